Context: an optimization exercise on an open-source flow, tuned for small area, a short achievable clock period and few clock cycles per item. The choices shown serve that exercise and are no tape-out recipe. Function was checked by simulation only, so behaviour that the tests miss may differ from the original. Runs are listed by start time; runs that overlapped did not see each other's results, and the first one shown may already differ from the original design. Not every run is shown, and edits may drop behaviour that the tests do not exercise.

<file path="run.sh">
#!/bin/bash
# synth_recipe.tcl (not shown) runs the flow's synth.tcl, then flattens the netlist and writes it again
# the make line also repeats each setting of config.mk as NAME=value (left out here)
make -C /OpenROAD-flow-scripts/flow DESIGN_CONFIG=/design/flow/config.mk WORK_HOME=/design/flow/orfs CLKGATE_MAP_FILE= SYNTH_SCRIPT=/design/flow/synth_recipe.tcl finish
</file>
<file path="config.mk">
export PLATFORM = sky130hd
export DESIGN_NAME = radix_codec_engine
export DESIGN_NICKNAME = radix_codec_engine
export VERILOG_FILES = /design/flow/design.v
export SDC_FILE = /design/flow/constraint.sdc
export NUM_CORES = 4
export LEC_CHECK = 0
export CAP_MARGIN = 20
export CORE_MARGIN = 2
export CORE_UTILIZATION = 40
export SLEW_MARGIN = 20
</file>
<file path="constraint.sdc">
create_clock -name core_clock -period 100.0 [get_ports {clk}]
set_input_delay 20.0000 -clock core_clock [delete_from_list [all_inputs] [get_ports {clk}]]
set_output_delay 20.0000 -clock core_clock [all_outputs]
set_load 0.01 [all_outputs]
</file>
<file path="design.v">
module rce_vw_check (
    input  wire [135:0] vw,
    output reg          legal
);
    wire [2:0]   tag = vw[135:133];
    wire [4:0]   len = vw[132:128];
    wire [127:0] p   = vw[127:0];
    reg          pad_zero;
    integer      i;
    always @* begin
        pad_zero = 1'b1;
        for (i = 0; i < 16; i = i + 1)
            if (i >= len && p[127-8*i -: 8] != 8'h00)
                pad_zero = 1'b0;
    end
    always @* begin
        case (tag)
            3'b000:  legal = (len == 5'd0) && (p == 128'd0);               
            3'b001:  legal = (len == 5'd0) && (p[127:1] == 127'd0);        
            3'b010:  legal = (len == 5'd0) && (p[127:64] == 64'd0);        
            3'b011:  legal = (len == 5'd0) && (p == 128'd0);               
            3'b100:  legal = (len <= 5'd16) && pad_zero;                   
            3'b101:  legal = (len == 5'd0) && (p[127:8] == 120'd0) && (p[7:0] != 8'h00);  
            3'b110:  legal = (len == 5'd0) && (p == 128'd0);               
            default: legal = 1'b0;                                         
        endcase
    end
endmodule
module rce_coerce_int (
    input  wire [135:0] vw,
    output reg  [1:0]   cls,
    output reg  [63:0]  n
);
    localparam USE = 2'd0, PROP = 2'd1, VERR = 2'd2, NERR = 2'd3;
    wire [2:0]   tag = vw[135:133];
    wire [4:0]   len = vw[132:128];
    reg          neg;
    reg          txt_ok;
    reg  [63:0]  acc;
    reg  [7:0]   c;
    integer      i;
    always @* begin
        neg    = (len != 5'd0) && (vw[127:120] == 8'h2D);
        txt_ok = (len != 5'd0) && (len <= 5'd16) && !(neg && len == 5'd1);
        acc    = 64'd0;
        for (i = 0; i < 16; i = i + 1) begin
            c = vw[127-8*i -: 8];
            if (i < len && !(i == 0 && neg)) begin
                if (c >= 8'h30 && c <= 8'h39)
                    acc = acc * 64'd10 + {60'd0, c[3:0]};
                else
                    txt_ok = 1'b0;
            end
        end
    end
    always @* begin
        n = 64'd0;
        case (tag)
            3'b000: cls = USE;                        
            3'b001: cls = VERR;                       
            3'b010: begin cls = USE; n = vw[63:0]; end  
            3'b011: cls = NERR;                       
            3'b100: begin                             
                cls = txt_ok ? USE : VERR;
                n   = neg ? (64'd0 - acc) : acc;
            end
            3'b101: cls = PROP;                       
            default: cls = VERR;                      
        endcase
    end
endmodule
module rce_coerce_digits (
    input  wire [135:0] vw,
    output reg  [1:0]   cls,
    output reg  [4:0]   slen,
    output reg  [127:0] str
);
    localparam USE = 2'd0, PROP = 2'd1, VERR = 2'd2, NERR = 2'd3;
    wire [2:0]  tag = vw[135:133];
    wire [63:0] n   = vw[63:0];
    reg  [39:0]  bcd;
    reg  [4:0]   ndig;
    reg  [127:0] dstr;
    integer      i, j;
    always @* begin
        bcd = 40'd0;
        for (i = 33; i >= 0; i = i - 1) begin
            for (j = 0; j < 10; j = j + 1)
                if (bcd[4*j +: 4] >= 4'd5)
                    bcd[4*j +: 4] = bcd[4*j +: 4] + 4'd3;
            bcd = {bcd[38:0], n[i]};
        end
        ndig = 5'd1;
        for (j = 1; j < 10; j = j + 1)
            if (bcd[4*j +: 4] != 4'd0)
                ndig = j[4:0] + 5'd1;
        dstr = 128'd0;
        for (i = 0; i < 10; i = i + 1)
            for (j = 0; j < 10; j = j + 1)
                if (i < ndig && j == ndig - 1 - i)
                    dstr[127-8*i -: 8] = {4'h3, bcd[4*j +: 4]};
    end
    always @* begin
        slen = 5'd0;
        str  = 128'd0;
        case (tag)
            3'b000: begin cls = USE; slen = 5'd1; str[127:120] = 8'h30; end  
            3'b001: cls = VERR;                                              
            3'b010: begin                                                    
                if (n[63] || n >= 64'd10000000000)
                    cls = NERR;       
                else begin
                    cls  = USE;
                    slen = ndig;
                    str  = dstr;
                end
            end
            3'b011: cls = NERR;                                              
            3'b100: begin cls = USE; slen = vw[132:128]; str = vw[127:0]; end  
            3'b101: cls = PROP;                                              
            default: cls = VERR;                                             
        endcase
    end
endmodule
module rce_radix_decode (
    input  wire [4:0]   slen,
    input  wire [127:0] str,
    input  wire [1:0]   rc,
    output reg          err,
    output reg  [63:0]  n
);
    reg  [39:0] u;
    reg  [7:0]  c;
    reg  [4:0]  v;        
    integer     i;
    always @* begin
        err = (slen == 5'd0) || (slen > 5'd10);
        u   = 40'd0;
        for (i = 0; i < 10; i = i + 1) begin
            if (i < slen) begin
                c = str[127-8*i -: 8];
                if (c >= 8'h30 && c <= 8'h39)
                    v = {1'b1, c[3:0]};
                else if (c >= 8'h41 && c <= 8'h46)
                    v = {1'b1, c[3:0] + 4'd9};
                else
                    v = 5'd0;
                case (rc)
                    2'b01:   begin if (!v[4] || v[3:0] > 4'd1) err = 1'b1; u = {u[38:0], v[0]};   end
                    2'b10:   begin if (!v[4] || v[3:0] > 4'd7) err = 1'b1; u = {u[36:0], v[2:0]}; end
                    default: begin if (!v[4])                  err = 1'b1; u = {u[35:0], v[3:0]}; end
                endcase
            end
        end
        case (rc)
            2'b01:   n = {{54{u[9]}},  u[9:0]};
            2'b10:   n = {{34{u[29]}}, u[29:0]};
            default: n = {{24{u[39]}}, u[39:0]};
        endcase
    end
endmodule
module rce_radix_encode (
    input  wire [63:0]  n,
    input  wire [1:0]   rc,
    input  wire         use_places,
    input  wire [63:0]  places,
    output reg          err,
    output reg  [4:0]   slen,
    output reg  [127:0] str
);
    reg  [39:0] u;
    reg  [3:0]  d [0:9];
    reg  [4:0]  ndig;
    reg  [3:0]  dsel;
    integer     i, k;
    always @* begin
        case (rc)
            2'b01: begin
                err = !((n[63:9]  == {55{1'b0}}) || (n[63:9]  == {55{1'b1}}));
                u   = {30'd0, n[9:0]};
            end
            2'b10: begin
                err = !((n[63:29] == {35{1'b0}}) || (n[63:29] == {35{1'b1}}));
                u   = {10'd0, n[29:0]};
            end
            default: begin
                err = !((n[63:39] == {25{1'b0}}) || (n[63:39] == {25{1'b1}}));
                u   = n[39:0];
            end
        endcase
        for (k = 0; k < 10; k = k + 1) begin
            case (rc)
                2'b01:   d[k] = {3'd0, u[k]};
                2'b10:   d[k] = {1'b0, u[3*k +: 3]};
                default: d[k] = u[4*k +: 4];
            endcase
        end
        ndig = 5'd1;
        for (k = 1; k < 10; k = k + 1)
            if (d[k] != 4'd0)
                ndig = k[4:0] + 5'd1;
        slen = ndig;
        if (use_places) begin
            if (places[63] || places > 64'd10 || places[4:0] < ndig)
                err = 1'b1;
            slen = places[4:0];
        end
        str = 128'd0;
        for (i = 0; i < 10; i = i + 1) begin
            dsel = 4'd0;
            for (k = 0; k < 10; k = k + 1)
                if (k == slen - 1 - i)
                    dsel = d[k];
            if (i < slen)
                str[127-8*i -: 8] = (dsel < 4'd10) ? {4'h3, dsel} : {4'h4, dsel - 4'd9};
        end
    end
endmodule
module rce_alu48 (
    input  wire [3:0]  op,
    input  wire [63:0] x,
    input  wire [63:0] y,
    output reg         err,
    output reg  [47:0] r
);
    wire        x_in = (x[63:48] == 16'd0);
    wire        y_in = (y[63:48] == 16'd0);
    wire signed [63:0] k = y;
    wire        k_ok = (k <= 64'sd53) && (k >= -64'sd53);
    reg  signed [7:0]  amt;
    reg  [100:0] wide;
    always @* begin
        err  = 1'b0;
        r    = 48'd0;
        amt  = 8'sd0;
        wide = 101'd0;
        case (op)
            4'h8: begin err = !x_in || !y_in; r = x[47:0] & y[47:0]; end
            4'h9: begin err = !x_in || !y_in; r = x[47:0] | y[47:0]; end
            4'hA: begin err = !x_in || !y_in; r = x[47:0] ^ y[47:0]; end
            default: begin
                amt = (op == 4'hC) ? -$signed(y[7:0]) : $signed(y[7:0]);
                if (!x_in || !k_ok)
                    err = 1'b1;
                else if (amt >= 0) begin
                    wide = {53'd0, x[47:0]} << amt;
                    err  = (wide[100:48] != 53'd0);
                    r    = wide[47:0];
                end else
                    r = x[47:0] >> (-amt);
            end
        endcase
    end
endmodule
module rce_exec (
    input  wire [279:0] cw,
    output reg  [139:0] rw
);
    localparam USE = 2'd0, PROP = 2'd1, VERR = 2'd2, NERR = 2'd3;
    localparam OP_DEC  = 4'h1, OP_ENC  = 4'h2, OP_ENCP = 4'h3, OP_CVT  = 4'h4;
    localparam OP_BAND = 4'h8, OP_BOR  = 4'h9, OP_BXOR = 4'hA, OP_BLSH = 4'hB,
               OP_BRSH = 4'hC;
    wire [3:0]   op   = cw[279:276];
    wire [1:0]   rin  = cw[275:274];
    wire [1:0]   rout = cw[273:272];
    wire [135:0] a    = cw[271:136];
    wire [135:0] b    = cw[135:0];
    wire a_legal, b_legal;
    rce_vw_check u_chk_a (.vw(a), .legal(a_legal));
    rce_vw_check u_chk_b (.vw(b), .legal(b_legal));
    wire is_digit_op = (op == OP_DEC) || (op == OP_CVT);
    wire is_enc_op   = (op == OP_ENC) || (op == OP_ENCP) || (op == OP_CVT);
    wire one_operand = (op == OP_DEC) || (op == OP_ENC)  || (op == OP_CVT);
    wire op_legal    = is_digit_op || is_enc_op ||
                       (op >= OP_BAND && op <= OP_BRSH);
    wire rin_ok      = is_digit_op ? (rin  != 2'b00) : (rin  == 2'b00);
    wire rout_ok     = is_enc_op   ? (rout != 2'b00) : (rout == 2'b00);
    wire b_ok        = one_operand ? (b == 136'd0) : b_legal;
    wire wf          = op_legal && rin_ok && rout_ok && a_legal && b_ok;
    wire [1:0]   cd_cls;
    wire [4:0]   cd_len;
    wire [127:0] cd_str;
    rce_coerce_digits u_cd (.vw(a), .cls(cd_cls), .slen(cd_len), .str(cd_str));
    wire [1:0]   ca_cls, cb_cls;
    wire [63:0]  na, nb;
    rce_coerce_int u_ca (.vw(a), .cls(ca_cls), .n(na));
    rce_coerce_int u_cb (.vw(b), .cls(cb_cls), .n(nb));
    wire         dec_err;
    wire [63:0]  dec_n;
    rce_radix_decode u_dec (.slen(cd_len), .str(cd_str), .rc(rin),
                            .err(dec_err), .n(dec_n));
    wire         enc_err;
    wire [4:0]   enc_len;
    wire [127:0] enc_str;
    rce_radix_encode u_enc (.n((op == OP_CVT) ? dec_n : na), .rc(rout),
                            .use_places(op == OP_ENCP), .places(nb),
                            .err(enc_err), .slen(enc_len), .str(enc_str));
    wire         alu_err;
    wire [47:0]  alu_r;
    rce_alu48 u_alu (.op(op), .x(na), .y(nb), .err(alu_err), .r(alu_r));
    reg  [1:0]   c1, c2;
    reg  [135:0] v;
    always @* begin
        c1 = is_digit_op ? cd_cls : ca_cls;
        c2 = one_operand ? USE : cb_cls;
        if (c1 == PROP)
            v = {3'b101, 5'd0, 120'd0, a[7:0]};
        else if (c2 == PROP)
            v = {3'b101, 5'd0, 120'd0, b[7:0]};
        else if (c1 == VERR || c2 == VERR)
            v = {3'b101, 5'd0, 120'd0, 8'h01};
        else if (c1 == NERR || c2 == NERR)
            v = {3'b101, 5'd0, 120'd0, 8'h02};
        else begin
            case (op)
                OP_DEC:
                    v = dec_err ? {3'b101, 5'd0, 120'd0, 8'h02}
                                : {3'b010, 5'd0, 64'd0, dec_n};
                OP_ENC, OP_ENCP:
                    v = enc_err ? {3'b101, 5'd0, 120'd0, 8'h02}
                                : {3'b100, enc_len, enc_str};
                OP_CVT:
                    v = (dec_err || enc_err) ? {3'b101, 5'd0, 120'd0, 8'h02}
                                             : {3'b100, enc_len, enc_str};
                default:
                    v = alu_err ? {3'b101, 5'd0, 120'd0, 8'h02}
                                : {3'b010, 5'd0, 64'd0, 16'd0, alu_r};
            endcase
        end
        rw = wf ? {4'h0, v} : {4'h1, 136'd0};
    end
endmodule
module radix_codec_engine (
    input  wire         clk,
    input  wire         rst,
    input  wire         cmd_valid,
    output wire         cmd_ready,
    input  wire [279:0] cmd_word,
    output wire         rsp_valid,
    input  wire         rsp_ready,
    output wire [139:0] rsp_word
);
    reg          busy;       
    reg  [139:0] rsp_q;
    wire [139:0] exec_rw;
    rce_exec u_exec (.cw(cmd_word), .rw(exec_rw));
    assign cmd_ready = !busy && !rst;
    assign rsp_valid = busy && !rst;
    assign rsp_word  = rsp_valid ? rsp_q : 140'd0;
    always @(posedge clk) begin
        if (rst)
            busy <= 1'b0;
        else if (cmd_valid && cmd_ready)
            busy <= 1'b1;
        else if (rsp_valid && rsp_ready)
            busy <= 1'b0;
    end
    always @(posedge clk)
        if (!rst && cmd_valid && cmd_ready)
            rsp_q <= exec_rw;
endmodule
</file>
==> results of run 1 <==
per-stage QoR:
stage | util | instances | hold slack [ps] | worst slack [ps]
5_1_grt | 0.431 | 29200 | 771 | 8890
2_1_floorplan | - | 23900 | 790 | 25450
3_3_place_gp | 0.429 | 29100 | 725 | 16660
6_report | 0.431 | 29200 | 738 | 14240
3_5_place_dp | 0.429 | 29100 | 725 | 15340
4_1_cts | 0.430 | 29100 | 739 | 15470
flip-flops by register name, summed over array words and instances (netlist names):
signal and count:
busy 1, rsp_q 118
cells in the mapped netlist (50+ instances only):
| library cell | instances | area share |
|---|---|---|
| a21o_1 | 262 | 0.012 |
| nand3_1 | 586 | 0.018 |
| a21boi_0 | 312 | 0.015 |
| mux2i_1 | 429 | 0.027 |
| nor4_1 | 177 | 0.0069 |
| nand2b_1 | 267 | 0.010 |
| o21bai_1 | 299 | 0.014 |
| ha_1 | 2832 | 0.22 |
| o211ai_1 | 143 | 0.0067 |
| o22ai_1 | 164 | 0.0064 |
| o21a_1 | 118 | 0.0055 |
| inv_1 | 1772 | 0.041 |
| nor2b_1 | 217 | 0.0085 |
| nor2_1 | 2348 | 0.055 |
| or3_1 | 146 | 0.0057 |
| xnor2_1 | 1281 | 0.070 |
| and3_1 | 395 | 0.015 |
| a211oi_1 | 193 | 0.0090 |
| o221ai_1 | 59 | 0.0032 |
| o21ai_0 | 2015 | 0.063 |
| nor3_1 | 402 | 0.013 |
| a21oi_1 | 1774 | 0.055 |
| clkbuf_1 | 634 | 0.015 |
| a22oi_1 | 220 | 0.010 |
| nor3b_1 | 56 | 0.0026 |
| and2_1 | 434 | 0.017 |
| or4_1 | 70 | 0.0033 |
| o31ai_1 | 119 | 0.0056 |
| edfxtp_1 | 118 | 0.022 |
| a211o_1 | 63 | 0.0034 |
| fa_1 | 60 | 0.0075 |
| mux2_2 | 213 | 0.015 |
| nand2_1 | 2690 | 0.063 |
| xor2_1 | 823 | 0.045 |
| a31oi_1 | 175 | 0.0068 |
| inv_2 | 73 | 0.0017 |
| o21ai_1 | 124 | 0.0039 |
| a221oi_1 | 73 | 0.0040 |
| o31a_1 | 50 | 0.0027 |
| buf_1 | 96 | 0.0022 |
| nand4_1 | 235 | 0.0092 |
| o2111ai_1 | 57 | 0.0031 |
| or2_2 | 69 | 0.0027 |
worst min-delay path, delay by kind of cell (launching register included):
family / cells / cell delay [ps]
AND/OR/NAND/NOR: 1 / 190
AO/OA/AOI/OAI: 1 / 190
flip-flops: 1 / 310
layer usage:
layer | vias to the layer above | track usage
met5 | - | 0
met4 | 54 | 0.144
met3 | 1208 | 0.0468
met2 | 5906 | 0.489
met1 | 81500 | 0.410
li1 | 85700 | -
path summary, 6_finish.rpt:
path / to / from / slack, ps / cells after the start
hold reg to reg: busy / busy / 740 / 2
setup reg to reg: rsp_q[126] / busy / 97640 / 3
hold / removal: busy / busy / 740 / 2
setup / recovery: rsp_q[82] / cmd_word[168] / 14240 / 270
cell type report:
type | count | area [um2] | area share
diodes | 61 | 153 | 0.000887
multi-input cells | 21100 | 147000 | 0.856
flip-flops and latches | 119 | 3560 | 0.0207
clock inverters | 13 | 169 | 0.000982
inverters | 1860 | 6980 | 0.0406
clock buffers | 19 | 443 | 0.00257
well taps | 5265 | 6590 | 0.0383
repair buffers | 786 | 6950 | 0.0404
kinds of logic (layout without fill, tap and decap cells):
kind of cell	Yosys count	after routing	share of synthesized area
simple gates	8358	8358	0.245
compound gates	6977	6977	0.277
fa+ha+maj	2895	2895	0.229
buf+inv	2668	2678	0.0638
xor+xnor	2117	2117	0.116
mux	690	690	0.0466
flops	119	119	0.0222
other cells	1	93	0.0000234
==> summary.txt, run 1 <==
Outcome
  – Outcome: finished clean

Global routing
  – Overflow after GRT: 0
  – First-pass GRT wire length: ~990 mm
  – Largest net degree at the start of global routing: 118
  – Global Route Usage Sum: 0.309
  – Initial antenna violation count: 96
  – Vias in the first global route: 161000

Critical path
  – WP buf/inv: 32
  – Crit end category: register
  – Slowest stage delay, CP: 860 ps
  – Crit path DAT: 86010 ps
  – Worst setup SP type: input port
  – CP max FO: 54
  – Cell family with most CP delay: compound AO/OA/AOI/OAI gates
  – CP Data Required Time: 100260 ps
  – Slowest stage cell, crit path: a2111oi_1
  – Most frequent CP cell: ha_1
  – CP Class: input port to register

Placed design
  – Dpl cell area: 171000 um2
  – Final HPWL DP: about 550 mm
  – Buffers on Ports: 414
  – RD Place Congestion: about 1.0

Die
  – Core area: 399000 um2
  – # rows: 232
  – Die W: 637 um
  – IO Count: around 430
  – Initial core utilization: 0.402
  – Die Y: 637 um
  – Die area: approximately 410000 um2

Clock tree
  – H-tree depth: 4
  – Post-cts sizing count: 0
  – Clock tree buffer depth: 2
  – Root buffer cell: clkbuf_16
  – Number of setup buffers added after CTS: 0
  – CTS tree: done
  – Worst-skew pair later-pin latency: ~430 ps
  – # clock sinks: about 120
  – CTS buffer count: 17
  – Register clock-pin slew on the reported worst setup and hold paths: 60 ps
  – Hold Buf Count CTS: 0

Timing
  – Slew Limit Fails: 0
  – Unrepaired setup endpoints after global routing: false
  – Min cycle time layout: 85760 ps
  – Worst slew margin: 0.141
  – Tightest Pin Transition: 1290 ps
  – Setup TNS: 0 ps
  – Final Hold Fails: 0
  – Final clock skew: 9.71 ps
  – Setup violators final: 0
  – Crit share post-route: 0.858
  – Fmax achieved: about 0.012 GHz

Drt
  – Via count: 174000
  – Antenna Nets Post-Route: 0
  – 1st-iter DRT viols: 15500
  – Routed WL: 662 mm
  – DR WL met3: 48.5 mm
  – Remaining DRCs: 0
  – Vias per inst: 5.97
  – Pre-Repair DR Iteration Count: 9
  – Routed met1 length: 293 mm
  – WL met2: 284 mm
  – Post-DR wirelength/cell: 22.7 um
  – Top sig layer: met5

Final layout
  – Most frequent cells in the layout: ha_1 (2824), nand2_1 (2689), nor2_1 (2335), o21ai_0 (2002), inv_1 (1770)
  – Layout area overhead: 7.33%
  – # fillers: approximately 42000
  – Commonest non-fill, non-tap cell in the layout: ha_1
  – Nets: 27000
  – Cell area after layout: around 170000 um2
  – Share of cells above drive strength 1: 0.0481

Run
  – Maxcap violations: 0

Synth
  – Synthesized area per cell: 6.73 um2
  – Number of synthesized register bits: around 120
  – Count of cell types in the netlist: 153
  – Main flop type after synthesis: edfxtp_1
  – Synth Instances: around 24000
  – Number of synthesized flops with an enable pin: 118
  – Synth Warn #: 9
  – Syn Std Cell Area: 160000 um2
  – Asr flop ratio synth: 0
  – Register area share after synthesis: 0.0222

Hold path
  – Min-Delay Path Class: register to register
Testbench counts, summed over its fixed seeds: cycles 48,000, items 24,000.
Power of run 1 is left out: the tool's default activity adds up to more than one toggle a clock period on the data nets, which glitch-free logic cannot reach.
--- run 2: outline of the changes from run 1 ---
design.v: 361 -> 1468 lines; modules unchanged: 0
  rce_vw_check: edited, 28 -> 30 lines
  rce_horner: new, 961 lines, shown in part
  rce_bcd: new, 178 lines
  rce_radix_decode: edited, 37 -> 18 lines
  rce_radix_encode: edited, 57 -> 25 lines
  rce_alu48: edited, 36 -> 26 lines
  rce_exec: edited, 78 -> 161 lines
  radix_codec_engine: edited, 29 -> 36 lines
  rce_format: new, 33 lines
  removed: rce_coerce_int, rce_coerce_digits
==> module rce_vw_check as of run 2 <==
module rce_vw_check (
    input  wire [135:0] vw,
    output wire         legal,
    output wire         zero,       
    output wire [15:0]  lt          
);
    wire [2:0]   tag = vw[135:133];
    wire [4:0]   len = vw[132:128];
    wire [15:0]  nz;
    genvar i;
    generate
        for (i = 0; i < 16; i = i + 1) begin : g
            assign nz[i] = |vw[127-8*i -: 8];
            assign lt[i] = (len > i);
        end
    endgenerate
    wire len0   = (len == 5'd0);
    wire hi0    = ~|nz[7:0];                  
    wire mid0   = ~|nz[14:8];                 
    wire p0     = hi0 & mid0 & ~nz[15];
    wire pad_ok = &(lt | ~nz);
    wire len_ok = ~len[4] | (len[3:0] == 4'd0);
    assign zero = (tag == 3'b000) & len0 & p0;
    assign legal =
        ((tag == 3'b000) | (tag == 3'b011) | (tag == 3'b110)) ? (len0 & p0) :
        (tag == 3'b001) ? (len0 & hi0 & mid0 & (vw[7:1] == 7'd0)) :
        (tag == 3'b010) ? (len0 & hi0) :
        (tag == 3'b100) ? (len_ok & pad_ok) :
        (tag == 3'b101) ? (len0 & hi0 & mid0 & nz[15]) : 1'b0;
endmodule
==> module rce_horner as of run 2, first 44 of 961 lines <==
module rce_horner (
    input  wire [63:0] r,       
    output wire [47:0] v
);
    wire [3:0] a0 = r[63:60];
    wire [3:0] d1 = r[59:56];
    wire [6:0] z1, c1;
    assign z1[0] = a0[0] ^ d1[1];
    assign c1[0] = a0[0] & d1[1];
    assign z1[1] = a0[1] ^ d1[2] ^ c1[0];
    assign c1[1] = (a0[1] & d1[2]) | (a0[1] & c1[0]) | (d1[2] & c1[0]);
    wire ci1 = d1[3] | c1[1];
    assign z1[2] = a0[2] ^ a0[0] ^ ci1;
    assign c1[2] = (a0[2] & a0[0]) | (a0[2] & ci1) | (a0[0] & ci1);
    assign z1[3] = a0[3] ^ a0[1] ^ c1[2];
    assign c1[3] = (a0[3] & a0[1]) | (a0[3] & c1[2]) | (a0[1] & c1[2]);
    assign z1[4] = a0[2] ^ c1[3];
    assign c1[4] = a0[2] & c1[3];
    assign z1[5] = a0[3] ^ c1[4];
    assign c1[5] = a0[3] & c1[4];
    assign z1[6] = c1[5];
    assign c1[6] = 1'b0;
    wire [6:0] a1 = {z1, d1[0]};
    wire [3:0] d2 = r[55:52];
    wire [9:0] z2, c2;
    assign z2[0] = a1[0] ^ d2[1];
    assign c2[0] = a1[0] & d2[1];
    assign z2[1] = a1[1] ^ d2[2] ^ c2[0];
    assign c2[1] = (a1[1] & d2[2]) | (a1[1] & c2[0]) | (d2[2] & c2[0]);
    wire ci2 = d2[3] | c2[1];
    assign z2[2] = a1[2] ^ a1[0] ^ ci2;
    assign c2[2] = (a1[2] & a1[0]) | (a1[2] & ci2) | (a1[0] & ci2);
    assign z2[3] = a1[3] ^ a1[1] ^ c2[2];
    assign c2[3] = (a1[3] & a1[1]) | (a1[3] & c2[2]) | (a1[1] & c2[2]);
    assign z2[4] = a1[4] ^ a1[2] ^ c2[3];
    assign c2[4] = (a1[4] & a1[2]) | (a1[4] & c2[3]) | (a1[2] & c2[3]);
    assign z2[5] = a1[5] ^ a1[3] ^ c2[4];
    assign c2[5] = (a1[5] & a1[3]) | (a1[5] & c2[4]) | (a1[3] & c2[4]);
    assign z2[6] = a1[6] ^ a1[4] ^ c2[5];
    assign c2[6] = (a1[6] & a1[4]) | (a1[6] & c2[5]) | (a1[4] & c2[5]);
    assign z2[7] = a1[5] ^ c2[6];
    assign c2[7] = a1[5] & c2[6];
    assign z2[8] = a1[6] ^ c2[7];
    assign c2[8] = a1[6] & c2[7];
==> module rce_bcd as of run 2 <==
module rce_bcd (
    input  wire [33:0] n,
    output wire [43:0] bcd
);
    function [3:0] add3;           
        input [3:0] d;
        begin
            add3[3] = d[3] | (d[2] & (d[1] | d[0]));
            add3[2] = (d[2] & ~d[1] & ~d[0]) | (d[3] & d[0]);
            add3[1] = (~d[2] & d[1]) | (d[1] & d[0]) | (d[3] & ~d[0]);
            add3[0] = (~d[3] & ~d[2] & d[0]) | (d[2] & d[1] & ~d[0]) | (d[3] & ~d[0]);
        end
    endfunction
    wire [3:0] t0 = add3({1'b0, n[33], n[32], n[31]});
    wire [3:0] t1 = add3({t0[2], t0[1], t0[0], n[30]});
    wire [3:0] t2 = add3({t1[2], t1[1], t1[0], n[29]});
    wire [3:0] t3 = add3({t2[2], t2[1], t2[0], n[28]});
    wire [3:0] t4 = add3({1'b0, t0[3], t1[3], t2[3]});
    wire [3:0] t5 = add3({t3[2], t3[1], t3[0], n[27]});
    wire [3:0] t6 = add3({t4[2], t4[1], t4[0], t3[3]});
    wire [3:0] t7 = add3({t5[2], t5[1], t5[0], n[26]});
    wire [3:0] t8 = add3({t6[2], t6[1], t6[0], t5[3]});
    wire [3:0] t9 = add3({t7[2], t7[1], t7[0], n[25]});
    wire [3:0] t10 = add3({t8[2], t8[1], t8[0], t7[3]});
    wire [3:0] t11 = add3({1'b0, t4[3], t6[3], t8[3]});
    wire [3:0] t12 = add3({t9[2], t9[1], t9[0], n[24]});
    wire [3:0] t13 = add3({t10[2], t10[1], t10[0], t9[3]});
    wire [3:0] t14 = add3({t11[2], t11[1], t11[0], t10[3]});
    wire [3:0] t15 = add3({t12[2], t12[1], t12[0], n[23]});
    wire [3:0] t16 = add3({t13[2], t13[1], t13[0], t12[3]});
    wire [3:0] t17 = add3({t14[2], t14[1], t14[0], t13[3]});
    wire [3:0] t18 = add3({t15[2], t15[1], t15[0], n[22]});
    wire [3:0] t19 = add3({t16[2], t16[1], t16[0], t15[3]});
    wire [3:0] t20 = add3({t17[2], t17[1], t17[0], t16[3]});
    wire [3:0] t21 = add3({t18[2], t18[1], t18[0], n[21]});
    wire [3:0] t22 = add3({t19[2], t19[1], t19[0], t18[3]});
    wire [3:0] t23 = add3({t20[2], t20[1], t20[0], t19[3]});
    wire [3:0] t24 = add3({t11[3], t14[3], t17[3], t20[3]});
    wire [3:0] t25 = add3({t21[2], t21[1], t21[0], n[20]});
    wire [3:0] t26 = add3({t22[2], t22[1], t22[0], t21[3]});
    wire [3:0] t27 = add3({t23[2], t23[1], t23[0], t22[3]});
    wire [3:0] t28 = add3({t24[2], t24[1], t24[0], t23[3]});
    wire [3:0] t29 = add3({t25[2], t25[1], t25[0], n[19]});
    wire [3:0] t30 = add3({t26[2], t26[1], t26[0], t25[3]});
    wire [3:0] t31 = add3({t27[2], t27[1], t27[0], t26[3]});
    wire [3:0] t32 = add3({t28[2], t28[1], t28[0], t27[3]});
    wire [3:0] t33 = add3({t29[2], t29[1], t29[0], n[18]});
    wire [3:0] t34 = add3({t30[2], t30[1], t30[0], t29[3]});
    wire [3:0] t35 = add3({t31[2], t31[1], t31[0], t30[3]});
    wire [3:0] t36 = add3({t32[2], t32[1], t32[0], t31[3]});
    wire [3:0] t37 = add3({1'b0, t24[3], t28[3], t32[3]});
    wire [3:0] t38 = add3({t33[2], t33[1], t33[0], n[17]});
    wire [3:0] t39 = add3({t34[2], t34[1], t34[0], t33[3]});
    wire [3:0] t40 = add3({t35[2], t35[1], t35[0], t34[3]});
    wire [3:0] t41 = add3({t36[2], t36[1], t36[0], t35[3]});
    wire [3:0] t42 = add3({t37[2], t37[1], t37[0], t36[3]});
    wire [3:0] t43 = add3({t38[2], t38[1], t38[0], n[16]});
    wire [3:0] t44 = add3({t39[2], t39[1], t39[0], t38[3]});
    wire [3:0] t45 = add3({t40[2], t40[1], t40[0], t39[3]});
    wire [3:0] t46 = add3({t41[2], t41[1], t41[0], t40[3]});
    wire [3:0] t47 = add3({t42[2], t42[1], t42[0], t41[3]});
    wire [3:0] t48 = add3({t43[2], t43[1], t43[0], n[15]});
    wire [3:0] t49 = add3({t44[2], t44[1], t44[0], t43[3]});
    wire [3:0] t50 = add3({t45[2], t45[1], t45[0], t44[3]});
    wire [3:0] t51 = add3({t46[2], t46[1], t46[0], t45[3]});
    wire [3:0] t52 = add3({t47[2], t47[1], t47[0], t46[3]});
    wire [3:0] t53 = add3({1'b0, t37[3], t42[3], t47[3]});
    wire [3:0] t54 = add3({t48[2], t48[1], t48[0], n[14]});
    wire [3:0] t55 = add3({t49[2], t49[1], t49[0], t48[3]});
    wire [3:0] t56 = add3({t50[2], t50[1], t50[0], t49[3]});
    wire [3:0] t57 = add3({t51[2], t51[1], t51[0], t50[3]});
    wire [3:0] t58 = add3({t52[2], t52[1], t52[0], t51[3]});
    wire [3:0] t59 = add3({t53[2], t53[1], t53[0], t52[3]});
    wire [3:0] t60 = add3({t54[2], t54[1], t54[0], n[13]});
    wire [3:0] t61 = add3({t55[2], t55[1], t55[0], t54[3]});
    wire [3:0] t62 = add3({t56[2], t56[1], t56[0], t55[3]});
    wire [3:0] t63 = add3({t57[2], t57[1], t57[0], t56[3]});
    wire [3:0] t64 = add3({t58[2], t58[1], t58[0], t57[3]});
    wire [3:0] t65 = add3({t59[2], t59[1], t59[0], t58[3]});
    wire [3:0] t66 = add3({t60[2], t60[1], t60[0], n[12]});
    wire [3:0] t67 = add3({t61[2], t61[1], t61[0], t60[3]});
    wire [3:0] t68 = add3({t62[2], t62[1], t62[0], t61[3]});
    wire [3:0] t69 = add3({t63[2], t63[1], t63[0], t62[3]});
    wire [3:0] t70 = add3({t64[2], t64[1], t64[0], t63[3]});
    wire [3:0] t71 = add3({t65[2], t65[1], t65[0], t64[3]});
    wire [3:0] t72 = add3({t66[2], t66[1], t66[0], n[11]});
    wire [3:0] t73 = add3({t67[2], t67[1], t67[0], t66[3]});
    wire [3:0] t74 = add3({t68[2], t68[1], t68[0], t67[3]});
    wire [3:0] t75 = add3({t69[2], t69[1], t69[0], t68[3]});
    wire [3:0] t76 = add3({t70[2], t70[1], t70[0], t69[3]});
    wire [3:0] t77 = add3({t71[2], t71[1], t71[0], t70[3]});
    wire [3:0] t78 = add3({t53[3], t59[3], t65[3], t71[3]});
    wire [3:0] t79 = add3({t72[2], t72[1], t72[0], n[10]});
    wire [3:0] t80 = add3({t73[2], t73[1], t73[0], t72[3]});
    wire [3:0] t81 = add3({t74[2], t74[1], t74[0], t73[3]});
    wire [3:0] t82 = add3({t75[2], t75[1], t75[0], t74[3]});
    wire [3:0] t83 = add3({t76[2], t76[1], t76[0], t75[3]});
    wire [3:0] t84 = add3({t77[2], t77[1], t77[0], t76[3]});
    wire [3:0] t85 = add3({t78[2], t78[1], t78[0], t77[3]});
    wire [3:0] t86 = add3({t79[2], t79[1], t79[0], n[9]});
    wire [3:0] t87 = add3({t80[2], t80[1], t80[0], t79[3]});
    wire [3:0] t88 = add3({t81[2], t81[1], t81[0], t80[3]});
    wire [3:0] t89 = add3({t82[2], t82[1], t82[0], t81[3]});
    wire [3:0] t90 = add3({t83[2], t83[1], t83[0], t82[3]});
    wire [3:0] t91 = add3({t84[2], t84[1], t84[0], t83[3]});
    wire [3:0] t92 = add3({t85[2], t85[1], t85[0], t84[3]});
    wire [3:0] t93 = add3({t86[2], t86[1], t86[0], n[8]});
    wire [3:0] t94 = add3({t87[2], t87[1], t87[0], t86[3]});
    wire [3:0] t95 = add3({t88[2], t88[1], t88[0], t87[3]});
    wire [3:0] t96 = add3({t89[2], t89[1], t89[0], t88[3]});
    wire [3:0] t97 = add3({t90[2], t90[1], t90[0], t89[3]});
    wire [3:0] t98 = add3({t91[2], t91[1], t91[0], t90[3]});
    wire [3:0] t99 = add3({t92[2], t92[1], t92[0], t91[3]});
    wire [3:0] t100 = add3({1'b0, t78[3], t85[3], t92[3]});
    wire [3:0] t101 = add3({t93[2], t93[1], t93[0], n[7]});
    wire [3:0] t102 = add3({t94[2], t94[1], t94[0], t93[3]});
    wire [3:0] t103 = add3({t95[2], t95[1], t95[0], t94[3]});
    wire [3:0] t104 = add3({t96[2], t96[1], t96[0], t95[3]});
    wire [3:0] t105 = add3({t97[2], t97[1], t97[0], t96[3]});
    wire [3:0] t106 = add3({t98[2], t98[1], t98[0], t97[3]});
    wire [3:0] t107 = add3({t99[2], t99[1], t99[0], t98[3]});
    wire [3:0] t108 = add3({t100[2], t100[1], t100[0], t99[3]});
    wire [3:0] t109 = add3({t101[2], t101[1], t101[0], n[6]});
    wire [3:0] t110 = add3({t102[2], t102[1], t102[0], t101[3]});
    wire [3:0] t111 = add3({t103[2], t103[1], t103[0], t102[3]});
    wire [3:0] t112 = add3({t104[2], t104[1], t104[0], t103[3]});
    wire [3:0] t113 = add3({t105[2], t105[1], t105[0], t104[3]});
    wire [3:0] t114 = add3({t106[2], t106[1], t106[0], t105[3]});
    wire [3:0] t115 = add3({t107[2], t107[1], t107[0], t106[3]});
    wire [3:0] t116 = add3({t108[2], t108[1], t108[0], t107[3]});
    wire [3:0] t117 = add3({t109[2], t109[1], t109[0], n[5]});
    wire [3:0] t118 = add3({t110[2], t110[1], t110[0], t109[3]});
    wire [3:0] t119 = add3({t111[2], t111[1], t111[0], t110[3]});
    wire [3:0] t120 = add3({t112[2], t112[1], t112[0], t111[3]});
    wire [3:0] t121 = add3({t113[2], t113[1], t113[0], t112[3]});
    wire [3:0] t122 = add3({t114[2], t114[1], t114[0], t113[3]});
    wire [3:0] t123 = add3({t115[2], t115[1], t115[0], t114[3]});
    wire [3:0] t124 = add3({t116[2], t116[1], t116[0], t115[3]});
    wire [3:0] t125 = add3({1'b0, t100[3], t108[3], t116[3]});
    wire [3:0] t126 = add3({t117[2], t117[1], t117[0], n[4]});
    wire [3:0] t127 = add3({t118[2], t118[1], t118[0], t117[3]});
    wire [3:0] t128 = add3({t119[2], t119[1], t119[0], t118[3]});
    wire [3:0] t129 = add3({t120[2], t120[1], t120[0], t119[3]});
    wire [3:0] t130 = add3({t121[2], t121[1], t121[0], t120[3]});
    wire [3:0] t131 = add3({t122[2], t122[1], t122[0], t121[3]});
    wire [3:0] t132 = add3({t123[2], t123[1], t123[0], t122[3]});
    wire [3:0] t133 = add3({t124[2], t124[1], t124[0], t123[3]});
    wire [3:0] t134 = add3({t125[2], t125[1], t125[0], t124[3]});
    wire [3:0] t135 = add3({t126[2], t126[1], t126[0], n[3]});
    wire [3:0] t136 = add3({t127[2], t127[1], t127[0], t126[3]});
    wire [3:0] t137 = add3({t128[2], t128[1], t128[0], t127[3]});
    wire [3:0] t138 = add3({t129[2], t129[1], t129[0], t128[3]});
    wire [3:0] t139 = add3({t130[2], t130[1], t130[0], t129[3]});
    wire [3:0] t140 = add3({t131[2], t131[1], t131[0], t130[3]});
    wire [3:0] t141 = add3({t132[2], t132[1], t132[0], t131[3]});
    wire [3:0] t142 = add3({t133[2], t133[1], t133[0], t132[3]});
    wire [3:0] t143 = add3({t134[2], t134[1], t134[0], t133[3]});
    wire [3:0] t144 = add3({t135[2], t135[1], t135[0], n[2]});
    wire [3:0] t145 = add3({t136[2], t136[1], t136[0], t135[3]});
    wire [3:0] t146 = add3({t137[2], t137[1], t137[0], t136[3]});
    wire [3:0] t147 = add3({t138[2], t138[1], t138[0], t137[3]});
    wire [3:0] t148 = add3({t139[2], t139[1], t139[0], t138[3]});
    wire [3:0] t149 = add3({t140[2], t140[1], t140[0], t139[3]});
    wire [3:0] t150 = add3({t141[2], t141[1], t141[0], t140[3]});
    wire [3:0] t151 = add3({t142[2], t142[1], t142[0], t141[3]});
    wire [3:0] t152 = add3({t143[2], t143[1], t143[0], t142[3]});
    wire [3:0] t153 = add3({t144[2], t144[1], t144[0], n[1]});
    wire [3:0] t154 = add3({t145[2], t145[1], t145[0], t144[3]});
    wire [3:0] t155 = add3({t146[2], t146[1], t146[0], t145[3]});
    wire [3:0] t156 = add3({t147[2], t147[1], t147[0], t146[3]});
    wire [3:0] t157 = add3({t148[2], t148[1], t148[0], t147[3]});
    wire [3:0] t158 = add3({t149[2], t149[1], t149[0], t148[3]});
    wire [3:0] t159 = add3({t150[2], t150[1], t150[0], t149[3]});
    wire [3:0] t160 = add3({t151[2], t151[1], t151[0], t150[3]});
    wire [3:0] t161 = add3({t152[2], t152[1], t152[0], t151[3]});
    wire [3:0] t162 = add3({t125[3], t134[3], t143[3], t152[3]});
    assign bcd = {1'b0, 1'b0, 1'b0, t162[3], t162[2], t162[1], t162[0], t161[3], t161[2], t161[1], t161[0], t160[3], t160[2], t160[1], t160[0], t159[3], t159[2], t159[1], t159[0], t158[3], t158[2], t158[1], t158[0], t157[3], t157[2], t157[1], t157[0], t156[3], t156[2], t156[1], t156[0], t155[3], t155[2], t155[1], t155[0], t154[3], t154[2], t154[1], t154[0], t153[3], t153[2], t153[1], t153[0], n[0]};
endmodule
==> module rce_radix_decode as of run 2 <==
module rce_radix_decode (
    input  wire [39:0] dn,
    input  wire [1:0]  rc,
    output wire [47:0] n
);
    wire [9:0]  u2;
    wire [29:0] u8;
    genvar j;
    generate
        for (j = 0; j < 10; j = j + 1) begin : g
            assign u2[j]          = dn[4*j];
            assign u8[3*j +: 3]   = dn[4*j +: 3];
        end
    endgenerate
    assign n = (rc == 2'b01) ? {{38{u2[9]}},  u2} :
               (rc == 2'b10) ? {{18{u8[29]}}, u8} :
                               {{8{dn[39]}},  dn};
endmodule
==> module rce_radix_encode as of run 2 <==
module rce_radix_encode (
    input  wire [39:0] p,
    input  wire        ok40,
    input  wire [1:0]  rc,
    output wire        ok,
    output wire [39:0] d,
    output wire [3:0]  ndig
);
    wire r10 = (p[39:9]  == 31'd0) | (p[39:9]  == {31{1'b1}});
    wire r30 = (p[39:29] == 11'd0) | (p[39:29] == {11{1'b1}});
    assign ok = ok40 & ((rc == 2'b01) ? r10 : (rc == 2'b10) ? r30 : 1'b1);
    wire [9:0] nz;
    genvar k;
    generate
        for (k = 0; k < 10; k = k + 1) begin : g
            assign d[4*k +: 4] = (rc == 2'b01) ? {3'd0, p[k]} :
                                 (rc == 2'b10) ? {1'b0, p[3*k +: 3]} :
                                                 p[4*k +: 4];
            assign nz[k] = |d[4*k +: 4];
        end
    endgenerate
    assign ndig = nz[9] ? 4'd10 : nz[8] ? 4'd9 : nz[7] ? 4'd8 : nz[6] ? 4'd7 :
                  nz[5] ? 4'd6  : nz[4] ? 4'd5 : nz[3] ? 4'd4 : nz[2] ? 4'd3 :
                  nz[1] ? 4'd2  : 4'd1;
endmodule
==> module rce_alu48 as of run 2 <==
module rce_alu48 (
    input  wire [1:0]  lop,     
    input  wire [47:0] x,
    input  wire [47:0] y,
    input  wire        left,
    input  wire [5:0]  m,
    output wire        ovf,     
    output wire [47:0] r
);
    function [47:0] rev;
        input [47:0] a;
        integer i;
        begin
            for (i = 0; i < 48; i = i + 1)
                rev[i] = a[47-i];
        end
    endfunction
    wire [47:0] xr  = left ? x : rev(x);
    wire [47:0] t   = xr << m;
    wire [47:0] msk = ~({48{1'b1}} << m);         
    assign ovf = |(rev(x) & msk);
    assign r = (lop == 2'd0) ? (x & y) :
               (lop == 2'd1) ? (x | y) :
               (lop == 2'd2) ? (x ^ y) :
               (left ? t : rev(t));
endmodule
==> module rce_exec as of run 2 <==
module rce_exec (
    input  wire [279:0] cw,
    output wire [1:0]   k,
    output wire         s,
    output wire [47:0]  v
);
    localparam USE = 2'd0, PROP = 2'd1, VERR = 2'd2, NERR = 2'd3;
    wire [3:0]   op   = cw[279:276];
    wire [1:0]   rin  = cw[275:274];
    wire [1:0]   rout = cw[273:272];
    wire [135:0] a    = cw[271:136];
    wire [135:0] b    = cw[135:0];
    wire [2:0]   ta   = a[135:133];
    wire [2:0]   tb   = b[135:133];
    wire [4:0]   la   = a[132:128];
    wire [4:0]   lb   = b[132:128];
    wire op_dec  = (op == 4'h1);
    wire op_enc  = (op == 4'h2);
    wire op_encp = (op == 4'h3);
    wire op_cvt  = (op == 4'h4);
    wire op_bit  = (op >= 4'h8) && (op <= 4'hC);
    wire op_sh   = (op == 4'hB) || (op == 4'hC);
    wire digit_op = op_dec | op_cvt;
    wire enc_op   = op_enc | op_encp | op_cvt;
    wire one_op   = op_dec | op_enc | op_cvt;
    wire a_legal, a_zero, b_legal, b_zero;
    wire [15:0] lta, ltb;
    rce_vw_check u_chk_a (.vw(a), .legal(a_legal), .zero(a_zero), .lt(lta));
    rce_vw_check u_chk_b (.vw(b), .legal(b_legal), .zero(b_zero), .lt(ltb));
    wire wf = (digit_op | enc_op | op_bit) &
              (digit_op ? (rin  != 2'b00) : (rin  == 2'b00)) &
              (enc_op   ? (rout != 2'b00) : (rout == 2'b00)) &
              a_legal & (one_op ? b_zero : b_legal);
    wire [15:0] dga, dgb;         
    wire [15:0] hla;              
    wire [63:0] nba, nbb;         
    genvar i;
    generate
        for (i = 0; i < 16; i = i + 1) begin : g
            wire [7:0] ca = a[127-8*i -: 8];
            wire [7:0] cb = b[127-8*i -: 8];
            assign dga[i] = (ca[7:4] == 4'h3) & (ca[3:0] <= 4'd9);
            assign dgb[i] = (cb[7:4] == 4'h3) & (cb[3:0] <= 4'd9);
            assign hla[i] = (ca[7:4] == 4'h4) & (ca[3:0] >= 4'd1) & (ca[3:0] <= 4'd6);
            if (i == 0) begin : s0
                assign nba[63:60] = (ca == 8'h2D) ? 4'd0 : ca[3:0];
                assign nbb[63:60] = (cb == 8'h2D) ? 4'd0 : cb[3:0];
            end else if (i < 10) begin : s1
                assign nba[63-4*i -: 4] = hla[i] ? (ca[3:0] + 4'd9) : ca[3:0];
                assign nbb[63-4*i -: 4] = cb[3:0];
            end else begin : s2
                assign nba[63-4*i -: 4] = ca[3:0];
                assign nbb[63-4*i -: 4] = cb[3:0];
            end
        end
    endgenerate
    wire nega = (a[127:120] == 8'h2D);
    wire negb = (b[127:120] == 8'h2D);
    wire [3:0] a0hex = a[123:120] + 4'd9;
    wire txa = (la != 5'd0) & ~(nega & (la == 5'd1)) &
               (&(~lta | dga | {15'd0, nega}));
    wire txb = (lb != 5'd0) & ~(negb & (lb == 5'd1)) &
               (&(~ltb | dgb | {15'd0, negb}));
    wire [3:0]  sha = 5'd16 - la;
    wire [3:0]  shb = 5'd16 - lb;
    wire [63:0] nba_h = {(hla[0] ? a0hex : nba[63:60]), nba[59:0]};
    wire [63:0] ra = nba_h >> {sha, 2'b00};
    wire [63:0] rb = nbb   >> {shb, 2'b00};
    wire [47:0] ma, mb;           
    rce_horner u_hza (.r(ra), .v(ma));
    rce_horner u_hzb (.r(rb), .v(mb));
    wire biga = (ra >= 64'h0281474976710656);    
    wire bigb = (rb >= 64'h0281474976710656);
    wire a_int = (ta == 3'b010);
    wire a_txt = (ta == 3'b100);
    wire a_abs = (ta == 3'b000);
    wire [1:0] cia = a_abs ? USE : (ta == 3'b001) ? VERR : a_int ? USE :
                     (ta == 3'b011) ? NERR : a_txt ? (txa ? USE : VERR) :
                     (ta == 3'b101) ? PROP : VERR;
    wire nza = |ma;
    wire xok = a_int ? (a[63:48] == 16'd0) : a_txt ? (~biga & ~(nega & nza)) : 1'b1;
    wire [47:0] x = a_int ? a[47:0] : a_txt ? ma : 48'd0;
    wire b_int = (tb == 3'b010);
    wire b_txt = (tb == 3'b100);
    wire b_abs = (tb == 3'b000);
    wire [1:0] cib = b_abs ? USE : (tb == 3'b001) ? VERR : b_int ? USE :
                     (tb == 3'b011) ? NERR : b_txt ? (txb ? USE : VERR) :
                     (tb == 3'b101) ? PROP : VERR;
    wire nzb = |mb;
    wire yok = b_int ? (b[63:48] == 16'd0) : b_txt ? (~bigb & ~(negb & nzb)) : 1'b1;
    wire [47:0] y = b_int ? b[47:0] : b_txt ? mb : 48'd0;
    wire kpos_i = (b[63:6] == 58'd0) & (b[5:0] <= 6'd53);
    wire kneg_i = (b[63:6] == {58{1'b1}}) & (b[5:0] >= 6'd11);
    wire [5:0] bneg6 = 6'd0 - b[5:0];
    wire kok = b_int ? (kpos_i | kneg_i) : b_txt ? (~bigb & (mb <= 48'd53)) : 1'b1;
    wire kn  = b_int ? b[63] : b_txt ? negb : 1'b0;
    wire [5:0] km = b_int ? (b[63] ? bneg6 : b[5:0]) : b_txt ? mb[5:0] : 6'd0;
    wire plok = b_int ? ((b[63:4] == 60'd0) & (b[3:0] <= 4'd10)) :
                b_txt ? (~bigb & ~(negb & nzb) & (mb <= 48'd10)) : 1'b1;
    wire [3:0] pl = b_int ? b[3:0] : b_txt ? mb[3:0] : 4'd0;
    wire [43:0] bcd;
    rce_bcd u_bcd (.n(a[33:0]), .bcd(bcd));
    wire big10 = (a[63:34] != 30'd0) | (bcd[43:40] != 4'd0);    
    wire [1:0] cda = a_abs ? USE : (ta == 3'b001) ? VERR :
                     a_int ? ((a[63] | big10) ? NERR : USE) :
                     (ta == 3'b011) ? NERR : a_txt ? USE :
                     (ta == 3'b101) ? PROP : VERR;
    wire [15:0] dva;
    generate
        for (i = 0; i < 16; i = i + 1) begin : gv
            wire [7:0] ca = a[127-8*i -: 8];
            assign dva[i] = (rin == 2'b01) ? (dga[i] & (ca[3:1] == 3'd0)) :
                            (rin == 2'b10) ? (dga[i] & ~ca[3]) :
                                             (dga[i] | hla[i]);
        end
    endgenerate
    wire [9:0] bd_ok;
    generate
        for (i = 0; i < 10; i = i + 1) begin : gb
            assign bd_ok[i] = (rin == 2'b01) ? (bcd[4*i+3 -: 3] == 3'd0) :
                              (rin == 2'b10) ? ~bcd[4*i+3] : 1'b1;
        end
    endgenerate
    wire dec_ok = a_txt ? ((la != 5'd0) & (la <= 5'd10) & (&(~lta | dva))) :
                  a_int ? (&bd_ok) : 1'b1;
    wire [39:0] dn = a_txt ? ra[39:0] : a_int ? bcd[39:0] : 40'd0;
    wire [47:0] dv;
    rce_radix_decode u_dec (.dn(dn), .rc(rin), .n(dv));
    wire [39:0] nma = 40'd0 - ma[39:0];
    wire a40_ok = a_int ? ((a[63:39] == 25'd0) | (a[63:39] == {25{1'b1}})) :
                  a_txt ? (~biga & ((ma[47:39] == 9'd0) |
                                    (nega & (ma[47:39] == 9'd1) & (ma[38:0] == 39'd0)))) :
                  1'b1;
    wire [39:0] pa = a_int ? a[39:0] : a_txt ? (nega ? nma : ma[39:0]) : 40'd0;
    wire [39:0] pe = op_cvt ? dv[39:0] : pa;
    wire        ok40 = op_cvt ? 1'b1 : a40_ok;
    wire        enc_rng;
    wire [39:0] dig;
    wire [3:0]  ndig;
    rce_radix_encode u_enc (.p(pe), .ok40(ok40), .rc(rout), .ok(enc_rng), .d(dig), .ndig(ndig));
    wire enc_ok = enc_rng & (~op_encp | (plok & (pl >= ndig)));
    wire [3:0] slen = op_encp ? pl : ndig;
    wire left = (op == 4'hB) ? ~kn : kn;
    wire ovf;
    wire [47:0] alu_r;
    rce_alu48 u_alu (.lop(op_sh ? 2'd3 : op[1:0]), .x(x), .y(y), .left(left), .m(km),
                     .ovf(ovf), .r(alu_r));
    wire alu_ok = xok & (op_sh ? (kok & ~(left & ovf)) : yok);
    wire [1:0] c1 = digit_op ? cda : cia;
    wire [1:0] c2 = one_op ? USE : cib;
    wire op_ok = op_dec ? dec_ok : op_cvt ? (dec_ok & enc_ok) : enc_op ? enc_ok : alu_ok;
    wire is_err = (c1 != USE) | (c2 != USE) | ~op_ok;
    wire [7:0] code = (c1 == PROP) ? a[7:0] : (c2 == PROP) ? b[7:0] :
                      ((c1 == VERR) | (c2 == VERR)) ? 8'h01 : 8'h02;
    assign k = ~wf ? 2'd0 : is_err ? 2'd1 : (op_dec | op_bit) ? 2'd2 : 2'd3;
    assign s = op_dec & dv[47];
    assign v = is_err ? {40'd0, code} :
               op_dec ? dv :
               op_bit ? alu_r :
               {4'd0, slen, dig};
endmodule
==> module radix_codec_engine as of run 2 <==
module radix_codec_engine (
    input  wire         clk,
    input  wire         rst,
    input  wire         cmd_valid,
    output wire         cmd_ready,
    input  wire [279:0] cmd_word,
    output wire         rsp_valid,
    input  wire         rsp_ready,
    output wire [139:0] rsp_word
);
    reg          busy;
    reg  [1:0]   rk;
    reg          rs;
    reg  [47:0]  rv;
    wire [1:0]   nk;
    wire         ns;
    wire [47:0]  nv;
    rce_exec u_exec (.cw(cmd_word), .k(nk), .s(ns), .v(nv));
    assign cmd_ready = !busy && !rst;
    assign rsp_valid = busy && !rst;
    always @(posedge clk) begin
        if (rst)
            busy <= 1'b0;
        else if (!busy)
            busy <= cmd_valid;
        else if (rsp_ready)
            busy <= 1'b0;
    end
    always @(posedge clk)
        if (!busy) begin
            rk <= nk;
            rs <= ns;
            rv <= nv;
        end
    rce_format u_fmt (.vld(rsp_valid), .k(rk), .s(rs), .v(rv), .rw(rsp_word));
endmodule
==> module rce_format as of run 2 <==
module rce_format (
    input  wire         vld,
    input  wire [1:0]   k,
    input  wire         s,
    input  wire [47:0]  v,
    output wire [139:0] rw
);
    wire k_ill = vld & (k == 2'd0);
    wire k_err = vld & (k == 2'd1);
    wire k_int = vld & (k == 2'd2);
    wire k_txt = vld & (k == 2'd3);
    wire [3:0]  sl = v[43:40];
    wire [3:0]  sh = 4'd10 - sl;
    wire [39:0] cd = v[39:0] << {sh, 2'b00};
    wire [79:0] chars;
    genvar i;
    generate
        for (i = 0; i < 10; i = i + 1) begin : g
            wire [3:0] d  = cd[39-4*i -: 4];
            wire       on = k_txt & (sl > i);
            wire       lo = (d <= 4'd9);
            assign chars[79-8*i -: 8] = on ? {1'b0, ~lo, lo, lo, (lo ? d : (d - 4'd9))} : 8'd0;
        end
    endgenerate
    assign rw[139:137] = 3'd0;
    assign rw[136]     = k_ill;
    assign rw[135:133] = {k_err | k_txt, k_int, k_err};
    assign rw[132:128] = k_txt ? {1'b0, sl} : 5'd0;
    assign rw[127:64]  = chars[79:16];
    assign rw[63:48]   = chars[15:0] | {16{k_int & s}};
    assign rw[47:8]    = k_int ? v[47:8] : 40'd0;
    assign rw[7:0]     = (k_int | k_err) ? v[7:0] : 8'd0;
endmodule
--- a/config.mk
+++ b/config.mk
@@ -6,4 +6,5 @@
 export NUM_CORES = 4
 export LEC_CHECK = 0
+export ABC_AREA = 1
 export CAP_MARGIN = 20
 export CORE_MARGIN = 2
==> summary.txt, run 2 <==
Final layout
  – Reg with most FFs: rv
  – Most frequent cells in the layout: nand2_1 (2710), inv_1 (1297), nor2_1 (862), o21ai_0 (843), nand3_1 (788)
  – Multi-input gate area: 51400 um2
  – Share of cells above drive strength 1: 0.0576
  – Regs by FF count: rv: 48 flops, rk: 2 flops
  – FF/Latch Area: 1550 um2
  – Number of flip-flops in the largest register: 48
  – # fillers: 15900
  – Layout area overhead: 10.6%
  – Nets: 11200
  – Commonest non-fill, non-tap cell in the layout: nand2_1

Global routing
  – Initial antenna violation count: 17
  – Vias in the first global route: 63200
  – First-pass GRT wire length: 397 mm
  – Global Route Usage Sum: 0.343
  – Overflow after GRT: 0
  – Largest net degree at the start of global routing: 82

Clock tree
  – # clock sinks: 52
  – Clock tree buffer depth: 2
  – CTS tree: done
  – Root buffer cell: clkbuf_16
  – Register clock-pin slew on the reported worst setup and hold paths: 70 ps
  – Hold Buf Count CTS: 0
  – Number of setup buffers added after CTS: 0
  – Worst-skew pair later-pin latency: between 300 and 400 ps
  – Post-cts sizing count: 0
  – CTS buffer count: 5
  – H-tree depth: 2

Drt
  – 1st-iter DRT viols: approximately 7000
  – Post-DR wirelength/cell: 22.6 um
  – Remaining DRCs: 0
  – Pre-Repair DR Iteration Count: 7
  – Routed met1 length: 120 mm
  – WL met2: 112 mm
  – Antenna Nets Post-Route: 0
  – Top sig layer: met5
  – Routed WL: ~270 mm
  – Via count: 67400
  – Vias per inst: 5.70
  – DR WL met3: 23.4 mm

Timing
  – Min cycle time layout: around 48000 ps
  – Setup violators final: 0
  – Unrepaired setup endpoints after global routing: false
  – Crit share post-route: 0.476
  – Final clock skew: between 8 and 9 ps
  – Final Hold Fails: 0
  – Tightest Pin Transition: 1330 ps
  – Worst slew margin: 0.107
  – Setup TNS: 0 ps
  – Slew Limit Fails: 0
  – Fmax achieved: 0.0210 GHz

Die
  – Initial core utilization: 0.403
  – IO Count: 426
  – Die Y: 389 um
  – Core area: 148000 um2
  – Die area: about 150000 um2
  – Die W: 389 um
  – # rows: 141

Critical path
  – CP max FO: between 80 and 90
  – CP Class: input port to register
  – Worst setup SP type: input port
  – WP buf/inv: 13
  – Reg2Reg Setup Slack: 98650 ps
  – Slowest stage cell, crit path: buf_4
  – CP Data Required Time: 100150 ps
  – Most frequent CP cell: fa_1
  – Slowest stage delay, CP: ~570 ps
  – Crit end category: register
  – R2R depth: 2
  – Cell family with most CP delay: adder cells
  – Levels on crit path: 86
  – Crit path DAT: 47790 ps

Synth
  – Synth Warn #: 3
  – Synth Instances: 9669
  – Top cell type's share of synthesized area: 0.261
  – Yosys top cell by area: fa_1
  – Register area share after synthesis: 0.0261
  – Synthesized area per cell: ~6 um2
  – Count of cell types in the netlist: 85
  – Ranking of synthesized cells by area: fa_1 (26%), nand2_1 (17%), inv_1 (8.2%), o21ai_0 (7.1%), nand3_1 (6.6%)
  – Most common cell in the synthesized netlist: nand2_1
  – Asr flop ratio synth: 0
  – Number of synthesized flops with an enable pin: 51
  – Main flop type after synthesis: edfxtp_1
  – Number of synthesized register bits: 52
  – Commonest cells in the netlist: nand2_1 (2715), inv_1 (1302), nor2_1 (875)
  – Syn Std Cell Area: 59400 um2

Hold path
  – Worst hold path depth: 3
  – Min-Delay Path Class: register to register

Placed design
  – Buffers on Ports: just over 400
  – RD Place Congestion: 1.10
  – Final HPWL DP: 231 mm

Outcome
  – Outcome: finished clean

Run
  – Maxcap violations: 0
-- run 2: final cells by class --
class,instances,area share
multi-input cells,7898,0.781
inverters,1396,0.0798
repair buffers,526,0.0757
well taps,1930,0.0367
flip-flops and latches,52,0.0236
clock buffers,5,0.00190
diodes,11,0.000419
clock inverters,3,0.000381
-- run 2: path summary, 6_finish.rpt --
check                startpoint      to
setup / recovery  cmd_word[264]   rv[0]
hold / removal             busy    busy
setup reg to reg           busy  rv[17]
hold reg to reg            busy    busy
-- run 2: metal layers --
| layer | vias up | track usage |
|---|---|---|
| li1 | 32000 | - |
| met1 | 32100 | 0.492 |
| met2 | 2935 | 0.519 |
| met3 | 441 | 0.0512 |
| met4 | 14 | 0.130 |
| met5 | - | 0 |
-- run 2: logic make-up after synthesis --
family,count (synthesis),synth area share
multiplexers,29,0.00488
XOR/XNOR,35,0.00516
other,1,0.0000631
buffers and inverters,1730,0.113
flip-flops,52,0.0261
AND/OR/NAND/NOR,5007,0.361
adder cells (fa/ha/maj),1016,0.312
AO/OA/AOI/OAI,1799,0.178
-- run 2: worst register-to-register path, delay by kind of cell (launching register included) --
| family | cells | cell delay (ps) |
|---|---|---|
| flip-flops | 1 | 320 |
| buffers and inverters | 2 | 590 |
-- run 2: metrics by stage --
stage	setup slack, ps	area, um2	hold WS [ps]	utilization	std cells
final	52360	65700	580	0.445	11800
after global routing	50920	65700	666	0.445	11800
after CTS	52410	65700	585	0.445	11800
after detailed placement	52130	65500	572	0.444	11800
after global placement	52530	65500	574	0.444	11800
after floorplan	53990	59500	545	-	9680
Testbench counts for the RTL of run 2, summed over its fixed seeds: cycles 48,000, items 24,000.
Power of run 2 is left out for the same reason.
==> inputs of run 3 (changes only) <==
--- a/design.v
+++ b/design.v
@@ -1168,4 +1168,16 @@
     assign bcd = {1'b0, 1'b0, 1'b0, t162[3], t162[2], t162[1], t162[0], t161[3], t161[2], t161[1], t161[0], t160[3], t160[2], t160[1], t160[0], t159[3], t159[2], t159[1], t159[0], t158[3], t158[2], t158[1], t158[0], t157[3], t157[2], t157[1], t157[0], t156[3], t156[2], t156[1], t156[0], t155[3], t155[2], t155[1], t155[0], t154[3], t154[2], t154[1], t154[0], t153[3], t153[2], t153[1], t153[0], n[0]};
 endmodule
+module rce_dconv (
+    input  wire [63:0] nib,       
+    input  wire [4:0]  len,
+    output wire [63:0] r,         
+    output wire [47:0] m,
+    output wire        big
+);
+    wire [3:0] sh = 5'd16 - len;
+    assign r   = nib >> {sh, 2'b00};
+    assign big = (r >= 64'h0281474976710656);
+    rce_horner u_hz (.r(r), .v(m));
+endmodule
 module rce_radix_decode (
     input  wire [39:0] dn,
@@ -1239,4 +1251,17 @@
 module rce_exec (
     input  wire [279:0] cw,
+    input  wire         pend,       
+    input  wire [63:0]  p_nib,      
+    input  wire [4:0]   p_len,
+    input  wire         p_negb,
+    input  wire         p_nega,
+    input  wire [3:0]   p_op,
+    input  wire [1:0]   p_rout,
+    input  wire [47:0]  r_v,        
+    input  wire         r_s,        
+    output wire [63:0]  n_nib,      
+    output wire         n_negb,
+    output wire         n_nega,
+    output wire         need2,
     output wire [1:0]   k,
     output wire         s,
@@ -1244,7 +1269,7 @@
 );
     localparam USE = 2'd0, PROP = 2'd1, VERR = 2'd2, NERR = 2'd3;
-    wire [3:0]   op   = cw[279:276];
+    wire [3:0]   op_c = cw[279:276];
     wire [1:0]   rin  = cw[275:274];
-    wire [1:0]   rout = cw[273:272];
+    wire [1:0]   rout_c = cw[273:272];
     wire [135:0] a    = cw[271:136];
     wire [135:0] b    = cw[135:0];
@@ -1253,6 +1278,7 @@
     wire [4:0]   la   = a[132:128];
     wire [4:0]   lb   = b[132:128];
+    wire [3:0]   op   = pend ? p_op   : op_c;
+    wire [1:0]   rout = pend ? p_rout : rout_c;
     wire op_dec  = (op == 4'h1);
-    wire op_enc  = (op == 4'h2);
     wire op_encp = (op == 4'h3);
     wire op_cvt  = (op == 4'h4);
@@ -1260,6 +1286,6 @@
     wire op_sh   = (op == 4'hB) || (op == 4'hC);
     wire digit_op = op_dec | op_cvt;
-    wire enc_op   = op_enc | op_encp | op_cvt;
-    wire one_op   = op_dec | op_enc | op_cvt;
+    wire enc_op   = (op == 4'h2) | op_encp | op_cvt;
+    wire one_op   = op_dec | (op == 4'h2) | op_cvt;
     wire a_legal, a_zero, b_legal, b_zero;
     wire [15:0] lta, ltb;
@@ -1273,4 +1299,6 @@
     wire [15:0] hla;              
     wire [63:0] nba, nbb;         
+    wire nega = (a[127:120] == 8'h2D);
+    wire negb = (b[127:120] == 8'h2D);
     genvar i;
     generate
@@ -1282,6 +1310,6 @@
             assign hla[i] = (ca[7:4] == 4'h4) & (ca[3:0] >= 4'd1) & (ca[3:0] <= 4'd6);
             if (i == 0) begin : s0
-                assign nba[63:60] = (ca == 8'h2D) ? 4'd0 : ca[3:0];
-                assign nbb[63:60] = (cb == 8'h2D) ? 4'd0 : cb[3:0];
+                assign nba[63:60] = nega ? 4'd0 : hla[0] ? (ca[3:0] + 4'd9) : ca[3:0];
+                assign nbb[63:60] = negb ? 4'd0 : cb[3:0];
             end else if (i < 10) begin : s1
                 assign nba[63-4*i -: 4] = hla[i] ? (ca[3:0] + 4'd9) : ca[3:0];
@@ -1293,54 +1321,58 @@
         end
     endgenerate
-    wire nega = (a[127:120] == 8'h2D);
-    wire negb = (b[127:120] == 8'h2D);
-    wire [3:0] a0hex = a[123:120] + 4'd9;
+    assign n_nib  = nbb;
+    assign n_negb = negb;
+    assign n_nega = nega;
     wire txa = (la != 5'd0) & ~(nega & (la == 5'd1)) &
                (&(~lta | dga | {15'd0, nega}));
     wire txb = (lb != 5'd0) & ~(negb & (lb == 5'd1)) &
                (&(~ltb | dgb | {15'd0, negb}));
-    wire [3:0]  sha = 5'd16 - la;
-    wire [3:0]  shb = 5'd16 - lb;
-    wire [63:0] nba_h = {(hla[0] ? a0hex : nba[63:60]), nba[59:0]};
-    wire [63:0] ra = nba_h >> {sha, 2'b00};
-    wire [63:0] rb = nbb   >> {shb, 2'b00};
-    wire [47:0] ma, mb;           
-    rce_horner u_hza (.r(ra), .v(ma));
-    rce_horner u_hzb (.r(rb), .v(mb));
-    wire biga = (ra >= 64'h0281474976710656);    
-    wire bigb = (rb >= 64'h0281474976710656);
-    wire a_int = (ta == 3'b010);
-    wire a_txt = (ta == 3'b100);
-    wire a_abs = (ta == 3'b000);
-    wire [1:0] cia = a_abs ? USE : (ta == 3'b001) ? VERR : a_int ? USE :
-                     (ta == 3'b011) ? NERR : a_txt ? (txa ? USE : VERR) :
+    wire a_txt_c = (ta == 3'b100);
+    wire b_txt_c = (tb == 3'b100);
+    wire [63:0] cv_nib = pend ? p_nib : a_txt_c ? nba : nbb;
+    wire [4:0]  cv_len = pend ? p_len : a_txt_c ? la  : lb;
+    wire [63:0] ra;
+    wire [47:0] cm;
+    wire        cbig;
+    rce_dconv u_cv (.nib(cv_nib), .len(cv_len), .r(ra), .m(cm), .big(cbig));
+    wire a_int = ~pend & (ta == 3'b010);
+    wire a_txt = pend | a_txt_c;
+    wire a_abs = ~pend & (ta == 3'b000);
+    wire [47:0] ma   = pend ? r_v : cm;
+    wire        biga = pend ? r_s : cbig;
+    wire        nga  = pend ? p_nega : nega;
+    wire b_int = ~pend & (tb == 3'b010);
+    wire b_txt = pend | b_txt_c;
+    wire [47:0] mb   = cm;
+    wire        bigb = cbig;
+    wire        ngb  = pend ? p_negb : negb;
+    wire [1:0] cia = (ta == 3'b000) ? USE : (ta == 3'b001) ? VERR : (ta == 3'b010) ? USE :
+                     (ta == 3'b011) ? NERR : a_txt_c ? (txa ? USE : VERR) :
                      (ta == 3'b101) ? PROP : VERR;
     wire nza = |ma;
-    wire xok = a_int ? (a[63:48] == 16'd0) : a_txt ? (~biga & ~(nega & nza)) : 1'b1;
+    wire xok = a_int ? (a[63:48] == 16'd0) : a_txt ? (~biga & ~(nga & nza)) : 1'b1;
     wire [47:0] x = a_int ? a[47:0] : a_txt ? ma : 48'd0;
-    wire b_int = (tb == 3'b010);
-    wire b_txt = (tb == 3'b100);
-    wire b_abs = (tb == 3'b000);
-    wire [1:0] cib = b_abs ? USE : (tb == 3'b001) ? VERR : b_int ? USE :
-                     (tb == 3'b011) ? NERR : b_txt ? (txb ? USE : VERR) :
+    wire [1:0] cib = (tb == 3'b000) ? USE : (tb == 3'b001) ? VERR : (tb == 3'b010) ? USE :
+                     (tb == 3'b011) ? NERR : b_txt_c ? (txb ? USE : VERR) :
                      (tb == 3'b101) ? PROP : VERR;
     wire nzb = |mb;
-    wire yok = b_int ? (b[63:48] == 16'd0) : b_txt ? (~bigb & ~(negb & nzb)) : 1'b1;
+    wire yok = b_int ? (b[63:48] == 16'd0) : b_txt ? (~bigb & ~(ngb & nzb)) : 1'b1;
     wire [47:0] y = b_int ? b[47:0] : b_txt ? mb : 48'd0;
     wire kpos_i = (b[63:6] == 58'd0) & (b[5:0] <= 6'd53);
     wire kneg_i = (b[63:6] == {58{1'b1}}) & (b[5:0] >= 6'd11);
     wire [5:0] bneg6 = 6'd0 - b[5:0];
-    wire kok = b_int ? (kpos_i | kneg_i) : b_txt ? (~bigb & (mb <= 48'd53)) : 1'b1;
-    wire kn  = b_int ? b[63] : b_txt ? negb : 1'b0;
+    wire small53 = (mb[47:6] == 42'd0) & (mb[5:0] <= 6'd53);
+    wire kok = b_int ? (kpos_i | kneg_i) : b_txt ? (~bigb & small53) : 1'b1;
+    wire kn  = b_int ? b[63] : b_txt ? ngb : 1'b0;
     wire [5:0] km = b_int ? (b[63] ? bneg6 : b[5:0]) : b_txt ? mb[5:0] : 6'd0;
     wire plok = b_int ? ((b[63:4] == 60'd0) & (b[3:0] <= 4'd10)) :
-                b_txt ? (~bigb & ~(negb & nzb) & (mb <= 48'd10)) : 1'b1;
+                b_txt ? (~bigb & ~(ngb & nzb) & small53 & (mb[5:0] <= 6'd10)) : 1'b1;
     wire [3:0] pl = b_int ? b[3:0] : b_txt ? mb[3:0] : 4'd0;
     wire [43:0] bcd;
     rce_bcd u_bcd (.n(a[33:0]), .bcd(bcd));
     wire big10 = (a[63:34] != 30'd0) | (bcd[43:40] != 4'd0);    
-    wire [1:0] cda = a_abs ? USE : (ta == 3'b001) ? VERR :
-                     a_int ? ((a[63] | big10) ? NERR : USE) :
-                     (ta == 3'b011) ? NERR : a_txt ? USE :
+    wire [1:0] cda = (ta == 3'b000) ? USE : (ta == 3'b001) ? VERR :
+                     (ta == 3'b010) ? ((a[63] | big10) ? NERR : USE) :
+                     (ta == 3'b011) ? NERR : a_txt_c ? USE :
                      (ta == 3'b101) ? PROP : VERR;
     wire [15:0] dva;
@@ -1360,7 +1392,7 @@
         end
     endgenerate
-    wire dec_ok = a_txt ? ((la != 5'd0) & (la <= 5'd10) & (&(~lta | dva))) :
-                  a_int ? (&bd_ok) : 1'b1;
-    wire [39:0] dn = a_txt ? ra[39:0] : a_int ? bcd[39:0] : 40'd0;
+    wire dec_ok = a_txt_c ? ((la != 5'd0) & (la <= 5'd10) & (&(~lta | dva))) :
+                  (ta == 3'b010) ? (&bd_ok) : 1'b1;
+    wire [39:0] dn = a_txt_c ? ra[39:0] : (ta == 3'b010) ? bcd[39:0] : 40'd0;
     wire [47:0] dv;
     rce_radix_decode u_dec (.dn(dn), .rc(rin), .n(dv));
@@ -1368,7 +1400,7 @@
     wire a40_ok = a_int ? ((a[63:39] == 25'd0) | (a[63:39] == {25{1'b1}})) :
                   a_txt ? (~biga & ((ma[47:39] == 9'd0) |
-                                    (nega & (ma[47:39] == 9'd1) & (ma[38:0] == 39'd0)))) :
+                                    (nga & (ma[47:39] == 9'd1) & (ma[38:0] == 39'd0)))) :
                   1'b1;
-    wire [39:0] pa = a_int ? a[39:0] : a_txt ? (nega ? nma : ma[39:0]) : 40'd0;
+    wire [39:0] pa = a_int ? a[39:0] : a_txt ? (nga ? nma : ma[39:0]) : 40'd0;
     wire [39:0] pe = op_cvt ? dv[39:0] : pa;
     wire        ok40 = op_cvt ? 1'b1 : a40_ok;
@@ -1385,13 +1417,17 @@
                      .ovf(ovf), .r(alu_r));
     wire alu_ok = xok & (op_sh ? (kok & ~(left & ovf)) : yok);
-    wire [1:0] c1 = digit_op ? cda : cia;
-    wire [1:0] c2 = one_op ? USE : cib;
+    wire [1:0] c1 = pend ? USE : digit_op ? cda : cia;
+    wire [1:0] c2 = (pend | one_op) ? USE : cib;
     wire op_ok = op_dec ? dec_ok : op_cvt ? (dec_ok & enc_ok) : enc_op ? enc_ok : alu_ok;
-    wire is_err = (c1 != USE) | (c2 != USE) | ~op_ok;
+    wire cls_err = (c1 != USE) | (c2 != USE);
+    wire is_err = cls_err | ~op_ok;
     wire [7:0] code = (c1 == PROP) ? a[7:0] : (c2 == PROP) ? b[7:0] :
                       ((c1 == VERR) | (c2 == VERR)) ? 8'h01 : 8'h02;
-    assign k = ~wf ? 2'd0 : is_err ? 2'd1 : (op_dec | op_bit) ? 2'd2 : 2'd3;
-    assign s = op_dec & dv[47];
-    assign v = is_err ? {40'd0, code} :
+    assign need2 = ~pend & wf & ~cls_err & a_txt_c & b_txt_c & (op_encp | op_bit);
+    wire wf2 = pend | wf;
+    assign k = ~wf2 ? 2'd0 : is_err ? 2'd1 : (op_dec | op_bit) ? 2'd2 : 2'd3;
+    assign s = need2 ? cbig : (op_dec & dv[47]);
+    assign v = need2 ? cm :
+               is_err ? {40'd0, code} :
                op_dec ? dv :
                op_bit ? alu_r :
@@ -1409,13 +1445,25 @@
 );
     reg          busy;
+    reg          pend;       
     reg  [1:0]   rk;
     reg          rs;
     reg  [47:0]  rv;
+    reg  [63:0]  p_nib;
+    reg  [4:0]   p_len;
+    reg          p_negb, p_nega;
+    reg  [3:0]   p_op;
+    reg  [1:0]   p_rout;
     wire [1:0]   nk;
     wire         ns;
     wire [47:0]  nv;
-    rce_exec u_exec (.cw(cmd_word), .k(nk), .s(ns), .v(nv));
+    wire [63:0]  n_nib;
+    wire         n_negb, n_nega, need2;
+    rce_exec u_exec (.cw(cmd_word), .pend(pend),
+                     .p_nib(p_nib), .p_len(p_len), .p_negb(p_negb), .p_nega(p_nega),
+                     .p_op(p_op), .p_rout(p_rout), .r_v(rv), .r_s(rs),
+                     .n_nib(n_nib), .n_negb(n_negb), .n_nega(n_nega), .need2(need2),
+                     .k(nk), .s(ns), .v(nv));
     assign cmd_ready = !busy && !rst;
-    assign rsp_valid = busy && !rst;
+    assign rsp_valid = busy && !pend && !rst;
     always @(posedge clk) begin
         if (rst)
@@ -1423,13 +1471,22 @@
         else if (!busy)
             busy <= cmd_valid;
-        else if (rsp_ready)
+        else if (!pend && rsp_ready)
             busy <= 1'b0;
+        pend <= !busy && need2;
     end
     always @(posedge clk)
-        if (!busy) begin
+        if (!busy || pend) begin
             rk <= nk;
             rs <= ns;
             rv <= nv;
         end
+    always @(posedge clk) begin
+        p_nib  <= n_nib;
+        p_len  <= cmd_word[132:128];
+        p_negb <= n_negb;
+        p_nega <= n_nega;
+        p_op   <= cmd_word[279:276];
+        p_rout <= cmd_word[273:272];
+    end
     rce_format u_fmt (.vld(rsp_valid), .k(rk), .s(rs), .v(rv), .rw(rsp_word));
 endmodule
==> flow/run.sh (new file) <==
#!/bin/bash
# The standard layout (standard.sh), with one change: ORFS's area-oriented
# ABC mapping script is replaced by flow/abc_area.script, which maps with
# more area recovery. The synthesis script, the registers and every later
# step are the standard ones. Each run's full output goes to a log here.
set -euo pipefail
here=$(pwd)
rm -rf "$here/scripts_x"
cp -r "$FLOW_HOME/scripts" "$here/scripts_x"
cp "$here/flow/abc_area.script" "$here/scripts_x/abc_area.script"
bash "$here/standard.sh" SCRIPTS_DIR="$here/scripts_x" > "$here/standard_flow.log" 2>&1
==> flow/abc_area.script (new file) <==
strash
&get -n
&fraig -x
&put
dc2
strash
&get -n
&dch -f
&nf -R 1000 -p
&put
strash
&get -n
&dch -f
&nf -R 1000 -p
&put
topo
stime -c
buffer -c
upsize -c
dnsize -c
==> standard.sh (new file) <==
#!/bin/bash
# synth_recipe.tcl (not shown) runs the flow's synth.tcl, then flattens the netlist and writes it again
# the make line also repeats each setting of config.mk as NAME=value (left out here)
make -C /OpenROAD-flow-scripts/flow DESIGN_CONFIG=/design/flow/config.mk WORK_HOME=/design/flow/orfs CLKGATE_MAP_FILE= SYNTH_SCRIPT=/design/flow/synth_recipe.tcl "${@:-finish}"
removed: run.sh
==> summary.txt, run 3 <==
Timing
  – Fmax achieved: 0.0197 GHz
  – Setup violators final: 0
  – Slew Limit Fails: 0
  – Min cycle time layout: 50790 ps
  – Worst slew margin: 0.0849
  – Setup ws final: 49210 ps
  – Final clock skew: approximately 17 ps
  – Setup TNS: 0 ps
  – Final Hold Fails: 0
  – Tightest Pin Transition: 1360 ps
  – Unrepaired setup endpoints after global routing: false
  – Crit share post-route: 0.508

Synth
  – Count of cell types in the netlist: between 100 and 150
  – Number of synthesized register bits: 129
  – Synth Warn #: 3
  – Ranking of synthesized cells by area: fa_1 (17%), nor2_1 (7.4%), nand2_1 (7.3%), a21oi_1 (7.2%), ha_1 (5.7%)
  – Number of synthesized flops with an enable pin: 51
  – Yosys top cell by area: fa_1
  – Commonest cells in the netlist: nor2_1 (901), nand2_1 (886), a21oi_1 (657)
  – Main flop type after synthesis: dfxtp_1
  – Syn Std Cell Area: about 45000 um2
  – Synthesized area per cell: 6.75 um2
  – Asr flop ratio synth: 0
  – Register area share after synthesis: 0.0681
  – Top cell type's share of synthesized area: 0.170
  – Most common cell in the synthesized netlist: nor2_1
  – Synth Instances: 6733

Clock tree
  – Root buffer cell: clkbuf_16
  – # clock sinks: 129
  – CTS buffer count: 17
  – Worst-skew pair later-pin latency: between 500 and 600 ps
  – Hold Buf Count CTS: 0
  – H-tree depth: 4
  – Number of setup buffers added after CTS: 0
  – Clock tree buffer depth: 2
  – Register clock-pin slew on the reported worst setup and hold paths: 70 ps
  – Post-cts sizing count: 0
  – CTS tree: done

Final layout
  – Cell area after layout: 51800 um2
  – Number of flip-flops in the largest register: 64
  – Layout area overhead: 14.0%
  – Regs by FF count: p_nib: 64 flops, rv: 48 flops
  – Nets: roughly 7800
  – Most frequent cells in the layout: nor2_1 (889), nand2_1 (884), a21oi_1 (655), o21ai_0 (492), clkdlybuf4s50_1 (413)
  – Share of cells above drive strength 1: 0.0612
  – Reg with most FFs: p_nib
  – Commonest non-fill, non-tap cell in the layout: nor2_1

Critical path
  – Crit path DAT: approximately 50000 ps
  – Most frequent CP cell: fa_1
  – CP Data Required Time: around 100000 ps
  – Crit end category: register
  – Slowest stage cell, crit path: nor2_4
  – CP Class: input port to register
  – Cell family with most CP delay: adder cells
  – Slowest stage delay, CP: 940 ps
  – WP buf/inv: 11
  – Worst setup SP type: input port
  – CP max FO: 67

Drt
  – Antenna Nets Post-Route: 0
  – 1st-iter DRT viols: 7324
  – Remaining DRCs: 0
  – Vias per inst: 6.41
  – Routed WL: 242 mm
  – Post-DR wirelength/cell: 28.5 um
  – Pre-Repair DR Iteration Count: 9
  – Via count: 54400

Global routing
  – Overflow after GRT: 0
  – First-pass GRT wire length: between 300 and 400 mm
  – Initial antenna violation count: between 40 and 50
  – Largest net degree at the start of global routing: 68
  – Global Route Usage Sum: 0.403
  – Vias in the first global route: 50400

Run
  – Maxcap violations: 0

Die
  – IO Count: 426
  – Die Y: 341 um
  – Initial core utilization: 0.403
  – # rows: between 100 and 150
  – Die area: 116000 um2
  – Core area: between 100000 and 150000 um2
  – Die W: 341 um

Placed design
  – RD Place Congestion: 1.07
  – Dpl cell area: between 50000 and 60000 um2
  – Worst slack at placement: 49110 ps
  – Final HPWL DP: 199 mm
  – Buffers on Ports: approximately 410

Hold path
  – Min-Delay Path Class: register to register

Outcome
  – Outcome: finished clean
## run 3: stage by stage
stage | util | cells | hold slack [ps]
floorplan | - | 6744 | 437
global placement | 0.454 | 8432 | 503
detailed placement | 0.454 | 8433 | 522
CTS | 0.459 | 8465 | 523
global route | 0.459 | 8473 | 563
finish | 0.460 | 8485 | 524
## run 3: final cells by class
| cell class | count | area, um2 |
|---|---|---|
| Antenna cell | 20 | 50.0 |
| Clock buffer | 17 | 425 |
| Clock inverter | 15 | 143 |
| Fill cell | 11800 | 60900 |
| Inverter | 428 | 1610 |
| Multi-Input combinational cell | 5837 | 39500 |
| Sequential cell | 129 | 3100 |
| Tap cell | 1500 | 1880 |
| Timing Repair Buffer | 539 | 5080 |
## run 3: logic make-up after synthesis
logic type | synth area share
other | 0.0000825
adders and majority gates | 0.227
DFF | 0.0681
xor gates and xnor gates | 0.00810
muxes | 0.0342
AOI/OAI and AO/OA | 0.312
buffers and inverters | 0.0685
and+or+nand+nor | 0.281
## run 3: worst paths after layout
kind | startpoint | endpoint | slack, ps | depth (start not counted)
worst max-delay path | cmd_word[269] | rv[10] | 49210 | 83
worst min-delay path | busy | pend | 520 | 1
worst min register to register | busy | pend | 520 | 1
worst max register to register | pend | rv[10] | 68530 | 82
## run 3: worst reg2reg max path: cells and delay by family (launching register included)
kind | cells | cell delay [ps]
fa+ha+maj | 47 | 21160
compound gates | 14 | 3890
simple gates | 9 | 3030
buf+inv | 11 | 2560
flops | 1 | 580
xor+xnor | 1 | 140
## run 3: metal layers
layer | wire (um) | part of all wire | vias up | GRT usage
met2 | 100000 | 0.41 | 3290 | 0.595
met5 | 285 | 0.0012 | - | 0
met3 | 32400 | 0.13 | 605 | 0.125
li1 | - | - | 24300 | -
met1 | 96500 | 0.40 | 26200 | 0.536
met4 | 12800 | 0.053 | 42 | 0.182
Testbench counts for the RTL of run 3, summed over its fixed seeds: cycles 48,302, items 24,000.
Power of run 3 is left out for the same reason.
==> inputs of run 4 (changes only) <==
--- a/design.v
+++ b/design.v
@@ -29,4 +29,124 @@
         (tag == 3'b101) ? (len0 & hi0 & mid0 & nz[15]) : 1'b0;
 endmodule
+module rce_front (
+    input  wire [279:0] cw,
+    output wire [3:0]   op,
+    output wire [1:0]   rin,
+    output wire [1:0]   rout,
+    output wire         wf,        
+    output wire         cerr,      
+    output wire [7:0]   code,      
+    output wire         dok,       
+    output wire [63:0]  av,        
+    output wire [4:0]   la,
+    output wire         at,        
+    output wire         ai,        
+    output wire         na,        
+    output wire [63:0]  bv,        
+    output wire [4:0]   lb,
+    output wire         bt,
+    output wire         bi,
+    output wire         nb
+);
+    localparam USE = 2'd0, PROP = 2'd1, VERR = 2'd2, NERR = 2'd3;
+    wire [135:0] a  = cw[271:136];
+    wire [135:0] b  = cw[135:0];
+    wire [2:0]   ta = a[135:133];
+    wire [2:0]   tb = b[135:133];
+    assign op   = cw[279:276];
+    assign rin  = cw[275:274];
+    assign rout = cw[273:272];
+    assign la   = a[132:128];
+    assign lb   = b[132:128];
+    wire op_dec  = (op == 4'h1);
+    wire op_cvt  = (op == 4'h4);
+    wire op_bit  = (op >= 4'h8) && (op <= 4'hC);
+    wire digit_op = op_dec | op_cvt;
+    wire enc_op   = (op == 4'h2) | (op == 4'h3) | op_cvt;
+    wire one_op   = op_dec | (op == 4'h2) | op_cvt;
+    wire a_legal, a_zero, b_legal, b_zero;
+    wire [15:0] lta, ltb;
+    rce_vw_check u_chk_a (.vw(a), .legal(a_legal), .zero(a_zero), .lt(lta));
+    rce_vw_check u_chk_b (.vw(b), .legal(b_legal), .zero(b_zero), .lt(ltb));
+    assign wf = (digit_op | enc_op | op_bit) &
+                (digit_op ? (rin  != 2'b00) : (rin  == 2'b00)) &
+                (enc_op   ? (rout != 2'b00) : (rout == 2'b00)) &
+                a_legal & (one_op ? b_zero : b_legal);
+    wire [15:0] dga, dgb;         
+    wire [15:0] hla;              
+    wire [63:0] nba, nbb;         
+    assign na = (a[127:120] == 8'h2D);
+    assign nb = (b[127:120] == 8'h2D);
+    genvar i;
+    generate
+        for (i = 0; i < 16; i = i + 1) begin : g
+            wire [7:0] ca = a[127-8*i -: 8];
+            wire [7:0] cb = b[127-8*i -: 8];
+            assign dga[i] = (ca[7:4] == 4'h3) & (ca[3:0] <= 4'd9);
+            assign dgb[i] = (cb[7:4] == 4'h3) & (cb[3:0] <= 4'd9);
+            assign hla[i] = (ca[7:4] == 4'h4) & (ca[3:0] >= 4'd1) & (ca[3:0] <= 4'd6);
+            if (i == 0) begin : s0
+                assign nba[63:60] = na ? 4'd0 : hla[0] ? (ca[3:0] + 4'd9) : ca[3:0];
+                assign nbb[63:60] = nb ? 4'd0 : cb[3:0];
+            end else if (i < 10) begin : s1
+                assign nba[63-4*i -: 4] = hla[i] ? (ca[3:0] + 4'd9) : ca[3:0];
+                assign nbb[63-4*i -: 4] = cb[3:0];
+            end else begin : s2
+                assign nba[63-4*i -: 4] = ca[3:0];
+                assign nbb[63-4*i -: 4] = cb[3:0];
+            end
+        end
+    endgenerate
+    wire txa = (la != 5'd0) & ~(na & (la == 5'd1)) &
+               (&(~lta | dga | {15'd0, na}));
+    wire txb = (lb != 5'd0) & ~(nb & (lb == 5'd1)) &
+               (&(~ltb | dgb | {15'd0, nb}));
+    wire a_txt = (ta == 3'b100);
+    wire b_txt = (tb == 3'b100);
+    wire a_int = (ta == 3'b010);
+    wire b_int = (tb == 3'b010);
+    wire [1:0] cia = (ta == 3'b000) ? USE : (ta == 3'b001) ? VERR : a_int ? USE :
+                     (ta == 3'b011) ? NERR : a_txt ? (txa ? USE : VERR) :
+                     (ta == 3'b101) ? PROP : VERR;
+    wire [1:0] cib = (tb == 3'b000) ? USE : (tb == 3'b001) ? VERR : b_int ? USE :
+                     (tb == 3'b011) ? NERR : b_txt ? (txb ? USE : VERR) :
+                     (tb == 3'b101) ? PROP : VERR;
+    wire [43:0] bcd;
+    rce_bcd u_bcd (.n(a[33:0]), .bcd(bcd));
+    wire big10 = (a[63:34] != 30'd0) | (bcd[43:40] != 4'd0);    
+    wire [1:0] cda = (ta == 3'b000) ? USE : (ta == 3'b001) ? VERR :
+                     a_int ? ((a[63] | big10) ? NERR : USE) :
+                     (ta == 3'b011) ? NERR : a_txt ? USE :
+                     (ta == 3'b101) ? PROP : VERR;
+    wire [1:0] c1 = digit_op ? cda : cia;
+    wire [1:0] c2 = one_op ? USE : cib;
+    assign cerr = (c1 != USE) | (c2 != USE);
+    assign code = (c1 == PROP) ? a[7:0] : (c2 == PROP) ? b[7:0] :
+                  ((c1 == VERR) | (c2 == VERR)) ? 8'h01 : 8'h02;
+    wire [15:0] dva;
+    generate
+        for (i = 0; i < 16; i = i + 1) begin : gv
+            wire [7:0] ca = a[127-8*i -: 8];
+            assign dva[i] = (rin == 2'b01) ? (dga[i] & (ca[3:1] == 3'd0)) :
+                            (rin == 2'b10) ? (dga[i] & ~ca[3]) :
+                                             (dga[i] | hla[i]);
+        end
+    endgenerate
+    wire [9:0] bd_ok;
+    generate
+        for (i = 0; i < 10; i = i + 1) begin : gb
+            assign bd_ok[i] = (rin == 2'b01) ? (bcd[4*i+3 -: 3] == 3'd0) :
+                              (rin == 2'b10) ? ~bcd[4*i+3] : 1'b1;
+        end
+    endgenerate
+    assign dok = a_txt ? ((la != 5'd0) & (la <= 5'd10) & (&(~lta | dva))) :
+                 a_int ? (&bd_ok) : 1'b1;
+    assign at = a_txt;
+    assign ai = a_int & ~digit_op;
+    assign av = a_txt ? nba : (a_int & digit_op) ? {24'd0, bcd[39:0]} : a[63:0];
+    assign bt = b_txt;
+    assign bi = b_int;
+    assign bv = b_txt ? nbb : b[63:0];
+endmodule
 module rce_horner (
     input  wire [63:0] r,       
@@ -1250,17 +1370,24 @@
 endmodule
 module rce_exec (
-    input  wire [279:0] cw,
-    input  wire         pend,       
-    input  wire [63:0]  p_nib,      
-    input  wire [4:0]   p_len,
-    input  wire         p_negb,
-    input  wire         p_nega,
-    input  wire [3:0]   p_op,
-    input  wire [1:0]   p_rout,
+    input  wire         pend,
+    input  wire [3:0]   op,
+    input  wire [1:0]   rin,
+    input  wire [1:0]   rout,
+    input  wire         wf,
+    input  wire         cerr,
+    input  wire [7:0]   code,
+    input  wire         dok,
+    input  wire [63:0]  av,
+    input  wire [4:0]   la,
+    input  wire         at,
+    input  wire         ai,
+    input  wire         na,
+    input  wire [63:0]  bv,
+    input  wire [4:0]   lb,
+    input  wire         bt,
+    input  wire         bi,
+    input  wire         nb,
     input  wire [47:0]  r_v,        
     input  wire         r_s,        
-    output wire [63:0]  n_nib,      
-    output wire         n_negb,
-    output wire         n_nega,
     output wire         need2,
     output wire [1:0]   k,
@@ -1268,16 +1395,4 @@
     output wire [47:0]  v
 );
-    localparam USE = 2'd0, PROP = 2'd1, VERR = 2'd2, NERR = 2'd3;
-    wire [3:0]   op_c = cw[279:276];
-    wire [1:0]   rin  = cw[275:274];
-    wire [1:0]   rout_c = cw[273:272];
-    wire [135:0] a    = cw[271:136];
-    wire [135:0] b    = cw[135:0];
-    wire [2:0]   ta   = a[135:133];
-    wire [2:0]   tb   = b[135:133];
-    wire [4:0]   la   = a[132:128];
-    wire [4:0]   lb   = b[132:128];
-    wire [3:0]   op   = pend ? p_op   : op_c;
-    wire [1:0]   rout = pend ? p_rout : rout_c;
     wire op_dec  = (op == 4'h1);
     wire op_encp = (op == 4'h3);
@@ -1285,122 +1400,45 @@
     wire op_bit  = (op >= 4'h8) && (op <= 4'hC);
     wire op_sh   = (op == 4'hB) || (op == 4'hC);
-    wire digit_op = op_dec | op_cvt;
-    wire enc_op   = (op == 4'h2) | op_encp | op_cvt;
-    wire one_op   = op_dec | (op == 4'h2) | op_cvt;
-    wire a_legal, a_zero, b_legal, b_zero;
-    wire [15:0] lta, ltb;
-    rce_vw_check u_chk_a (.vw(a), .legal(a_legal), .zero(a_zero), .lt(lta));
-    rce_vw_check u_chk_b (.vw(b), .legal(b_legal), .zero(b_zero), .lt(ltb));
-    wire wf = (digit_op | enc_op | op_bit) &
-              (digit_op ? (rin  != 2'b00) : (rin  == 2'b00)) &
-              (enc_op   ? (rout != 2'b00) : (rout == 2'b00)) &
-              a_legal & (one_op ? b_zero : b_legal);
-    wire [15:0] dga, dgb;         
-    wire [15:0] hla;              
-    wire [63:0] nba, nbb;         
-    wire nega = (a[127:120] == 8'h2D);
-    wire negb = (b[127:120] == 8'h2D);
-    genvar i;
-    generate
-        for (i = 0; i < 16; i = i + 1) begin : g
-            wire [7:0] ca = a[127-8*i -: 8];
-            wire [7:0] cb = b[127-8*i -: 8];
-            assign dga[i] = (ca[7:4] == 4'h3) & (ca[3:0] <= 4'd9);
-            assign dgb[i] = (cb[7:4] == 4'h3) & (cb[3:0] <= 4'd9);
-            assign hla[i] = (ca[7:4] == 4'h4) & (ca[3:0] >= 4'd1) & (ca[3:0] <= 4'd6);
-            if (i == 0) begin : s0
-                assign nba[63:60] = nega ? 4'd0 : hla[0] ? (ca[3:0] + 4'd9) : ca[3:0];
-                assign nbb[63:60] = negb ? 4'd0 : cb[3:0];
-            end else if (i < 10) begin : s1
-                assign nba[63-4*i -: 4] = hla[i] ? (ca[3:0] + 4'd9) : ca[3:0];
-                assign nbb[63-4*i -: 4] = cb[3:0];
-            end else begin : s2
-                assign nba[63-4*i -: 4] = ca[3:0];
-                assign nbb[63-4*i -: 4] = cb[3:0];
-            end
-        end
-    endgenerate
-    assign n_nib  = nbb;
-    assign n_negb = negb;
-    assign n_nega = nega;
-    wire txa = (la != 5'd0) & ~(nega & (la == 5'd1)) &
-               (&(~lta | dga | {15'd0, nega}));
-    wire txb = (lb != 5'd0) & ~(negb & (lb == 5'd1)) &
-               (&(~ltb | dgb | {15'd0, negb}));
-    wire a_txt_c = (ta == 3'b100);
-    wire b_txt_c = (tb == 3'b100);
-    wire [63:0] cv_nib = pend ? p_nib : a_txt_c ? nba : nbb;
-    wire [4:0]  cv_len = pend ? p_len : a_txt_c ? la  : lb;
+    wire enc_op  = (op == 4'h2) | op_encp | op_cvt;
+    wire        cvb    = pend | ~at;            
+    wire [63:0] cv_nib = cvb ? bv : av;
+    wire [4:0]  cv_len = cvb ? lb : la;
     wire [63:0] ra;
     wire [47:0] cm;
     wire        cbig;
     rce_dconv u_cv (.nib(cv_nib), .len(cv_len), .r(ra), .m(cm), .big(cbig));
-    wire a_int = ~pend & (ta == 3'b010);
-    wire a_txt = pend | a_txt_c;
-    wire a_abs = ~pend & (ta == 3'b000);
+    wire a_int = ~pend & ai;
+    wire a_txt = pend | at;
     wire [47:0] ma   = pend ? r_v : cm;
     wire        biga = pend ? r_s : cbig;
-    wire        nga  = pend ? p_nega : nega;
-    wire b_int = ~pend & (tb == 3'b010);
-    wire b_txt = pend | b_txt_c;
+    wire b_int = ~pend & bi;
+    wire b_txt = pend | bt;
     wire [47:0] mb   = cm;
     wire        bigb = cbig;
-    wire        ngb  = pend ? p_negb : negb;
-    wire [1:0] cia = (ta == 3'b000) ? USE : (ta == 3'b001) ? VERR : (ta == 3'b010) ? USE :
-                     (ta == 3'b011) ? NERR : a_txt_c ? (txa ? USE : VERR) :
-                     (ta == 3'b101) ? PROP : VERR;
     wire nza = |ma;
-    wire xok = a_int ? (a[63:48] == 16'd0) : a_txt ? (~biga & ~(nga & nza)) : 1'b1;
-    wire [47:0] x = a_int ? a[47:0] : a_txt ? ma : 48'd0;
-    wire [1:0] cib = (tb == 3'b000) ? USE : (tb == 3'b001) ? VERR : (tb == 3'b010) ? USE :
-                     (tb == 3'b011) ? NERR : b_txt_c ? (txb ? USE : VERR) :
-                     (tb == 3'b101) ? PROP : VERR;
+    wire xok = a_int ? (av[63:48] == 16'd0) : a_txt ? (~biga & ~(na & nza)) : 1'b1;
+    wire [47:0] x = a_int ? av[47:0] : a_txt ? ma : 48'd0;
     wire nzb = |mb;
-    wire yok = b_int ? (b[63:48] == 16'd0) : b_txt ? (~bigb & ~(ngb & nzb)) : 1'b1;
-    wire [47:0] y = b_int ? b[47:0] : b_txt ? mb : 48'd0;
-    wire kpos_i = (b[63:6] == 58'd0) & (b[5:0] <= 6'd53);
-    wire kneg_i = (b[63:6] == {58{1'b1}}) & (b[5:0] >= 6'd11);
-    wire [5:0] bneg6 = 6'd0 - b[5:0];
+    wire yok = b_int ? (bv[63:48] == 16'd0) : b_txt ? (~bigb & ~(nb & nzb)) : 1'b1;
+    wire [47:0] y = b_int ? bv[47:0] : b_txt ? mb : 48'd0;
+    wire kpos_i = (bv[63:6] == 58'd0) & (bv[5:0] <= 6'd53);
+    wire kneg_i = (bv[63:6] == {58{1'b1}}) & (bv[5:0] >= 6'd11);
+    wire [5:0] bneg6 = 6'd0 - bv[5:0];
     wire small53 = (mb[47:6] == 42'd0) & (mb[5:0] <= 6'd53);
     wire kok = b_int ? (kpos_i | kneg_i) : b_txt ? (~bigb & small53) : 1'b1;
-    wire kn  = b_int ? b[63] : b_txt ? ngb : 1'b0;
-    wire [5:0] km = b_int ? (b[63] ? bneg6 : b[5:0]) : b_txt ? mb[5:0] : 6'd0;
-    wire plok = b_int ? ((b[63:4] == 60'd0) & (b[3:0] <= 4'd10)) :
-                b_txt ? (~bigb & ~(ngb & nzb) & small53 & (mb[5:0] <= 6'd10)) : 1'b1;
-    wire [3:0] pl = b_int ? b[3:0] : b_txt ? mb[3:0] : 4'd0;
-    wire [43:0] bcd;
-    rce_bcd u_bcd (.n(a[33:0]), .bcd(bcd));
-    wire big10 = (a[63:34] != 30'd0) | (bcd[43:40] != 4'd0);    
-    wire [1:0] cda = (ta == 3'b000) ? USE : (ta == 3'b001) ? VERR :
-                     (ta == 3'b010) ? ((a[63] | big10) ? NERR : USE) :
-                     (ta == 3'b011) ? NERR : a_txt_c ? USE :
-                     (ta == 3'b101) ? PROP : VERR;
-    wire [15:0] dva;
-    generate
-        for (i = 0; i < 16; i = i + 1) begin : gv
-            wire [7:0] ca = a[127-8*i -: 8];
-            assign dva[i] = (rin == 2'b01) ? (dga[i] & (ca[3:1] == 3'd0)) :
-                            (rin == 2'b10) ? (dga[i] & ~ca[3]) :
-                                             (dga[i] | hla[i]);
-        end
-    endgenerate
-    wire [9:0] bd_ok;
-    generate
-        for (i = 0; i < 10; i = i + 1) begin : gb
-            assign bd_ok[i] = (rin == 2'b01) ? (bcd[4*i+3 -: 3] == 3'd0) :
-                              (rin == 2'b10) ? ~bcd[4*i+3] : 1'b1;
-        end
-    endgenerate
-    wire dec_ok = a_txt_c ? ((la != 5'd0) & (la <= 5'd10) & (&(~lta | dva))) :
-                  (ta == 3'b010) ? (&bd_ok) : 1'b1;
-    wire [39:0] dn = a_txt_c ? ra[39:0] : (ta == 3'b010) ? bcd[39:0] : 40'd0;
+    wire kn  = b_int ? bv[63] : b_txt ? nb : 1'b0;
+    wire [5:0] km = b_int ? (bv[63] ? bneg6 : bv[5:0]) : b_txt ? mb[5:0] : 6'd0;
+    wire plok = b_int ? ((bv[63:4] == 60'd0) & (bv[3:0] <= 4'd10)) :
+                b_txt ? (~bigb & ~(nb & nzb) & small53 & (mb[5:0] <= 6'd10)) : 1'b1;
+    wire [3:0] pl = b_int ? bv[3:0] : b_txt ? mb[3:0] : 4'd0;
+    wire [39:0] dn = at ? ra[39:0] : av[39:0];
     wire [47:0] dv;
     rce_radix_decode u_dec (.dn(dn), .rc(rin), .n(dv));
     wire [39:0] nma = 40'd0 - ma[39:0];
-    wire a40_ok = a_int ? ((a[63:39] == 25'd0) | (a[63:39] == {25{1'b1}})) :
+    wire a40_ok = a_int ? ((av[63:39] == 25'd0) | (av[63:39] == {25{1'b1}})) :
                   a_txt ? (~biga & ((ma[47:39] == 9'd0) |
-                                    (nga & (ma[47:39] == 9'd1) & (ma[38:0] == 39'd0)))) :
+                                    (na & (ma[47:39] == 9'd1) & (ma[38:0] == 39'd0)))) :
                   1'b1;
-    wire [39:0] pa = a_int ? a[39:0] : a_txt ? (nga ? nma : ma[39:0]) : 40'd0;
+    wire [39:0] pa = a_int ? av[39:0] : a_txt ? (na ? nma : ma[39:0]) : 40'd0;
     wire [39:0] pe = op_cvt ? dv[39:0] : pa;
     wire        ok40 = op_cvt ? 1'b1 : a40_ok;
@@ -1417,17 +1455,14 @@
                      .ovf(ovf), .r(alu_r));
     wire alu_ok = xok & (op_sh ? (kok & ~(left & ovf)) : yok);
-    wire [1:0] c1 = pend ? USE : digit_op ? cda : cia;
-    wire [1:0] c2 = (pend | one_op) ? USE : cib;
-    wire op_ok = op_dec ? dec_ok : op_cvt ? (dec_ok & enc_ok) : enc_op ? enc_ok : alu_ok;
-    wire cls_err = (c1 != USE) | (c2 != USE);
-    wire is_err = cls_err | ~op_ok;
-    wire [7:0] code = (c1 == PROP) ? a[7:0] : (c2 == PROP) ? b[7:0] :
-                      ((c1 == VERR) | (c2 == VERR)) ? 8'h01 : 8'h02;
-    assign need2 = ~pend & wf & ~cls_err & a_txt_c & b_txt_c & (op_encp | op_bit);
+    wire op_ok = op_dec ? dok : op_cvt ? (dok & enc_ok) : enc_op ? enc_ok : alu_ok;
+    wire c_err = ~pend & cerr;
+    wire is_err = c_err | ~op_ok;
+    assign need2 = ~pend & wf & ~cerr & at & bt & (op_encp | op_bit);
     wire wf2 = pend | wf;
+    wire [7:0] ecode = c_err ? code : 8'h02;
     assign k = ~wf2 ? 2'd0 : is_err ? 2'd1 : (op_dec | op_bit) ? 2'd2 : 2'd3;
     assign s = need2 ? cbig : (op_dec & dv[47]);
     assign v = need2 ? cm :
-               is_err ? {40'd0, code} :
+               is_err ? {40'd0, ecode} :
                op_dec ? dv :
                op_bit ? alu_r :
@@ -1444,37 +1479,66 @@
     output wire [139:0] rsp_word
 );
-    reg          busy;
+    reg          busy;       
+    reg          comp;       
     reg          pend;       
+    reg          sv;         
     reg  [1:0]   rk;
     reg          rs;
     reg  [47:0]  rv;
-    reg  [63:0]  p_nib;
-    reg  [4:0]   p_len;
-    reg          p_negb, p_nega;
-    reg  [3:0]   p_op;
-    reg  [1:0]   p_rout;
+    reg  [3:0]   s_op;
+    reg  [1:0]   s_rin, s_rout;
+    reg          s_wf, s_cerr, s_dok;
+    reg  [7:0]   s_code;
+    reg  [63:0]  s_av, s_bv;
+    reg  [4:0]   s_la, s_lb;
+    reg          s_at, s_ai, s_na, s_bt, s_bi, s_nb;
+    wire [3:0]   f_op;
+    wire [1:0]   f_rin, f_rout;
+    wire         f_wf, f_cerr, f_dok;
+    wire [7:0]   f_code;
+    wire [63:0]  f_av, f_bv;
+    wire [4:0]   f_la, f_lb;
+    wire         f_at, f_ai, f_na, f_bt, f_bi, f_nb;
+    rce_front u_front (.cw(cmd_word), .op(f_op), .rin(f_rin), .rout(f_rout),
+                       .wf(f_wf), .cerr(f_cerr), .code(f_code), .dok(f_dok),
+                       .av(f_av), .la(f_la), .at(f_at), .ai(f_ai), .na(f_na),
+                       .bv(f_bv), .lb(f_lb), .bt(f_bt), .bi(f_bi), .nb(f_nb));
     wire [1:0]   nk;
     wire         ns;
     wire [47:0]  nv;
-    wire [63:0]  n_nib;
-    wire         n_negb, n_nega, need2;
-    rce_exec u_exec (.cw(cmd_word), .pend(pend),
-                     .p_nib(p_nib), .p_len(p_len), .p_negb(p_negb), .p_nega(p_nega),
-                     .p_op(p_op), .p_rout(p_rout), .r_v(rv), .r_s(rs),
-                     .n_nib(n_nib), .n_negb(n_negb), .n_nega(n_nega), .need2(need2),
-                     .k(nk), .s(ns), .v(nv));
+    wire         need2;
+    rce_exec u_exec (.pend(pend), .op(s_op), .rin(s_rin), .rout(s_rout),
+                     .wf(s_wf), .cerr(s_cerr), .code(s_code), .dok(s_dok),
+                     .av(s_av), .la(s_la), .at(s_at), .ai(s_ai), .na(s_na),
+                     .bv(s_bv), .lb(s_lb), .bt(s_bt), .bi(s_bi), .nb(s_nb),
+                     .r_v(rv), .r_s(rs), .need2(need2), .k(nk), .s(ns), .v(nv));
     assign cmd_ready = !busy && !rst;
-    assign rsp_valid = busy && !pend && !rst;
+    assign rsp_valid = busy && !comp && !pend && !rst;
+    wire step1 = (!busy && sv) || comp;
+    wire hold  = step1 && need2;
     always @(posedge clk) begin
-        if (rst)
+        if (rst) begin
             busy <= 1'b0;
-        else if (!busy)
-            busy <= cmd_valid;
-        else if (!pend && rsp_ready)
-            busy <= 1'b0;
-        pend <= !busy && need2;
+            comp <= 1'b0;
+            pend <= 1'b0;
+            sv   <= 1'b0;
+        end else begin
+            if (!busy) begin
+                busy <= cmd_valid;
+                comp <= cmd_valid && !sv;
+                pend <= cmd_valid && sv && need2;
+            end else if (comp) begin
+                comp <= 1'b0;
+                pend <= need2;
+            end else if (pend) begin
+                pend <= 1'b0;
+            end else if (rsp_ready) begin
+                busy <= 1'b0;
+            end
+            sv <= cmd_valid && busy && !hold;
+        end
     end
     always @(posedge clk)
-        if (!busy || pend) begin
+        if (!busy || comp || pend) begin
             rk <= nk;
             rs <= ns;
@@ -1482,11 +1546,25 @@
         end
     always @(posedge clk) begin
-        p_nib  <= n_nib;
-        p_len  <= cmd_word[132:128];
-        p_negb <= n_negb;
-        p_nega <= n_nega;
-        p_op   <= cmd_word[279:276];
-        p_rout <= cmd_word[273:272];
+        s_rin  <= f_rin;
+        s_wf   <= f_wf;
+        s_cerr <= f_cerr;
+        s_code <= f_code;
+        s_dok  <= f_dok;
+        s_av   <= f_av;
+        s_la   <= f_la;
+        s_at   <= f_at;
+        s_ai   <= f_ai;
+        s_bt   <= f_bt;
+        s_bi   <= f_bi;
     end
+    always @(posedge clk)
+        if (!hold) begin
+            s_op   <= f_op;
+            s_rout <= f_rout;
+            s_na   <= f_na;
+            s_bv   <= f_bv;
+            s_lb   <= f_lb;
+            s_nb   <= f_nb;
+        end
     rce_format u_fmt (.vld(rsp_valid), .k(rk), .s(rs), .v(rv), .rw(rsp_word));
 endmodule
==> summary.txt, run 4 <==
Hold path
  – Min-Delay Path Class: register to register
  – Hold Crit Start: sv

Synth
  – Main flop type after synthesis: edfxtp_1
  – Count of cell types in the netlist: 122
  – Most common cell in the synthesized netlist: nor2_1
  – Top cell type's share of synthesized area: 0.158
  – Number of synthesized flops with an enable pin: 127
  – Ranking of synthesized cells by area: fa_1 (16%), edfxtp_1 (7.8%), nor2_1 (7.6%), nand2_1 (6.8%), a21oi_1 (6.4%)
  – Asr flop ratio synth: 0
  – Synth Warn #: 3
  – Synth Instances: 7033
  – Register area share after synthesis: 0.114
  – Syn Std Cell Area: 49100 um2
  – Yosys top cell by area: fa_1
  – Synthesized area per cell: 6.98 um2
  – Commonest cells in the netlist: nor2_1 (1000), nand2_1 (887), a21oi_1 (626)
  – Number of synthesized register bits: 216

Critical path
  – CP Data Required Time: 80000 ps
  – Worst setup SP type: input port
  – Crit end category: output port
  – Slowest stage cell, crit path: clkdlybuf4s50_1
  – Worst r2r src: s_at
  – CP max FO: 7
  – Slowest stage delay, CP: 670 ps
  – Cell family with most CP delay: buffers and inverters
  – CP Class: input port to output port
  – WP buf/inv: 4
  – Cell Chain, Critical Path: clkdlybuf4s50_1 > nor2_1 > nand2_1 > inv_1 > nand3_1 > inv_1 > nor2_1 > o21a_1 > a31o_2 > a2111oi_0 > clkdlybuf4s50_1
  – Crit path DAT: about 24000 ps
  – Worst setup path startpoint: rst

Placed design
  – Buffers on Ports: 413
  – Final HPWL DP: slightly below 200 mm
  – Worst slack at placement: roughly 57000 ps
  – RD Place Congestion: 1.11

Clock tree
  – CTS buffer count: 27
  – Post-cts sizing count: 0
  – Root buffer cell: clkbuf_16
  – Register clock-pin slew on the reported worst setup and hold paths: 50 ps
  – CTS tree: done
  – # clock sinks: 216
  – Worst-skew pair later-pin latency: 640 ps
  – H-tree depth: 1
  – Hold Buf Count CTS: 0
  – Number of setup buffers added after CTS: 0
  – Clock tree buffer depth: 3

Timing
  – Setup ws final: 56500 ps
  – Tightest Pin Transition: 1600 ps
  – Min cycle time layout: 43500 ps
  – Final Hold Fails: 0
  – Fmax achieved: 0.0230 GHz
  – Crit share post-route: 0.435
  – Setup violators final: 0
  – Final clock skew: 54.2 ps
  – Worst slew margin: -0.0699
  – Setup TNS: 0 ps
  – Unrepaired setup endpoints after global routing: false
  – Slew Limit Fails: 3

Final layout
  – Most frequent cells in the layout: nor2_1 (992), nand2_1 (884), a21oi_1 (625), o21ai_0 (566), clkdlybuf4s50_1 (413)
  – # fillers: between 10000 and 15000
  – Nets: 8101
  – Layout area overhead: 13.7%
  – Regs by FF count: s_av: 64 flops, s_bv: 64 flops, rv: 48 flops
  – Commonest non-fill, non-tap cell in the layout: nor2_1
  – Share of cells above drive strength 1: 0.0627

Die
  – # rows: 128
  – Die W: 354 um
  – Die area: 126000 um2
  – Die Y: 354 um
  – IO Count: 426
  – Core area: 122000 um2
  – Initial core utilization: 0.403

Drt
  – Antenna Nets Post-Route: 0
  – 1st-iter DRT viols: 6725
  – Routed WL: between 200 and 250 mm
  – Remaining DRCs: 0
  – Post-DR wirelength/cell: 27.3 um
  – Via count: 56000
  – Pre-Repair DR Iteration Count: 7
  – Vias per inst: 6.28

Outcome
  – Layout check failures: max-capacitance violations, max-slew violations
  – Outcome: finished with violations

Global routing
  – Overflow after GRT: 0
  – First-pass GRT wire length: 353 mm
  – Initial antenna violation count: between 40 and 50
  – Largest net degree at the start of global routing: around 90
  – Vias in the first global route: 53100
  – Global Route Usage Sum: 0.374

Run
  – Maxcap violations: 1
run 4: logic make-up (layout without fill, tap and decap cells):
kind of cell / count (synthesis) / count (layout) / synth area share
xor+xnor: 46 / 46 / 0.00820
buf+inv: 812 / 1013 / 0.0643
compound gates: 2276 / 2276 / 0.294
simple gates: 2912 / 2912 / 0.273
fa+ha+maj: 592 / 592 / 0.210
other cells: 1 / 50 / 0.0000764
flops: 216 / 216 / 0.114
mux: 178 / 178 / 0.0374
run 4: layout make-up:
| type | instances | area [um2] | area share |
|---|---|---|---|
| sequential | 216 | 5600 | 0.100 |
| multi-input combinational | 6016 | 40600 | 0.727 |
| clock buffer | 34 | 753 | 0.0135 |
| clock inverter | 15 | 191 | 0.00343 |
| tap | 1625 | 2030 | 0.0364 |
| inverter | 446 | 1670 | 0.0300 |
| antenna | 38 | 95.1 | 0.00170 |
| timing repair buffer | 518 | 4920 | 0.0881 |
run 4: routing by layer:
layer  track usage  up-vias  share of wire
li1              -    25500              -
met1         0.437    26600           0.37
met2         0.597     3029           0.44
met3        0.0995      802           0.11
met4         0.258       28          0.081
met5       0.00415        -         0.0010
run 4: path summary, 6_finish.rpt:
kind | to | slack [ps] | depth (start not counted)
max | rsp_word[115] | 56500 | 11
min | comp | 470 | 1
max reg2reg | rv[17] | 68290 | 83
min reg2reg | comp | 470 | 1
run 4: through the flow:
stage	utilization	hold WS [ps]	cells	area [um2]
floorplan	-	398	7044	49200
global placement	0.450	426	8818	54800
detailed placement	0.450	431	8820	54800
CTS	0.457	452	8869	55800
global route	0.458	464	8890	55800
finish	0.458	465	8908	55900
Testbench counts for the RTL of run 4, summed over its fixed seeds: cycles 48,310, items 24,000.
Power of run 4 is left out for the same reason.
==> inputs of run 5 (changes only) <==
--- a/design.v
+++ b/design.v
@@ -153,6 +153,6 @@
     output wire [47:0] v
 );
-    wire [3:0] a0 = r[63:60];
-    wire [3:0] d1 = r[59:56];
+    wire [3:0] a0 = r[59:56];
+    wire [3:0] d1 = r[55:52];
     wire [6:0] z1, c1;
     assign z1[0] = a0[0] ^ d1[1];
@@ -172,5 +172,5 @@
     assign c1[6] = 1'b0;
     wire [6:0] a1 = {z1, d1[0]};
-    wire [3:0] d2 = r[55:52];
+    wire [3:0] d2 = r[51:48];
     wire [9:0] z2, c2;
     assign z2[0] = a1[0] ^ d2[1];
@@ -196,5 +196,5 @@
     assign c2[9] = 1'b0;
     wire [9:0] a2 = {z2, d2[0]};
-    wire [3:0] d3 = r[51:48];
+    wire [3:0] d3 = r[47:44];
     wire [13:0] z3, c3;
     assign z3[0] = a2[0] ^ d3[1];
@@ -228,5 +228,5 @@
     assign c3[13] = 1'b0;
     wire [13:0] a3 = {z3, d3[0]};
-    wire [3:0] d4 = r[47:44];
+    wire [3:0] d4 = r[43:40];
     wire [16:0] z4, c4;
     assign z4[0] = a3[0] ^ d4[1];
@@ -266,5 +266,5 @@
     assign c4[16] = 1'b0;
     wire [16:0] a4 = {z4, d4[0]};
-    wire [3:0] d5 = r[43:40];
+    wire [3:0] d5 = r[39:36];
     wire [19:0] z5, c5;
     assign z5[0] = a4[0] ^ d5[1];
@@ -310,5 +310,5 @@
     assign c5[19] = 1'b0;
     wire [19:0] a5 = {z5, d5[0]};
-    wire [3:0] d6 = r[39:36];
+    wire [3:0] d6 = r[35:32];
     wire [23:0] z6, c6;
     assign z6[0] = a5[0] ^ d6[1];
@@ -362,5 +362,5 @@
     assign c6[23] = 1'b0;
     wire [23:0] a6 = {z6, d6[0]};
-    wire [3:0] d7 = r[35:32];
+    wire [3:0] d7 = r[31:28];
     wire [26:0] z7, c7;
     assign z7[0] = a6[0] ^ d7[1];
@@ -420,5 +420,5 @@
     assign c7[26] = 1'b0;
     wire [26:0] a7 = {z7, d7[0]};
-    wire [3:0] d8 = r[31:28];
+    wire [3:0] d8 = r[27:24];
     wire [29:0] z8, c8;
     assign z8[0] = a7[0] ^ d8[1];
@@ -484,5 +484,5 @@
     assign c8[29] = 1'b0;
     wire [29:0] a8 = {z8, d8[0]};
-    wire [3:0] d9 = r[27:24];
+    wire [3:0] d9 = r[23:20];
     wire [33:0] z9, c9;
     assign z9[0] = a8[0] ^ d9[1];
@@ -556,5 +556,5 @@
     assign c9[33] = 1'b0;
     wire [33:0] a9 = {z9, d9[0]};
-    wire [3:0] d10 = r[23:20];
+    wire [3:0] d10 = r[19:16];
     wire [36:0] z10, c10;
     assign z10[0] = a9[0] ^ d10[1];
@@ -634,5 +634,5 @@
     assign c10[36] = 1'b0;
     wire [36:0] a10 = {z10, d10[0]};
-    wire [3:0] d11 = r[19:16];
+    wire [3:0] d11 = r[15:12];
     wire [39:0] z11, c11;
     assign z11[0] = a10[0] ^ d11[1];
@@ -718,5 +718,5 @@
     assign c11[39] = 1'b0;
     wire [39:0] a11 = {z11, d11[0]};
-    wire [3:0] d12 = r[15:12];
+    wire [3:0] d12 = r[11:8];
     wire [43:0] z12, c12;
     assign z12[0] = a11[0] ^ d12[1];
@@ -810,5 +810,5 @@
     assign c12[43] = 1'b0;
     wire [43:0] a12 = {z12, d12[0]};
-    wire [3:0] d13 = r[11:8];
+    wire [3:0] d13 = r[7:4];
     wire [46:0] z13, c13;
     assign z13[0] = a12[0] ^ d13[1];
@@ -908,5 +908,5 @@
     assign c13[46] = 1'b0;
     wire [46:0] a13 = {z13, d13[0]};
-    wire [3:0] d14 = r[7:4];
+    wire [3:0] d14 = r[3:0];
     wire [47:0] z14, c14;
     assign z14[0] = a13[0] ^ d14[1];
@@ -1008,105 +1008,5 @@
     assign c14[47] = 1'b0;
     wire [47:0] a14 = {z14, d14[0]};
-    wire [3:0] d15 = r[3:0];
-    wire [47:0] z15, c15;
-    assign z15[0] = a14[0] ^ d15[1];
-    assign c15[0] = a14[0] & d15[1];
-    assign z15[1] = a14[1] ^ d15[2] ^ c15[0];
-    assign c15[1] = (a14[1] & d15[2]) | (a14[1] & c15[0]) | (d15[2] & c15[0]);
-    wire ci15 = d15[3] | c15[1];
-    assign z15[2] = a14[2] ^ a14[0] ^ ci15;
-    assign c15[2] = (a14[2] & a14[0]) | (a14[2] & ci15) | (a14[0] & ci15);
-    assign z15[3] = a14[3] ^ a14[1] ^ c15[2];
-    assign c15[3] = (a14[3] & a14[1]) | (a14[3] & c15[2]) | (a14[1] & c15[2]);
-    assign z15[4] = a14[4] ^ a14[2] ^ c15[3];
-    assign c15[4] = (a14[4] & a14[2]) | (a14[4] & c15[3]) | (a14[2] & c15[3]);
-    assign z15[5] = a14[5] ^ a14[3] ^ c15[4];
-    assign c15[5] = (a14[5] & a14[3]) | (a14[5] & c15[4]) | (a14[3] & c15[4]);
-    assign z15[6] = a14[6] ^ a14[4] ^ c15[5];
-    assign c15[6] = (a14[6] & a14[4]) | (a14[6] & c15[5]) | (a14[4] & c15[5]);
-    assign z15[7] = a14[7] ^ a14[5] ^ c15[6];
-    assign c15[7] = (a14[7] & a14[5]) | (a14[7] & c15[6]) | (a14[5] & c15[6]);
-    assign z15[8] = a14[8] ^ a14[6] ^ c15[7];
-    assign c15[8] = (a14[8] & a14[6]) | (a14[8] & c15[7]) | (a14[6] & c15[7]);
-    assign z15[9] = a14[9] ^ a14[7] ^ c15[8];
-    assign c15[9] = (a14[9] & a14[7]) | (a14[9] & c15[8]) | (a14[7] & c15[8]);
-    assign z15[10] = a14[10] ^ a14[8] ^ c15[9];
-    assign c15[10] = (a14[10] & a14[8]) | (a14[10] & c15[9]) | (a14[8] & c15[9]);
-    assign z15[11] = a14[11] ^ a14[9] ^ c15[10];
-    assign c15[11] = (a14[11] & a14[9]) | (a14[11] & c15[10]) | (a14[9] & c15[10]);
-    assign z15[12] = a14[12] ^ a14[10] ^ c15[11];
-    assign c15[12] = (a14[12] & a14[10]) | (a14[12] & c15[11]) | (a14[10] & c15[11]);
-    assign z15[13] = a14[13] ^ a14[11] ^ c15[12];
-    assign c15[13] = (a14[13] & a14[11]) | (a14[13] & c15[12]) | (a14[11] & c15[12]);
-    assign z15[14] = a14[14] ^ a14[12] ^ c15[13];
-    assign c15[14] = (a14[14] & a14[12]) | (a14[14] & c15[13]) | (a14[12] & c15[13]);
-    assign z15[15] = a14[15] ^ a14[13] ^ c15[14];
-    assign c15[15] = (a14[15] & a14[13]) | (a14[15] & c15[14]) | (a14[13] & c15[14]);
-    assign z15[16] = a14[16] ^ a14[14] ^ c15[15];
-    assign c15[16] = (a14[16] & a14[14]) | (a14[16] & c15[15]) | (a14[14] & c15[15]);
-    assign z15[17] = a14[17] ^ a14[15] ^ c15[16];
-    assign c15[17] = (a14[17] & a14[15]) | (a14[17] & c15[16]) | (a14[15] & c15[16]);
-    assign z15[18] = a14[18] ^ a14[16] ^ c15[17];
-    assign c15[18] = (a14[18] & a14[16]) | (a14[18] & c15[17]) | (a14[16] & c15[17]);
-    assign z15[19] = a14[19] ^ a14[17] ^ c15[18];
-    assign c15[19] = (a14[19] & a14[17]) | (a14[19] & c15[18]) | (a14[17] & c15[18]);
-    assign z15[20] = a14[20] ^ a14[18] ^ c15[19];
-    assign c15[20] = (a14[20] & a14[18]) | (a14[20] & c15[19]) | (a14[18] & c15[19]);
-    assign z15[21] = a14[21] ^ a14[19] ^ c15[20];
-    assign c15[21] = (a14[21] & a14[19]) | (a14[21] & c15[20]) | (a14[19] & c15[20]);
-    assign z15[22] = a14[22] ^ a14[20] ^ c15[21];
-    assign c15[22] = (a14[22] & a14[20]) | (a14[22] & c15[21]) | (a14[20] & c15[21]);
-    assign z15[23] = a14[23] ^ a14[21] ^ c15[22];
-    assign c15[23] = (a14[23] & a14[21]) | (a14[23] & c15[22]) | (a14[21] & c15[22]);
-    assign z15[24] = a14[24] ^ a14[22] ^ c15[23];
-    assign c15[24] = (a14[24] & a14[22]) | (a14[24] & c15[23]) | (a14[22] & c15[23]);
-    assign z15[25] = a14[25] ^ a14[23] ^ c15[24];
-    assign c15[25] = (a14[25] & a14[23]) | (a14[25] & c15[24]) | (a14[23] & c15[24]);
-    assign z15[26] = a14[26] ^ a14[24] ^ c15[25];
-    assign c15[26] = (a14[26] & a14[24]) | (a14[26] & c15[25]) | (a14[24] & c15[25]);
-    assign z15[27] = a14[27] ^ a14[25] ^ c15[26];
-    assign c15[27] = (a14[27] & a14[25]) | (a14[27] & c15[26]) | (a14[25] & c15[26]);
-    assign z15[28] = a14[28] ^ a14[26] ^ c15[27];
-    assign c15[28] = (a14[28] & a14[26]) | (a14[28] & c15[27]) | (a14[26] & c15[27]);
-    assign z15[29] = a14[29] ^ a14[27] ^ c15[28];
-    assign c15[29] = (a14[29] & a14[27]) | (a14[29] & c15[28]) | (a14[27] & c15[28]);
-    assign z15[30] = a14[30] ^ a14[28] ^ c15[29];
-    assign c15[30] = (a14[30] & a14[28]) | (a14[30] & c15[29]) | (a14[28] & c15[29]);
-    assign z15[31] = a14[31] ^ a14[29] ^ c15[30];
-    assign c15[31] = (a14[31] & a14[29]) | (a14[31] & c15[30]) | (a14[29] & c15[30]);
-    assign z15[32] = a14[32] ^ a14[30] ^ c15[31];
-    assign c15[32] = (a14[32] & a14[30]) | (a14[32] & c15[31]) | (a14[30] & c15[31]);
-    assign z15[33] = a14[33] ^ a14[31] ^ c15[32];
-    assign c15[33] = (a14[33] & a14[31]) | (a14[33] & c15[32]) | (a14[31] & c15[32]);
-    assign z15[34] = a14[34] ^ a14[32] ^ c15[33];
-    assign c15[34] = (a14[34] & a14[32]) | (a14[34] & c15[33]) | (a14[32] & c15[33]);
-    assign z15[35] = a14[35] ^ a14[33] ^ c15[34];
-    assign c15[35] = (a14[35] & a14[33]) | (a14[35] & c15[34]) | (a14[33] & c15[34]);
-    assign z15[36] = a14[36] ^ a14[34] ^ c15[35];
-    assign c15[36] = (a14[36] & a14[34]) | (a14[36] & c15[35]) | (a14[34] & c15[35]);
-    assign z15[37] = a14[37] ^ a14[35] ^ c15[36];
-    assign c15[37] = (a14[37] & a14[35]) | (a14[37] & c15[36]) | (a14[35] & c15[36]);
-    assign z15[38] = a14[38] ^ a14[36] ^ c15[37];
-    assign c15[38] = (a14[38] & a14[36]) | (a14[38] & c15[37]) | (a14[36] & c15[37]);
-    assign z15[39] = a14[39] ^ a14[37] ^ c15[38];
-    assign c15[39] = (a14[39] & a14[37]) | (a14[39] & c15[38]) | (a14[37] & c15[38]);
-    assign z15[40] = a14[40] ^ a14[38] ^ c15[39];
-    assign c15[40] = (a14[40] & a14[38]) | (a14[40] & c15[39]) | (a14[38] & c15[39]);
-    assign z15[41] = a14[41] ^ a14[39] ^ c15[40];
-    assign c15[41] = (a14[41] & a14[39]) | (a14[41] & c15[40]) | (a14[39] & c15[40]);
-    assign z15[42] = a14[42] ^ a14[40] ^ c15[41];
-    assign c15[42] = (a14[42] & a14[40]) | (a14[42] & c15[41]) | (a14[40] & c15[41]);
-    assign z15[43] = a14[43] ^ a14[41] ^ c15[42];
-    assign c15[43] = (a14[43] & a14[41]) | (a14[43] & c15[42]) | (a14[41] & c15[42]);
-    assign z15[44] = a14[44] ^ a14[42] ^ c15[43];
-    assign c15[44] = (a14[44] & a14[42]) | (a14[44] & c15[43]) | (a14[42] & c15[43]);
-    assign z15[45] = a14[45] ^ a14[43] ^ c15[44];
-    assign c15[45] = (a14[45] & a14[43]) | (a14[45] & c15[44]) | (a14[43] & c15[44]);
-    assign z15[46] = a14[46] ^ a14[44] ^ c15[45];
-    assign c15[46] = (a14[46] & a14[44]) | (a14[46] & c15[45]) | (a14[44] & c15[45]);
-    assign z15[47] = a14[47] ^ a14[45] ^ c15[46];
-    assign c15[47] = 1'b0;
-    wire [47:0] a15 = {z15, d15[0]};
-    assign v = a15;
+    assign v = a14;
 endmodule
 module rce_bcd (
@@ -1116,9 +1016,12 @@
     function [3:0] add3;           
         input [3:0] d;
+        reg c, e;
         begin
-            add3[3] = d[3] | (d[2] & (d[1] | d[0]));
-            add3[2] = (d[2] & ~d[1] & ~d[0]) | (d[3] & d[0]);
-            add3[1] = (~d[2] & d[1]) | (d[1] & d[0]) | (d[3] & ~d[0]);
-            add3[0] = (~d[3] & ~d[2] & d[0]) | (d[2] & d[1] & ~d[0]) | (d[3] & ~d[0]);
+            e = d[1] | d[0];
+            c = d[3] | (d[2] & e);
+            add3[3] = c;
+            add3[2] = d[2] ^ (c & e);
+            add3[1] = d[1] ^ (c & ~d[0]);
+            add3[0] = d[0] ^ c;
         end
     endfunction
@@ -1435,10 +1338,19 @@
     wire [47:0] dv;
     rce_radix_decode u_dec (.dn(dn), .rc(rin), .n(dv));
-    wire [39:0] nma = 40'd0 - ma[39:0];
     wire a40_ok = a_int ? ((av[63:39] == 25'd0) | (av[63:39] == {25{1'b1}})) :
                   a_txt ? (~biga & ((ma[47:39] == 9'd0) |
                                     (na & (ma[47:39] == 9'd1) & (ma[38:0] == 39'd0)))) :
                   1'b1;
-    wire [39:0] pa = a_int ? av[39:0] : a_txt ? (na ? nma : ma[39:0]) : 40'd0;
+    wire        ngt = a_txt & na;
+    reg  [39:0] pa;
+    reg         seen;
+    integer     j;
+    always @* begin
+        seen = 1'b0;
+        for (j = 0; j < 40; j = j + 1) begin
+            pa[j] = x[j] ^ (ngt & seen);
+            seen  = seen | x[j];
+        end
+    end
     wire [39:0] pe = op_cvt ? dv[39:0] : pa;
     wire        ok40 = op_cvt ? 1'b1 : a40_ok;
==> flow/run.sh (replaced) <==
#!/bin/bash
# The standard layout (standard.sh), with two changes:
# - ORFS's area-oriented ABC mapping script is replaced by
#   flow/abc_area.script, which maps with more area recovery;
# - every input and output port still gets its buffer, but a plain
#   sky130_fd_sc_hd__buf_1 rather than the delay buffer buffer_ports picks.
# The synthesis script, the registers and every other step are the standard
# ones. The run's full output goes to standard_flow.log here.
set -euo pipefail
here=$(pwd)
rm -rf "$here/scripts_x"
cp -r "$FLOW_HOME/scripts" "$here/scripts_x"
cp "$here/flow/abc_area.script" "$here/scripts_x/abc_area.script"
bash "$here/standard.sh" SCRIPTS_DIR="$here/scripts_x" \
    "BUFFER_PORTS_ARGS=-buffer_cell sky130_fd_sc_hd__buf_1" finish \
    > "$here/standard_flow.log" 2>&1
--- a/flow/abc_area.script
+++ b/flow/abc_area.script
@@ -3,4 +3,15 @@
 &fraig -x
 &put
+dc2
+balance
+rewrite
+refactor
+balance
+rewrite
+rewrite -z
+balance
+refactor -z
+rewrite -z
+balance
 dc2
 strash
==> summary.txt, run 5 <==
Die
  – IO Count: 426
  – Die W: 344 um
  – Die area: about 120000 um2
  – # rows: 124
  – Initial core utilization: 0.404
  – Die Y: 344 um
  – Core area: 115000 um2

Clock tree
  – # clock sinks: 216
  – Post-cts sizing count: 0
  – CTS buffer count: 29
  – Clock tree buffer depth: 3
  – Root buffer cell: clkbuf_16
  – Number of setup buffers added after CTS: 0
  – H-tree depth: 1
  – Worst-skew pair later-pin latency: 670 ps
  – Hold Buf Count CTS: 0
  – CTS tree: done
  – Register clock-pin slew on the reported worst setup and hold paths: roughly 80 ps

Final layout
  – Regs by FF count: s_av: 64 flops, s_bv: 64 flops, rv: 48 flops
  – Multi-input gate area: between 30000 and 40000 um2
  – FF/Latch Area: 5600 um2
  – Commonest non-fill, non-tap cell in the layout: nand2_1
  – Layout area overhead: 9.11%
  – Final core occ: 0.441
  – Nets: 7643
  – Share of cells above drive strength 1: 0.0543
  – # fillers: 12100
  – Cell area after layout: 50500 um2
  – Most frequent cells in the layout: nand2_1 (777), nor2_1 (731), a21oi_1 (591), inv_1 (550), o21ai_0 (541)

Synth
  – Asr flop ratio synth: 0
  – Syn Std Cell Area: 46300 um2
  – Number of synthesized register bits: around 220
  – Synth Warn #: 4
  – Number of synthesized flops with an enable pin: approximately 130
  – Count of cell types in the netlist: 86
  – Commonest cells in the netlist: nand2_1 (780), nor2_1 (737), a21oi_1 (592)
  – Main flop type after synthesis: edfxtp_1
  – Yosys top cell by area: fa_1
  – Ranking of synthesized cells by area: fa_1 (15%), ha_1 (9.9%), edfxtp_1 (8.2%), a21oi_1 (6.4%), nand2_1 (6.3%)
  – Most common cell in the synthesized netlist: nand2_1
  – Register area share after synthesis: 0.121
  – Synth Instances: 6417
  – Synthesized area per cell: slightly above 7 um2
  – Top cell type's share of synthesized area: 0.149

Drt
  – Vias per inst: around 6.3
  – Pre-Repair DR Iteration Count: 7
  – 1st-iter DRT viols: 6522
  – Remaining DRCs: 0
  – Post-DR wirelength/cell: 30.0 um
  – Via count: 51300
  – Routed WL: 246 mm
  – Antenna Nets Post-Route: 0

Global routing
  – Overflow after GRT: 0
  – Global Route Usage Sum: 0.403
  – GRT Max-Usage Layer: met2
  – Vias in the first global route: 47800
  – Initial antenna violation count: 27
  – M2 GR Usage: 0.596
  – First-pass GRT wire length: 346 mm
  – Largest net degree at the start of global routing: 84
  – Met1 usage: 0.556
  – Met3 Usage GRT: 0.0811

Timing
  – Hold slack final: 501 ps
  – Min cycle time layout: ~46000 ps
  – Slew Limit Fails: 0
  – Tightest Pin Transition: 1280 ps
  – Final clock skew: 55.7 ps
  – Unrepaired setup endpoints after global routing: false
  – Setup violators final: 0
  – Final Hold Fails: 0
  – Crit share post-route: 0.460
  – Setup TNS: 0 ps
  – Fmax achieved: 0.0217 GHz
  – Worst slew margin: 0.134

Placed design
  – Final HPWL DP: 205 mm
  – RD Place Congestion: ~1.1
  – Dpl cell area: a little under 50000 um2
  – Buffers on Ports: between 400 and 500

Critical path
  – Crit end category: register
  – R2R depth: 78
  – CP max FO: 6
  – Worst setup SP type: input port
  – Most frequent CP cell: ha_1
  – Slowest stage delay, CP: 350 ps
  – Crit path DAT: 46540 ps
  – CP Class: input port to register
  – Slowest stage cell, crit path: nor2_1
  – CP Data Required Time: 100550 ps

Hold path
  – Worst hold path depth: 1
  – Min-Delay Path Class: register to register

Run
  – Maxcap violations: 0

Outcome
  – Outcome: finished clean
## run 5: cell types whose count changed after synthesis, sizes merged, moves of 76 or more
cell,before,now
nor2,1023,741
ha,205,366
inv,443,569
nand2,889,781
xor2,17,121
nor2b,118,36
nand2b,123,44
o21ai,704,628
## run 5: cell families after synthesis
logic type / Yosys count / synth area share
simple gates: 2201 / 0.214
compound gates: 1979 / 0.259
buf+inv: 909 / 0.0759
fa+ha+maj: 710 / 0.248
xor+xnor: 222 / 0.0420
flops: 216 / 0.121
mux: 179 / 0.0397
other cells: 1 / 0.0000810
## run 5: worst paths after layout
check	startpoint	endpoint	slack, ps
max	cmd_word[168]	s_dok	54010
min	sv	comp	500
max reg2reg	s_at	rv[40]	68740
min reg2reg	sv	comp	500
## run 5: cell type report
class / count / share of cell area
timing repair buffer: 527 / 0.0476
tap: 1512 / 0.0375
clock inverter: 24 / 0.00520
antenna: 19 / 0.000941
clock buffer: 30 / 0.0144
multi-input combinational: 5303 / 0.741
inverter: 572 / 0.0425
sequential: 216 / 0.111
## run 5: metrics by stage
stage / cells / setup WS, ps
4_1_cts: 8184 / 54220
3_3_place_gp: 8129 / 54160
6_report: 8203 / 54010
2_1_floorplan: 6428 / 58310
5_1_grt: 8193 / 51050
3_5_place_dp: 8130 / 53770
## run 5: worst max-delay path: cells and delay by family
kind                       cells  cell delay (ps)
AOI/OAI and AO/OA             32             3390
xor gates and xnor gates      28             5710
adders and majority gates     31             6370
buffers and inverters         29             2430
and+or+nand+nor               38             8630
## run 5: metal layers
layer | vias to the layer above | wire length, um
met1 | 24800 | 103000
met2 | 3022 | 102000
met5 | - | 179
met3 | 613 | 24900
met4 | 24 | 14800
li1 | 22900 | -
Testbench counts for the RTL of run 5, summed over its fixed seeds: cycles 48,310, items 24,000.
Power of run 5 is left out for the same reason.
==> inputs of run 6 (changes only) <==
--- a/config.mk
+++ b/config.mk
@@ -7,6 +7,6 @@
 export LEC_CHECK = 0
 export ABC_AREA = 1
-export CAP_MARGIN = 20
+export CAP_MARGIN = 35
 export CORE_MARGIN = 2
 export CORE_UTILIZATION = 40
-export SLEW_MARGIN = 20
+export SLEW_MARGIN = 35
==> summary.txt, run 6 <==
Clock tree
  – Number of setup buffers added after CTS: 0
  – Hold Buf Count CTS: 0
  – Clock tree buffer depth: 3
  – CTS tree: done
  – Post-cts sizing count: 0
  – H-tree depth: 1
  – Worst-skew pair later-pin latency: 660 ps
  – CTS buffer count: 29
  – Root buffer cell: clkbuf_16
  – # clock sinks: about 220
  – Register clock-pin slew on the reported worst setup and hold paths: 70 ps

Global routing
  – First-pass GRT wire length: ~350 mm
  – Overflow after GRT: 0
  – Largest net degree at the start of global routing: 84
  – Initial antenna violation count: 27
  – Vias in the first global route: 47500
  – Global Route Usage Sum: 0.403

Critical path
  – Crit end category: register
  – CP Data Required Time: 100550 ps
  – Cell family with most CP delay: simple AND/OR/NAND/NOR gates
  – CP Class: input port to register
  – Reg2Reg Setup Slack: 68960 ps
  – CP max FO: 6
  – Slowest stage cell, crit path: nor2_1
  – WP buf/inv: 30
  – Slowest stage delay, CP: 380 ps
  – Crit path DAT: 46800 ps
  – Most frequent CP cell: ha_1
  – Worst setup SP type: input port

Final layout
  – Nets: 7646
  – # fillers: 12000
  – Commonest non-fill, non-tap cell in the layout: nand2_1
  – Regs by FF count: s_av: 64 flops, s_bv: 64 flops, rv: 48 flops
  – Most frequent cells in the layout: nand2_1 (777), nor2_1 (731), a21oi_1 (590), inv_1 (549), o21ai_0 (538)
  – Multi-input gate area: 37500 um2
  – Layout area overhead: 9.27%
  – FF/Latch Area: 5600 um2
  – Cell Count, Final, Fillers Out: 8203
  – Final core occ: 0.442
  – Share of cells above drive strength 1: 0.0556

Timing
  – Hold slack final: 488 ps
  – Unrepaired setup endpoints after global routing: false
  – Setup violators final: 0
  – Final Hold Fails: 0
  – Crit share post-route: 0.463
  – Slew Limit Fails: 0
  – Worst slew margin: 0.283
  – Tightest Pin Transition: roughly 1100 ps
  – Final clock skew: roughly 40 ps
  – Fmax achieved: 0.0216 GHz
  – Min cycle time layout: 46260 ps
  – Setup TNS: 0 ps

Placed design
  – Buffers on Ports: 413
  – Final HPWL DP: 205 mm
  – Placed cells: slightly above 8000
  – RD Place Congestion: 1.10

Synth
  – Most common cell in the synthesized netlist: nand2_1
  – Yosys top cell by area: fa_1
  – Register area share after synthesis: 0.121
  – Synthesized area per cell: 7.21 um2
  – Synth Warn #: 4
  – Ranking of synthesized cells by area: fa_1 (15%), ha_1 (9.9%), edfxtp_1 (8.2%), a21oi_1 (6.4%), nand2_1 (6.3%)
  – Count of cell types in the netlist: 86
  – Number of synthesized register bits: 216
  – Commonest cells in the netlist: nand2_1 (780), nor2_1 (737), a21oi_1 (592)
  – Main flop type after synthesis: edfxtp_1
  – Syn Std Cell Area: 46300 um2
  – Top cell type's share of synthesized area: 0.149
  – Asr flop ratio synth: 0
  – Synth Instances: 6417
  – Number of synthesized flops with an enable pin: between 100 and 150

Drt
  – Routed WL: 246 mm
  – Via count: 51300
  – 1st-iter DRT viols: 6691
  – Remaining DRCs: 0
  – Antenna Nets Post-Route: 0
  – Post-DR wirelength/cell: 30.0 um
  – Pre-Repair DR Iteration Count: 10
  – Vias per inst: about 6.2

Die
  – Die W: 344 um
  – Initial core utilization: 0.404
  – # rows: about 120
  – Die area: 118000 um2
  – Die Y: between 300 and 400 um
  – Core area: 115000 um2
  – IO Count: 426

Outcome
  – Outcome: finished clean

Hold path
  – Min-Delay Path Class: register to register

Run
  – Maxcap violations: 0
## run 6: changes by cell type in the layout (fill, tap and decap cells not counted), moves of 3 or more
cell,previous run,this run
clkinv_4,4,1
diode_2,19,16
o21ai_0,541,538
o21ai_1,71,74
## run 6: final timing paths
check,start,endpoint,cells past startpoint
worst max-delay path,cmd_word[168],s_dok,159
worst min-delay path,sv,comp,1
worst max register to register,s_at,rv[40],78
worst min register to register,sv,comp,1
## run 6: cell type report
type | count | share of cell area
inverters | 572 | 0.0424
repair buffers | 530 | 0.0482
clock inverters | 22 | 0.00497
clock buffers | 32 | 0.0146
multi-input cells | 5303 | 0.741
well taps | 1512 | 0.0374
flip-flops and latches | 216 | 0.111
diodes | 16 | 0.000792
## run 6: logic make-up after synthesis
logic type,count (synthesis),share of synthesized area
other,1,0.0000810
buffers and inverters,909,0.0759
flip-flops,216,0.121
AO/OA/AOI/OAI,1979,0.259
multiplexers,179,0.0397
adder cells (fa/ha/maj),710,0.248
XOR/XNOR,222,0.0420
AND/OR/NAND/NOR,2201,0.214
## run 6: per-stage QoR
stage                     area (um2)  worst slack [ps]
after floorplan                46300             58310
after global placement         49500             54160
after detailed placement       49500             53700
after CTS                      50500             54140
after global routing           50600             50890
final                          50600             53740
## run 6: layer usage
metal	share of wire	global-route usage	up-vias
met4	0.062	0.199	24
met5	0.00066	0	-
met2	0.42	0.596	3072
li1	-	-	22900
met1	0.42	0.557	24700
met3	0.10	0.0823	580
Power of run 6 is left out for the same reason.
==> inputs of run 7 (changes only) <==
--- a/design.v
+++ b/design.v
@@ -112,7 +112,5 @@
                      (tb == 3'b011) ? NERR : b_txt ? (txb ? USE : VERR) :
                      (tb == 3'b101) ? PROP : VERR;
-    wire [43:0] bcd;
-    rce_bcd u_bcd (.n(a[33:0]), .bcd(bcd));
-    wire big10 = (a[63:34] != 30'd0) | (bcd[43:40] != 4'd0);    
+    wire big10 = (a[63:34] != 30'd0) | (a[33:0] >= 34'd10000000000);
     wire [1:0] cda = (ta == 3'b000) ? USE : (ta == 3'b001) ? VERR :
                      a_int ? ((a[63] | big10) ? NERR : USE) :
@@ -133,16 +131,8 @@
         end
     endgenerate
-    wire [9:0] bd_ok;
-    generate
-        for (i = 0; i < 10; i = i + 1) begin : gb
-            assign bd_ok[i] = (rin == 2'b01) ? (bcd[4*i+3 -: 3] == 3'd0) :
-                              (rin == 2'b10) ? ~bcd[4*i+3] : 1'b1;
-        end
-    endgenerate
-    assign dok = a_txt ? ((la != 5'd0) & (la <= 5'd10) & (&(~lta | dva))) :
-                 a_int ? (&bd_ok) : 1'b1;
+    assign dok = (la != 5'd0) & (la <= 5'd10) & (&(~lta | dva));
     assign at = a_txt;
     assign ai = a_int & ~digit_op;
-    assign av = a_txt ? nba : (a_int & digit_op) ? {24'd0, bcd[39:0]} : a[63:0];
+    assign av = a_txt ? nba : a[63:0];
     assign bt = b_txt;
     assign bi = b_int;
@@ -1280,5 +1270,5 @@
     input  wire         cerr,
     input  wire [7:0]   code,
-    input  wire         dok,
+    input  wire         dok,        
     input  wire [63:0]  av,
     input  wire [4:0]   la,
@@ -1335,5 +1325,16 @@
                 b_txt ? (~bigb & ~(nb & nzb) & small53 & (mb[5:0] <= 6'd10)) : 1'b1;
     wire [3:0] pl = b_int ? bv[3:0] : b_txt ? mb[3:0] : 4'd0;
-    wire [39:0] dn = at ? ra[39:0] : av[39:0];
+    wire [43:0] bcd;
+    rce_bcd u_bcd (.n(av[33:0]), .bcd(bcd));
+    wire [9:0]  bd_ok;
+    genvar i;
+    generate
+        for (i = 0; i < 10; i = i + 1) begin : gb
+            assign bd_ok[i] = (rin == 2'b01) ? (bcd[4*i+3 -: 3] == 3'd0) :
+                              (rin == 2'b10) ? ~bcd[4*i+3] : 1'b1;
+        end
+    endgenerate
+    wire        dok_e = at ? dok : (&bd_ok);
+    wire [39:0] dn = at ? ra[39:0] : bcd[39:0];
     wire [47:0] dv;
     rce_radix_decode u_dec (.dn(dn), .rc(rin), .n(dv));
@@ -1367,5 +1368,5 @@
                      .ovf(ovf), .r(alu_r));
     wire alu_ok = xok & (op_sh ? (kok & ~(left & ovf)) : yok);
-    wire op_ok = op_dec ? dok : op_cvt ? (dok & enc_ok) : enc_op ? enc_ok : alu_ok;
+    wire op_ok = op_dec ? dok_e : op_cvt ? (dok_e & enc_ok) : enc_op ? enc_ok : alu_ok;
     wire c_err = ~pend & cerr;
     wire is_err = c_err | ~op_ok;
@@ -1412,17 +1413,20 @@
     wire [4:0]   f_la, f_lb;
     wire         f_at, f_ai, f_na, f_bt, f_bi, f_nb;
-    rce_front u_front (.cw(cmd_word), .op(f_op), .rin(f_rin), .rout(f_rout),
-                       .wf(f_wf), .cerr(f_cerr), .code(f_code), .dok(f_dok),
-                       .av(f_av), .la(f_la), .at(f_at), .ai(f_ai), .na(f_na),
-                       .bv(f_bv), .lb(f_lb), .bt(f_bt), .bi(f_bi), .nb(f_nb));
     wire [1:0]   nk;
     wire         ns;
     wire [47:0]  nv;
     wire         need2;
-    rce_exec u_exec (.pend(pend), .op(s_op), .rin(s_rin), .rout(s_rout),
-                     .wf(s_wf), .cerr(s_cerr), .code(s_code), .dok(s_dok),
-                     .av(s_av), .la(s_la), .at(s_at), .ai(s_ai), .na(s_na),
-                     .bv(s_bv), .lb(s_lb), .bt(s_bt), .bi(s_bi), .nb(s_nb),
-                     .r_v(rv), .r_s(rs), .need2(need2), .k(nk), .s(ns), .v(nv));
+    wire [139:0] rw;
+    rce_core u_core (.cw(cmd_word), .pend(pend), .vld(busy && !comp && !pend),
+                     .s_op(s_op), .s_rin(s_rin), .s_rout(s_rout), .s_wf(s_wf),
+                     .s_cerr(s_cerr), .s_code(s_code), .s_dok(s_dok),
+                     .s_av(s_av), .s_la(s_la), .s_at(s_at), .s_ai(s_ai), .s_na(s_na),
+                     .s_bv(s_bv), .s_lb(s_lb), .s_bt(s_bt), .s_bi(s_bi), .s_nb(s_nb),
+                     .rk(rk), .rs(rs), .rv(rv),
+                     .f_op(f_op), .f_rin(f_rin), .f_rout(f_rout), .f_wf(f_wf),
+                     .f_cerr(f_cerr), .f_code(f_code), .f_dok(f_dok),
+                     .f_av(f_av), .f_la(f_la), .f_at(f_at), .f_ai(f_ai), .f_na(f_na),
+                     .f_bv(f_bv), .f_lb(f_lb), .f_bt(f_bt), .f_bi(f_bi), .f_nb(f_nb),
+                     .need2(need2), .nk(nk), .ns(ns), .nv(nv), .rw(rw));
     assign cmd_ready = !busy && !rst;
     assign rsp_valid = busy && !comp && !pend && !rst;
@@ -1479,5 +1483,43 @@
             s_nb   <= f_nb;
         end
-    rce_format u_fmt (.vld(rsp_valid), .k(rk), .s(rs), .v(rv), .rw(rsp_word));
+    assign rsp_word = rst ? 140'd0 : rw;
+endmodule
+module rce_core (
+    input  wire [279:0] cw,
+    input  wire         pend,
+    input  wire         vld,
+    input  wire [3:0]   s_op,
+    input  wire [1:0]   s_rin, s_rout,
+    input  wire         s_wf, s_cerr, s_dok,
+    input  wire [7:0]   s_code,
+    input  wire [63:0]  s_av, s_bv,
+    input  wire [4:0]   s_la, s_lb,
+    input  wire         s_at, s_ai, s_na, s_bt, s_bi, s_nb,
+    input  wire [1:0]   rk,
+    input  wire         rs,
+    input  wire [47:0]  rv,
+    output wire [3:0]   f_op,
+    output wire [1:0]   f_rin, f_rout,
+    output wire         f_wf, f_cerr, f_dok,
+    output wire [7:0]   f_code,
+    output wire [63:0]  f_av, f_bv,
+    output wire [4:0]   f_la, f_lb,
+    output wire         f_at, f_ai, f_na, f_bt, f_bi, f_nb,
+    output wire         need2,
+    output wire [1:0]   nk,
+    output wire         ns,
+    output wire [47:0]  nv,
+    output wire [139:0] rw
+);
+    rce_front u_front (.cw(cw), .op(f_op), .rin(f_rin), .rout(f_rout),
+                       .wf(f_wf), .cerr(f_cerr), .code(f_code), .dok(f_dok),
+                       .av(f_av), .la(f_la), .at(f_at), .ai(f_ai), .na(f_na),
+                       .bv(f_bv), .lb(f_lb), .bt(f_bt), .bi(f_bi), .nb(f_nb));
+    rce_exec u_exec (.pend(pend), .op(s_op), .rin(s_rin), .rout(s_rout),
+                     .wf(s_wf), .cerr(s_cerr), .code(s_code), .dok(s_dok),
+                     .av(s_av), .la(s_la), .at(s_at), .ai(s_ai), .na(s_na),
+                     .bv(s_bv), .lb(s_lb), .bt(s_bt), .bi(s_bi), .nb(s_nb),
+                     .r_v(rv), .r_s(rs), .need2(need2), .k(nk), .s(ns), .v(nv));
+    rce_format u_fmt (.vld(vld), .k(rk), .s(rs), .v(rv), .rw(rw));
 endmodule
 module rce_format (
==> summary.txt, run 7 <==
Outcome
  – Outcome: finished clean

Global routing
  – Global Route Usage Sum: 0.375
  – GRT Max-Usage Layer: met2
  – Met3 Usage GRT: 0.0837
  – First-pass GRT wire length: 334 mm
  – Largest net degree at the start of global routing: 98
  – Met1 usage: 0.484
  – Vias in the first global route: 48300
  – Overflow after GRT: 0
  – M2 GR Usage: 0.570
  – Initial antenna violation count: 31

Clock tree
  – Root buffer cell: clkbuf_16
  – Number of setup buffers added after CTS: 0
  – Hold Buf Count CTS: 0
  – CTS buffer count: 26
  – H-tree depth: 1
  – # clock sinks: 216
  – Post-cts sizing count: 0
  – CTS tree: done
  – Worst-skew pair later-pin latency: just under 600 ps
  – Register clock-pin slew on the reported worst setup and hold paths: approximately 60 ps
  – Clock tree buffer depth: 3

Critical path
  – Worst r2r src: s_av[31]
  – CP max FO: 8
  – Crit path DAT: 22280 ps
  – Reg2Reg Setup Slack: 68210 ps
  – Setup crit end: rsp_word[105]
  – CP Data Required Time: 80000 ps
  – Crit end category: output port
  – CP Class: input port to output port
  – Worst reg2reg endpoint: rv[8]
  – R2R depth: roughly 180
  – Worst setup SP type: input port
  – Worst setup path startpoint: rst

Drt
  – Post-DR wirelength/cell: 28.1 um
  – Pre-Repair DR Iteration Count: 6
  – Vias per inst: 6.11
  – 1st-iter DRT viols: 6132
  – Antenna Nets Post-Route: 0
  – Routed WL: 233 mm
  – Via count: roughly 50000
  – Remaining DRCs: 0

Timing
  – Final clock skew: 26.0 ps
  – Fmax achieved: 0.0237 GHz
  – Setup TNS: 0 ps
  – Worst slew margin: 0.292
  – Final Hold Fails: 0
  – Setup violators final: 0
  – Crit share post-route: 0.423
  – Min cycle time layout: ~42000 ps
  – Unrepaired setup endpoints after global routing: false
  – Slew Limit Fails: 0
  – Tightest Pin Transition: around 1100 ps

Die
  – # rows: around 130
  – Initial core utilization: 0.405
  – Core area: between 100000 and 150000 um2
  – Die W: roughly 350 um
  – Die Y: roughly 350 um
  – Die area: 121000 um2
  – IO Count: 426

Placed design
  – Buffers on Ports: 413
  – Final HPWL DP: 193 mm
  – RD Place Congestion: 1.12

Synth
  – Number of synthesized flops with an enable pin: 127
  – Main flop type after synthesis: edfxtp_1
  – Syn Std Cell Area: approximately 47000 um2
  – Synth Warn #: 4
  – Synth Instances: ~6500
  – Count of cell types in the netlist: 116
  – Top cell type's share of synthesized area: 0.146
  – Number of synthesized register bits: 216
  – Most common cell in the synthesized netlist: nor2_1
  – Synthesized area per cell: 7.26 um2
  – Asr flop ratio synth: 0
  – Register area share after synthesis: 0.119
  – Ranking of synthesized cells by area: fa_1 (15%), ha_1 (9.6%), edfxtp_1 (8.1%), o21ai_0 (6.5%), nor2_1 (6.4%)
  – Commonest cells in the netlist: nor2_1 (804), nand2_1 (757), o21ai_0 (614)
  – Yosys top cell by area: fa_1

Final layout
  – Most frequent cells in the layout: nor2_1 (797), nand2_1 (753), o21ai_0 (600), a21oi_1 (586), inv_1 (545)
  – # fillers: 12300
  – FF/Latch Area: 5600 um2
  – Share of cells above drive strength 1: 0.0731
  – Multi-input gate area: 38000 um2
  – Commonest non-fill, non-tap cell in the layout: nor2_1
  – Regs by FF count: s_av: 64 flops, s_bv: 64 flops, rv: 48 flops
  – Nets: 7716
  – Layout area overhead: 8.41%

Hold path
  – Min-Delay Path Class: register to register

Run
  – Maxcap violations: 0
[run 7: changes by cell type after synthesis, sizes merged, moves of 12 or more]
cell    change
a21boi     -12
nor3       -13
nand3      -21
mux2i      -27
o22ai      -39
and2       -45
o21ai      +86
nor2       +72
and3       +47
inv        -12
a22oi      -26
[run 7: per-layer routing]
metal,routed length (um),share of wire,vias to the layer above
li1,-,-,23100
met1,93500,0.40,24400
met2,99200,0.43,2620
met3,23400,0.10,541
met4,16300,0.070,14
met5,89,0.00038,-
[run 7: how the worst min path moves through the flow]
stage	cells past startpoint	to	slack [ps]	start
after floorplan	1	comp	410	sv
after global placement	1	comp	450	sv
after detailed placement	1	comp	430	sv
after CTS	1	comp	460	sv
after global routing	1	comp	470	sv
final	1	comp	460	sv
[run 7: kinds of logic after synthesis]
logic type | synth area share
DFF | 0.119
adders and majority gates | 0.242
and+or+nand+nor | 0.220
muxes | 0.0368
buffers and inverters | 0.0822
AOI/OAI and AO/OA | 0.258
other | 0.0000796
xor gates and xnor gates | 0.0416
[run 7: through the flow]
step / util / hold WS [ps] / setup WS [ps] / cells / cell area, um2
5_1_grt: 0.438 / 473 / 57460 / 8283 / 51100
6_report: 0.439 / 456 / 57720 / 8291 / 51100
3_3_place_gp: 0.429 / 454 / 57420 / 8217 / 50000
2_1_floorplan: - / 411 / 58550 / 6503 / 47200
4_1_cts: 0.437 / 456 / 57760 / 8267 / 51000
3_5_place_dp: 0.430 / 434 / 57780 / 8219 / 50100
[run 7: worst max-delay path, stage by stage]
cell,delay (ps)
buf_1,330
nor2b_1,180
nand2_1,140
inv_1,160
nor2_1,540
o21ai_0,420
nand2b_1,230
o22ai_1,100
buf_1,160
[run 7: cell type report]
class / instances / area share
Inverter: 566 / 0.0418
Antenna cell: 21 / 0.00103
Multi-Input combinational cell: 5378 / 0.743
Sequential cell: 216 / 0.110
Clock buffer: 31 / 0.0137
Tap cell: 1524 / 0.0373
Clock inverter: 17 / 0.00436
Timing Repair Buffer: 538 / 0.0490
Testbench counts for the RTL of run 7, summed over its fixed seeds: cycles 48,310, items 24,000.
Power of run 7 is left out for the same reason.
==> inputs of run 8 (changes only) <==
--- a/design.v
+++ b/design.v
@@ -1006,10 +1006,9 @@
     function [3:0] add3;           
         input [3:0] d;
-        reg c, e;
+        reg c;
         begin
-            e = d[1] | d[0];
-            c = d[3] | (d[2] & e);
+            c = d[3] | (d[2] & (d[1] | d[0]));
             add3[3] = c;
-            add3[2] = d[2] ^ (c & e);
+            add3[2] = (d[2] & ~(d[1] | d[0])) | (d[3] & d[0]);
             add3[1] = d[1] ^ (c & ~d[0]);
             add3[0] = d[0] ^ c;
@@ -1301,28 +1300,28 @@
     wire        cbig;
     rce_dconv u_cv (.nib(cv_nib), .len(cv_len), .r(ra), .m(cm), .big(cbig));
-    wire a_int = ~pend & ai;
     wire a_txt = pend | at;
+    wire a_int = ~a_txt;
     wire [47:0] ma   = pend ? r_v : cm;
     wire        biga = pend ? r_s : cbig;
-    wire b_int = ~pend & bi;
     wire b_txt = pend | bt;
+    wire b_int = ~b_txt;
     wire [47:0] mb   = cm;
     wire        bigb = cbig;
     wire nza = |ma;
-    wire xok = a_int ? (av[63:48] == 16'd0) : a_txt ? (~biga & ~(na & nza)) : 1'b1;
-    wire [47:0] x = a_int ? av[47:0] : a_txt ? ma : 48'd0;
+    wire xok = a_int ? (av[63:48] == 16'd0) : (~biga & ~(na & nza));
+    wire [47:0] x = a_int ? av[47:0] : ma;
     wire nzb = |mb;
-    wire yok = b_int ? (bv[63:48] == 16'd0) : b_txt ? (~bigb & ~(nb & nzb)) : 1'b1;
-    wire [47:0] y = b_int ? bv[47:0] : b_txt ? mb : 48'd0;
+    wire yok = b_int ? (bv[63:48] == 16'd0) : (~bigb & ~(nb & nzb));
+    wire [47:0] y = b_int ? bv[47:0] : mb;
     wire kpos_i = (bv[63:6] == 58'd0) & (bv[5:0] <= 6'd53);
     wire kneg_i = (bv[63:6] == {58{1'b1}}) & (bv[5:0] >= 6'd11);
     wire [5:0] bneg6 = 6'd0 - bv[5:0];
     wire small53 = (mb[47:6] == 42'd0) & (mb[5:0] <= 6'd53);
-    wire kok = b_int ? (kpos_i | kneg_i) : b_txt ? (~bigb & small53) : 1'b1;
-    wire kn  = b_int ? bv[63] : b_txt ? nb : 1'b0;
-    wire [5:0] km = b_int ? (bv[63] ? bneg6 : bv[5:0]) : b_txt ? mb[5:0] : 6'd0;
+    wire kok = b_int ? (kpos_i | kneg_i) : (~bigb & small53);
+    wire kn  = b_int ? bv[63] : nb;
+    wire [5:0] km = b_int ? (bv[63] ? bneg6 : bv[5:0]) : mb[5:0];
     wire plok = b_int ? ((bv[63:4] == 60'd0) & (bv[3:0] <= 4'd10)) :
-                b_txt ? (~bigb & ~(nb & nzb) & small53 & (mb[5:0] <= 6'd10)) : 1'b1;
-    wire [3:0] pl = b_int ? bv[3:0] : b_txt ? mb[3:0] : 4'd0;
+                (~bigb & ~(nb & nzb) & small53 & (mb[5:0] <= 6'd10));
+    wire [3:0] pl = b_int ? bv[3:0] : mb[3:0];
     wire [43:0] bcd;
     rce_bcd u_bcd (.n(av[33:0]), .bcd(bcd));
@@ -1340,7 +1339,6 @@
     rce_radix_decode u_dec (.dn(dn), .rc(rin), .n(dv));
     wire a40_ok = a_int ? ((av[63:39] == 25'd0) | (av[63:39] == {25{1'b1}})) :
-                  a_txt ? (~biga & ((ma[47:39] == 9'd0) |
-                                    (na & (ma[47:39] == 9'd1) & (ma[38:0] == 39'd0)))) :
-                  1'b1;
+                  (~biga & ((ma[47:39] == 9'd0) |
+                            (na & (ma[47:39] == 9'd1) & (ma[38:0] == 39'd0))));
     wire        ngt = a_txt & na;
     reg  [39:0] pa;
@@ -1376,9 +1374,6 @@
     assign k = ~wf2 ? 2'd0 : is_err ? 2'd1 : (op_dec | op_bit) ? 2'd2 : 2'd3;
     assign s = need2 ? cbig : (op_dec & dv[47]);
-    assign v = need2 ? cm :
-               is_err ? {40'd0, ecode} :
-               op_dec ? dv :
-               op_bit ? alu_r :
-               {4'd0, slen, dig};
+    wire [47:0] vr = op_dec ? dv : op_bit ? alu_r : {4'd0, slen, dig};
+    assign v = need2 ? cm : {vr[47:8], is_err ? ecode : vr[7:0]};
 endmodule
 module radix_codec_engine (
--- a/flow/abc_area.script
+++ b/flow/abc_area.script
@@ -18,10 +18,15 @@
 &get -n
 &dch -f
-&nf -R 1000 -p
+&nf -R 1000 -p -F 8 -A 4
 &put
 strash
 &get -n
 &dch -f
-&nf -R 1000 -p
+&nf -R 1000 -p -F 8 -A 4
+&put
+strash
+&get -n
+&dch -f
+&nf -R 1000 -p -F 8 -A 4
 &put
 topo
==> summary.txt, run 8 <==
Die
  – # rows: 123
  – Initial core utilization: 0.405
  – Die area: 117000 um2
  – Die Y: 342 um
  – Die W: 342 um
  – IO Count: 426
  – Core area: 113000 um2

Synth
  – Ranking of synthesized cells by area: fa_1 (15%), ha_1 (9.9%), edfxtp_1 (8.3%), nand2_1 (7.8%), a21oi_1 (6.8%)
  – Synth Warn #: 4
  – Register area share after synthesis: 0.122
  – Most common cell in the synthesized netlist: nand2_1
  – Commonest cells in the netlist: nand2_1 (948), nor2_1 (789), a21oi_1 (620)
  – Synth Instances: 6412
  – Syn Std Cell Area: approximately 46000 um2
  – Top cell type's share of synthesized area: 0.151
  – Main flop type after synthesis: edfxtp_1
  – Asr flop ratio synth: 0
  – Yosys top cell by area: fa_1
  – Synthesized area per cell: 7.12 um2
  – Number of synthesized register bits: between 200 and 250
  – Number of synthesized flops with an enable pin: 127
  – Count of cell types in the netlist: 82

Timing
  – Slew Limit Fails: 0
  – Min cycle time layout: 42420 ps
  – Setup violators final: 0
  – Tightest Pin Transition: between 1000 and 1500 ps
  – Crit share post-route: 0.424
  – Final clock skew: 44.9 ps
  – Setup TNS: 0 ps
  – Final Hold Fails: 0
  – Fmax achieved: 0.0236 GHz
  – Unrepaired setup endpoints after global routing: false
  – Worst slew margin: 0.298

Placed design
  – RD Place Congestion: 1.07
  – Final HPWL DP: 193 mm
  – Buffers on Ports: 413

Clock tree
  – Register clock-pin slew on the reported worst setup and hold paths: 70 ps
  – Post-cts sizing count: 0
  – Root buffer cell: clkbuf_16
  – Hold Buf Count CTS: 0
  – Number of setup buffers added after CTS: 0
  – # clock sinks: 214
  – CTS buffer count: 29
  – Clock tree buffer depth: 3
  – CTS tree: done
  – Worst-skew pair later-pin latency: about 670 ps
  – H-tree depth: 1

Drt
  – Post-DR wirelength/cell: 28.5 um
  – Antenna Nets Post-Route: 0
  – 1st-iter DRT viols: 5698
  – Remaining DRCs: 0
  – Routed WL: 234 mm
  – Via count: 50500
  – Pre-Repair DR Iteration Count: 7
  – Vias per inst: ~6.1

Hold path
  – Min-Delay Path Class: register to register

Global routing
  – First-pass GRT wire length: 329 mm
  – Vias in the first global route: 46600
  – Largest net degree at the start of global routing: 88
  – Initial antenna violation count: 26
  – Overflow after GRT: 0
  – Global Route Usage Sum: 0.386

Run
  – Maxcap violations: 0

Final layout
  – Most frequent cells in the layout: nand2_1 (944), nor2_1 (782), a21oi_1 (618), o21ai_0 (568), inv_1 (525)
  – Commonest non-fill, non-tap cell in the layout: nand2_1
  – Share of cells above drive strength 1: 0.0569
  – Layout area overhead: 9.76%
  – Regs by FF count: s_av: 64 flops, s_bv: 64 flops, rv: 48 flops
  – Nets: roughly 7700

Critical path
  – CP Class: input port to output port
  – Crit path DAT: 22420 ps
  – Worst setup SP type: input port
  – Crit end category: output port
  – CP max FO: 41
  – CP Data Required Time: about 80000 ps

Outcome
  – Outcome: finished clean
run 8: worst max-delay path, cell delays in order:
cell and delay (ps):
buf_1 470, nor2_1 290, nand3b_1 150, buf_4 440, inv_1 140, nand2_1 310
o21ai_0 240, a22o_1 240, buf_1 120
run 8: through the flow:
stage                     setup slack (ps)  cells  instance area, um2  hold WS (ps)  utilization
final                                57580   8210               50100           467        0.444
after global routing                 57360   8200               50100           471        0.444
after CTS                            57580   8198               50100           463        0.444
after detailed placement             57580   8144               49100           437        0.435
after global placement               57520   8143               49000           450        0.435
after floorplan                      58290   6423               45700           412            -
run 8: layout make-up:
cell class,count,area [um2]
clock inverters,25,263
inverters,534,2000
flip-flops and latches,214,5560
clock buffers,29,726
fillers,11900,62700
diodes,11,27.5
repair buffers,557,2630
multi-input cells,5340,37000
well taps,1500,1880
run 8: worst paths after layout:
check / from / endpoint / slack [ps] / depth (start not counted)
setup / recovery: rst / rsp_word[49] / 57580 / 9
hold / removal: sv / comp / 470 / 1
setup reg to reg: s_av[32] / rk[0] / 68250 / 164
hold reg to reg: sv / comp / 470 / 1
run 8: per-layer routing:
metal | global-route usage | share of wire | vias to the layer above
met5 | 0 | 0.00068 | -
met4 | 0.228 | 0.072 | 24
met3 | 0.0915 | 0.10 | 679
met2 | 0.592 | 0.43 | 2822
met1 | 0.494 | 0.40 | 24000
li1 | - | - | 22900
run 8: cells by family (layout without fill, tap and decap cells):
family | count (synthesis) | count (layout) | share of synthesized area
AO/OA/AOI/OAI | 1919 | 1919 | 0.254
XOR/XNOR | 232 | 232 | 0.0445
adder cells (fa/ha/maj) | 706 | 706 | 0.250
buffers and inverters | 869 | 1145 | 0.0743
flip-flops | 214 | 214 | 0.122
multiplexers | 162 | 162 | 0.0375
other | 1 | 23 | 0.0000821
AND/OR/NAND/NOR | 2309 | 2309 | 0.218
Testbench counts for the RTL of run 8, summed over its fixed seeds: cycles 48,310, items 24,000.
Power of run 8 is left out for the same reason.
==> inputs of run 9 (changes only) <==
--- a/config.mk
+++ b/config.mk
@@ -9,4 +9,5 @@
 export CAP_MARGIN = 35
 export CORE_MARGIN = 2
-export CORE_UTILIZATION = 40
+export CORE_UTILIZATION = 55
+export PLACE_DENSITY = 0.65
 export SLEW_MARGIN = 35
==> summary.txt, run 9 <==
Clock tree
  – Worst-skew pair later-pin latency: 650 ps
  – # clock sinks: around 210
  – Root buffer cell: clkbuf_16
  – CTS tree: done
  – Number of setup buffers added after CTS: 0
  – Register clock-pin slew on the reported worst setup and hold paths: 60 ps
  – Post-cts sizing count: 0
  – CTS buffer count: 27
  – Clock tree buffer depth: 3
  – Hold Buf Count CTS: 0
  – H-tree depth: 1

Final layout
  – Commonest non-fill, non-tap cell in the layout: nand2_1
  – # fillers: 7656
  – Regs by FF count: s_av: 64 flops, s_bv: 64 flops, rv: 48 flops
  – Final core occ: 0.599
  – Layout area overhead: 7.68%
  – Cell area after layout: around 50000 um2
  – Cell Count, Final, Fillers Out: between 7000 and 8000
  – Share of cells above drive strength 1: 0.0488
  – Most frequent cells in the layout: nand2_1 (945), nor2_1 (781), a21oi_1 (618), o21ai_0 (570), inv_1 (525)
  – Nets: 7613

Placed design
  – Dpl cell area: ~48000 um2
  – Final HPWL DP: around 170 mm
  – RD Place Congestion: approximately 1.1
  – Placed cells: 7662
  – Buffers on Ports: 413

Global routing
  – Initial antenna violation count: 35
  – Overflow after GRT: 0
  – First-pass GRT wire length: 317 mm
  – Global Route Usage Sum: 0.498
  – Largest net degree at the start of global routing: 95
  – Vias in the first global route: 49600

Drt
  – Remaining DRCs: 0
  – Vias per inst: 6.72
  – WL met2: 92.9 mm
  – Top sig layer: met5
  – Routed WL: 217 mm
  – Routed met1 length: 75.7 mm
  – Antenna Nets Post-Route: 0
  – Pre-Repair DR Iteration Count: 14
  – Post-DR wirelength/cell: 28.1 um
  – 1st-iter DRT viols: 7451
  – Via count: 52000
  – DR WL met3: 27.6 mm

Critical path
  – Worst setup path startpoint: rst
  – CP Class: input port to output port
  – Reg2Reg Setup Slack: 68200 ps
  – Worst setup SP type: input port
  – R2R depth: 167
  – CP Data Required Time: about 80000 ps
  – Worst reg2reg endpoint: rk[0]
  – Worst r2r src: s_av[31]
  – Crit path DAT: 22870 ps
  – CP max FO: 41
  – Crit end category: output port
  – Setup crit end: rsp_word[49]

Timing
  – Tightest Pin Transition: approximately 1100 ps
  – Min cycle time layout: ~43000 ps
  – Fmax achieved: 0.0233 GHz
  – Setup TNS: 0 ps
  – Crit share post-route: 0.429
  – Unrepaired setup endpoints after global routing: false
  – Setup violators final: 0
  – Final Hold Fails: 0
  – Slew Limit Fails: 0
  – Worst slew margin: 0.270
  – Final clock skew: 36.4 ps

Die
  – Die W: between 200 and 300 um
  – # rows: roughly 110
  – Die Y: 292 um
  – Initial core utilization: 0.556
  – Core area: 82100 um2
  – Die area: 85400 um2
  – IO Count: 426

Synth
  – Top cell type's share of synthesized area: 0.151
  – Ranking of synthesized cells by area: fa_1 (15%), ha_1 (9.9%), edfxtp_1 (8.3%), nand2_1 (7.8%), a21oi_1 (6.8%)
  – Register area share after synthesis: 0.122
  – Commonest cells in the netlist: nand2_1 (948), nor2_1 (789), a21oi_1 (620)
  – Synth Instances: ~6400
  – Asr flop ratio synth: 0
  – Main flop type after synthesis: edfxtp_1
  – Syn Std Cell Area: 45700 um2
  – Number of synthesized flops with an enable pin: 127
  – Synth Warn #: 4
  – Number of synthesized register bits: roughly 210
  – Yosys top cell by area: fa_1
  – Count of cell types in the netlist: between 80 and 90
  – Most common cell in the synthesized netlist: nand2_1
  – Synthesized area per cell: 7.12 um2

Outcome
  – Outcome: finished clean

Hold path
  – Min-Delay Path Class: register to register

Run
  – Maxcap violations: 0
[run 9: cell counts after synthesis]
No cell type changed its count.
[run 9: worst max-delay path, stage by stage]
cell,delay (ps)
buf_1,610
nor2_1,380
nand3b_1,180
buf_4,470
inv_1,130
nand2_1,400
o21ai_0,290
a22o_1,250
buf_1,130
[run 9: how the worst min path moves through the flow]
stage / endpoint / cells after the start / startpoint
after global placement: comp / 1 / sv
after CTS: comp / 1 / sv
after global routing: comp / 1 / sv
final: comp / 1 / sv
after floorplan: comp / 1 / sv
after detailed placement: comp / 1 / sv
[run 9: cells by family (layout without fill, tap and decap cells)]
| kind of cell | after synthesis | count (layout) | share of synthesized area |
|---|---|---|---|
| and+or+nand+nor | 2309 | 2309 | 0.218 |
| muxes | 162 | 162 | 0.0375 |
| other | 1 | 33 | 0.0000821 |
| AOI/OAI and AO/OA | 1919 | 1919 | 0.254 |
| buffers and inverters | 869 | 1090 | 0.0743 |
| adders and majority gates | 706 | 706 | 0.250 |
| DFF | 214 | 214 | 0.122 |
| xor gates and xnor gates | 232 | 232 | 0.0445 |
[run 9: per-layer routing]
layer / GRT usage / vias up
met5: 0.00170 / -
met4: 0.390 / 18
met3: 0.158 / 1121
met2: 0.767 / 3748
met1: 0.574 / 24300
li1: - / 22800
[run 9: final cells by class]
class | instances | area, um2 | area share
multi-input combinational | 5340 | 37000 | 0.752
sequential | 214 | 5560 | 0.113
antenna | 21 | 52.6 | 0.00107
inverter | 534 | 2000 | 0.0408
clock inverter | 17 | 153 | 0.00310
tap | 1070 | 1340 | 0.0272
timing repair buffer | 506 | 2280 | 0.0465
clock buffer | 33 | 787 | 0.0160
[run 9: stage by stage]
stage,setup WS [ps],hold WS (ps)
2_1_floorplan,58290,412
3_3_place_gp,57470,446
5_1_grt,57080,493
4_1_cts,57310,456
3_5_place_dp,57320,448
6_report,57130,478
Power of run 9 is left out for the same reason.
==> inputs of run 10 (changes only) <==
--- a/design.v
+++ b/design.v
@@ -1391,5 +1391,6 @@
     reg          pend;       
     reg          sv;         
-    reg  [1:0]   rk;
+    reg          ok;         
+    reg  [3:0]   rk;         
     reg          rs;
     reg  [47:0]  rv;
@@ -1413,5 +1414,5 @@
     wire         need2;
     wire [139:0] rw;
-    rce_core u_core (.cw(cmd_word), .pend(pend), .vld(busy && !comp && !pend),
+    rce_core u_core (.cw(cmd_word), .pend(pend), .vld(ok),
                      .s_op(s_op), .s_rin(s_rin), .s_rout(s_rout), .s_wf(s_wf),
                      .s_cerr(s_cerr), .s_code(s_code), .s_dok(s_dok),
@@ -1425,5 +1426,5 @@
                      .need2(need2), .nk(nk), .ns(ns), .nv(nv), .rw(rw));
     assign cmd_ready = !busy && !rst;
-    assign rsp_valid = busy && !comp && !pend && !rst;
+    assign rsp_valid = ok && !rst;
     wire step1 = (!busy && sv) || comp;
     wire hold  = step1 && need2;
@@ -1434,4 +1435,5 @@
             pend <= 1'b0;
             sv   <= 1'b0;
+            ok   <= 1'b0;
         end else begin
             if (!busy) begin
@@ -1439,11 +1441,15 @@
                 comp <= cmd_valid && !sv;
                 pend <= cmd_valid && sv && need2;
+                ok   <= cmd_valid && sv && !need2;
             end else if (comp) begin
                 comp <= 1'b0;
                 pend <= need2;
+                ok   <= !need2;
             end else if (pend) begin
                 pend <= 1'b0;
+                ok   <= 1'b1;
             end else if (rsp_ready) begin
                 busy <= 1'b0;
+                ok   <= 1'b0;
             end
             sv <= cmd_valid && busy && !hold;
@@ -1452,5 +1458,5 @@
     always @(posedge clk)
         if (!busy || comp || pend) begin
-            rk <= nk;
+            rk <= {nk == 2'd3, nk == 2'd2, nk == 2'd1, nk == 2'd0};
             rs <= ns;
             rv <= nv;
@@ -1491,5 +1497,5 @@
     input  wire [4:0]   s_la, s_lb,
     input  wire         s_at, s_ai, s_na, s_bt, s_bi, s_nb,
-    input  wire [1:0]   rk,
+    input  wire [3:0]   rk,
     input  wire         rs,
     input  wire [47:0]  rv,
@@ -1520,13 +1526,13 @@
 module rce_format (
     input  wire         vld,
-    input  wire [1:0]   k,
+    input  wire [3:0]   k,          
     input  wire         s,
     input  wire [47:0]  v,
     output wire [139:0] rw
 );
-    wire k_ill = vld & (k == 2'd0);
-    wire k_err = vld & (k == 2'd1);
-    wire k_int = vld & (k == 2'd2);
-    wire k_txt = vld & (k == 2'd3);
+    wire k_ill = vld & k[0];
+    wire k_err = vld & k[1];
+    wire k_int = vld & k[2];
+    wire k_txt = vld & k[3];
     wire [3:0]  sl = v[43:40];
     wire [3:0]  sh = 4'd10 - sl;
--- a/config.mk
+++ b/config.mk
@@ -9,5 +9,4 @@
 export CAP_MARGIN = 35
 export CORE_MARGIN = 2
-export CORE_UTILIZATION = 55
-export PLACE_DENSITY = 0.65
+export CORE_UTILIZATION = 40
 export SLEW_MARGIN = 35
==> summary.txt, run 10 <==
Critical path
  – Worst setup path startpoint: rst
  – Setup crit end: rsp_word[73]
  – CP Class: input port to output port
  – Worst setup SP type: input port
  – Worst r2r src: pend
  – Crit end category: output port
  – R2R depth: 78
  – Reg2Reg Setup Slack: 68770 ps
  – CP Data Required Time: 80000 ps
  – Crit path DAT: ~23000 ps
  – Worst reg2reg endpoint: rk[2]
  – CP max FO: 28

Drt
  – Post-DR wirelength/cell: between 30 and 40 um
  – Vias per inst: 6.22
  – Via count: 50900
  – Remaining DRCs: 0
  – Antenna Nets Post-Route: 0
  – Routed WL: about 250 mm
  – Pre-Repair DR Iteration Count: 8
  – 1st-iter DRT viols: between 6000 and 7000

Synth
  – Count of cell types in the netlist: between 100 and 150
  – Register area share after synthesis: 0.122
  – Ranking of synthesized cells by area: fa_1 (15%), ha_1 (9.8%), edfxtp_1 (8.4%), nand2_1 (7.6%), a21oi_1 (6.4%)
  – Most common cell in the synthesized netlist: nand2_1
  – Asr flop ratio synth: 0
  – Number of synthesized register bits: 217
  – Number of synthesized flops with an enable pin: 129
  – Synth Instances: 6370
  – Synth Warn #: 4
  – Yosys top cell by area: fa_1
  – Commonest cells in the netlist: nand2_1 (927), nor2_1 (750), a21oi_1 (592)
  – Top cell type's share of synthesized area: 0.150
  – Syn Std Cell Area: about 46000 um2
  – Synthesized area per cell: 7.23 um2
  – Main flop type after synthesis: edfxtp_1

Timing
  – Worst slew margin: 0.279
  – Tightest Pin Transition: approximately 1100 ps
  – Final Hold Fails: 0
  – Slew Limit Fails: 0
  – Unrepaired setup endpoints after global routing: false
  – Min cycle time layout: approximately 43000 ps
  – Setup ws final: roughly 57000 ps
  – Fmax achieved: 0.0233 GHz
  – Setup TNS: 0 ps
  – Setup violators final: 0
  – Final clock skew: 18.3 ps
  – Crit share post-route: 0.430

Die
  – Initial core utilization: 0.403
  – Die W: 343 um
  – Die Y: between 300 and 400 um
  – # rows: 124
  – Core area: 114000 um2
  – Die area: about 120000 um2
  – IO Count: 426

Global routing
  – Overflow after GRT: 0
  – Vias in the first global route: between 40000 and 50000
  – First-pass GRT wire length: 350 mm
  – Global Route Usage Sum: 0.413
  – Largest net degree at the start of global routing: 83
  – Initial antenna violation count: 17

Clock tree
  – Hold Buf Count CTS: 0
  – # clock sinks: 217
  – CTS buffer count: 30
  – H-tree depth: 1
  – Worst-skew pair later-pin latency: about 650 ps
  – CTS tree: done
  – Root buffer cell: clkbuf_16
  – Number of setup buffers added after CTS: 0
  – Register clock-pin slew on the reported worst setup and hold paths: 50 ps
  – Clock tree buffer depth: 3
  – Post-cts sizing count: 0

Hold path
  – Min-Delay Path Class: register to register
  – Worst hold path depth: 1

Run
  – Maxcap violations: 0

Final layout
  – # fillers: 12000
  – Most frequent cells in the layout: nand2_1 (922), nor2_1 (746), a21oi_1 (585), o21ai_0 (543), inv_1 (513)
  – Regs by FF count: s_av: 64 flops, s_bv: 64 flops, rv: 48 flops
  – Nets: roughly 7600
  – Layout area overhead: 9.72%
  – Share of cells above drive strength 1: 0.0613
  – Multi-input gate area: 37200 um2
  – Commonest non-fill, non-tap cell in the layout: nand2_1
  – FF/Latch Area: 5640 um2

Placed design
  – RD Place Congestion: about 1.1
  – Worst slack at placement: 57110 ps
  – Buffers on Ports: about 410
  – Final HPWL DP: 205 mm

Outcome
  – Outcome: finished clean
## run 10: how the worst min path moves through the flow
stage | startpoint | to | slack, ps
after floorplan | sv | comp | 400
after CTS | sv | comp | 470
after global routing | sv | comp | 470
final | sv | comp | 480
after global placement | sv | comp | 450
after detailed placement | sv | comp | 460
## run 10: logic make-up after synthesis
family                   count (synthesis)  share of synthesized area
AO/OA/AOI/OAI                         1905                      0.253
XOR/XNOR                               226                     0.0430
adder cells (fa/ha/maj)                706                      0.248
buffers and inverters                  855                     0.0761
flip-flops                             217                      0.122
multiplexers                           176                     0.0412
other                                    1                  0.0000815
AND/OR/NAND/NOR                       2284                      0.216
## run 10: final cells by class
class,count,share of cell area
multi-input cells,5309,0.737
flip-flops and latches,217,0.112
repair buffers,558,0.0538
inverters,518,0.0385
well taps,1512,0.0375
clock buffers,44,0.0169
clock inverters,12,0.00386
diodes,11,0.000545
## run 10: critical path: stages
cell	delay [ps]
buf_1	210
nor2b_4	480
buf_16	230
and2_1	160
nand2_1	200
o21ai_1	480
nand2_1	240
a21oi_1	430
nand3_1	140
o31ai_1	180
buf_1	200
## run 10: metrics by stage
stage | util | hold slack (ps) | cell area (um2) | instances
floorplan | - | 403 | 46100 | 6381
global placement | 0.431 | 447 | 49200 | 8108
detailed placement | 0.432 | 461 | 49300 | 8111
CTS | 0.441 | 471 | 50400 | 8167
global route | 0.442 | 472 | 50500 | 8174
finish | 0.442 | 478 | 50500 | 8181
## run 10: per-layer routing
layer,part of all wire,up-vias,track usage
met5,0.00053,-,0
met4,0.10,20,0.343
met3,0.091,827,0.0849
met2,0.42,3072,0.628
met1,0.38,24100,0.505
li1,-,22800,-
Testbench counts for the RTL of run 10, summed over its fixed seeds: cycles 48,310, items 24,000.
Power of run 10 is left out for the same reason.
==> inputs of run 11 (changes only) <==
==> design.v: back to that of run 8 <==
--- a/config.mk
+++ b/config.mk
@@ -11,2 +11,4 @@
 export CORE_UTILIZATION = 40
 export SLEW_MARGIN = 35
+export SYNTH_HIERARCHICAL = 1
+export SYNTH_MINIMUM_KEEP_SIZE = 9000
==> summary.txt, run 11 <==
Clock tree
  – CTS tree: done
  – H-tree depth: 1
  – Worst-skew pair later-pin latency: 650 ps
  – Register clock-pin slew on the reported worst setup and hold paths: 60 ps
  – Number of setup buffers added after CTS: 0
  – Clock tree buffer depth: 3
  – Hold Buf Count CTS: 0
  – Root buffer cell: clkbuf_16
  – # clock sinks: ~210
  – Post-cts sizing count: 0
  – CTS buffer count: 30

Global routing
  – Largest net degree at the start of global routing: 87
  – Overflow after GRT: 0
  – Initial antenna violation count: 25
  – First-pass GRT wire length: between 300 and 400 mm
  – Vias in the first global route: 46100
  – Global Route Usage Sum: 0.380

Drt
  – Via count: 50300
  – Remaining DRCs: 0
  – Routed WL: 232 mm
  – Antenna Nets Post-Route: 0
  – 1st-iter DRT viols: 5970
  – Pre-Repair DR Iteration Count: 6
  – Post-DR wirelength/cell: 28.4 um
  – Vias per inst: between 6 and 7

Die
  – IO Count: 426
  – Initial core utilization: 0.402
  – Die Y: 343 um
  – Core area: 114000 um2
  – # rows: 124
  – Die W: 343 um
  – Die area: 117000 um2

Hold path
  – Worst hold path depth: 1
  – Min-Delay Path Class: register to register
  – Hold EP: comp
  – Hold Crit Start: sv

Final layout
  – Commonest non-fill, non-tap cell in the layout: nand2_1
  – Layout area overhead: 9.58%
  – Share of cells above drive strength 1: 0.0568
  – Cell Count, Final, Fillers Out: 8186
  – # fillers: approximately 12000
  – Regs by FF count: s_av: 64 flops, s_bv: 64 flops, rv: 48 flops
  – Nets: 7626
  – Most frequent cells in the layout: nand2_1 (949), nor2_1 (763), a21oi_1 (612), o21ai_0 (519), inv_1 (499)
  – Final core occ: 0.441

Timing
  – Setup violators final: 0
  – Final clock skew: ~46 ps
  – Fmax achieved: 0.0235 GHz
  – Hold slack final: 492 ps
  – Crit share post-route: 0.426
  – Slew Limit Fails: 0
  – Unrepaired setup endpoints after global routing: false
  – Worst slew margin: 0.271
  – Tightest Pin Transition: 1090 ps
  – Setup TNS: 0 ps
  – Final Hold Fails: 0
  – Min cycle time layout: 42550 ps

Critical path
  – Worst r2r src: s_at
  – CP Data Required Time: 80000 ps
  – Reg2Reg Setup Slack: 68930 ps
  – Crit path DAT: 22550 ps
  – CP max FO: 12
  – Worst setup SP type: input port
  – CP Class: input port to output port
  – Crit end category: output port
  – Worst setup path startpoint: rst
  – R2R depth: 80
  – Worst reg2reg endpoint: rv[16]

Synth
  – Synth Warn #: 10
  – Synthesized area per cell: between 7 and 8 um2
  – Synth Instances: 6384
  – Syn Std Cell Area: between 40000 and 50000 um2

Run
  – Maxcap violations: 0

Placed design
  – Buffers on Ports: just over 400
  – Placed cells: ~8000
  – RD Place Congestion: 1.04
  – Final HPWL DP: 190 mm

Outcome
  – Outcome: finished clean
run 11: cell types whose count changed in the layout (fill, tap and decap cells not counted), moves of 18 or more:
cell / previous run / this run
nand2_1: 922 / 949
o22ai_1: 90 / 70
nor2b_1: 51 / 92
o21ai_1: 51 / 80
o21ai_0: 543 / 519
and3_1: 68 / 28
xnor2_1: 180 / 198
a21oi_1: 585 / 612
run 11: worst max-delay path by stage:
stage	slack (ps)	cells past startpoint	to
detailed placement	57480	9	rsp_word[73]
finish	57450	9	rsp_word[73]
floorplan	58510	7	rsp_word[83]
global placement	57550	9	rsp_word[73]
global route	57260	8	rsp_word[83]
CTS	57480	9	rsp_word[73]
run 11: area by class of cell:
cell class,count,area (um2),area share
Multi-Input combinational cell,5325,37300,0.741
Sequential cell,214,5560,0.111
Timing Repair Buffer,549,2600,0.0518
Inverter,513,1930,0.0384
Tap cell,1512,1890,0.0376
Clock buffer,36,816,0.0162
Clock inverter,20,160,0.00319
Antenna cell,17,42.5,0.000846
run 11: metal layers:
layer | global-route usage | share of wire
met5 | 0 | 0.00078
met4 | 0.178 | 0.055
met3 | 0.0954 | 0.11
met2 | 0.567 | 0.43
met1 | 0.514 | 0.41
run 11: critical path, stage by stage:
cell and delay [ps]:
buf_1 130, nor2_1 440, and3_1 540, nand2_1 270, inv_2 200, a21oi_1 120, or3_1 460, o22ai_1 200
buf_1 180
run 11: through the flow:
step | instance area, um2 | setup WS [ps]
6_report | 50300 | 57450
5_1_grt | 50200 | 57260
4_1_cts | 50100 | 57480
3_5_place_dp | 49200 | 57480
3_3_place_gp | 49100 | 57550
2_1_floorplan | 45900 | 58510
Testbench counts for the RTL of run 11, summed over its fixed seeds: cycles 48,310, items 24,000.
Power of run 11 is left out for the same reason.
==> inputs of run 12 (changes only) <==
--- a/config.mk
+++ b/config.mk
@@ -12,3 +12,3 @@
 export SLEW_MARGIN = 35
 export SYNTH_HIERARCHICAL = 1
-export SYNTH_MINIMUM_KEEP_SIZE = 9000
+export SYNTH_MINIMUM_KEEP_SIZE = 12000
==> summary.txt, run 12 <==
Critical path
  – Slowest stage cell, crit path: buf_6
  – CP Class: input port to output port
  – CP Data Required Time: 80000 ps
  – CP max FO: 106
  – Crit path DAT: 21360 ps
  – Cell family with most CP delay: buffers and inverters
  – Worst setup SP type: input port
  – Slowest stage delay, CP: around 640 ps
  – Cell Chain, Critical Path: clkbuf_4 > buf_6 > nor2b_1 > buf_1
  – Crit end category: output port
  – WP buf/inv: 3

Clock tree
  – Register clock-pin slew on the reported worst setup and hold paths: 90 ps
  – Hold Buf Count CTS: 0
  – Number of setup buffers added after CTS: 0
  – Worst-skew pair later-pin latency: 700 ps
  – CTS buffer count: 30
  – Clock tree buffer depth: 3
  – # clock sinks: 214
  – CTS tree: done
  – Root buffer cell: clkbuf_16
  – H-tree depth: 1
  – Post-cts sizing count: 0

Timing
  – Final clock skew: 32.1 ps
  – Slew Limit Fails: 0
  – Setup violators final: 0
  – Final Hold Fails: 0
  – Tightest Pin Transition: 1050 ps
  – Unrepaired setup endpoints after global routing: false
  – Min cycle time layout: 41360 ps
  – Setup TNS: 0 ps
  – Fmax achieved: around 0.024 GHz
  – Crit share post-route: 0.414
  – Worst slew margin: 0.295

Placed design
  – Final HPWL DP: about 210 mm
  – Buffers on Ports: between 400 and 500
  – RD Place Congestion: 1.10

Synth
  – Syn Std Cell Area: approximately 47000 um2
  – Synth Instances: between 6000 and 7000
  – Synthesized area per cell: around 7.1 um2
  – Synth Warn #: 10

Global routing
  – Overflow after GRT: 0
  – Largest net degree at the start of global routing: 107
  – First-pass GRT wire length: 356 mm
  – Initial antenna violation count: 33
  – Global Route Usage Sum: 0.408
  – Vias in the first global route: 49000

Die
  – # rows: about 130
  – Die Y: between 300 and 400 um
  – IO Count: 426
  – Core area: 117000 um2
  – Die W: 347 um
  – Die area: 121000 um2
  – Initial core utilization: 0.405

Final layout
  – FF/Latch Area: 5560 um2
  – Regs by FF count: s_av: 64 flops, s_bv: 64 flops, rv: 48 flops
  – Multi-input gate area: 38300 um2
  – Commonest non-fill, non-tap cell in the layout: nand2_1
  – Layout area overhead: 9.00%
  – Most frequent cells in the layout: nand2_1 (918), nor2_1 (772), a21oi_1 (641), o21ai_0 (543), inv_1 (508)
  – # fillers: around 12000
  – Share of cells above drive strength 1: 0.0598
  – Nets: 7806

Drt
  – Via count: 51700
  – Antenna Nets Post-Route: 0
  – Vias per inst: 6.17
  – 1st-iter DRT viols: 5610
  – Remaining DRCs: 0
  – Routed WL: 253 mm
  – Post-DR wirelength/cell: 30.2 um
  – Pre-Repair DR Iteration Count: 6

Outcome
  – Outcome: finished clean

Run
  – Maxcap violations: 0

Hold path
  – Min-Delay Path Class: register to register
-- run 12: layer usage --
metal,up-vias,GRT usage,wire length [um]
li1,23300,-,-
met2,2906,0.612,106000
met4,20,0.334,24800
met1,24700,0.497,98500
met5,-,0,140
met3,771,0.100,23800
-- run 12: path summary, 6_finish.rpt --
path,slack (ps),from,to,cells after the start
worst max-delay path,58640,rst,rsp_word[22],4
worst min-delay path,570,sv,comp,1
worst max register to register,68650,s_av[32],rk[0],150
worst min register to register,570,sv,comp,1
-- run 12: cell type report --
type,instances,area share
multi-input cells,5493,0.745
flip-flops and latches,214,0.108
repair buffers,552,0.0508
inverters,519,0.0379
well taps,1524,0.0371
clock buffers,33,0.0155
clock inverters,23,0.00450
diodes,24,0.00117
-- run 12: metrics by stage --
step           worst slack [ps]  hold slack (ps)  utilization  instance area (um2)  instances
2_1_floorplan             59370              457            -                47200       6609
3_3_place_gp              58570              537        0.431                50200       8300
3_5_place_dp              58430              537        0.431                50200       8301
4_1_cts                   58430              556        0.440                51300       8357
5_1_grt                   58510              566        0.441                51400       8368
6_report                  58640              574        0.441                51400       8382
Power of run 12 is left out for the same reason.
==> inputs of run 13 (changes only) <==
--- a/config.mk
+++ b/config.mk
@@ -9,5 +9,6 @@
 export CAP_MARGIN = 35
 export CORE_MARGIN = 2
-export CORE_UTILIZATION = 40
+export CORE_UTILIZATION = 55
+export PLACE_DENSITY = 0.65
 export SLEW_MARGIN = 35
 export SYNTH_HIERARCHICAL = 1
==> summary.txt, run 13 <==
Outcome
  – Outcome: finished clean

Synth
  – Synth Warn #: 10
  – Synthesized area per cell: 7.15 um2
  – Syn Std Cell Area: 47100 um2
  – Synth Instances: 6598

Timing
  – Min cycle time layout: 41550 ps
  – Fmax achieved: 0.0241 GHz
  – Final clock skew: 79.3 ps
  – Unrepaired setup endpoints after global routing: false
  – Crit share post-route: 0.415
  – Setup TNS: 0 ps
  – Worst slew margin: 0.287
  – Final Hold Fails: 0
  – Setup violators final: 0
  – Slew Limit Fails: 0
  – Tightest Pin Transition: ~1100 ps

Drt
  – Post-DR wirelength/cell: 29.1 um
  – Remaining DRCs: 0
  – Antenna Nets Post-Route: 0
  – Pre-Repair DR Iteration Count: 10
  – Vias per inst: 6.75
  – 1st-iter DRT viols: 8600
  – Routed WL: roughly 230 mm
  – Via count: 53900

Run
  – Maxcap violations: 0

Final layout
  – Share of cells above drive strength 1: 0.0571
  – Commonest non-fill, non-tap cell in the layout: nand2_1
  – Cell area after layout: between 50000 and 60000 um2
  – Cell Count, Final, Fillers Out: 7984
  – Layout area overhead: 7.49%
  – Most frequent cells in the layout: nand2_1 (919), nor2_1 (770), a21oi_1 (643), o21ai_0 (545), inv_1 (509)
  – Regs by FF count: s_av: 64 flops, s_bv: 64 flops, rv: 48 flops
  – Nets: 7785

Critical path
  – Reg2Reg Setup Slack: ~70000 ps
  – Worst setup SP type: input port
  – Slowest stage cell, crit path: buf_4
  – Worst reg2reg endpoint: rv[16]
  – Crit path DAT: around 22000 ps
  – Cell family with most CP delay: buffers and inverters
  – Worst r2r src: pend
  – Cell Chain, Critical Path: clkbuf_4 > buf_4 > nor2b_1 > buf_1
  – WP buf/inv: 3
  – Setup crit end: rsp_word[122]
  – CP max FO: 98
  – Worst setup path startpoint: rst
  – Levels on crit path: 4
  – Crit end category: output port
  – Slowest stage delay, CP: 740 ps
  – R2R depth: 82
  – CP Data Required Time: 80000 ps
  – CP Class: input port to output port

Clock tree
  – Hold Buf Count CTS: 0
  – Worst-skew pair later-pin latency: 660 ps
  – Clock tree buffer depth: 3
  – Post-cts sizing count: 0
  – Register clock-pin slew on the reported worst setup and hold paths: around 70 ps
  – # clock sinks: 214
  – H-tree depth: 1
  – Root buffer cell: clkbuf_16
  – CTS buffer count: 27
  – CTS tree: done
  – Number of setup buffers added after CTS: 0

Global routing
  – Global Route Usage Sum: 0.513
  – Largest net degree at the start of global routing: roughly 100
  – Initial antenna violation count: 46
  – Overflow after GRT: 0
  – Vias in the first global route: approximately 50000
  – First-pass GRT wire length: 336 mm

Hold path
  – Min-Delay Path Class: register to register

Placed design
  – Final HPWL DP: 184 mm
  – Placed cells: 7898
  – Dpl cell area: 49600 um2
  – RD Place Congestion: 1.16
  – Buffers on Ports: 413

Die
  – Die W: 297 um
  – Initial core utilization: 0.555
  – Die Y: slightly below 300 um
  – # rows: about 110
  – Core area: 85000 um2
  – IO Count: 426
  – Die area: 88100 um2
==> run 13: area by class of cell <==
cell class,instances,area (um2)
flip-flops and latches,214,5560
repair buffers,534,2500
inverters,519,1950
clock inverters,22,204
multi-input cells,5493,38300
fillers,7917,34300
well taps,1144,1430
clock buffers,28,679
diodes,30,75.1
==> run 13: routing by layer <==
layer  GRT usage  part of all wire  vias to the layer above  wire length, um
li1            -                 -                    23300                -
met1       0.590              0.34                    24900            79200
met2       0.738              0.41                     4335            94100
met3       0.214              0.15                     1312            34100
met4       0.432              0.11                       30            24500
met5     0.00162            0.0011                        -              258
==> run 13: worst min path at each step <==
| stage | to | from | slack, ps | depth (start not counted) |
|---|---|---|---|---|
| floorplan | comp | sv | 460 | 1 |
| global placement | comp | sv | 510 | 1 |
| detailed placement | comp | sv | 520 | 1 |
| CTS | comp | sv | 540 | 1 |
| global route | comp | sv | 550 | 1 |
| finish | comp | sv | 540 | 1 |
==> run 13: worst reg2reg max path: cells and delay by family, from the launching register on <==
kind,cells,cell delay [ps]
AO/OA/AOI/OAI,14,4130
multiplexers,1,660
buffers and inverters,11,2380
AND/OR/NAND/NOR,7,1660
adder cells (fa/ha/maj),47,21330
XOR/XNOR,2,350
flip-flops,1,640
==> run 13: per-stage QoR <==
| step | hold WS [ps] | setup slack (ps) | utilization |
|---|---|---|---|
| 4_1_cts | 536 | 58480 | 0.593 |
| 3_5_place_dp | 522 | 58480 | 0.583 |
| 5_1_grt | 549 | 58310 | 0.595 |
| 2_1_floorplan | 457 | 59370 | - |
| 3_3_place_gp | 512 | 58600 | 0.583 |
| 6_report | 536 | 58450 | 0.596 |
Power of run 13 is left out for the same reason.

-- afterwards: timing with drivers on the ports --
The flow's constraints put no driver on any port. The routed layouts listed below were extracted and timed again, unchanged, in two steps.
Step 1 sets driving cells, clkbuf_16 on the clock port and buf_2 on the other inputs (assumed; they add their load-dependent delay and slew).
Step 2 adds t to the input delays and takes it off the output delays; t is the mean of the earliest and latest rising clock arrival at the registers after step 1. Input paths then give back, and output paths get back, about the clock's delay inside the block.
Slacks: ideal / step 1 / step 2; pairs: ideal / step 1.
run	t (ns)	setup slack, ns	hold slack, ns	latest minus earliest clock arrival (ns)
run 1	0.464	14.243 / 14.236 / 13.773	0.738 / 0.738 / 0.738	0.013 / 0.013
run 2	0.360	52.361 / 52.381 / 52.021	0.580 / 0.580 / 0.580	0.014 / 0.014
run 3	0.572	49.212 / 49.119 / 48.547	0.524 / 0.524 / 0.524	0.021 / 0.022
run 4	0.685	56.503 / 56.475 / 56.475	0.465 / 0.465 / 0.465	0.054 / 0.054
run 5	0.714	54.014 / 54.060 / 53.346	0.501 / 0.501 / 0.501	0.056 / 0.056
run 6	0.706	53.745 / 53.792 / 53.086	0.488 / 0.488 / 0.488	0.040 / 0.040
run 7	0.640	57.720 / 57.694 / 57.694	0.456 / 0.456 / 0.456	0.026 / 0.026
run 8	0.728	57.578 / 57.551 / 57.551	0.467 / 0.467 / 0.467	0.045 / 0.045
run 9	0.712	57.130 / 57.101 / 57.101	0.478 / 0.478 / 0.478	0.036 / 0.036
run 10	0.713	57.020 / 56.998 / 56.998	0.478 / 0.478 / 0.478	0.018 / 0.018
run 11	0.706	57.448 / 57.427 / 57.427	0.492 / 0.492 / 0.492	0.047 / 0.047
run 12	0.758	58.640 / 58.614 / 58.614	0.574 / 0.574 / 0.574	0.032 / 0.032
run 13	0.706	58.455 / 58.427 / 58.427	0.536 / 0.536 / 0.536	0.080 / 0.079
For run 5, which loses most, drivers alone change the setup slack by +0.046 ns; drivers and shift together by -0.668 ns.
